Context: an optimization exercise on an open-source flow, tuned for small area. The choices shown serve that exercise and are no tape-out recipe. At most, simulation tests tie the RTL to the original design; equivalence was not proved. The runs stand in the order in which they began. Some may have run side by side, so a run need not build on the results above it, and the first need not be the original design. Some runs may be left out. An edit can pass the tests and still lose a function that they never use. For runs 5 to 8, 10 and 11, only the layout was checked, not whether the RTL still works. In runs 16 and 17 the design's own scripts or RTL, not TritonCTS, make the clock network. The flow treats the clock pin as an ideal source. Dropping or thinning the clock tree relies on that and would not hold on a real chip. Power figures rest on the tool's default switching activity, not on a simulated workload.

## flow/run.sh

```bash
#!/bin/bash
# synth_recipe.tcl (not shown) runs the flow's synth.tcl, then flattens the netlist and writes it again
# the make line also repeats each setting of config.mk as NAME=value (left out here)
make -C /OpenROAD-flow-scripts/flow DESIGN_CONFIG=/design/flow/config.mk WORK_HOME=/design/flow/orfs CLKGATE_MAP_FILE= SYNTH_SCRIPT=/design/flow/synth_recipe.tcl finish
```

## flow/config.mk

```make
export PLATFORM = sky130hd
export DESIGN_NAME = fde_core
export DESIGN_NICKNAME = fde_core
export VERILOG_FILES = /design/flow/design.v
export SDC_FILE = /design/flow/constraint.sdc
export NUM_CORES = 4
export LEC_CHECK = 0
export CAP_MARGIN = 20
export CORE_MARGIN = 2
export CORE_UTILIZATION = 40
export PLACE_DENSITY = 0.6
export SLEW_MARGIN = 20
```

## flow/constraint.sdc

```tcl
create_clock -name core_clock -period 7.0 [get_ports {clk}]
set_input_delay 1.4000 -clock core_clock [delete_from_list [all_inputs] [get_ports {clk}]]
set_output_delay 1.4000 -clock core_clock [all_outputs]
set_load 0.01 [all_outputs]
```

## flow/design.v

```verilog
module fde_core (
    input  wire        clk,
    input  wire        rst,            
    input  wire [7:0]  key,            
    output reg  [7:0]  mem_addr,
    output wire        mem_we,
    output wire [15:0] mem_wdata,
    input  wire [15:0] mem_rdata,
    output reg  [15:0] out_data,
    output reg         out_valid,
    output reg  [15:0] disp_data,
    output reg         disp_data_valid,
    output reg  [15:0] disp_ctrl,
    output reg         disp_ctrl_valid,
    output reg         halted,
    output reg  [1:0]  fault,
    output wire [15:0] fault_info
);
    localparam [4:0] C_NOP = 5'h00, C_LDA = 5'h01, C_ADD = 5'h02, C_SUB = 5'h03,
                     C_STA = 5'h04, C_LDI = 5'h05, C_JMP = 5'h06, C_JC  = 5'h07,
                     C_JZ  = 5'h08, C_SHL = 5'h09, C_SHR = 5'h0A, C_KEY = 5'h0B,
                     C_OUT = 5'h0E, C_HLT = 5'h0F, C_PSH = 5'h10, C_POP = 5'h11,
                     C_CAL = 5'h12, C_RET = 5'h13, C_LSP = 5'h14, C_DSD = 5'h15,
                     C_DSC = 5'h16, C_INV = 5'h1F;
    reg [7:0]  pc;
    reg [7:0]  mar;
    reg [4:0]  opc;
    reg [15:0] a;
    reg        c;
    reg        z;
    reg [3:0]  sp;
    reg [3:0]  cnt;
    reg        t;
    assign fault_info = a;
    wire run   = !halted;
    wire c0    = (cnt == 4'd0);
    wire c14   = (cnt == 4'd14);
    wire fetch = (cnt == 4'd15);
    wire o_lda = (opc == C_LDA);
    wire o_add = (opc == C_ADD);
    wire o_sub = (opc == C_SUB);
    wire o_sta = (opc == C_STA);
    wire o_ldi = (opc == C_LDI);
    wire o_jmp = (opc == C_JMP);
    wire o_jc  = (opc == C_JC);
    wire o_jz  = (opc == C_JZ);
    wire o_shl = (opc == C_SHL);
    wire o_shr = (opc == C_SHR);
    wire o_key = (opc == C_KEY);
    wire o_out = (opc == C_OUT);
    wire o_hlt = (opc == C_HLT);
    wire o_psh = (opc == C_PSH);
    wire o_pop = (opc == C_POP);
    wire o_cal = (opc == C_CAL);
    wire o_ret = (opc == C_RET);
    wire o_lsp = (opc == C_LSP);
    wire o_dsd = (opc == C_DSD);
    wire o_dsc = (opc == C_DSC);
    wire o_inv = (opc == C_INV);
    wire [7:0] f_op = mem_rdata[15:8];
    reg f_valid;
    always @* begin
        case (f_op)
            8'h00, 8'h01, 8'h02, 8'h03, 8'h04, 8'h05, 8'h06, 8'h07,
            8'h08, 8'h09, 8'h0A, 8'h0B, 8'h0E, 8'h0F, 8'h10, 8'h11,
            8'h12, 8'h13, 8'h14, 8'h15, 8'h16: f_valid = 1'b1;
            default:                           f_valid = 1'b0;
        endcase
    end
    wire f_pop = (f_op == 8'h11) || (f_op == 8'h13);
    wire hi_nz    = (mem_rdata[15:8] != 8'd0);
    wire ret_flt  = o_ret && (fetch ? fault[1] : hi_nz);
    wire stack_sel = ((o_psh || o_cal) && c0) || ((o_pop || o_ret) && !fetch);
    wire mar_sel   = (o_lda || o_add || o_sub || o_sta) && !fetch;
    always @* begin
        if (stack_sel)    mem_addr = {4'hF, sp};
        else if (mar_sel) mem_addr = mar;
        else              mem_addr = pc;
    end
    wire [7:0] pc_inc = pc + 8'd1;
    assign mem_we    = run && c0 && (o_sta || o_psh || o_cal);
    assign mem_wdata = o_cal ? {8'd0, pc_inc} : a;
    wire [15:0] rvec = {t, mem_rdata[14:0]};
    wire [3:0]  ridx = {cnt[3] ^ o_inv, cnt[2:0]};
    wire        rbit = rvec[ridx];
    wire        kbit = key[cnt[2:0]];
    wire        bop  = o_shl ? a[0] : (rbit ^ o_sub);
    wire        cin  = c0 ? o_sub : c;
    wire        sum  = a[0] ^ bop ^ cin;
    wire        cout = (a[0] & bop) | (a[0] & cin) | (bop & cin);
    reg newbit;
    always @* begin
        if (o_add || o_sub || o_shl) newbit = sum;
        else if (o_shr)              newbit = a[1] && !fetch;
        else if (o_ldi || o_inv)     newbit = rbit && !cnt[3];
        else if (o_key)              newbit = kbit && !cnt[3];
        else                         newbit = rbit;    
    end
    wire ashift = run && (o_lda || o_add || o_sub || o_ldi || o_shl || o_shr ||
                          o_key || o_pop || o_inv || ret_flt);
    wire flags  = o_add || o_sub || o_shl || o_shr;
    wire take = o_jmp || (o_jc && c) || (o_jz && z) || o_cal || (o_ret && !hi_nz);
    always @(posedge clk) begin
        t <= mem_rdata[15];
        if (fetch) mar <= mem_rdata[7:0];
        if (rst) begin
            pc              <= 8'd0;
            opc             <= C_NOP;
            a               <= 16'd0;
            c               <= 1'b0;
            z               <= 1'b0;
            sp              <= 4'd0;
            cnt             <= 4'd15;
            halted          <= 1'b0;
            fault           <= 2'd0;
            out_data        <= 16'd0;
            out_valid       <= 1'b0;
            disp_data       <= 16'd0;
            disp_data_valid <= 1'b0;
            disp_ctrl       <= 16'd0;
            disp_ctrl_valid <= 1'b0;
        end else begin
            cnt             <= cnt + 4'd1;
            out_valid       <= run && c0 && o_out;
            disp_data_valid <= run && c0 && o_dsd;
            disp_ctrl_valid <= run && c0 && o_dsc;
            if (fetch) opc <= f_valid ? f_op[4:0] : C_INV;
            if (run) begin
                if (ashift) a <= {newbit, a[15:1]};
                if (flags) begin
                    if (o_shr) begin
                        if (c0) c <= a[0];
                    end else begin
                        c <= cout;
                    end
                    z <= (c0 || z) && !newbit;
                end
                if (c0 && o_out) out_data  <= a;
                if (c0 && o_dsd) disp_data <= a;
                if (c0 && o_dsc) disp_ctrl <= a;
                if (c0 && (o_psh || o_cal)) sp <= sp + 4'd1;
                if (c0 && o_lsp)            sp <= a[3:0];
                if (fetch && f_pop)         sp <= sp - 4'd1;
                if (c14) pc <= take ? mem_rdata[7:0] : pc_inc;
                if (c14 && o_inv)          fault <= 2'd1;
                if (c14 && ret_flt)        fault <= 2'd3;
                if ((c0 && o_hlt) || (fetch && fault[0])) halted <= 1'b1;
            end
        end
    end
endmodule
```

==> impl_metrics.yaml, run 1 <==
power_and_ir_drop:
  peakVddDrop_mv: 0.152
  powerDensity_nw_per_um2: 221
  p_leak_nw: 2.41
sta:
  slew_viol_final: 0
  finalHoldViolations: 0
  rsz0062_at_grt: "false"
  tns_ns: 0
  period_share_pct: 69.1
  final-setup-viol-count: 0
  max_freq_ghz: 0.207
  worst_slack_ns: 2.16
  holdWs_ns: 0.453
  skew_ns: 0.00767
  tightest_slew_ns: 0.987
  period_needed_ns: 4.84
  slew_headroom_pct: 34.0
floorplanning:
  die_area_um2: 13500
  core_um2: 12200
  io_pins: 121
  std_cell_rows: 40
  die_x_um: 116
  start_util_pct: 41.3
  die_h_um: 116
drt:
  ant_nets: 0
  wl_mm: 14.4
  post-route-drc-count: 0
  wl_per_cell_um: 17.0
  drtIter0Drc: 406
  wl_met1_mm: 6.63
  route.vias.total: 4510
  via_per_inst: 5.34
  highest_layer: "met4"
  dr_wl_met2_mm: 6.88
  wl_met3_um: 744
  firstDrtPassIters: 5
global_route:
  grt_max_degree: 86
  track_usage_pct: 21.8
  antenna_found_initial: 0
  grt_pass1_wl_mm: 22.7
  grt_overflow: 0
  grt_pass1_vias: 4273
finish:
  area_delta_synth_final_pct: 30.5
  final_area_um2: 6560
  final_nets: 705
  drive_gt1_share_pct: 6.50
  num_antenna_cells: 0
status:
  status: "finished clean"
place:
  placed_area_um2: 6250
  dp_slack_ns: 2.53
  gp_congestion: 0.828
  port-buffer-count: 120
  dpl.hpwl_mm: 10.1
clock_tree:
  cts.htree.levels: 3
  clkTransAtPathRegs_ns: 0.07
  ctsHoldBuffers: 0
  cts_made_buffers: 9
  cts_tree: "built"
  post_cts_buffers: 0
  clkSinkCount: 102
  cts_root_buffer: "clkbuf_16"
  cts_resized: 0
  clock_latency_ns: 0.35
  cts_buffer_depth: 2
critical_path:
  crit_buf_inv: 2
  max_stage_delay_ns: 0.73
  endpoint_kind: "output pin"
  worst-setup-path-type: "reg -> out"
  critical_path.max_fanout: 19
  crit_required_ns: 5.60
  cp-start-kind: "flop"
  path_cells: "ha_1, nand3_1, inv_1, nor4_4, mux2i_1, a21oi_1, clkdlybuf4s50_1"
  critPathTopFamily: "simple AND/OR/NAND/NOR gates"
  critPathSlowestCell: "nor4_4"
  critPathArrivalTime_ns: 3.44
logic_synthesis:
  syn-num-nets: 615
  synth_ff_type: "dfxtp_1"
  ys_seq_area_share_pct: 42.2
  synth_top_cell_by_area: "dfxtp_1"
  syn_inst: 582
  ys_types: 63
  synth_edf_count: 8
  synth.most_common_cell: "nand2_1"
  synthArstFlopShare_pct: 0
  synthTopCellsByCount: "nand2_1 (100), dfxtp_1 (94), nor2_1 (59), a21oi_1 (51), mux2i_1 (45)"
  synth_top_area_share_pct: 37.4
  yosys_warnings: 1
  synthTopCellsByArea: "dfxtp_1 (37%), mux2i_1 (9.0%), nand2_1 (7.5%)"
  synth.ff_latch_count: 102
  syn_area_per_cell_um2: 8.64
  synth_area_um2: 5030
worst_hold_path:
  hold_path_class: "reg -> reg"
run:
  cap_violations: 0
-- worst paths after layout --
check                     from  depth (start not counted)  slack, ns      endpoint
setup / recovery        cnt[0]                          7       2.16   mem_addr[3]
hold / removal    disp_ctrl[0]                          2       0.45  disp_ctrl[0]
setup reg to reg        opc[4]                         10       3.41         a[15]
hold reg to reg   disp_ctrl[0]                          2       0.45  disp_ctrl[0]
-- routing by layer --
layer	vias to the layer above	GRT usage, %
met2	130	35.1
met5	-	0
met4	0	5.24
met3	11	4.98
li1	2213	-
met1	2156	30.1
-- final cells by class --
cell class | instances | area, um^2
timing repair buffer | 121 | 1200
fill | 1167 | 5600
clock buffer | 9 | 225
multi-input combinational | 424 | 2670
inverter | 14 | 52.6
clock inverter | 7 | 71.3
sequential | 102 | 2120
tap | 168 | 210
-- flip-flops by register name, indices dropped and copies added, names as in the netlist, 2 cells and up --
register   cells
fault          2
opc            5
disp_data     16
disp_ctrl     16
mar            8
pc             8
a             16
out_data      16
sp             4
cnt            4
-- power breakdown --
group	switching [mW]	internal, mW	leakage (nW)	total [mW]
Combinational	0.143	0.139	1.42	0.282
Clock	0.225	0.279	0.150	0.503
Sequential	0.0543	0.613	0.836	0.667
-- placed cells by master (no fill, tap or decap), types with 5 or more instances in the layout --
cell,Yosys,final
a21oi_1,51,51
a31oi_1,6,6
and2_1,12,12
clkbuf_16,0,9
clkdlybuf4s50_1,0,119
dfxtp_1,94,94
edfxtp_1,8,8
ha_1,6,6
inv_1,14,14
mux2i_1,45,45
mux4_2,6,6
nand2_1,100,100
nand3_1,18,18
nor2_1,59,59
nor3_1,13,13
o21ai_0,17,17
o22ai_1,5,5
or3_1,5,5
or4_1,6,6
-- stage by stage --
step,power [mW],cells,utilization [%]
5_1_grt,1.52,845,53.9
3_5_place_dp,0.959,829,51.4
6_report,1.45,845,53.9
3_3_place_gp,0.954,829,51.4
2_1_floorplan,0.860,582,-
4_1_cts,1.46,845,53.9
-- worst min-delay path: stages, from the launching register on --
cell     delay (ns)
dfxtp_1        0.31
nand2_1        0.05
a21oi_1        0.05
-- cells by family after synthesis --
family                   Yosys count  synth area share [%]
AND/OR/NAND/NOR                  247                  23.8
AO/OA/AOI/OAI                    107                  13.4
flip-flops                       102                  42.2
buffers and inverters             56                  4.73
multiplexers                      54                  12.4
XOR/XNOR                           8                  1.39
adder cells (fa/ha/maj)            8                  2.12
==> run 2: changes to the inputs <==
==> flow/design.v (replaced) <==
module fde_core (
    input  wire        clk,
    input  wire        rst,            
    input  wire [7:0]  key,            
    output wire [7:0]  mem_addr,
    output wire        mem_we,
    output wire [15:0] mem_wdata,
    input  wire [15:0] mem_rdata,
    output reg  [15:0] out_data,
    output reg         out_valid,
    output reg  [15:0] disp_data,
    output reg         disp_data_valid,
    output reg  [15:0] disp_ctrl,
    output reg         disp_ctrl_valid,
    output reg         halted,
    output reg  [1:0]  fault,
    output wire [15:0] fault_info
);
    localparam [4:0] C_NOP = 5'h00, C_LDA = 5'h01, C_ADD = 5'h02, C_SUB = 5'h03,
                     C_STA = 5'h04, C_LDI = 5'h05, C_JMP = 5'h06, C_JC  = 5'h07,
                     C_JZ  = 5'h08, C_SHL = 5'h09, C_SHR = 5'h0A, C_KEY = 5'h0B,
                     C_OUT = 5'h0E, C_HLT = 5'h0F, C_PSH = 5'h10, C_POP = 5'h11,
                     C_CAL = 5'h12, C_RET = 5'h13, C_LSP = 5'h14, C_DSD = 5'h15,
                     C_DSC = 5'h16;
    reg [7:0]  pc;
    reg [7:0]  mar;
    reg [4:0]  opc;
    reg [15:0] a;
    reg        az;
    reg        c;
    reg        z;
    reg [3:0]  sp;
    reg [3:0]  cnt;
    reg        t;
    assign fault_info = a;
    wire run   = !halted;
    wire c0    = (cnt == 4'd0);
    wire c14   = (cnt == 4'd14);
    wire fetch = (cnt == 4'd15);
    wire o_lda = (opc == C_LDA);
    wire o_add = (opc == C_ADD);
    wire o_sub = (opc == C_SUB);
    wire o_sta = (opc == C_STA);
    wire o_ldi = (opc == C_LDI);
    wire o_jmp = (opc == C_JMP);
    wire o_jc  = (opc == C_JC);
    wire o_jz  = (opc == C_JZ);
    wire o_shl = (opc == C_SHL);
    wire o_shr = (opc == C_SHR);
    wire o_key = (opc == C_KEY);
    wire o_out = (opc == C_OUT);
    wire o_hlt = (opc == C_HLT);
    wire o_psh = (opc == C_PSH);
    wire o_pop = (opc == C_POP);
    wire o_cal = (opc == C_CAL);
    wire o_ret = (opc == C_RET);
    wire o_lsp = (opc == C_LSP);
    wire o_dsd = (opc == C_DSD);
    wire o_dsc = (opc == C_DSC);
    wire o_inv = (opc == 5'h0C) || (opc == 5'h0D) || (opc >= 5'h17);
    wire        kill = rst || az || o_cal;
    wire [15:0] am   = a & {16{!kill}};
    wire [7:0] f_op  = mem_rdata[15:8];
    wire       f_stk = (f_op[7:2] == 6'b000100);    
    wire       f_pop = f_stk && f_op[0];             
    wire [3:0] sp_nx = sp + {f_pop, f_pop, f_pop, 1'b1};
    wire hi_nz   = (mem_rdata[15:8] != 8'd0);
    wire ret_flt = o_ret && (fetch ? fault[1] : hi_nz);
    wire mar_sel = (o_lda || o_add || o_sub || o_sta || o_psh || o_pop || o_ret) ? !fetch
                                                                                 : (o_cal && c0);
    assign mem_addr = mar_sel ? mar : pc;
    wire [7:0] pc_inc = pc + 8'd1;
    assign mem_we    = run && c0 && (o_sta || o_psh || o_cal);
    assign mem_wdata = {am[15:8], am[7:0] | (pc_inc & {8{o_cal}})};
    wire [15:0] rvec = {t, mem_rdata[14:0]};
    wire [3:0]  ridx = {cnt[3] ^ o_inv, cnt[2:0]};
    wire        rbit = rvec[ridx];
    wire        kbit = key[cnt[2:0]];
    wire        bop  = o_shl ? am[0] : (rbit ^ o_sub);
    wire        cin  = c0 ? o_sub : c;
    wire        sum  = am[0] ^ bop ^ cin;
    wire        cout = (am[0] & bop) | (am[0] & cin) | (bop & cin);
    reg newbit;
    always @* begin
        if (o_add || o_sub || o_shl) newbit = sum;
        else if (o_shr)              newbit = am[1] && !fetch;
        else if (o_ldi || o_inv)     newbit = rbit && !cnt[3];
        else if (o_key)              newbit = kbit && !cnt[3];
        else                         newbit = rbit;    
    end
    wire ashift = run && (o_lda || o_add || o_sub || o_ldi || o_shl || o_shr ||
                          o_key || o_pop || o_inv || ret_flt);
    wire flags  = o_add || o_sub || o_shl || o_shr;
    wire take = o_jmp || (o_jc && c) || (o_jz && z) || o_cal || (o_ret && !hi_nz);
    wire ld_out = run && c0 && o_out;
    wire ld_dsd = run && c0 && o_dsd;
    wire ld_dsc = run && c0 && o_dsc;
    always @(posedge clk) begin
        t <= mem_rdata[15];
        if (ashift) a <= {newbit, a[15:1]};
        if (rst || ld_out) out_data  <= am;
        if (rst || ld_dsd) disp_data <= am;
        if (rst || ld_dsc) disp_ctrl <= am;
        if (fetch) mar <= f_stk ? {4'hF, f_pop ? sp_nx : sp} : mem_rdata[7:0];
        if (rst) begin
            pc              <= 8'd0;
            opc             <= C_NOP;
            az              <= 1'b1;
            c               <= 1'b0;
            z               <= 1'b0;
            sp              <= 4'd0;
            cnt             <= 4'd15;
            halted          <= 1'b0;
            fault           <= 2'd0;
            out_valid       <= 1'b0;
            disp_data_valid <= 1'b0;
            disp_ctrl_valid <= 1'b0;
        end else begin
            cnt             <= cnt + 4'd1;
            out_valid       <= ld_out;
            disp_data_valid <= ld_dsd;
            disp_ctrl_valid <= ld_dsc;
            if (fetch) opc <= (f_op[7:5] != 3'd0) ? 5'h1F : f_op[4:0];
            if (run) begin
                if (ashift && fetch) az <= 1'b0;
                if (flags) begin
                    if (o_shr) begin
                        if (c0) c <= am[0];
                    end else begin
                        c <= cout;
                    end
                    z <= (c0 || z) && !newbit;
                end
                if (fetch && f_stk) sp <= sp_nx;
                if (c0 && o_lsp)    sp <= am[3:0];
                if (c14) pc <= take ? mem_rdata[7:0] : pc_inc;
                if (c14 && o_inv)   fault <= 2'd1;
                if (c14 && ret_flt) fault <= 2'd3;
                if ((c0 && o_hlt) || (fetch && fault[0])) halted <= 1'b1;
            end
        end
    end
endmodule
--- a/flow/config.mk
+++ b/flow/config.mk
@@ -5,8 +5,10 @@
 export SDC_FILE = /design/flow/constraint.sdc
 export NUM_CORES = 4
 export LEC_CHECK = 0
+export ABC_AREA = 1
 export CAP_MARGIN = 20
 export CORE_MARGIN = 2
 export CORE_UTILIZATION = 40
+export CTS_BUF_LIST = sky130_fd_sc_hd__clkbuf_8
 export PLACE_DENSITY = 0.6
 export SLEW_MARGIN = 20
==> run 2 against run 1 <==
  * Via count fell by 13%
  * Final area shrank 4.1%
  * Clock power is 29% lower
  * Non-clock buffer count unchanged
  * Clock-buffer cell count stayed put
  * Final cell count down 7.6%
  * Critical path depth grew 1
  * Combinational power increased by 45%
  * Sequential power up about 20%
  * Critical endpoint is now mem_wdata[0]
==> impl_metrics.yaml, run 2 <==
status:
  status: "finished clean"
place:
  place_inst: 765
  port-buffer-count: 120
  dpl.hpwl_mm: 9.64
  dp_slack_ns: 1.82
  gp_congestion: 0.858
  placed_area_um2: 6110
drt:
  drtIter0Drc: 257
  wl_mm: 12.7
  ant_nets: 0
  wl_per_cell_um: 16.2
  route.vias.total: 3938
  via_per_inst: 5.04
  firstDrtPassIters: 5
  post-route-drc-count: 0
floorplanning:
  start_util_pct: 40.6
  io_pins: 121
  die_h_um: 114
  die_area_um2: 13000
  std_cell_rows: 40
  die_x_um: 114
  core_um2: 11900
critical_path:
  crit_path_start: "rst"
  worst-setup-path-type: "in -> out"
  critPathCapture: "mem_wdata[0]"
  critPathSlowestCell: "clkdlybuf4s50_1"
  reg2reg_from: "cnt[0]"
  path_cells: "clkdlybuf4s50_1, buf_4, nor2_1, nand2_2, nor2_1, inv_1, o21ai_0, clkdlybuf4s50_1"
  critical_path.max_fanout: 24
  crit_required_ns: 5.60
  endpoint_kind: "output pin"
  critPathArrivalTime_ns: 3.78
  cp-start-kind: "input port"
  r2r_cells: 7
  reg2reg_setup_slack_ns: 3.74
  r2r_end: "a[10]"
  max_stage_delay_ns: 0.62
logic_synthesis:
  ys_types: 42
  synthTopCellsByArea: "edfxtp_1 (45%), dfxtp_1 (13%), nand2_1 (8.8%)"
  synth.ff_latch_count: 103
  yosys_warnings: 1
  syn_area_per_cell_um2: 9.35
  synth_edf_count: 72
  synth.most_common_cell: "nand2_1"
  synth_top_area_share_pct: 44.7
  ys_seq_area_share_pct: 57.6
  synth_ff_type: "edfxtp_1"
  synthTopCellsByCount: "nand2_1 (113), edfxtp_1 (72), inv_1 (72), nand3_1 (38), nor2_1 (32)"
  synth_top_cell_by_area: "edfxtp_1"
  syn-num-nets: 551
  synth_area_um2: 4830
  syn_inst: 517
  synthArstFlopShare_pct: 0
power_and_ir_drop:
  p_leak_nw: 2.55
  peakVddDrop_mv: 0.0796
  powerDensity_nw_per_um2: 249
sta:
  tightest_slew_ns: 0.999
  rsz0062_at_grt: "false"
  slew_headroom_pct: 33.2
  max_freq_ghz: 0.193
  skew_ns: 0.0182
  final-setup-viol-count: 0
  tns_ns: 0
  period_share_pct: 74.0
  worst_slack_ns: 1.82
  slew_viol_final: 0
  finalHoldViolations: 0
  period_needed_ns: 5.18
clock_tree:
  cts_root_buffer: "clkbuf_8"
  post_cts_buffers: 0
  clock_latency_ns: 0.37
  cts.htree.levels: 3
  cts_buffer_depth: 2
  cts_resized: 0
  clkSinkCount: 103
  clkTransAtPathRegs_ns: 0.11
  cts_made_buffers: 9
  cts_tree: "built"
  ctsHoldBuffers: 0
finish:
  final_area_um2: 6290
  layout_commonest_cell: "clkdlybuf4s50_1"
  layout_common_cells: "clkdlybuf4s50_1 (120), nand2_1 (113), inv_1 (72), edfxtp_1 (72), nand3_1 (38)"
  fin_cells: 781
  drive_gt1_share_pct: 6.62
  fin_util_pct: 52.8
  area_delta_synth_final_pct: 30.1
  num_antenna_cells: 0
  final_nets: 663
  fill_cells: 1121
global_route:
  grt_overflow: 0
  track_usage_pct: 19.7
  grt_pass1_wl_mm: 19.8
  grt_max_degree: 25
  grt_pass1_vias: 3776
  antenna_found_initial: 0
worst_hold_path:
  min_from: "a[10]"
  hold_path_class: "reg -> reg"
run:
  cap_violations: 0
==> run 2: changes by cell type in the layout (fill, tap and decap cells not counted), sizes merged, moves of 15 or more <==
cell and delta:
inv +65, edfxtp +64, dfxtp -63, mux2i -45, a21oi -24, nor2 -24
nand3 +22, o21ai +17, nand2 +15
==> run 2: layout make-up <==
type	instances	area, um^2	area share [%]
clock inverters	7	56.3	0.895
inverters	80	303	4.81
flip-flops and latches	103	2780	44.2
multi-input cells	314	1630	26.0
clock buffers	9	124	1.97
repair buffers	121	1210	19.2
well taps	147	184	2.92
==> run 2: per-layer routing <==
metal	vias to the layer above	wire (um)	GRT usage, %
li1	1940	-	-
met1	1843	5690	26.5
met2	143	5990	32.1
met3	12	878	3.29
met4	0	132	7.32
met5	-	0	0
==> run 2: how the worst min path moves through the flow <==
stage	end	slack, ns	cells after the start
floorplan	c	0.44	2
global placement	a[13]	0.47	0
detailed placement	a[14]	0.47	0
CTS	c	0.50	2
global route	a[9]	0.51	0
finish	a[9]	0.49	0
==> run 2: critical path: cells and delay by family <==
family | cells | cell delay, ns
AND/OR/NAND/NOR | 3 | 0.82
buffers and inverters | 4 | 1.36
AO/OA/AOI/OAI | 1 | 0.18
==> run 2: metrics by stage <==
step / hold slack [ns] / power (mW)
2_1_floorplan: 0.444 / 1.01
3_3_place_gp: 0.467 / 1.22
3_5_place_dp: 0.468 / 1.23
4_1_cts: 0.496 / 1.57
5_1_grt: 0.508 / 1.65
6_report: 0.490 / 1.56
==> run 2: logic make-up after synthesis <==
family | after synthesis | share of synthesized area, %
simple gates | 213 | 19.7
flops | 103 | 57.6
buf+inv | 100 | 8.80
compound gates | 84 | 9.94
xor+xnor | 9 | 1.63
fa+ha+maj | 8 | 2.38
==> run 2: power by group <==
| part | switching (mW) | total (mW) | internal (mW) |
|---|---|---|---|
| clock | 0.221 | 0.355 | 0.135 |
| combinational | 0.228 | 0.409 | 0.181 |
| sequential | 0.0525 | 0.799 | 0.747 |
==> run 3: changes to the inputs <==
==> flow/flow/run.sh (new file) <==
#!/bin/bash
# Standard layout, with the port buffers made of the smallest buffer cell.
set -euo pipefail
export BUFFER_PORTS_ARGS="-buffer_cell sky130_fd_sc_hd__buf_1"
bash standard.sh > standard.log 2>&1
==> flow/standard.sh (new file) <==
#!/bin/bash
# synth_recipe.tcl (not shown) runs the flow's synth.tcl, then flattens the netlist and writes it again
# the make line also repeats each setting of config.mk as NAME=value (left out here)
make -C /OpenROAD-flow-scripts/flow DESIGN_CONFIG=/design/flow/config.mk WORK_HOME=/design/flow/orfs CLKGATE_MAP_FILE= SYNTH_SCRIPT=/design/flow/synth_recipe.tcl "${@:-finish}"
removed: flow/run.sh
==> run 3 against run 2 <==
  * Sequential share of layout area rose by 6.1 points
  * Clock power decreased by 3%
  * Non-clock buffer count did not move
  * Combinational power decreased by 23%
  * Final area is 12% lower
  * Hold slack got worse by 0.013 ns
  * First-iteration DRC count rose by 14%
==> impl_metrics.yaml, run 3 <==
sta:
  final-setup-viol-count: 0
  period_share_pct: 63.5
  tightest_slew_ns: 0.970
  slew_viol_final: 0
  finalHoldViolations: 0
  period_needed_ns: 4.44
  skew_ns: 0.0160
  rsz0062_at_grt: "false"
  slew_headroom_pct: 35.1
  holdWs_ns: 0.477
  worst_slack_ns: 2.56
  max_freq_ghz: 0.225
  tns_ns: 0
global_route:
  grt_pass1_wl_mm: 19.1
  use_met1_pct: 25.5
  grt_max_degree: 25
  met3_usage_pct: 3.93
  use_met2_pct: 30.0
  grt_pass1_vias: 3726
  grt_overflow: 0
  busiest_layer: "met2"
  antenna_found_initial: 0
  track_usage_pct: 18.8
logic_synthesis:
  synth.most_common_cell: "nand2_1"
  syn_area_per_cell_um2: 9.35
  syn_inst: 517
  yosys_warnings: 1
  ys_types: 42
  synth_top_cell_by_area: "edfxtp_1"
  ys_seq_area_share_pct: 57.6
  synth_top_area_share_pct: 44.7
  synth_area_um2: 4830
  synth_edf_count: 72
  synthArstFlopShare_pct: 0
  synthTopCellsByCount: "nand2_1 (113), edfxtp_1 (72), inv_1 (72), nand3_1 (38), nor2_1 (32)"
  synthTopCellsByArea: "edfxtp_1 (45%), dfxtp_1 (13%), nand2_1 (8.8%)"
  synth_ff_type: "edfxtp_1"
  syn-num-nets: 551
  synth.ff_latch_count: 103
clock_tree:
  clock_latency_ns: 0.38
  cts_root_buffer: "clkbuf_8"
  cts_resized: 0
  ctsHoldBuffers: 0
  cts_tree: "built"
  clkSinkCount: 103
  post_cts_buffers: 0
  clkTransAtPathRegs_ns: 0.10
  cts_made_buffers: 9
  cts_buffer_depth: 2
  cts.htree.levels: 3
floorplanning:
  die_area_um2: 13000
  io_pins: 121
  die_x_um: 114
  std_cell_rows: 40
  die_h_um: 114
  start_util_pct: 40.6
  core_um2: 11900
finish:
  layout_commonest_cell: "buf_1"
  fill_cells: 1186
  final_nets: 663
  final_area_um2: 5530
  num_antenna_cells: 0
  drive_gt1_share_pct: 6.62
  seqCellArea_um2: 2780
  layout_common_cells: "buf_1 (120), nand2_1 (113), inv_1 (73), edfxtp_1 (72), nand3_1 (38)"
  multi_input_area_um2: 1630
  area_delta_synth_final_pct: 14.4
critical_path:
  critPathArrivalTime_ns: 3.04
  critPathSlowestCell: "nor2_1"
  reg2reg_from: "cnt[0]"
  r2r_cells: 7
  crit_required_ns: 5.60
  critical_path.max_fanout: 24
  critPathCapture: "mem_wdata[0]"
  path_cells: "buf_1, buf_4, nor2_1, nand2_2, nor2_1, inv_1, o21ai_0, buf_1"
  reg2reg_setup_slack_ns: 3.80
  r2r_end: "a[8]"
  cp-start-kind: "input port"
  crit_path_start: "rst"
  endpoint_kind: "output pin"
  max_stage_delay_ns: 0.44
  worst-setup-path-type: "in -> out"
drt:
  wl_mm: 12.2
  firstDrtPassIters: 5
  drtIter0Drc: 292
  via_per_inst: 5.04
  route.vias.total: 3935
  wl_per_cell_um: 15.7
  post-route-drc-count: 0
  ant_nets: 0
place:
  gp_congestion: 0.867
  dp_slack_ns: 2.58
  port-buffer-count: 120
  placed_area_um2: 5360
  dpl.hpwl_mm: 9.15
power_and_ir_drop:
  peakVddDrop_mv: 0.0762
  p_leak_nw: 2.24
  powerDensity_nw_per_um2: 263
  p_total_mw: 1.46
worst_hold_path:
  hold_path_class: "reg -> reg"
run:
  cap_violations: 0
status:
  status: "finished clean"
run 3: kinds of logic (layout without fill, tap and decap cells):
group / Yosys count / in the layout / synth area share [%]
and+or+nand+nor: 213 / 213 / 19.7
DFF: 103 / 103 / 57.6
buffers and inverters: 100 / 217 / 8.80
AOI/OAI and AO/OA: 84 / 84 / 9.94
xor gates and xnor gates: 9 / 9 / 1.63
adders and majority gates: 8 / 8 / 2.38
run 3: critical path: cells and delay by family:
family / cells / cell delay [ns]
buf+inv: 4 / 0.61
compound gates: 1 / 0.16
simple gates: 3 / 0.85
run 3: worst min-delay path by stage:
stage	start	to	slack [ns]	depth (start not counted)
finish	fault[0]	fault[0]	0.48	2
global route	fault[0]	fault[0]	0.51	2
CTS	fault[0]	fault[0]	0.49	2
detailed placement	fault[0]	fault[0]	0.47	2
global placement	az	az	0.47	2
floorplan	c	c	0.44	2
run 3: cell type report:
cell class                 count  area share [%]
sequential                   103            50.3
multi-input combinational    314            29.5
timing repair buffer         121            8.28
inverter                      80            5.47
tap                          147            3.32
clock buffer                   9            2.24
clock inverter                 7           0.882
run 3: routing by layer:
metal,vias up,wire (um)
met4,0,207
met5,-,0
met1,1823,5750
met2,162,5470
li1,1935,-
met3,15,813
run 3: report_power, final:
group | switching, mW | total (mW) | internal (mW)
sequential | 0.0526 | 0.799 | 0.747
clock | 0.213 | 0.344 | 0.131
combinational | 0.224 | 0.313 | 0.0889
run 3: metrics by stage:
step                instances  utilization, %
floorplan                 517               -
global placement          765            45.0
detailed placement        765            45.0
CTS                       781            46.4
global route              781            46.4
finish                    781            46.4
==> run 4: changes to the inputs <==
--- a/flow/design.v
+++ b/flow/design.v
@@ -7,11 +7,11 @@
     output wire [15:0] mem_wdata,
     input  wire [15:0] mem_rdata,
     output reg  [15:0] out_data,
-    output reg         out_valid,
+    output wire        out_valid,
     output reg  [15:0] disp_data,
-    output reg         disp_data_valid,
+    output wire        disp_data_valid,
     output reg  [15:0] disp_ctrl,
-    output reg         disp_ctrl_valid,
+    output wire        disp_ctrl_valid,
     output reg         halted,
     output reg  [1:0]  fault,
     output wire [15:0] fault_info
@@ -95,6 +95,10 @@
     wire ld_out = run && c0 && o_out;
     wire ld_dsd = run && c0 && o_dsd;
     wire ld_dsc = run && c0 && o_dsc;
+    wire c1 = (cnt == 4'd1);
+    assign out_valid       = run && c1 && o_out;
+    assign disp_data_valid = run && c1 && o_dsd;
+    assign disp_ctrl_valid = run && c1 && o_dsc;
     always @(posedge clk) begin
         t <= mem_rdata[15];
         if (ashift) a <= {newbit, a[15:1]};
@@ -112,14 +116,8 @@
             cnt             <= 4'd15;
             halted          <= 1'b0;
             fault           <= 2'd0;
-            out_valid       <= 1'b0;
-            disp_data_valid <= 1'b0;
-            disp_ctrl_valid <= 1'b0;
         end else begin
             cnt             <= cnt + 4'd1;
-            out_valid       <= ld_out;
-            disp_data_valid <= ld_dsd;
-            disp_ctrl_valid <= ld_dsc;
             if (fetch) opc <= (f_op[7:5] != 3'd0) ? 5'h1F : f_op[4:0];
             if (run) begin
                 if (ashift && fetch) az <= 1'b0;
==> flow/flow/run.sh (replaced) <==
#!/bin/bash
# The standard layout (standard.sh), with two changes:
#  - synthesis maps logic with an area-oriented ABC script (flow/abc_area.script,
#    used through ABC_AREA=1) instead of ORFS's, which buffers and upsizes;
#  - the port buffers are the smallest buffer cell.
set -euo pipefail
here=$(pwd)
rm -rf "$here/scripts"
cp -r "$FLOW_HOME/scripts" "$here/scripts"
cp "$here/flow/abc_area.script" "$here/scripts/abc_area.script"
export SCRIPTS_DIR="$here/scripts"
export BUFFER_PORTS_ARGS="-buffer_cell sky130_fd_sc_hd__buf_1"
bash standard.sh > "$here/standard.log" 2>&1
==> flow/flow/abc_area.script (new file) <==
strash
&get -n
&deepsyn -T 20
&put
dch -f
amap
==> run 4 against run 3 <==
  * Still clean on timing, DRC and antenna
  * Sequential share of layout area up 1.5 points
  * Register-to-register slack worse by 0.28 ns
  * Synthesized cell count down 19%
  * Flip-flop and latch count fell by 3
  * Utilization increased by 2.0 points
  * Clock skew down 0.0032 ns
  * Hold slack better by 0.0047 ns
  * Worst setup slack got worse by 0.050 ns
  * Critical path depth down 1
  * Maximum frequency is 1.1% lower
  * Final area fell by 5.0%
==> impl_metrics.yaml, run 4 <==
status:
  status: "finished clean"
finish:
  layout_common_cells: "buf_1 (120), edfxtp_1 (72), nor2_1 (64), clkinv_1 (59), dfxtp_1 (28)"
  multi_input_area_um2: 1440
  fill_cells: 1061
  fin_util_pct: 48.5
  area_delta_synth_final_pct: 18.6
  final_nets: 579
  layout_commonest_cell: "buf_1"
  num_antenna_cells: 0
  drive_gt1_share_pct: 4.19
  seqCellArea_um2: 2720
power_and_ir_drop:
  power.switching_uw: 448
  switching_share_pct: 31.7
  p_int_uw: 965
  p_total_mw: 1.41
  combPwrFrac_pct: 18.9
  clkPwrFrac_pct: 28.4
  p_seq_share_pct: 52.8
  p_leak_nw: 1.77
  peakVddDrop_mv: 0.114
  powerDensity_nw_per_um2: 269
logic_synthesis:
  synth_top_area_share_pct: 48.8
  syn_area_per_cell_um2: 10.6
  synthTopCellsByArea: "edfxtp_1 (49%), dfxtp_1 (13%), nor2_1 (5.4%)"
  syn_inst: 417
  synth_edf_count: 72
  ys_seq_area_share_pct: 61.4
  synth_area_um2: 4430
  synth.most_common_cell: "edfxtp_1"
  synth_top_cell_by_area: "edfxtp_1"
  synth.ff_latch_count: 100
  synthTopCellsByCount: "edfxtp_1 (72), nor2_1 (64), clkinv_1 (59), dfxtp_1 (28)"
  synth_ff_type: "edfxtp_1"
  syn-num-nets: 452
  ys_types: 37
  synthArstFlopShare_pct: 0
  yosys_warnings: 1
global_route:
  grt_max_degree: 20
  antenna_found_initial: 0
  grt_pass1_vias: 3420
  grt_pass1_wl_mm: 17.9
  grt_overflow: 0
  track_usage_pct: 19.9
worst_hold_path:
  hold_depth: 0
  hold_path_class: "reg -> reg"
floorplanning:
  start_util_pct: 40.9
  die_h_um: 109
  io_pins: 121
  die_area_um2: 11900
  std_cell_rows: 38
  core_um2: 10800
  die_x_um: 109
sta:
  period_needed_ns: 4.49
  slew_viol_final: 0
  rsz0062_at_grt: "false"
  final-setup-viol-count: 0
  skew_ns: 0.0128
  tightest_slew_ns: 1.02
  slew_headroom_pct: 31.8
  max_freq_ghz: 0.222
  tns_ns: 0
  finalHoldViolations: 0
  holdWs_ns: 0.482
  period_share_pct: 64.2
clock_tree:
  post_cts_buffers: 0
  clock_latency_ns: 0.37
  ctsHoldBuffers: 0
  clkTransAtPathRegs_ns: 0.10
  cts_resized: 0
  cts_tree: "built"
  cts_made_buffers: 9
  clkSinkCount: 100
  cts_root_buffer: "clkbuf_8"
  cts_buffer_depth: 2
  cts.htree.levels: 3
critical_path:
  crit_required_ns: 5.60
  critical_path.max_fanout: 18
  endpoint_kind: "output pin"
  worst-setup-path-type: "in -> out"
  cp-start-kind: "input port"
  critPathArrivalTime_ns: 3.09
  r2r_cells: 15
drt:
  ant_nets: 0
  wl_mm: 11.7
  post-route-drc-count: 0
  firstDrtPassIters: 5
  route.vias.total: 3626
  drtIter0Drc: 193
  via_per_inst: 5.26
  wl_per_cell_um: 17.0
place:
  port-buffer-count: 120
  gp_congestion: 0.887
  dpl.hpwl_mm: 8.74
run:
  cap_violations: 0
==> run 4: cell types whose count changed after synthesis, moves of 9 or more <==
cell	change
clkinv_1	+57
nand3_1	-30
nor2_1	+32
o22ai_1	+12
nand2_1	-90
nor2b_1	+11
nor3_1	+9
inv_1	-72
o22a_1	+9
==> run 4: path summary, 6_finish.rpt <==
path / startpoint / end / slack, ns
setup / recovery: rst / mem_wdata[3] / 2.51
setup reg to reg: opc[1] / z / 3.52
hold / removal: a[13] / a[12] / 0.48
hold reg to reg: a[13] / a[12] / 0.48
==> run 4: metal layers <==
layer	track usage, %	vias to the layer above	routed length (um)
li1	-	1764	-
met1	26.2	1718	5050
met2	32.9	131	5830
met3	4.18	13	725
met4	6.33	0	118
met5	0	-	0
==> run 4: cell type report <==
type | instances | area share (%)
sequential | 100 | 51.8
multi-input combinational | 250 | 27.4
timing repair buffer | 124 | 9.14
inverter | 59 | 4.21
tap | 140 | 3.33
clock buffer | 9 | 2.36
clock inverter | 7 | 1.76
==> run 4: metrics by stage <==
step                      setup slack [ns]  std cells  area (um^2)
final                                 2.51        689         5260
after detailed placement              2.48        673         5040
after CTS                             2.47        689         5260
after global placement                2.54        673         5040
after global routing                  2.28        689         5260
after floorplan                       2.60        417         4430
==> run 4: critical path, cell delays in order <==
cell and delay [ns]:
buf_1 0.07, buf_4 0.18, nor2_1 0.22, nand2_1 0.41, nor2b_1 0.43, o21bai_1 0.20
buf_1 0.19
==> run 4: cells by family (layout without fill, tap and decap cells) <==
| kind of cell | count (synthesis) | after routing | share of synthesized area, % |
|---|---|---|---|
| flops | 100 | 100 | 61.4 |
| compound gates | 101 | 101 | 15.0 |
| simple gates | 140 | 140 | 14.3 |
| fa+ha+maj | 9 | 9 | 2.88 |
| buf+inv | 67 | 199 | 6.35 |
==> run 4: power groups by stage <==
| stage | Sequential [mW] | Combinational, mW | Clock, mW |
|---|---|---|---|
| 6_report | 0.745 | 0.267 | 0.401 |
| 3_5_place_dp | 0.759 | 0.269 | 0 |
| 2_1_floorplan | 0.769 | 0.145 | 0 |
| 4_1_cts | 0.746 | 0.269 | 0.407 |
| 5_1_grt | 0.752 | 0.298 | 0.428 |
| 3_3_place_gp | 0.760 | 0.267 | 0 |
==> run 5: changes to the inputs <==
--- a/flow/design.v
+++ b/flow/design.v
@@ -91,7 +91,7 @@
     wire ashift = run && (o_lda || o_add || o_sub || o_ldi || o_shl || o_shr ||
                           o_key || o_pop || o_inv || ret_flt);
     wire flags  = o_add || o_sub || o_shl || o_shr;
-    wire take = o_jmp || (o_jc && c) || (o_jz && z) || o_cal || (o_ret && !hi_nz);
+    wire take = o_jmp || (o_jc && c) || (o_jz && z) || o_cal || o_ret;
     wire ld_out = run && c0 && o_out;
     wire ld_dsd = run && c0 && o_dsd;
     wire ld_dsc = run && c0 && o_dsc;
@@ -119,19 +119,19 @@
         end else begin
             cnt             <= cnt + 4'd1;
             if (fetch) opc <= (f_op[7:5] != 3'd0) ? 5'h1F : f_op[4:0];
+            if (ashift && fetch) az <= 1'b0;
+            if (flags) begin
+                if (o_shr) begin
+                    if (c0) c <= am[0];
+                end else begin
+                    c <= cout;
+                end
+                z <= (c0 || z) && !newbit;
+            end
+            if (fetch && f_stk) sp <= sp_nx;
+            if (c0 && o_lsp)    sp <= am[3:0];
+            if (c14) pc <= take ? mem_rdata[7:0] : pc_inc;
             if (run) begin
-                if (ashift && fetch) az <= 1'b0;
-                if (flags) begin
-                    if (o_shr) begin
-                        if (c0) c <= am[0];
-                    end else begin
-                        c <= cout;
-                    end
-                    z <= (c0 || z) && !newbit;
-                end
-                if (fetch && f_stk) sp <= sp_nx;
-                if (c0 && o_lsp)    sp <= am[3:0];
-                if (c14) pc <= take ? mem_rdata[7:0] : pc_inc;
                 if (c14 && o_inv)   fault <= 2'd1;
                 if (c14 && ret_flt) fault <= 2'd3;
                 if ((c0 && o_hlt) || (fetch && fault[0])) halted <= 1'b1;
==> flow/flow/abc_area.script (replaced) <==
strash
&get -n
&deepsyn -T 30
&dch -f
&nf -R 1000 -a
&put
==> run 5 against run 4 <==
  * Synthesized cell count shrank 13%
  * Final area decreased by 1.6%
  * Combinational power shrank 4%
  * Sequential share of layout area grew 0.83 points
  * Largest cell class unchanged
  * Worst setup slack worse by 0.13 ns
  * Still clean on timing, DRC and antenna
  * Sequential power is 3.6% higher
  * Wire length down 7.4%
  * Highest routed layer unchanged
==> impl_metrics.yaml, run 5 <==
logic_synthesis:
  synth_top_area_share_pct: 49.5
  synthTopCellsByCount: "edfxtp_1 (72), nor2_1 (42), dfxtp_1 (28), nand2_1 (23), o21ai_0 (21)"
  ys_types: 45
  syn_area_per_cell_um2: 12.1
  synth_ff_type: "edfxtp_1"
  ys_seq_area_share_pct: 62.3
  syn-num-nets: 396
  syn_inst: 361
  synth_area_um2: 4370
  yosys_warnings: 1
  synthTopCellsByArea: "edfxtp_1 (49%), dfxtp_1 (13%), nor2_1 (3.6%)"
  synth_edf_count: 72
  synth.most_common_cell: "edfxtp_1"
  synth.ff_latch_count: 100
  synthArstFlopShare_pct: 0
  synth_top_cell_by_area: "edfxtp_1"
floorplanning:
  die_x_um: 109
  std_cell_rows: 38
  die_area_um2: 11800
  start_util_pct: 40.6
  io_pins: 121
  die_h_um: 109
  core_um2: 10700
critical_path:
  cp-start-kind: "flop"
  reg2reg_from: "opc[1]"
  r2r_end: "z"
  worst-setup-path-type: "reg -> out"
  reg2reg_setup_slack_ns: 3.47
  critPathSlowestCell: "clkinv_1"
  cp_num_cells: 7
  critPathCapture: "mem_addr[3]"
  critPathTopFamily: "buffers and inverters"
  max_stage_delay_ns: 0.55
  r2r_cells: 11
  crit_path_start: "cnt[0]"
  path_cells: "ha_1, nand3_1, clkinv_1, nor2_1, o211a_1, mux2_1, buf_1"
  critPathArrivalTime_ns: 3.22
  critical_path.max_fanout: 14
  crit_buf_inv: 2
  endpoint_kind: "output pin"
  crit_required_ns: 5.60
sta:
  final-setup-viol-count: 0
  slew_viol_final: 0
  tightest_slew_ns: 1.02
  tns_ns: 0
  period_share_pct: 66.1
  finalHoldViolations: 0
  skew_ns: 0.0123
  max_freq_ghz: 0.216
  rsz0062_at_grt: "false"
  slew_headroom_pct: 31.9
  period_needed_ns: 4.62
  worst_slack_ns: 2.38
drt:
  drtIter0Drc: 178
  post-route-drc-count: 0
  route.vias.total: 3341
  firstDrtPassIters: 4
  wl_mm: 10.8
  via_per_inst: 5.30
  ant_nets: 0
  wl_per_cell_um: 17.2
finish:
  multi_input_area_um2: 1560
  layout_commonest_cell: "buf_1"
  layout_common_cells: "buf_1 (120), edfxtp_1 (72), nor2_1 (41), dfxtp_1 (28), nand2_1 (23)"
  drive_gt1_share_pct: 4.29
  fill_cells: 1014
  num_antenna_cells: 0
  area_delta_synth_final_pct: 18.4
  fin_util_pct: 48.1
  final_nets: 521
  seqCellArea_um2: 2720
clock_tree:
  ctsHoldBuffers: 0
  post_cts_buffers: 0
  clkSinkCount: 100
  cts_tree: "built"
  cts_root_buffer: "clkbuf_8"
  cts.htree.levels: 3
  cts_resized: 0
  clkTransAtPathRegs_ns: 0.10
  clock_latency_ns: 0.36
  cts_buffer_depth: 2
  cts_made_buffers: 9
place:
  gp_congestion: 0.910
  dp_slack_ns: 2.36
  dpl.hpwl_mm: 7.80
  port-buffer-count: 120
global_route:
  track_usage_pct: 18.6
  antenna_found_initial: 0
  grt_overflow: 0
  grt_pass1_vias: 3133
  grt_max_degree: 25
  grt_pass1_wl_mm: 16.5
status:
  status: "finished clean"
power_and_ir_drop:
  peakVddDrop_mv: 0.111
  p_leak_nw: 1.85
  powerDensity_nw_per_um2: 275
run:
  cap_violations: 0
worst_hold_path:
  min_from: "fault[0]"
  hold_path_class: "reg -> reg"
## run 5: final cells by class
class	instances	share of cell area (%)
Sequential cell	100	52.6
Multi-Input combinational cell	242	30.1
Timing Repair Buffer	122	9.00
Tap cell	140	3.39
Clock buffer	9	2.39
Clock inverter	6	1.72
Inverter	11	0.798
## run 5: kinds of logic (layout without fill, tap and decap cells)
logic type	count (synthesis)	after routing	share of synthesized area, %
buf+inv	19	148	2.32
xor+xnor	10	10	2.01
simple gates	132	132	14.9
compound gates	79	79	12.0
fa+ha+maj	9	9	2.92
flops	100	100	62.3
mux	12	12	3.55
## run 5: report_power, final
part	switching, mW	leakage, nW	internal [mW]
clock	0.196	0.107	0.200
sequential	0.0546	0.952	0.718
combinational	0.167	0.791	0.0882
total	0.418	1.85	1.01
## run 5: worst reg2reg max path: stages, from the launching register on
cell and delay, ns:
dfxtp_1 0.55, nor2b_1 0.22, nand3_1 0.11, or3_1 0.67, nand3_1 0.37, clkinv_1 0.23
nand2_1 0.11, o21ai_0 0.08, mux2i_1 0.22, fa_1 0.47, o21ai_0 0.27, a211oi_1 0.11
## run 5: layer usage
layer	routed length [um]	GRT usage, %	vias to the layer above
li1	-	-	1605
met1	4890	25.7	1617
met2	5090	29.0	108
met3	737	3.80	11
met4	137	6.41	0
met5	0	0	-
## run 5: worst min path at each step
stage	endpoint	slack, ns	depth (start not counted)
final	fault[0]	0.46	2
after global routing	fault[0]	0.50	2
after CTS	fault[0]	0.47	2
after detailed placement	a[8]	0.46	0
after global placement	sp[3]	0.46	1
after floorplan	sp[3]	0.45	1
## run 5: through the flow
step	hold WS (ns)	cell area [um^2]	std cells	power (mW)
after CTS	0.473	5160	630	1.43
after detailed placement	0.456	4950	615	1.04
after floorplan	0.445	4370	361	0.930
final	0.464	5170	630	1.42
after global routing	0.500	5170	630	1.49
after global placement	0.458	4950	615	1.04
==> run 6: changes to the inputs <==
--- a/flow/config.mk
+++ b/flow/config.mk
@@ -6,9 +6,10 @@
 export NUM_CORES = 4
 export LEC_CHECK = 0
 export ABC_AREA = 1
-export CAP_MARGIN = 20
+export CAP_MARGIN = 0
 export CORE_MARGIN = 2
 export CORE_UTILIZATION = 40
 export CTS_BUF_LIST = sky130_fd_sc_hd__clkbuf_8
+export GPL_TIMING_DRIVEN = 0
 export PLACE_DENSITY = 0.6
-export SLEW_MARGIN = 20
+export SLEW_MARGIN = 0
==> run 6 against run 5 <==
  * Clock power is 3% lower
  * Maximum frequency is 7.9% lower
  * Largest cell class unchanged
  * First-iteration DRC count is 11% lower
  * Still clean
  * Clock-buffer cell count stayed put
  * Critical path depth is 2 lower
  * Non-clock buffer count is 7 higher
  * Worst setup slack worse by 0.40 ns
  * Critical path type is now in -> out
==> impl_metrics.yaml, run 6 <==
global_route:
  track_usage_pct: 18.7
  grt_pass1_vias: 3164
  grt_overflow: 0
  grt_max_degree: 25
  antenna_found_initial: 0
  grt_pass1_wl_mm: 16.7
finish:
  layout_commonest_cell: "buf_1"
  area_delta_synth_final_pct: 19.5
  fill_cells: 1012
  drive_gt1_share_pct: 5.62
  final_nets: 528
  num_antenna_cells: 0
  layout_common_cells: "buf_1 (120), edfxtp_1 (72), nor2_1 (41), dfxtp_1 (28), nand2_1 (23)"
sta:
  finalHoldViolations: 0
  skew_ns: 0.0110
  tns_ns: 0
  rsz0062_at_grt: "false"
  worst_slack_ns: 1.98
  period_share_pct: 71.7
  tightest_slew_ns: 1.10
  final-setup-viol-count: 0
  slew_viol_final: 0
  period_needed_ns: 5.02
  max_freq_ghz: 0.199
  slew_headroom_pct: 26.4
status:
  status: "finished clean"
clock_tree:
  cts_made_buffers: 9
  cts_tree: "built"
  ctsHoldBuffers: 0
  clkTransAtPathRegs_ns: 0.09
  clkSinkCount: 100
  clock_latency_ns: 0.37
  cts.htree.levels: 3
  cts_buffer_depth: 2
  cts_root_buffer: "clkbuf_8"
  cts_resized: 0
  post_cts_buffers: 0
power_and_ir_drop:
  switching_share_pct: 30.9
  combPwrFrac_pct: 18.3
  clkPwrFrac_pct: 27.4
  p_leak_nw: 1.89
  p_seq_share_pct: 54.3
  p_int_uw: 978
  powerDensity_nw_per_um2: 271
  peakVddDrop_mv: 0.118
  power.switching_uw: 437
floorplanning:
  start_util_pct: 40.6
  die_x_um: 109
  core_um2: 10700
  die_area_um2: 11800
  io_pins: 121
  std_cell_rows: 38
  die_h_um: 109
logic_synthesis:
  synth_edf_count: 72
  synth.most_common_cell: "edfxtp_1"
  synthTopCellsByArea: "edfxtp_1 (49%), dfxtp_1 (13%), nor2_1 (3.6%)"
  synthArstFlopShare_pct: 0
  ys_seq_area_share_pct: 62.3
  synth_ff_type: "edfxtp_1"
  ys_types: 45
  syn_inst: 361
  syn-num-nets: 396
  synthTopCellsByCount: "edfxtp_1 (72), nor2_1 (42), dfxtp_1 (28), nand2_1 (23), o21ai_0 (21)"
  syn_area_per_cell_um2: 12.1
  synth.ff_latch_count: 100
  synth_top_area_share_pct: 49.5
  yosys_warnings: 1
  synth_area_um2: 4370
  synth_top_cell_by_area: "edfxtp_1"
place:
  port-buffer-count: 120
  gp_congestion: 0.934
  dpl.hpwl_mm: 7.96
  dp_slack_ns: 2.00
drt:
  ant_nets: 0
  drtIter0Drc: 159
  wl_mm: 10.9
  post-route-drc-count: 0
  wl_per_cell_um: 17.1
  firstDrtPassIters: 5
  via_per_inst: 5.27
  route.vias.total: 3365
critical_path:
  max_stage_delay_ns: 0.98
  critPathTopFamily: "simple AND/OR/NAND/NOR gates"
  path_cells: "buf_1, nor2_1, and3_1, o21bai_1, buf_1"
  worst-setup-path-type: "in -> out"
  critPathSlowestCell: "nor2_1"
  crit_buf_inv: 2
  critical_path.max_fanout: 22
  reg2reg_from: "opc[1]"
  cp-start-kind: "input port"
  endpoint_kind: "output pin"
  r2r_cells: 11
  crit_required_ns: 5.60
  reg2reg_setup_slack_ns: 3.33
  r2r_end: "z"
  critPathArrivalTime_ns: 3.62
  cp_common_cell: "buf_1"
run:
  cap_violations: 0
worst_hold_path:
  worstHoldEndpoint: "fault[0]"
  hold_depth: 2
  min_from: "fault[0]"
  hold_path_class: "reg -> reg"
run 6: worst register-to-register path: cells and delay by family (launching register included):
kind | cells | cell delay [ns]
AO/OA/AOI/OAI | 3 | 0.56
adder cells (fa/ha/maj) | 1 | 0.45
buffers and inverters | 1 | 0.21
flip-flops | 1 | 0.56
multiplexers | 1 | 0.21
AND/OR/NAND/NOR | 5 | 1.53
run 6: power by group through the flow:
stage	Combinational (mW)	Clock (mW)	Sequential [mW]
finish	0.259	0.387	0.769
global route	0.289	0.416	0.778
CTS	0.261	0.392	0.770
global placement	0.254	0	0.782
floorplan	0.139	0	0.791
detailed placement	0.259	0	0.783
run 6: how the worst max path moves through the flow:
stage	startpoint	to	slack (ns)	cells after the start
after global routing	rst	mem_wdata[1]	1.83	5
after CTS	rst	mem_wdata[1]	2.00	5
after floorplan	mem_rdata[14]	sp[3]	3.32	12
after detailed placement	rst	mem_wdata[1]	2.00	5
after global placement	rst	mem_wdata[1]	1.97	5
final	rst	mem_wdata[1]	1.98	5
run 6: routing by layer:
metal | wire length [um] | GRT usage, % | vias up
li1 | - | - | 1625
met1 | 4830 | 25.4 | 1610
met2 | 5240 | 29.3 | 114
met3 | 625 | 3.74 | 16
met4 | 210 | 7.60 | 0
met5 | 0 | 0 | -
run 6: cell type report:
class,instances,area (um^2),share of cell area [%]
buffer,8,60.1,1.15
clock buffer,9,124,2.37
clock inverter,7,81.3,1.56
inverter,11,41.3,0.791
multi-input combinational,242,1550,29.7
sequential,100,2720,52.2
tap,140,175,3.36
timing repair buffer,121,465,8.92
run 6: cells by family after synthesis:
logic type,after synthesis,synth area share [%]
and+or+nand+nor,132,14.9
DFF,100,62.3
AOI/OAI and AO/OA,79,12.0
buffers and inverters,19,2.32
muxes,12,3.55
xor gates and xnor gates,10,2.01
adders and majority gates,9,2.92
run 6: through the flow:
step	util, %	power, mW	hold WS (ns)	instance area, um^2	cells
6_report	48.6	1.42	0.466	5220	638
5_1_grt	48.6	1.48	0.505	5220	638
4_1_cts	48.6	1.42	0.465	5220	638
3_5_place_dp	46.6	1.04	0.450	5010	622
3_3_place_gp	46.5	1.04	0.452	4990	621
2_1_floorplan	-	0.930	0.445	4370	361
==> run 7: changes to the inputs <==
==> flow/flow/run.sh (replaced) <==
#!/bin/bash
# The standard layout (standard.sh), with two changes:
#  - synthesis maps logic with an area-oriented ABC script (flow/abc_area.script,
#    used through ABC_AREA=1) instead of ORFS's, which buffers and upsizes;
#  - the port buffers are the smallest buffer cell;
#  - clock tree synthesis inserts no dummy loads.
set -euo pipefail
here=$(pwd)
rm -rf "$here/scripts"
cp -r "$FLOW_HOME/scripts" "$here/scripts"
cp "$here/flow/abc_area.script" "$here/scripts/abc_area.script"
export SCRIPTS_DIR="$here/scripts"
export BUFFER_PORTS_ARGS="-buffer_cell sky130_fd_sc_hd__buf_1"
export CTS_ARGS="-sink_clustering_enable -repair_clock_nets -buf_list sky130_fd_sc_hd__clkbuf_8 -dont_use_dummy_load"
bash standard.sh > "$here/standard.log" 2>&1
--- a/flow/config.mk
+++ b/flow/config.mk
@@ -6,10 +6,9 @@
 export NUM_CORES = 4
 export LEC_CHECK = 0
 export ABC_AREA = 1
-export CAP_MARGIN = 0
+export CAP_MARGIN = 20
 export CORE_MARGIN = 2
 export CORE_UTILIZATION = 40
 export CTS_BUF_LIST = sky130_fd_sc_hd__clkbuf_8
-export GPL_TIMING_DRIVEN = 0
 export PLACE_DENSITY = 0.6
-export SLEW_MARGIN = 0
+export SLEW_MARGIN = 20
==> run 7 against run 6 <==
  * Still clean on timing, DRC and antenna
  * Sequential share of layout area increased by 1.4 points
  * Hold slack got worse by 0.0027 ns
  * Largest power group unchanged
  * Die area unchanged
  * Via count decreased by 0.51%
  * First-iteration DRC count increased by 28%
  * Clock skew increased by 0.012 ns
  * Largest cell class unchanged
  * Synthesized cell count unchanged
==> impl_metrics.yaml, run 7 <==
status:
  status: "finished clean"
run:
  cap_violations: 0
place:
  dpl.hpwl_mm: 7.80
  port-buffer-count: 120
  dp_slack_ns: 2.36
  gp_congestion: 0.910
  placed_area_um2: 4950
floorplanning:
  io_pins: 121
  die_x_um: 109
  die_h_um: 109
  core_um2: 10700
  die_area_um2: 11800
  std_cell_rows: 38
  start_util_pct: 40.6
finish:
  num_antenna_cells: 0
  fin_util_pct: 47.3
  layout_commonest_cell: "buf_1"
  layout_common_cells: "buf_1 (120), edfxtp_1 (72), nor2_1 (42), dfxtp_1 (28), nand2_1 (23)"
  area_delta_synth_final_pct: 16.3
  final_area_um2: 5080
  drive_gt1_share_pct: 3.10
  final_nets: 521
clock_tree:
  ctsHoldBuffers: 0
  cts.htree.levels: 3
  clkSinkCount: 100
  cts_tree: "built"
  cts_resized: 0
  clock_latency_ns: 0.36
  cts_buffer_depth: 2
  cts_made_buffers: 9
  clkTransAtPathRegs_ns: 0.08
  post_cts_buffers: 0
  cts_root_buffer: "clkbuf_8"
power_and_ir_drop:
  switching_share_pct: 29.7
  p_leak_nw: 1.81
  combPwrFrac_pct: 19.4
  peakVddDrop_mv: 0.0886
  clkPwrFrac_pct: 21.8
  power.switching_uw: 390
  p_seq_share_pct: 58.8
  powerDensity_nw_per_um2: 258
  p_int_uw: 922
logic_synthesis:
  synth_compound_area_share_pct: 12.0
  syn_area_per_cell_um2: 12.1
  synthTopCellsByCount: "edfxtp_1 (72), nor2_1 (42), dfxtp_1 (28), nand2_1 (23), o21ai_0 (21)"
  synth.most_common_cell: "edfxtp_1"
  yosys_warnings: 1
  ys_types: 45
  synth_top_area_share_pct: 49.5
  ys_seq_area_share_pct: 62.3
  synth_area_um2: 4370
  synthAdderAreaFrac_pct: 2.92
  synth_ff_type: "edfxtp_1"
  synth_comb_area_leader: "simple AND/OR/NAND/NOR gates"
  synth_top_cell_by_area: "edfxtp_1"
  synthXorXnorAreaFrac_pct: 2.01
  synth_simple_gate_area_share_pct: 14.9
  syn_inst: 361
  synthTopCellsByArea: "edfxtp_1 (49%), dfxtp_1 (13%), nor2_1 (3.6%)"
  synthMuxAreaShare_pct: 3.55
  synth.ff_latch_count: 100
  synthArstFlopShare_pct: 0
  syn-num-nets: 396
  synth_edf_count: 72
drt:
  firstDrtPassIters: 5
  drtIter0Drc: 203
  wl_per_cell_um: 17.3
  route.vias.total: 3348
  wl_mm: 10.8
  ant_nets: 0
  via_per_inst: 5.37
  post-route-drc-count: 0
global_route:
  grt_max_degree: 25
  grt_pass1_wl_mm: 16.4
  grt_overflow: 0
  track_usage_pct: 18.5
  antenna_found_initial: 0
  grt_pass1_vias: 3108
worst_hold_path:
  hold_path_class: "reg -> reg"
  hold_depth: 2
  min_from: "fault[0]"
  worstHoldEndpoint: "fault[0]"
sta:
  tns_ns: 0
  skew_ns: 0.0233
  final-setup-viol-count: 0
  slew_viol_final: 0
  max_freq_ghz: 0.216
  finalHoldViolations: 0
  period_needed_ns: 4.63
  worst_slack_ns: 2.37
  tightest_slew_ns: 1.05
  rsz0062_at_grt: "false"
  holdWs_ns: 0.464
  period_share_pct: 66.1
  slew_headroom_pct: 29.6
critical_path:
  crit_required_ns: 5.60
  endpoint_kind: "output pin"
  critical_path.max_fanout: 22
  reg2reg_from: "opc[1]"
  r2r_cells: 11
  r2r_end: "z"
  reg2reg_setup_slack_ns: 3.49
  cp-start-kind: "input port"
  worst-setup-path-type: "in -> out"
  critPathArrivalTime_ns: 3.23
## run 7: cell types whose count changed in the layout (fill, tap and decap cells not counted), sizes merged
cell | previous run | this run
buf | 129 | 122
bufinv | 1 | 0
clkinvlp | 1 | 0
inv | 5 | 0
## run 7: metal layers
metal / up-vias / share of wire, % / GRT usage, %
li1: 1599 / - / -
met1: 1621 / 46 / 25.8
met2: 116 / 47 / 28.6
met3: 12 / 6.1 / 3.13
met4: 0 / 1.3 / 7.51
met5: - / 0 / 0
## run 7: final cells by class
| class | count | area [um^2] |
|---|---|---|
| repair buffers | 122 | 465 |
| well taps | 140 | 175 |
| clock buffers | 9 | 124 |
| inverters | 11 | 41.3 |
| flip-flops and latches | 100 | 2720 |
| multi-input cells | 242 | 1550 |
| fillers | 1025 | 5660 |
## run 7: cells by family (layout without fill, tap and decap cells)
group	count (synthesis)	count (layout)
DFF	100	100
and+or+nand+nor	132	132
muxes	12	12
xor gates and xnor gates	10	10
adders and majority gates	9	9
buffers and inverters	19	142
AOI/OAI and AO/OA	79	79
## run 7: worst max-delay path, stage by stage
cell      delay (ns)
buf_1           0.07
buf_4           0.20
nor2_1          0.82
and3_1          0.40
o21bai_1        0.17
buf_1           0.17
## run 7: worst max path at each step
stage | slack, ns | cells after the start | startpoint | to
after floorplan | 3.32 | 12 | mem_rdata[14] | sp[3]
after global placement | 2.36 | 6 | rst | mem_wdata[1]
after detailed placement | 2.36 | 6 | rst | mem_wdata[1]
after CTS | 2.35 | 6 | rst | mem_wdata[1]
after global routing | 2.14 | 6 | rst | mem_wdata[0]
final | 2.37 | 6 | rst | mem_wdata[1]
## run 7: power groups by stage
stage / logic, mW / registers, mW / clock network [mW]
global placement: 0.256 / 0.784 / 0
detailed placement: 0.257 / 0.784 / 0
finish: 0.255 / 0.771 / 0.286
global route: 0.282 / 0.779 / 0.321
floorplan: 0.139 / 0.791 / 0
CTS: 0.258 / 0.772 / 0.295
## run 7: through the flow
stage	power, mW	instances
2_1_floorplan	0.930	361
3_3_place_gp	1.04	615
3_5_place_dp	1.04	615
4_1_cts	1.32	624
5_1_grt	1.38	624
6_report	1.31	624
==> run 8: changes to the inputs <==
--- a/flow/flow/run.sh
+++ b/flow/flow/run.sh
@@ -11,5 +11,5 @@
 cp "$here/flow/abc_area.script" "$here/scripts/abc_area.script"
 export SCRIPTS_DIR="$here/scripts"
 export BUFFER_PORTS_ARGS="-buffer_cell sky130_fd_sc_hd__buf_1"
-export CTS_ARGS="-sink_clustering_enable -repair_clock_nets -buf_list sky130_fd_sc_hd__clkbuf_8 -dont_use_dummy_load"
+export CTS_ARGS="-sink_clustering_enable -repair_clock_nets -buf_list sky130_fd_sc_hd__clkbuf_16 -sink_clustering_size 25 -dont_use_dummy_load"
 bash standard.sh > "$here/standard.log" 2>&1
==> run 8 against run 7 <==
  * Still clean on timing, DRC and antenna
  * Register-to-register slack about the same
  * Non-clock buffer count unchanged
  * Via count up 0.54%
  * Clock skew down 0.0092 ns
  * Highest routed layer unchanged
==> impl_metrics.yaml, run 8 <==
place:
  placed_area_um2: 4950
  gp_congestion: 0.910
  dp_slack_ns: 2.36
  place_inst: 615
  port-buffer-count: 120
  dpl.hpwl_mm: 7.80
logic_synthesis:
  synth.ff_latch_count: 100
  syn_inst: 361
  synthArstFlopShare_pct: 0
  syn_area_per_cell_um2: 12.1
  synth_top_area_share_pct: 49.5
  syn-num-nets: 396
  synthTopCellsByCount: "edfxtp_1 (72), nor2_1 (42), dfxtp_1 (28), nand2_1 (23), o21ai_0 (21)"
  synth_top_cell_by_area: "edfxtp_1"
  synth_ff_type: "edfxtp_1"
  ys_seq_area_share_pct: 62.3
  synth.most_common_cell: "edfxtp_1"
  ys_types: 45
  synth_edf_count: 72
  synth_area_um2: 4370
  yosys_warnings: 1
  synthTopCellsByArea: "edfxtp_1 (49%), dfxtp_1 (13%), nor2_1 (3.6%)"
critical_path:
  critical_path.max_fanout: 22
  cp-start-kind: "input port"
  critPathSlowestCell: "nor2_1"
  max_stage_delay_ns: 0.80
  endpoint_kind: "output pin"
  cp_common_cell: "buf_1"
  r2r_cells: 11
  path_cells: "buf_1, buf_4, nor2_1, and3_1, o21bai_1, buf_1"
  crit_required_ns: 5.60
  worst-setup-path-type: "in -> out"
  r2r_end: "z"
  critPathArrivalTime_ns: 3.22
  reg2reg_setup_slack_ns: 3.48
  reg2reg_from: "opc[1]"
floorplanning:
  std_cell_rows: 38
  io_pins: 121
  core_um2: 10700
  start_util_pct: 40.6
  die_x_um: 109
  die_area_um2: 11800
  die_h_um: 109
sta:
  skew_ns: 0.0141
  rsz0062_at_grt: "false"
  final-setup-viol-count: 0
  holdWs_ns: 0.459
  worst_slack_ns: 2.38
  period_share_pct: 66.0
  tightest_slew_ns: 1.04
  finalHoldViolations: 0
  slew_viol_final: 0
  tns_ns: 0
  slew_headroom_pct: 30.5
  max_freq_ghz: 0.216
  period_needed_ns: 4.62
global_route:
  grt_overflow: 0
  grt_pass1_vias: 3116
  track_usage_pct: 18.5
  grt_max_degree: 25
  grt_pass1_wl_mm: 16.5
  antenna_found_initial: 0
power_and_ir_drop:
  p_seq_share_pct: 53.6
  peakVddDrop_mv: 0.105
  powerDensity_nw_per_um2: 278
  p_leak_nw: 1.85
  combPwrFrac_pct: 17.7
  p_int_mw: 1.03
  switching_share_pct: 28.3
  p_total_mw: 1.44
  power.switching_uw: 409
  clkPwrFrac_pct: 28.7
drt:
  firstDrtPassIters: 4
  wl_mm: 10.8
  route.vias.total: 3366
  wl_per_cell_um: 17.3
  ant_nets: 0
  via_per_inst: 5.39
  drtIter0Drc: 223
  post-route-drc-count: 0
run:
  cap_violations: 0
finish:
  final_area_um2: 5180
  drive_gt1_share_pct: 3.10
  fin_util_pct: 48.2
  area_delta_synth_final_pct: 18.6
  layout_common_cells: "buf_1 (120), edfxtp_1 (72), nor2_1 (42), dfxtp_1 (28), nand2_1 (23)"
  layout_commonest_cell: "buf_1"
  final_nets: 521
  fin_cells: 624
  num_antenna_cells: 0
  fill_cells: 1004
worst_hold_path:
  hold_path_class: "reg -> reg"
  worstHoldEndpoint: "fault[0]"
  min_from: "fault[0]"
  hold_depth: 2
clock_tree:
  cts.htree.levels: 3
  cts_buffer_depth: 2
  clkTransAtPathRegs_ns: 0.06
  post_cts_buffers: 0
  cts_tree: "built"
  cts_root_buffer: "clkbuf_16"
  cts_resized: 0
  cts_made_buffers: 9
  clkSinkCount: 100
  clock_latency_ns: 0.34
  ctsHoldBuffers: 0
status:
  status: "finished clean"
## run 8: routing by layer
layer | GRT usage (%) | vias to the layer above | routed length [um]
met1 | 25.8 | 1642 | 4980
met5 | 0 | - | 0
met4 | 5.13 | 0 | 119
met2 | 29.2 | 109 | 5070
li1 | - | 1604 | -
met3 | 4.22 | 11 | 654
## run 8: how the worst max path moves through the flow
stage / start / to / slack [ns] / cells past startpoint
floorplan: mem_rdata[14] / sp[3] / 3.32 / 12
global placement: rst / mem_wdata[1] / 2.36 / 6
detailed placement: rst / mem_wdata[1] / 2.36 / 6
CTS: rst / mem_wdata[1] / 2.35 / 6
global route: rst / mem_wdata[0] / 2.14 / 6
finish: rst / mem_wdata[1] / 2.38 / 6
## run 8: layout make-up
type                    instances  area, um^2  share of cell area, %
multi-input cells             242        1550                   30.0
clock buffers                   9         225                   4.35
inverters                      11        41.3                  0.797
repair buffers                122         465                   8.98
well taps                     140         175                   3.38
flip-flops and latches        100        2720                   52.5
## run 8: power by group through the flow
| stage | clock network (mW) | logic, mW | registers [mW] |
|---|---|---|---|
| after floorplan | 0 | 0.139 | 0.791 |
| after global placement | 0 | 0.256 | 0.784 |
| after detailed placement | 0 | 0.257 | 0.784 |
| after CTS | 0.421 | 0.258 | 0.773 |
| after global routing | 0.450 | 0.282 | 0.780 |
| final | 0.414 | 0.256 | 0.773 |
## run 8: logic make-up after synthesis
| family | count (synthesis) | share of synthesized area [%] |
|---|---|---|
| mux | 12 | 3.55 |
| flops | 100 | 62.3 |
| fa+ha+maj | 9 | 2.92 |
| xor+xnor | 10 | 2.01 |
| simple gates | 132 | 14.9 |
| buf+inv | 19 | 2.32 |
| compound gates | 79 | 12.0 |
## run 8: critical path: cells and delay by family
| kind | cells | cell delay [ns] |
|---|---|---|
| buffers and inverters | 3 | 0.44 |
| AOI/OAI and AO/OA | 1 | 0.17 |
| and+or+nand+nor | 2 | 1.20 |
==> run 9: changes to the inputs <==
--- a/flow/design.v
+++ b/flow/design.v
@@ -13,7 +13,7 @@
     output reg  [15:0] disp_ctrl,
     output wire        disp_ctrl_valid,
     output reg         halted,
-    output reg  [1:0]  fault,
+    output wire [1:0]  fault,
     output wire [15:0] fault_info
 );
     localparam [4:0] C_NOP = 5'h00, C_LDA = 5'h01, C_ADD = 5'h02, C_SUB = 5'h03,
@@ -32,6 +32,7 @@
     reg [3:0]  sp;
     reg [3:0]  cnt;
     reg        t;
+    reg        rf;             
     assign fault_info = a;
     wire run   = !halted;
     wire c0    = (cnt == 4'd0);
@@ -65,7 +66,9 @@
     wire       f_pop = f_stk && f_op[0];             
     wire [3:0] sp_nx = sp + {f_pop, f_pop, f_pop, 1'b1};
     wire hi_nz   = (mem_rdata[15:8] != 8'd0);
-    wire ret_flt = o_ret && (fetch ? fault[1] : hi_nz);
+    wire ret_flt = o_ret && (fetch ? rf : hi_nz);
+    assign fault = {o_ret, o_ret || o_inv};
+    wire halting = (c0 && o_hlt) || (fetch && (o_inv || rf));
     wire mar_sel = (o_lda || o_add || o_sub || o_sta || o_psh || o_pop || o_ret) ? !fetch
                                                                                  : (o_cal && c0);
     assign mem_addr = mar_sel ? mar : pc;
@@ -101,6 +104,7 @@
     assign disp_ctrl_valid = run && c1 && o_dsc;
     always @(posedge clk) begin
         t <= mem_rdata[15];
+        rf <= !rst && c14 && o_ret && hi_nz;
         if (ashift) a <= {newbit, a[15:1]};
         if (rst || ld_out) out_data  <= am;
         if (rst || ld_dsd) disp_data <= am;
@@ -115,10 +119,9 @@
             sp              <= 4'd0;
             cnt             <= 4'd15;
             halted          <= 1'b0;
-            fault           <= 2'd0;
         end else begin
             cnt             <= cnt + 4'd1;
-            if (fetch) opc <= (f_op[7:5] != 3'd0) ? 5'h1F : f_op[4:0];
+            if (fetch && run && !halting) opc <= (f_op[7:5] != 3'd0) ? 5'h1F : f_op[4:0];
             if (ashift && fetch) az <= 1'b0;
             if (flags) begin
                 if (o_shr) begin
@@ -131,11 +134,7 @@
             if (fetch && f_stk) sp <= sp_nx;
             if (c0 && o_lsp)    sp <= am[3:0];
             if (c14) pc <= take ? mem_rdata[7:0] : pc_inc;
-            if (run) begin
-                if (c14 && o_inv)   fault <= 2'd1;
-                if (c14 && ret_flt) fault <= 2'd3;
-                if ((c0 && o_hlt) || (fetch && fault[0])) halted <= 1'b1;
-            end
+            if (halting) halted <= 1'b1;
         end
     end
 endmodule
==> flow/flow/run.sh (replaced) <==
#!/bin/bash
# The standard layout (standard.sh), with three changes:
#  - synthesis maps logic with an area-oriented ABC script (flow/abc_area.script,
#    used through ABC_AREA=1) instead of ORFS's, which buffers and upsizes;
#  - the port buffers are the smallest buffer cell;
#  - clock tree synthesis inserts no dummy loads.
set -euo pipefail
here=$(pwd)
rm -rf "$here/scripts"
cp -r "$FLOW_HOME/scripts" "$here/scripts"
cp "$here/flow/abc_area.script" "$here/scripts/abc_area.script"
export SCRIPTS_DIR="$here/scripts"
export BUFFER_PORTS_ARGS="-buffer_cell sky130_fd_sc_hd__buf_1"
export CTS_ARGS="-sink_clustering_enable -repair_clock_nets -buf_list sky130_fd_sc_hd__clkbuf_8 -dont_use_dummy_load"
bash standard.sh > "$here/standard.log" 2>&1
==> run 9 against run 8 <==
  * Maximum frequency up 3.8%
  * Critical endpoint is now mem_addr[4]
  * Final area down 1.9%
  * Largest cell class unchanged
  * Sequential share of layout area up 0.64 points
  * Critical path depth unchanged
  * Still clean on timing, DRC and antenna
  * Global-route usage up 0.50 points
  * Area after synthesis up 0.34%
==> impl_metrics.yaml, run 9 <==
status:
  status: "finished clean"
worst_hold_path:
  worstHoldEndpoint: "a[11]"
  min_from: "a[12]"
  hold_depth: 0
  hold_path_class: "reg -> reg"
clock_tree:
  cts_root_buffer: "clkbuf_8"
  cts_tree: "built"
  clkTransAtPathRegs_ns: 0.11
  cts_resized: 0
  clkSinkCount: 99
  cts_buffer_depth: 2
  cts_made_buffers: 9
  ctsHoldBuffers: 0
  cts.htree.levels: 3
  clock_latency_ns: 0.36
  post_cts_buffers: 0
global_route:
  grt_max_degree: 24
  grt_overflow: 0
  grt_pass1_vias: 3189
  track_usage_pct: 19.0
  antenna_found_initial: 0
  grt_pass1_wl_mm: 17.0
power_and_ir_drop:
  peakVddDrop_mv: 0.110
  p_leak_nw: 1.83
  powerDensity_nw_per_um2: 255
critical_path:
  reg2reg_setup_slack_ns: 3.91
  reg2reg_from: "opc[2]"
  worst-setup-path-type: "reg -> out"
  crit_required_ns: 5.60
  r2r_cells: 11
  critical_path.max_fanout: 16
  critPathArrivalTime_ns: 3.05
  endpoint_kind: "output pin"
  cp-start-kind: "flop"
  r2r_end: "z"
sta:
  holdWs_ns: 0.462
  slew_headroom_pct: 34.3
  max_freq_ghz: 0.224
  tightest_slew_ns: 0.983
  final-setup-viol-count: 0
  period_share_pct: 63.6
  skew_ns: 0.0394
  tns_ns: 0
  slew_viol_final: 0
  rsz0062_at_grt: "false"
  period_needed_ns: 4.45
  finalHoldViolations: 0
logic_synthesis:
  synth_compound_area_share_pct: 11.4
  syn-num-nets: 413
  synth.most_common_cell: "edfxtp_1"
  synthTopCellsByCount: "edfxtp_1 (72), nor2_1 (44), nand2_1 (31), dfxtp_1 (27), a21oi_1 (19)"
  synthArstFlopShare_pct: 0
  synth_edf_count: 72
  ys_seq_area_share_pct: 61.7
  syn_inst: 378
  synthTopCellsByArea: "edfxtp_1 (49%), dfxtp_1 (12%), nor2_1 (3.8%)"
  synth_top_cell_by_area: "edfxtp_1"
  synthXorXnorAreaFrac_pct: 2.00
  yosys_warnings: 1
  synth_area_um2: 4380
  synthAdderAreaFrac_pct: 2.91
  syn_area_per_cell_um2: 11.6
  ys_types: 40
  synthMuxAreaShare_pct: 2.51
  synth.ff_latch_count: 99
  synth_comb_area_leader: "simple AND/OR/NAND/NOR gates"
  synth_simple_gate_area_share_pct: 17.1
  synth_ff_type: "edfxtp_1"
  synth_top_area_share_pct: 49.3
finish:
  multi_input_area_um2: 1580
  final_nets: 537
  fill_cells: 1069
  layout_commonest_cell: "buf_1"
  final_area_um2: 5080
  area_delta_synth_final_pct: 16.0
  drive_gt1_share_pct: 2.40
  layout_common_cells: "buf_1 (120), edfxtp_1 (72), nor2_1 (43), nand2_1 (31), dfxtp_1 (27)"
  seqCellArea_um2: 2700
  num_antenna_cells: 0
drt:
  wl_per_cell_um: 17.0
  post-route-drc-count: 0
  wl_mm: 10.9
  ant_nets: 0
  via_per_inst: 5.31
  drtIter0Drc: 226
  firstDrtPassIters: 4
  route.vias.total: 3397
place:
  dpl.hpwl_mm: 7.96
  gp_congestion: 0.855
  placed_area_um2: 4960
  port-buffer-count: 120
floorplanning:
  io_pins: 121
  start_util_pct: 40.8
  die_h_um: 109
  core_um2: 10700
  std_cell_rows: 38
  die_area_um2: 11800
  die_x_um: 109
run:
  cap_violations: 0
[run 9: cell types whose count changed after synthesis, moves of 3 or more]
cell | before | now
a22oi_1 | 5 | 10
a21oi_1 | 14 | 19
nand3_1 | 7 | 13
nand2_1 | 23 | 31
a31oi_1 | 3 | 6
o21ai_0 | 21 | 15
and2_0 | 1 | 4
[run 9: per-layer routing]
metal,up-vias,wire (um),global-route usage [%]
met5,-,0,0
met4,0,128,5.95
met3,9,471,2.69
met2,86,5400,31.6
met1,1657,4890,25.9
li1,1645,-,-
[run 9: how the worst max path moves through the flow]
stage | start | to | slack, ns | depth (start not counted)
finish | cnt[0] | mem_addr[4] | 2.55 | 6
global route | cnt[0] | mem_addr[4] | 2.24 | 6
CTS | rst | mem_wdata[0] | 2.36 | 6
detailed placement | rst | mem_wdata[0] | 2.37 | 6
global placement | rst | mem_wdata[0] | 2.37 | 6
floorplan | rst | mem_wdata[0] | 3.32 | 3
[run 9: logic make-up after synthesis]
family / after synthesis
simple gates: 153
flops: 99
compound gates: 78
buf+inv: 19
xor+xnor: 10
mux: 10
fa+ha+maj: 9
[run 9: layout make-up]
class	count	share of cell area [%]
Inverter	10	0.739
Multi-Input combinational cell	260	31.0
Sequential cell	99	53.2
Clock buffer	9	2.44
Tap cell	140	3.45
Timing Repair Buffer	122	9.16
[run 9: stage by stage]
stage | std cells | util, % | power [mW] | worst slack (ns)
2_1_floorplan | 378 | - | 0.920 | 3.32
3_3_place_gp | 631 | 46.1 | 1.03 | 2.37
3_5_place_dp | 631 | 46.1 | 1.03 | 2.37
4_1_cts | 640 | 47.3 | 1.31 | 2.36
5_1_grt | 640 | 47.3 | 1.37 | 2.24
6_report | 640 | 47.3 | 1.30 | 2.55
[run 9: report_power, final]
group          internal [mW]  switching, mW  leakage [nW]
Clock                  0.116          0.169        0.0647
Sequential             0.709         0.0542         0.943
Combinational         0.0831          0.167         0.819
[run 9: critical path: stages (launching register included)]
cell and delay (ns):
dfxtp_1 0.48, ha_1 0.31, nand3_1 0.22, clkinv_1 0.45, nor2_1 0.72, mux2_1 0.41, buf_1 0.13
==> run 10: changes to the inputs <==
--- a/flow/design.v
+++ b/flow/design.v
@@ -64,14 +64,15 @@
     wire [7:0] f_op  = mem_rdata[15:8];
     wire       f_stk = (f_op[7:2] == 6'b000100);    
     wire       f_pop = f_stk && f_op[0];             
-    wire [3:0] sp_nx = sp + {f_pop, f_pop, f_pop, 1'b1};
+    wire       sp_dn = fetch;    
+    wire [3:0] sp_nx = sp + {sp_dn, sp_dn, sp_dn, 1'b1};
     wire hi_nz   = (mem_rdata[15:8] != 8'd0);
     wire ret_flt = o_ret && (fetch ? rf : hi_nz);
     assign fault = {o_ret, o_ret || o_inv};
     wire halting = (c0 && o_hlt) || (fetch && (o_inv || rf));
-    wire mar_sel = (o_lda || o_add || o_sub || o_sta || o_psh || o_pop || o_ret) ? !fetch
-                                                                                 : (o_cal && c0);
-    assign mem_addr = mar_sel ? mar : pc;
+    wire stk_sel = (o_psh || o_cal) ? c0 : ((o_pop || o_ret) && !fetch);
+    wire mar_sel = (o_lda || o_add || o_sub || o_sta) && !fetch;
+    assign mem_addr = stk_sel ? {4'hF, sp} : (mar_sel ? mar : pc);
     wire [7:0] pc_inc = pc + 8'd1;
     assign mem_we    = run && c0 && (o_sta || o_psh || o_cal);
     assign mem_wdata = {am[15:8], am[7:0] | (pc_inc & {8{o_cal}})};
@@ -109,7 +110,7 @@
         if (rst || ld_out) out_data  <= am;
         if (rst || ld_dsd) disp_data <= am;
         if (rst || ld_dsc) disp_ctrl <= am;
-        if (fetch) mar <= f_stk ? {4'hF, f_pop ? sp_nx : sp} : mem_rdata[7:0];
+        if (fetch) mar <= mem_rdata[7:0];
         if (rst) begin
             pc              <= 8'd0;
             opc             <= C_NOP;
@@ -131,7 +132,7 @@
                 end
                 z <= (c0 || z) && !newbit;
             end
-            if (fetch && f_stk) sp <= sp_nx;
+            if ((fetch && f_pop) || (c0 && (o_psh || o_cal))) sp <= sp_nx;
             if (c0 && o_lsp)    sp <= am[3:0];
             if (c14) pc <= take ? mem_rdata[7:0] : pc_inc;
             if (halting) halted <= 1'b1;
==> run 10 against run 9 <==
  * Via count fell by 3.2%
  * Power rose by 1.9%
  * Utilization rose by 0.65 points
  * Clock power barely moved
  * Worst setup slack got worse by 0.15 ns
  * Area after synthesis fell by 2.4%
  * Wire length fell by 4.7%
  * Clock skew fell by 0.012 ns
  * Die area fell by 2.3%
  * Combinational power rose by 9.2%
  * Register-to-register slack got worse by 0.38 ns
  * Final area fell by 2.2%
==> impl_metrics.yaml, run 10 <==
sta:
  final-setup-viol-count: 0
  period_share_pct: 65.7
  slew_viol_final: 0
  period_needed_ns: 4.60
  skew_ns: 0.0269
  finalHoldViolations: 0
  tightest_slew_ns: 0.986
  tns_ns: 0
  max_freq_ghz: 0.217
  holdWs_ns: 0.480
  rsz0062_at_grt: "false"
  slew_headroom_pct: 34.2
drt:
  ant_nets: 0
  wl_mm: 10.4
  via_per_inst: 5.32
  post-route-drc-count: 0
  wl_per_cell_um: 16.8
  drtIter0Drc: 158
  firstDrtPassIters: 4
  route.vias.total: 3288
power_and_ir_drop:
  power.switching_uw: 405
  p_total_mw: 1.32
  powerDensity_nw_per_um2: 266
  combPwrFrac_pct: 20.7
  p_int_uw: 917
  clkPwrFrac_pct: 21.5
  peakVddDrop_mv: 0.110
  switching_share_pct: 30.6
  p_seq_share_pct: 57.8
  p_leak_nw: 1.74
finish:
  layout_common_cells: "buf_1 (120), edfxtp_1 (72), nor2_1 (36), nand2_1 (35), dfxtp_1 (27)"
  num_antenna_cells: 0
  multi_input_area_um2: 1460
  fill_cells: 1020
  final_nets: 519
  drive_gt1_share_pct: 2.70
  area_delta_synth_final_pct: 16.3
  seqCellArea_um2: 2700
  layout_commonest_cell: "buf_1"
logic_synthesis:
  synthTopCellsByCount: "edfxtp_1 (72), nor2_1 (36), nand2_1 (35), dfxtp_1 (27)"
  synth_top_cell_by_area: "edfxtp_1"
  syn_area_per_cell_um2: 11.9
  syn_inst: 360
  synth.most_common_cell: "edfxtp_1"
  syn-num-nets: 395
  ys_types: 44
  synth_top_area_share_pct: 50.6
  yosys_warnings: 1
  synthTopCellsByArea: "edfxtp_1 (51%), dfxtp_1 (13%), nor2_1 (3.2%)"
  synth.ff_latch_count: 99
  synth_ff_type: "edfxtp_1"
  synth_area_um2: 4280
  synthArstFlopShare_pct: 0
  synth_edf_count: 72
  ys_seq_area_share_pct: 63.2
clock_tree:
  cts_tree: "built"
  clock_latency_ns: 0.36
  cts_resized: 0
  cts_made_buffers: 9
  ctsHoldBuffers: 0
  clkSinkCount: 99
  cts_root_buffer: "clkbuf_8"
  post_cts_buffers: 0
  cts.htree.levels: 3
  clkTransAtPathRegs_ns: 0.10
  cts_buffer_depth: 2
floorplanning:
  die_x_um: 107
  start_util_pct: 41.2
  core_um2: 10400
  die_h_um: 107
  std_cell_rows: 37
  die_area_um2: 11500
  io_pins: 121
worst_hold_path:
  hold_path_class: "reg -> reg"
  min_from: "a[11]"
critical_path:
  max_stage_delay_ns: 0.75
  path_cells: "buf_1, buf_4, nor2_1, and2_0, nand2_1, o21ai_0, buf_1"
  reg2reg_from: "opc[4]"
  cp-start-kind: "input port"
  worst-setup-path-type: "in -> out"
  critical_path.max_fanout: 22
  critPathSlowestCell: "nor2_1"
  crit_path_start: "rst"
  endpoint_kind: "output pin"
  crit_required_ns: 5.60
  cp_common_cell: "buf_1"
  critPathArrivalTime_ns: 3.20
global_route:
  grt_overflow: 0
  grt_pass1_wl_mm: 16.2
  antenna_found_initial: 0
  grt_pass1_vias: 3044
  grt_max_degree: 23
  track_usage_pct: 18.5
place:
  gp_congestion: 0.868
  dpl.hpwl_mm: 7.66
  port-buffer-count: 120
run:
  cap_violations: 0
status:
  status: "finished clean"
==> run 10: cell types whose count changed after synthesis, sizes merged, moves of 4 or more <==
cell and delta:
mux2 -8, nand3 -8, nor2 -8, nand2b -5, o21ai +5, a31oi -4
nand2 +4, o22a +4
==> run 10: metrics by stage <==
stage	util, %	setup slack (ns)	cells	area, um^2
floorplan	-	3.32	360	4280
global placement	46.8	2.39	609	4850
detailed placement	46.8	2.37	609	4850
CTS	47.9	2.37	618	4970
global route	47.9	2.13	618	4970
finish	47.9	2.40	618	4970
==> run 10: path summary, 6_finish.rpt <==
kind,end,cells after the start,slack [ns]
min reg2reg,a[10],0,0.48
min,a[10],0,0.48
max reg2reg,a[15],15,3.53
max,mem_wdata[0],7,2.40
==> run 10: worst max-delay path, delay by kind of cell <==
| family | cells | cell delay [ns] |
|---|---|---|
| buffers and inverters | 3 | 0.47 |
| AND/OR/NAND/NOR | 3 | 1.20 |
| AO/OA/AOI/OAI | 1 | 0.13 |
==> run 10: cell type report <==
type / count / area share (%)
tap: 136 / 3.42
sequential: 99 / 54.4
clock buffer: 9 / 2.49
multi-input combinational: 239 / 29.4
inverter: 13 / 0.981
timing repair buffer: 122 / 9.36
==> run 10: power by group through the flow <==
stage	combinational, mW	clock, mW	sequential, mW
6_report	0.273	0.284	0.765
3_5_place_dp	0.275	0	0.778
3_3_place_gp	0.273	0	0.778
4_1_cts	0.276	0.296	0.765
5_1_grt	0.306	0.321	0.774
2_1_floorplan	0.158	0	0.783
==> run 10: logic make-up after synthesis <==
| group | after synthesis | synth area share (%) |
|---|---|---|
| simple gates | 130 | 14.7 |
| flops | 99 | 63.2 |
| compound gates | 86 | 13.2 |
| buf+inv | 22 | 2.72 |
| xor+xnor | 11 | 2.25 |
| fa+ha+maj | 9 | 2.98 |
| mux | 3 | 0.995 |
==> run 10: per-layer routing <==
| metal | wire, um | global-route usage [%] | part of all wire, % |
|---|---|---|---|
| met1 | 4700 | 25.5 | 45 |
| met2 | 4930 | 29.0 | 48 |
| met3 | 543 | 3.09 | 5.2 |
| met4 | 204 | 7.60 | 2.0 |
| met5 | 0 | 0 | 0 |
==> run 11: changes to the inputs <==
--- a/flow/config.mk
+++ b/flow/config.mk
@@ -8,7 +8,7 @@
 export ABC_AREA = 1
 export CAP_MARGIN = 20
 export CORE_MARGIN = 2
-export CORE_UTILIZATION = 40
+export CORE_UTILIZATION = 65
 export CTS_BUF_LIST = sky130_fd_sc_hd__clkbuf_8
-export PLACE_DENSITY = 0.6
+export PLACE_DENSITY = 0.8
 export SLEW_MARGIN = 20
==> run 11 against run 10 <==
  * Clock skew down 0.0044 ns
  * Clock power barely moved
  * Wire length shrank 3.0%
  * Maximum frequency about the same
  * Worst setup slack is essentially flat
  * Clock-buffer cell count unchanged
  * Utilization increased by 29 points
  * Final cell count fell by 9.7%
  * Flip-flop and latch count is the same
  * Sequential share of layout area up 0.90 points
  * Sequential power hardly changed
  * Final area decreased by 1.6%
  * Critical endpoint unchanged
  * Highest routed layer unchanged
==> impl_metrics.yaml, run 11 <==
status:
  status: "finished clean"
logic_synthesis:
  synthTopCellsByCount: "edfxtp_1 (72), nor2_1 (36), nand2_1 (35), dfxtp_1 (27)"
  syn_area_per_cell_um2: 11.9
  synth_area_um2: 4280
  synthTopCellsByArea: "edfxtp_1 (51%), dfxtp_1 (13%), nor2_1 (3.2%)"
  ys_types: 44
  synth_ff_type: "edfxtp_1"
  synth_compound_area_share_pct: 13.2
  synth_edf_count: 72
  syn_inst: 360
  synth_comb_area_leader: "simple AND/OR/NAND/NOR gates"
  synth.most_common_cell: "edfxtp_1"
  synth.ff_latch_count: 99
  synth_top_area_share_pct: 50.6
  syn-num-nets: 395
  ys_seq_area_share_pct: 63.2
  yosys_warnings: 1
  synth_simple_gate_area_share_pct: 14.7
  synthAdderAreaFrac_pct: 2.98
  synthXorXnorAreaFrac_pct: 2.25
  synthMuxAreaShare_pct: 0.995
  synthArstFlopShare_pct: 0
  synth_top_cell_by_area: "edfxtp_1"
drt:
  post-route-drc-count: 0
  via_per_inst: 5.95
  firstDrtPassIters: 4
  wl_per_cell_um: 18.0
  ant_nets: 0
  wl_mm: 10.1
  route.vias.total: 3319
  drtIter0Drc: 197
sta:
  rsz0062_at_grt: "false"
  skew_ns: 0.0225
  tns_ns: 0
  final-setup-viol-count: 0
  slew_headroom_pct: 29.2
  period_needed_ns: 4.60
  worst_slack_ns: 2.40
  finalHoldViolations: 0
  max_freq_ghz: 0.217
  tightest_slew_ns: 1.05
  slew_viol_final: 0
  period_share_pct: 65.7
global_route:
  grt_overflow: 0
  grt_pass1_vias: 3030
  antenna_found_initial: 0
  track_usage_pct: 28.3
  grt_max_degree: 23
  grt_pass1_wl_mm: 15.6
floorplanning:
  die_x_um: 85.1
  die_h_um: 85.1
  io_pins: 121
  die_area_um2: 7240
  std_cell_rows: 29
  core_um2: 6350
  start_util_pct: 67.3
finish:
  layout_common_cells: "buf_1 (120), edfxtp_1 (72), nor2_1 (36), nand2_1 (35), dfxtp_1 (27)"
  drive_gt1_share_pct: 2.49
  fill_cells: 441
  num_antenna_cells: 0
  layout_commonest_cell: "buf_1"
  final_nets: 518
  area_delta_synth_final_pct: 14.4
clock_tree:
  clkTransAtPathRegs_ns: 0.09
  ctsHoldBuffers: 0
  cts_resized: 0
  cts_root_buffer: "clkbuf_8"
  cts.htree.levels: 3
  cts_buffer_depth: 2
  clkSinkCount: 99
  cts_made_buffers: 9
  post_cts_buffers: 0
  cts_tree: "built"
  clock_latency_ns: 0.37
power_and_ir_drop:
  powerDensity_nw_per_um2: 270
  peakVddDrop_mv: 0.198
  p_leak_nw: 1.74
  p_total_mw: 1.32
  p_seq_share_pct: 57.8
  power.switching_uw: 404
  p_int_uw: 917
  switching_share_pct: 30.6
  combPwrFrac_pct: 20.6
  clkPwrFrac_pct: 21.5
place:
  dp_slack_ns: 2.41
  port-buffer-count: 120
  dpl.hpwl_mm: 7.34
  gp_congestion: 0.929
critical_path:
  critical_path.max_fanout: 22
  critPathArrivalTime_ns: 3.20
  r2r_cells: 11
  endpoint_kind: "output pin"
  cp-start-kind: "input port"
  worst-setup-path-type: "in -> out"
  crit_required_ns: 5.60
run:
  cap_violations: 0
worst_hold_path:
  hold_path_class: "reg -> reg"
  hold_depth: 0
[run 11: changes by cell type in the layout (fill, tap and decap cells not counted), sizes merged]
cell | before | now
buf | 122 | 121
[run 11: metal layers]
| layer | track usage [%] | wire (um) | vias up |
|---|---|---|---|
| met3 | 6.13 | 768 | 16 |
| met1 | 39.6 | 4190 | 1570 |
| met2 | 44.5 | 4930 | 152 |
| met5 | 0 | 0 | - |
| met4 | 9.38 | 177 | 0 |
| li1 | - | - | 1581 |
[run 11: power groups by stage]
stage          Combinational [mW]  Clock (mW)  Sequential, mW
4_1_cts                     0.273       0.283           0.764
3_3_place_gp                0.265           0           0.774
6_report                    0.273       0.285           0.764
5_1_grt                     0.301       0.304           0.773
3_5_place_dp                0.272           0           0.776
2_1_floorplan               0.158           0           0.783
[run 11: cell families (layout without fill, tap and decap cells)]
logic type | count (synthesis) | after routing
multiplexers | 3 | 3
AND/OR/NAND/NOR | 130 | 130
AO/OA/AOI/OAI | 86 | 86
buffers and inverters | 22 | 143
adder cells (fa/ha/maj) | 9 | 9
XOR/XNOR | 11 | 11
flip-flops | 99 | 99
[run 11: worst max-delay path, cell delays in order]
cell	delay, ns
buf_1	0.07
buf_4	0.20
nor2_1	0.70
and2_0	0.30
nand2_1	0.18
o21ai_0	0.15
buf_1	0.18
[run 11: worst paths after layout]
path | from | to | slack [ns]
hold / removal | a[12] | a[11] | 0.48
setup reg to reg | opc[3] | a[15] | 3.41
setup / recovery | rst | mem_wdata[0] | 2.40
hold reg to reg | a[12] | a[11] | 0.48
[run 11: area by class of cell]
| class | count | area [um^2] | share of cell area (%) |
|---|---|---|---|
| sequential | 99 | 2700 | 55.3 |
| multi-input combinational | 239 | 1460 | 29.9 |
| timing repair buffer | 121 | 458 | 9.36 |
| clock buffer | 9 | 124 | 2.53 |
| tap | 77 | 96.3 | 1.97 |
| inverter | 13 | 48.8 | 0.998 |
[run 11: stage by stage]
stage	utilization, %	area, um^2	cells	hold WS (ns)
floorplan	-	4280	360	0.458
global placement	75.1	4770	549	0.462
detailed placement	75.1	4770	549	0.469
CTS	77.0	4890	558	0.488
global route	77.0	4890	558	0.502
finish	77.0	4890	558	0.483
==> run 12: changes to the inputs <==
--- a/flow/design.v
+++ b/flow/design.v
@@ -59,7 +59,7 @@
     wire o_dsd = (opc == C_DSD);
     wire o_dsc = (opc == C_DSC);
     wire o_inv = (opc == 5'h0C) || (opc == 5'h0D) || (opc >= 5'h17);
-    wire        kill = rst || az || o_cal;
+    wire        kill = rst || az || (opc[4] && !opc[2] && opc[1]);
     wire [15:0] am   = a & {16{!kill}};
     wire [7:0] f_op  = mem_rdata[15:8];
     wire       f_stk = (f_op[7:2] == 6'b000100);    
@@ -70,12 +70,13 @@
     wire ret_flt = o_ret && (fetch ? rf : hi_nz);
     assign fault = {o_ret, o_ret || o_inv};
     wire halting = (c0 && o_hlt) || (fetch && (o_inv || rf));
-    wire stk_sel = (o_psh || o_cal) ? c0 : ((o_pop || o_ret) && !fetch);
-    wire mar_sel = (o_lda || o_add || o_sub || o_sta) && !fetch;
+    wire stk_op  = (opc[4:2] == 3'b100);
+    wire stk_sel = stk_op && (opc[0] ? !fetch : c0);
+    wire mar_sel = (opc < 5'h05) && !fetch;
     assign mem_addr = stk_sel ? {4'hF, sp} : (mar_sel ? mar : pc);
     wire [7:0] pc_inc = pc + 8'd1;
     assign mem_we    = run && c0 && (o_sta || o_psh || o_cal);
-    assign mem_wdata = {am[15:8], am[7:0] | (pc_inc & {8{o_cal}})};
+    assign mem_wdata = {am[15:8], am[7:0] | (pc_inc & {8{opc[1]}})};
     wire [15:0] rvec = {t, mem_rdata[14:0]};
     wire [3:0]  ridx = {cnt[3] ^ o_inv, cnt[2:0]};
     wire        rbit = rvec[ridx];
@@ -132,7 +133,7 @@
                 end
                 z <= (c0 || z) && !newbit;
             end
-            if ((fetch && f_pop) || (c0 && (o_psh || o_cal))) sp <= sp_nx;
+            if ((fetch && f_pop) || (c0 && stk_op && !opc[0])) sp <= sp_nx;
             if (c0 && o_lsp)    sp <= am[3:0];
             if (c14) pc <= take ? mem_rdata[7:0] : pc_inc;
             if (halting) halted <= 1'b1;
--- a/flow/config.mk
+++ b/flow/config.mk
@@ -8,7 +8,7 @@
 export ABC_AREA = 1
 export CAP_MARGIN = 20
 export CORE_MARGIN = 2
-export CORE_UTILIZATION = 65
+export CORE_UTILIZATION = 40
 export CTS_BUF_LIST = sky130_fd_sc_hd__clkbuf_8
-export PLACE_DENSITY = 0.8
+export PLACE_DENSITY = 0.6
 export SLEW_MARGIN = 20
==> run 12 against run 11 <==
  * Global-route usage shrank 9.8 points
  * Non-clock buffer count shrank 1
  * Critical path depth shrank 1
  * Critical endpoint unchanged
  * Highest routed layer unchanged
  * Wire length grew 3.0%
==> impl_metrics.yaml, run 12 <==
status:
  status: "finished clean"
finish:
  final_area_um2: 4950
  layout_commonest_cell: "buf_1"
  drive_gt1_share_pct: 2.52
  final_nets: 513
  fin_util_pct: 47.9
  fin_cells: 612
  num_antenna_cells: 0
  area_delta_synth_final_pct: 16.3
  layout_common_cells: "buf_1 (120), edfxtp_1 (72), nor2_1 (50), dfxtp_1 (27), nand2_1 (23)"
critical_path:
  endpoint_kind: "output pin"
  cp-start-kind: "input port"
  path_cells: "buf_1, nor2_1, o21a_1, and2_0, o21bai_1, buf_1"
  critPathSlowestCell: "and2_0"
  cp_common_cell: "buf_1"
  critical_path.max_fanout: 20
  crit_buf_inv: 2
  critPathArrivalTime_ns: 3.34
  worst-setup-path-type: "in -> out"
  crit_required_ns: 5.60
  reg2reg_from: "opc[1]"
  crit_path_start: "rst"
  critPathTopFamily: "simple AND/OR/NAND/NOR gates"
  max_stage_delay_ns: 0.49
clock_tree:
  cts_made_buffers: 9
  cts_tree: "built"
  clkTransAtPathRegs_ns: 0.11
  cts.htree.levels: 3
  cts_resized: 0
  cts_buffer_depth: 2
  clkSinkCount: 99
  clock_latency_ns: 0.37
  cts_root_buffer: "clkbuf_8"
  ctsHoldBuffers: 0
  post_cts_buffers: 0
worst_hold_path:
  min_from: "a[9]"
  hold_path_class: "reg -> reg"
floorplanning:
  die_x_um: 107
  core_um2: 10300
  die_area_um2: 11500
  std_cell_rows: 37
  die_h_um: 107
  start_util_pct: 41.2
  io_pins: 121
place:
  placed_area_um2: 4820
  place_inst: 603
  gp_congestion: 0.901
  dpl.hpwl_mm: 7.39
  port-buffer-count: 120
sta:
  tightest_slew_ns: 1.07
  slew_viol_final: 0
  finalHoldViolations: 0
  max_freq_ghz: 0.211
  holdWs_ns: 0.459
  period_needed_ns: 4.74
  rsz0062_at_grt: "false"
  tns_ns: 0
  slew_headroom_pct: 27.8
  final-setup-viol-count: 0
  period_share_pct: 67.6
  skew_ns: 0.0354
logic_synthesis:
  yosys_warnings: 1
  ys_seq_area_share_pct: 63.5
  synth.most_common_cell: "edfxtp_1"
  synth_area_um2: 4260
  synth_top_cell_by_area: "edfxtp_1"
  synthArstFlopShare_pct: 0
  syn-num-nets: 391
  synth_ff_type: "edfxtp_1"
  synth.ff_latch_count: 99
  syn_inst: 356
  synthTopCellsByArea: "edfxtp_1 (51%), dfxtp_1 (13%), nor2_1 (4.5%)"
  syn_area_per_cell_um2: 12.0
  synth_edf_count: 72
  ys_types: 46
  synth_top_area_share_pct: 50.8
  synthTopCellsByCount: "edfxtp_1 (72), nor2_1 (51), dfxtp_1 (27), nand2_1 (23), and2_0 (18)"
global_route:
  grt_pass1_vias: 3052
  track_usage_pct: 18.4
  grt_pass1_wl_mm: 16.2
  grt_max_degree: 21
  grt_overflow: 0
  antenna_found_initial: 0
drt:
  wl_met1_mm: 4.48
  highest_layer: "met4"
  dr_wl_met2_mm: 4.94
  ant_nets: 0
  wl_met3_um: 766
  post-route-drc-count: 0
  via_per_inst: 5.43
  drtIter0Drc: 216
  firstDrtPassIters: 7
  wl_mm: 10.4
  route.vias.total: 3322
  wl_per_cell_um: 16.9
power_and_ir_drop:
  peakVddDrop_mv: 0.106
  p_leak_nw: 1.75
  powerDensity_nw_per_um2: 275
run:
  cap_violations: 0
==> run 12: worst reg2reg max path, cell delays in order, from the launching register on <==
cell and delay (ns):
dfxtp_1 0.69, clkinv_1 0.31, nor2_1 0.20, o22ai_1 0.23, xnor2_1 0.25, a211oi_1 0.07, a21oi_1 0.26, nor2_1 0.11
a22oi_1 0.17, nand2_1 0.10, fa_1 0.50, nor2_1 0.05, a31oi_1 0.23, a211oi_1 0.11
==> run 12: cell type report <==
type                       count  area, um^2
inverter                      14        52.6
clock buffer                   9         124
sequential                    99        2700
tap                          136         170
timing repair buffer         120         450
multi-input combinational    234        1450
fill                         977        5370
==> run 12: logic make-up (layout without fill, tap and decap cells) <==
logic type / count (synthesis) / in the layout / share of synthesized area, %
compound gates: 76 / 76 / 12.8
xor+xnor: 10 / 10 / 2.06
fa+ha+maj: 9 / 9 / 3.00
buf+inv: 23 / 143 / 2.82
flops: 99 / 99 / 63.5
mux: 2 / 2 / 0.470
simple gates: 137 / 137 / 15.3
==> run 12: per-layer routing <==
layer  vias to the layer above  track usage, %
met5                         -               0
met4                         0            7.24
met3                        14            3.04
met2                       161            28.7
met1                      1577            25.8
li1                       1570               -
==> run 12: final timing paths <==
path | endpoint | slack [ns] | cells after the start
setup / recovery | mem_wdata[0] | 2.26 | 6
hold / removal | a[8] | 0.46 | 0
setup reg to reg | z | 3.58 | 13
hold reg to reg | a[8] | 0.46 | 0
==> run 12: per-stage QoR <==
step                      power, mW  worst slack, ns
after global routing           1.43             1.95
after floorplan               0.967             3.26
after global placement         1.08             2.35
after CTS                      1.37             2.16
final                          1.36             2.26
after detailed placement       1.09             2.24
==> run 12: report_power, final <==
| group | switching [mW] | internal (mW) |
|---|---|---|
| combinational | 0.199 | 0.101 |
| sequential | 0.0608 | 0.712 |
| clock | 0.172 | 0.116 |
==> run 13: changes to the inputs <==
--- a/flow/design.v
+++ b/flow/design.v
@@ -36,6 +36,7 @@
     assign fault_info = a;
     wire run   = !halted;
     wire c0    = (cnt == 4'd0);
+    wire c13   = (cnt == 4'd13);
     wire c14   = (cnt == 4'd14);
     wire fetch = (cnt == 4'd15);
     wire o_lda = (opc == C_LDA);
@@ -71,10 +72,10 @@
     assign fault = {o_ret, o_ret || o_inv};
     wire halting = (c0 && o_hlt) || (fetch && (o_inv || rf));
     wire stk_op  = (opc[4:2] == 3'b100);
-    wire stk_sel = stk_op && (opc[0] ? !fetch : c0);
-    wire mar_sel = (opc < 5'h05) && !fetch;
-    assign mem_addr = stk_sel ? {4'hF, sp} : (mar_sel ? mar : pc);
-    wire [7:0] pc_inc = pc + 8'd1;
+    wire pc_sel  = fetch || o_ldi || o_inv;
+    assign mem_addr = pc_sel ? pc : (stk_op ? {4'hF, sp} : mar);
+    wire       pc_ci  = c14 || (c0 && o_cal);
+    wire [7:0] pc_inc = pc + {7'd0, pc_ci};
     assign mem_we    = run && c0 && (o_sta || o_psh || o_cal);
     assign mem_wdata = {am[15:8], am[7:0] | (pc_inc & {8{opc[1]}})};
     wire [15:0] rvec = {t, mem_rdata[14:0]};
@@ -111,7 +112,7 @@
         if (rst || ld_out) out_data  <= am;
         if (rst || ld_dsd) disp_data <= am;
         if (rst || ld_dsc) disp_ctrl <= am;
-        if (fetch) mar <= mem_rdata[7:0];
+        if (fetch || (c13 && o_ret)) mar <= mem_rdata[7:0];
         if (rst) begin
             pc              <= 8'd0;
             opc             <= C_NOP;
@@ -135,7 +136,7 @@
             end
             if ((fetch && f_pop) || (c0 && stk_op && !opc[0])) sp <= sp_nx;
             if (c0 && o_lsp)    sp <= am[3:0];
-            if (c14) pc <= take ? mem_rdata[7:0] : pc_inc;
+            pc <= (c14 && take) ? mar : pc_inc;
             if (halting) halted <= 1'b1;
         end
     end
==> run 13 against run 12 <==
  * Critical endpoint is now mem_wdata[6]
  * Worst setup slack improved by 0.050 ns
  * Hold slack improved by 0.022 ns
  * Clock power barely moved
  * Combinational power fell by 12%
  * Sequential power fell by 2%
  * Largest power group unchanged
  * Largest cell class unchanged
  * Via count fell by 3.9%
  * Maximum frequency rose by 1.1%
  * Still clean on timing, DRC and antenna
==> impl_metrics.yaml, run 13 <==
sta:
  finalHoldViolations: 0
  tns_ns: 0
  skew_ns: 0.0256
  rsz0062_at_grt: "false"
  slew_viol_final: 0
  holdWs_ns: 0.480
  final-setup-viol-count: 0
  worst_slack_ns: 2.31
  max_freq_ghz: 0.213
  tightest_slew_ns: 1.02
  slew_headroom_pct: 32.1
  period_share_pct: 66.9
  period_needed_ns: 4.69
place:
  place_inst: 597
  port-buffer-count: 120
  gp_congestion: 0.877
  placed_area_um2: 4800
  dp_slack_ns: 2.47
  dpl.hpwl_mm: 7.30
drt:
  highest_layer: "met4"
  wl_met3_um: 531
  dr_wl_met2_mm: 4.71
  drtIter0Drc: 248
  route.vias.total: 3194
  wl_mm: 10.2
  firstDrtPassIters: 5
  wl_met1_mm: 4.78
  post-route-drc-count: 0
  ant_nets: 0
  wl_per_cell_um: 16.8
  via_per_inst: 5.27
logic_synthesis:
  syn_inst: 348
  syn-num-nets: 384
  synth_area_um2: 4230
  synthArstFlopShare_pct: 0
  synth.ff_latch_count: 99
  synthTopCellsByCount: "edfxtp_1 (72), nor2_1 (42), dfxtp_1 (27), nand2_1 (24), and3_1 (17)"
  synth_edf_count: 72
  synthTopCellsByArea: "edfxtp_1 (51%), dfxtp_1 (13%), nor2_1 (3.7%)"
  yosys_warnings: 1
  synth_top_area_share_pct: 51.1
  ys_seq_area_share_pct: 63.9
  synth_ff_type: "edfxtp_1"
  syn_area_per_cell_um2: 12.2
  ys_types: 44
  synth.most_common_cell: "edfxtp_1"
  synth_top_cell_by_area: "edfxtp_1"
finish:
  drive_gt1_share_pct: 2.55
  final_area_um2: 4930
  num_antenna_cells: 0
  fin_cells: 606
  layout_commonest_cell: "buf_1"
  final_nets: 508
  area_delta_synth_final_pct: 16.4
  layout_common_cells: "buf_1 (120), edfxtp_1 (72), nor2_1 (42), dfxtp_1 (27), nand2_1 (24)"
critical_path:
  crit_required_ns: 5.60
  worst-setup-path-type: "reg -> out"
  endpoint_kind: "output pin"
  critPathArrivalTime_ns: 3.29
  cp-start-kind: "flop"
  critical_path.max_fanout: 17
global_route:
  grt_pass1_wl_mm: 15.4
  grt_overflow: 0
  grt_max_degree: 22
  antenna_found_initial: 0
  track_usage_pct: 17.6
  grt_pass1_vias: 2854
status:
  status: "finished clean"
floorplanning:
  std_cell_rows: 37
  start_util_pct: 41.2
  io_pins: 121
  die_h_um: 107
  die_x_um: 107
  die_area_um2: 11400
  core_um2: 10300
clock_tree:
  clkTransAtPathRegs_ns: 0.09
  ctsHoldBuffers: 0
  cts_tree: "built"
  post_cts_buffers: 0
  clkSinkCount: 99
  cts.htree.levels: 3
  cts_resized: 0
  cts_buffer_depth: 2
  clock_latency_ns: 0.36
  cts_made_buffers: 9
  cts_root_buffer: "clkbuf_8"
run:
  cap_violations: 0
power_and_ir_drop:
  p_leak_nw: 1.84
  peakVddDrop_mv: 0.0890
  powerDensity_nw_per_um2: 267
worst_hold_path:
  hold_path_class: "reg -> reg"
-- run 13: worst paths after layout --
check               from           end  slack [ns]  cells after the start
setup reg to reg  opc[1]             z        3.54                     12
setup / recovery  opc[1]  mem_wdata[6]        2.31                      9
hold / removal     a[13]         a[12]        0.48                      0
hold reg to reg    a[13]         a[12]        0.48                      0
-- run 13: through the flow --
stage / utilization, % / total power, mW
after detailed placement: 46.7 / 1.04
after global placement: 46.7 / 1.04
after CTS: 47.9 / 1.32
after global routing: 47.9 / 1.37
final: 47.9 / 1.31
after floorplan: - / 0.932
-- run 13: cells by family (layout without fill, tap and decap cells) --
family | count (synthesis) | count (layout) | synth area share [%]
flops | 99 | 99 | 63.9
simple gates | 130 | 130 | 14.9
xor+xnor | 10 | 10 | 2.07
buf+inv | 22 | 144 | 2.75
compound gates | 77 | 77 | 13.0
fa+ha+maj | 10 | 10 | 3.31
-- run 13: final cells by class --
cell class	instances	area, um^2
Fill cell	994	5350
Sequential cell	99	2700
Multi-Input combinational cell	227	1420
Timing Repair Buffer	122	465
Tap cell	136	170
Clock buffer	9	124
Inverter	13	48.8
-- run 13: power breakdown --
| group | internal (mW) | leakage, nW | switching, mW |
|---|---|---|---|
| clock | 0.116 | 0.0647 | 0.172 |
| sequential | 0.707 | 0.944 | 0.0540 |
| combinational | 0.0924 | 0.833 | 0.173 |
| total | 0.915 | 1.84 | 0.398 |
-- run 13: layer usage --
layer  vias up  track usage (%)
li1       1555                -
met1      1519             25.3
met2       110             27.0
met3        10             3.34
met4         0             5.57
met5         -                0
-- run 13: critical path, cell delays in order (launching register included) --
cell and delay [ns]:
dfxtp_1 0.73, nand2_1 0.54, o21ai_0 0.35, ha_1 0.24, ha_1 0.20, and3_1 0.21
nand3_1 0.11, xnor2_1 0.25, a21o_1 0.17, buf_1 0.16
==> run 14: changes to the inputs <==
--- a/flow/design.v
+++ b/flow/design.v
@@ -65,8 +65,9 @@
     wire [7:0] f_op  = mem_rdata[15:8];
     wire       f_stk = (f_op[7:2] == 6'b000100);    
     wire       f_pop = f_stk && f_op[0];             
-    wire       sp_dn = fetch;    
-    wire [3:0] sp_nx = sp + {sp_dn, sp_dn, sp_dn, 1'b1};
+    wire       sp_dn = fetch && f_pop;
+    wire       sp_up = c0 && (opc[4:2] == 3'b100) && !opc[0];
+    wire [3:0] sp_nx = sp + {sp_dn, sp_dn, sp_dn, sp_dn || sp_up};
     wire hi_nz   = (mem_rdata[15:8] != 8'd0);
     wire ret_flt = o_ret && (fetch ? rf : hi_nz);
     assign fault = {o_ret, o_ret || o_inv};
@@ -134,8 +135,7 @@
                 end
                 z <= (c0 || z) && !newbit;
             end
-            if ((fetch && f_pop) || (c0 && stk_op && !opc[0])) sp <= sp_nx;
-            if (c0 && o_lsp)    sp <= am[3:0];
+            sp <= (c0 && o_lsp) ? am[3:0] : sp_nx;
             pc <= (c14 && take) ? mar : pc_inc;
             if (halting) halted <= 1'b1;
         end
==> run 14 against run 13 <==
  * Synthesized cell count fell by 4.6%
  * Global-route usage rose by 0.73 points
  * Sequential share of layout area rose by 0.58 points
  * Wire length fell by 0.98%
  * Maximum frequency fell by 5.1%
  * First-iteration DRC count fell by 56%
  * Power rose by 4.7%
  * Area after synthesis fell by 1.3%
  * Utilization fell by 0.28 points
  * Largest cell class unchanged
  * Critical path type unchanged
  * Worst setup slack got worse by 0.25 ns
==> impl_metrics.yaml, run 14 <==
sta:
  max_freq_ghz: 0.203
  skew_ns: 0.0230
  tns_ns: 0
  finalHoldViolations: 0
  slew_headroom_pct: 34.3
  rsz0062_at_grt: "false"
  slew_viol_final: 0
  period_needed_ns: 4.94
  final-setup-viol-count: 0
  tightest_slew_ns: 0.986
  worst_slack_ns: 2.06
  holdWs_ns: 0.480
  period_share_pct: 70.5
logic_synthesis:
  syn_inst: 332
  syn_area_per_cell_um2: 12.6
  synth_area_um2: 4180
  synth_top_cell_by_area: "edfxtp_1"
  synthTopCellsByCount: "edfxtp_1 (72), nor2_1 (28), dfxtp_1 (27), nand2_1 (27), and2_0 (17)"
  ys_types: 41
  synthMuxAreaShare_pct: 0.719
  synthTopCellsByArea: "edfxtp_1 (52%), dfxtp_1 (13%), ha_1 (2.7%)"
  synth.most_common_cell: "edfxtp_1"
  synth_top_area_share_pct: 51.8
  synth.ff_latch_count: 99
  yosys_warnings: 1
  synthArstFlopShare_pct: 0
  synth_compound_area_share_pct: 13.4
  synthAdderAreaFrac_pct: 3.66
  ys_seq_area_share_pct: 64.7
  synthXorXnorAreaFrac_pct: 2.10
  synth_ff_type: "edfxtp_1"
  synth_edf_count: 72
  syn-num-nets: 369
  synth_simple_gate_area_share_pct: 12.8
  synth_comb_area_leader: "compound AO/OA/AOI/OAI gates"
power_and_ir_drop:
  p_leak_nw: 1.74
  peakVddDrop_mv: 0.108
  power.switching_uw: 435
  clkPwrFrac_pct: 20.6
  powerDensity_nw_per_um2: 282
  p_total_mw: 1.38
  p_int_uw: 940
  combPwrFrac_pct: 21.9
  switching_share_pct: 31.6
  p_seq_share_pct: 57.5
clock_tree:
  clkTransAtPathRegs_ns: 0.09
  cts.htree.levels: 3
  cts_made_buffers: 9
  cts_tree: "built"
  ctsHoldBuffers: 0
  cts_resized: 0
  clock_latency_ns: 0.36
  post_cts_buffers: 0
  cts_root_buffer: "clkbuf_8"
  clkSinkCount: 99
  cts_buffer_depth: 2
global_route:
  antenna_found_initial: 0
  grt_pass1_vias: 3089
  grt_pass1_wl_mm: 15.8
  grt_max_degree: 22
  grt_overflow: 0
  track_usage_pct: 18.3
finish:
  final_area_um2: 4870
  area_delta_synth_final_pct: 16.8
  num_antenna_cells: 0
  final_nets: 492
  layout_commonest_cell: "buf_1"
  fin_util_pct: 47.6
  fin_cells: 589
  drive_gt1_share_pct: 2.87
  layout_common_cells: "buf_1 (120), edfxtp_1 (72), nor2_1 (28), nand2_1 (27), dfxtp_1 (27)"
place:
  gp_congestion: 0.918
  place_inst: 580
  dp_slack_ns: 2.24
  dpl.hpwl_mm: 7.27
  placed_area_um2: 4750
  port-buffer-count: 120
status:
  status: "finished clean"
drt:
  ant_nets: 0
  firstDrtPassIters: 4
  route.vias.total: 3093
  post-route-drc-count: 0
  wl_mm: 10.1
  drtIter0Drc: 110
  via_per_inst: 5.25
  wl_per_cell_um: 17.1
critical_path:
  crit_required_ns: 5.60
  critical_path.max_fanout: 21
  worst-setup-path-type: "reg -> out"
  critPathArrivalTime_ns: 3.54
  r2r_cells: 11
  endpoint_kind: "output pin"
  cp-start-kind: "flop"
worst_hold_path:
  hold_path_class: "reg -> reg"
  hold_depth: 0
floorplanning:
  start_util_pct: 40.8
  die_area_um2: 11300
  die_h_um: 106
  core_um2: 10200
  std_cell_rows: 37
  die_x_um: 106
  io_pins: 121
run:
  cap_violations: 0
## run 14: routing by layer
metal | vias to the layer above | track usage, % | part of all wire [%]
li1 | 1490 | - | -
met1 | 1493 | 24.1 | 44
met3 | 11 | 3.25 | 5.3
met5 | - | 0 | 0
met4 | 0 | 8.18 | 1.5
met2 | 99 | 29.8 | 49
## run 14: area by class of cell
cell class / count / area (um^2)
Timing Repair Buffer: 121 / 458
Sequential cell: 99 / 2700
Multi-Input combinational cell: 213 / 1380
Clock buffer: 9 / 124
Inverter: 11 / 41.3
Tap cell: 136 / 170
Fill cell: 984 / 5360
## run 14: logic make-up (layout without fill, tap and decap cells)
family / Yosys count / in the layout
flops: 99 / 99
buf+inv: 20 / 141
fa+ha+maj: 11 / 11
compound gates: 81 / 81
xor+xnor: 10 / 10
simple gates: 108 / 108
mux: 3 / 3
## run 14: worst paths after layout
kind,startpoint,end,slack [ns]
hold / removal,a[12],a[11],0.48
hold reg to reg,a[12],a[11],0.48
setup reg to reg,opc[1],a[15],2.99
setup / recovery,opc[1],mem_addr[3],2.06
## run 14: power groups by stage
stage / clock, mW / sequential [mW] / combinational, mW
floorplan: 0 / 0.811 / 0.163
global placement: 0 / 0.802 / 0.302
detailed placement: 0 / 0.803 / 0.304
CTS: 0.292 / 0.790 / 0.305
global route: 0.312 / 0.802 / 0.332
finish: 0.284 / 0.791 / 0.301
## run 14: worst max-delay path, stage by stage, from the launching register on
cell and delay, ns:
dfxtp_1 0.88, nand3_1 0.28, clkinv_1 0.14, nor3_1 0.14, a31o_1 0.25, nor2_1 0.64
nand2_1 0.39, o22ai_1 0.25, nor2_1 0.09, buf_1 0.13
==> run 15: changes to the inputs <==
--- a/flow/design.v
+++ b/flow/design.v
@@ -83,7 +83,7 @@
     wire [3:0]  ridx = {cnt[3] ^ o_inv, cnt[2:0]};
     wire        rbit = rvec[ridx];
     wire        kbit = key[cnt[2:0]];
-    wire        bop  = o_shl ? am[0] : (rbit ^ o_sub);
+    wire        bop  = (o_shl || o_shr) ? am[0] : (rbit ^ o_sub);
     wire        cin  = c0 ? o_sub : c;
     wire        sum  = am[0] ^ bop ^ cin;
     wire        cout = (am[0] & bop) | (am[0] & cin) | (bop & cin);
@@ -128,11 +128,7 @@
             if (fetch && run && !halting) opc <= (f_op[7:5] != 3'd0) ? 5'h1F : f_op[4:0];
             if (ashift && fetch) az <= 1'b0;
             if (flags) begin
-                if (o_shr) begin
-                    if (c0) c <= am[0];
-                end else begin
-                    c <= cout;
-                end
+                if (!o_shr || c0) c <= cout;
                 z <= (c0 || z) && !newbit;
             end
             sp <= (c0 && o_lsp) ? am[3:0] : sp_nx;
==> run 15 against run 14 <==
  * Still clean
  * Non-clock buffer count unchanged
  * Flip-flop and latch count did not move
  * Power is 1.6% lower
  * Wire length is 2.8% higher
  * Area after synthesis grew 0.21%
  * Combinational power shrank 7.3%
  * First-iteration DRC count is 80% higher
  * Sequential power shrank 0.9%
  * Synthesized cell count shrank 0.60%
==> impl_metrics.yaml, run 15 <==
global_route:
  grt_overflow: 0
  grt_max_degree: 22
  grt_pass1_wl_mm: 15.9
  track_usage_pct: 18.5
  grt_pass1_vias: 2996
  antenna_found_initial: 0
drt:
  firstDrtPassIters: 5
  route.vias.total: 3111
  drtIter0Drc: 198
  post-route-drc-count: 0
  ant_nets: 0
  wl_mm: 10.3
  wl_per_cell_um: 17.6
  via_per_inst: 5.30
power_and_ir_drop:
  peakVddDrop_mv: 0.105
  p_leak_nw: 1.74
  p_total_mw: 1.35
  powerDensity_nw_per_um2: 275
floorplanning:
  die_area_um2: 11300
  die_x_um: 106
  start_util_pct: 40.9
  io_pins: 121
  std_cell_rows: 37
  die_h_um: 106
  core_um2: 10200
sta:
  max_freq_ghz: 0.205
  period_share_pct: 69.7
  worst_slack_ns: 2.12
  final-setup-viol-count: 0
  slew_headroom_pct: 35.9
  skew_ns: 0.0368
  rsz0062_at_grt: "false"
  period_needed_ns: 4.88
  tns_ns: 0
  tightest_slew_ns: 0.961
  slew_viol_final: 0
  finalHoldViolations: 0
critical_path:
  crit_required_ns: 5.60
  endpoint_kind: "output pin"
  reg2reg_from: "opc[1]"
  worst-setup-path-type: "reg -> out"
  critical_path.max_fanout: 15
  critPathArrivalTime_ns: 3.48
  crit_path_start: "cnt[0]"
  cp-start-kind: "flop"
place:
  port-buffer-count: 120
  dpl.hpwl_mm: 7.49
  dp_slack_ns: 2.38
  gp_congestion: 0.868
logic_synthesis:
  ys_seq_area_share_pct: 64.6
  synth.most_common_cell: "edfxtp_1"
  synth_top_cell_by_area: "edfxtp_1"
  synth_top_area_share_pct: 51.7
  syn_inst: 330
  synth_area_um2: 4180
  synthTopCellsByArea: "edfxtp_1 (52%), dfxtp_1 (13%), nor2_1 (2.8%)"
  syn-num-nets: 367
  synth_edf_count: 72
  yosys_warnings: 1
  syn_area_per_cell_um2: 12.7
  synth.ff_latch_count: 99
  synthArstFlopShare_pct: 0
  synthTopCellsByCount: "edfxtp_1 (72), nor2_1 (31), dfxtp_1 (27), nand2_1 (21), and2_0 (16)"
  synth_ff_type: "edfxtp_1"
  ys_types: 40
clock_tree:
  clock_latency_ns: 0.37
  cts_root_buffer: "clkbuf_8"
  cts_resized: 0
  ctsHoldBuffers: 0
  cts.htree.levels: 3
  post_cts_buffers: 0
  cts_buffer_depth: 2
  clkTransAtPathRegs_ns: 0.11
  cts_tree: "built"
  cts_made_buffers: 9
  clkSinkCount: 99
finish:
  num_antenna_cells: 0
  drive_gt1_share_pct: 3.33
  layout_commonest_cell: "buf_1"
  layout_common_cells: "buf_1 (120), edfxtp_1 (72), nor2_1 (31), dfxtp_1 (27), nand2_1 (21)"
  area_delta_synth_final_pct: 17.8
  fin_util_pct: 48.2
  final_nets: 490
  fill_cells: 986
status:
  status: "finished clean"
worst_hold_path:
  min_from: "a[10]"
  hold_path_class: "reg -> reg"
run:
  cap_violations: 0
## run 15: cell types whose count changed after synthesis, sizes merged, moves of 4 or more
cell    before  now
o21ai       12    7
a222oi       0    7
nor3         5   11
nand2       27   21
o31ai        1    5
o22ai       13    3
## run 15: critical path: stages, from the launching register on
cell and delay [ns]:
dfxtp_1 0.64, clkinv_1 0.29, ha_1 0.27, nand2_1 0.41, nor4_1 0.11, nand2_1 0.09
nand2_1 0.07, ha_1 0.22, ha_1 0.21, and3_1 0.21, nand3_1 0.10, xnor2_1 0.18
a21o_1 0.16, buf_1 0.17
## run 15: stage by stage
step / cells / hold slack [ns] / cell area, um^2
6_report: 587 / 0.467 / 4930
5_1_grt: 587 / 0.497 / 4930
4_1_cts: 587 / 0.463 / 4930
3_5_place_dp: 578 / 0.455 / 4800
3_3_place_gp: 578 / 0.448 / 4800
2_1_floorplan: 330 / 0.433 / 4180
## run 15: final timing paths
check                 end  cells after the start  slack, ns
max reg2reg         a[15]                     11       3.20
max          mem_wdata[6]                     13       2.12
min reg2reg          a[9]                      0       0.47
min                  a[9]                      0       0.47
## run 15: routing by layer
metal  routed length, um  vias up  global-route usage, %  share of wire (%)
li1                    -     1491                      -                  -
met1                4630     1506                   24.4                 45
met2                5070       99                   30.4                 49
met3                 443       15                   3.31                4.3
met4                 189        0                   7.05                1.8
met5                   0        -                      0                  0
## run 15: final cells by class
class	count	area, um^2	area share [%]
tap	136	170	3.45
clock buffer	9	124	2.51
inverter	13	48.8	0.990
timing repair buffer	121	458	9.29
multi-input combinational	209	1420	28.9
sequential	99	2700	54.9
## run 15: cells by family after synthesis
kind of cell    share of synthesized area, %
compound gates                          13.0
xor+xnor                                2.09
fa+ha+maj                               3.65
buf+inv                                 2.78
flops                                   64.6
mux                                    0.508
simple gates                            13.4
## run 15: where the power goes
part	switching, mW	internal, mW
clock network	0.175	0.116
registers	0.0651	0.718
logic	0.185	0.0941
==> run 16: changes to the inputs <==
--- a/flow/design.v
+++ b/flow/design.v
@@ -83,7 +83,7 @@
     wire [3:0]  ridx = {cnt[3] ^ o_inv, cnt[2:0]};
     wire        rbit = rvec[ridx];
     wire        kbit = key[cnt[2:0]];
-    wire        bop  = (o_shl || o_shr) ? am[0] : (rbit ^ o_sub);
+    wire        bop  = o_shl ? am[0] : (rbit ^ o_sub);
     wire        cin  = c0 ? o_sub : c;
     wire        sum  = am[0] ^ bop ^ cin;
     wire        cout = (am[0] & bop) | (am[0] & cin) | (bop & cin);
@@ -128,7 +128,11 @@
             if (fetch && run && !halting) opc <= (f_op[7:5] != 3'd0) ? 5'h1F : f_op[4:0];
             if (ashift && fetch) az <= 1'b0;
             if (flags) begin
-                if (!o_shr || c0) c <= cout;
+                if (o_shr) begin
+                    if (c0) c <= am[0];
+                end else begin
+                    c <= cout;
+                end
                 z <= (c0 || z) && !newbit;
             end
             sp <= (c0 && o_lsp) ? am[3:0] : sp_nx;
==> flow/flow/run.sh (replaced) <==
#!/bin/bash
# The standard layout (standard.sh), with three changes:
#  - synthesis maps logic with an area-oriented ABC script (flow/abc_area.script,
#    used through ABC_AREA=1) instead of ORFS's, which buffers and upsizes;
#  - the port buffers are the smallest buffer cell;
#  - the clock tree is made by flow/manual_cts.tcl (four clkbuf_16 leaf buffers
#    on the clock port, one per quarter of the registers) in place of
#    clock_tree_synthesis; the rest of ORFS's CTS step (legalisation, timing
#    repair) runs unchanged.
set -euo pipefail
here=$(pwd)
rm -rf "$here/scripts"
cp -r "$FLOW_HOME/scripts" "$here/scripts"
cp "$here/flow/abc_area.script" "$here/scripts/abc_area.script"
sed -i "s|^log_cmd clock_tree_synthesis {\*}\$cts_args|source $here/flow/manual_cts.tcl|" "$here/scripts/cts.tcl"
grep -q "manual_cts.tcl" "$here/scripts/cts.tcl"
export SCRIPTS_DIR="$here/scripts"
export BUFFER_PORTS_ARGS="-buffer_cell sky130_fd_sc_hd__buf_1"
bash standard.sh > "$here/standard.log" 2>&1
==> flow/flow/manual_cts.tcl (new file) <==
# Clock tree made by hand: the clock port drives four clkbuf_16 leaf buffers,
# each driving the clock pins of one quarter of the registers (split by x,
# then by y), placed at the centre of its registers. A balanced tree of one
# level: every register's clock passes through exactly one buffer.
proc manual_cts { nx ny bufname } {
  set db [ord::get_db]
  set block [ord::get_db_block]
  set clknet [$block findNet clk]
  set master [$db findMaster $bufname]
  set sinks {}
  foreach it [$clknet getITerms] {
    set inst [$it getInst]
    set loc [$inst getLocation]
    lappend sinks [list $it [lindex $loc 0] [lindex $loc 1]]
  }
  set n [llength $sinks]
  set sx [lsort -integer -index 1 $sinks]
  set groups {}
  for { set i 0 } { $i < $nx } { incr i } {
    set a [expr { $i * $n / $nx }]
    set b [expr { ($i + 1) * $n / $nx - 1 }]
    set col [lsort -integer -index 2 [lrange $sx $a $b]]
    set m [llength $col]
    for { set j 0 } { $j < $ny } { incr j } {
      set c [expr { $j * $m / $ny }]
      set d [expr { ($j + 1) * $m / $ny - 1 }]
      lappend groups [lrange $col $c $d]
    }
  }
  set k 0
  foreach g $groups {
    set inst [odb::dbInst_create $block $master "clkbuf_leaf_$k"]
    set net [odb::dbNet_create $block "clknet_leaf_$k"]
    $net setSigType CLOCK
    [$inst findITerm A] connect $clknet
    [$inst findITerm X] connect $net
    set sumx 0
    set sumy 0
    foreach s $g {
      set it [lindex $s 0]
      $it disconnect
      $it connect $net
      incr sumx [lindex $s 1]
      incr sumy [lindex $s 2]
    }
    set cnt [llength $g]
    $inst setLocation [expr { $sumx / $cnt }] [expr { $sumy / $cnt }]
    $inst setPlacementStatus PLACED
    puts "manual_cts: leaf $k drives $cnt clock pins"
    incr k
  }
}
manual_cts 2 2 sky130_fd_sc_hd__clkbuf_16
==> run 16 against run 15 <==
  * Still clean
  * Utilization down 0.75 points
  * Critical path depth down 4
  * Die area down 0.21%
  * Sequential share of layout area up 0.86 points
  * Final area down 1.5%
  * First-iteration DRC count down 8.6%
  * Clock power down 15%
  * Sequential power up 0.8%
  * Global-route usage down 1.3 points
  * Register-to-register slack worse by 0.23 ns
  * Via count down 1.1%
  * Critical path type unchanged
==> impl_metrics.yaml, run 16 <==
status:
  status: "finished clean"
finish:
  drive_gt1_share_pct: 1.79
  layout_common_cells: "buf_1 (120), edfxtp_1 (72), nor2_1 (28), nand2_1 (27), dfxtp_1 (27)"
  area_delta_synth_final_pct: 16.2
  final_nets: 487
  final_area_um2: 4850
  fill_cells: 978
  layout_commonest_cell: "buf_1"
  num_antenna_cells: 0
  fin_util_pct: 47.4
floorplanning:
  std_cell_rows: 37
  die_area_um2: 11300
  die_x_um: 106
  die_h_um: 106
  core_um2: 10200
  io_pins: 121
  start_util_pct: 40.8
critical_path:
  critPathTopFamily: "simple AND/OR/NAND/NOR gates"
  critical_path.max_fanout: 21
  worst-setup-path-type: "reg -> out"
  reg2reg_from: "opc[1]"
  cp-start-kind: "flop"
  crit_buf_inv: 2
  r2r_cells: 11
  reg2reg_setup_slack_ns: 2.97
  crit_path_start: "opc[1]"
  max_stage_delay_ns: 0.90
  endpoint_kind: "output pin"
  critPathArrivalTime_ns: 3.38
  critPathSlowestCell: "dfxtp_1"
  cp_common_cell: "nor2_1"
  r2r_end: "a[15]"
  path_cells: "nand3_1, clkinv_1, nor3_1, a31o_1, nor2_1, nand2_1, o22ai_1, nor2_1, buf_1"
  crit_required_ns: 5.60
sta:
  rsz0062_at_grt: "false"
  holdWs_ns: 0.481
  finalHoldViolations: 0
  period_needed_ns: 4.78
  tns_ns: 0
  max_freq_ghz: 0.209
  final-setup-viol-count: 0
  skew_ns: 0.0168
  slew_headroom_pct: 34.6
  period_share_pct: 68.3
  slew_viol_final: 0
  tightest_slew_ns: 0.981
drt:
  wl_per_cell_um: 17.1
  firstDrtPassIters: 5
  via_per_inst: 5.27
  ant_nets: 0
  wl_mm: 9.96
  drtIter0Drc: 181
  route.vias.total: 3078
  post-route-drc-count: 0
logic_synthesis:
  synthArstFlopShare_pct: 0
  synth_edf_count: 72
  syn-num-nets: 369
  synth.most_common_cell: "edfxtp_1"
  synth_area_um2: 4180
  synthTopCellsByCount: "edfxtp_1 (72), nor2_1 (28), dfxtp_1 (27), nand2_1 (27), and2_0 (17)"
  synthTopCellsByArea: "edfxtp_1 (52%), dfxtp_1 (13%), ha_1 (2.7%)"
  ys_types: 41
  synth_ff_type: "edfxtp_1"
  synth_top_cell_by_area: "edfxtp_1"
  ys_seq_area_share_pct: 64.7
  synth.ff_latch_count: 99
  yosys_warnings: 1
  synth_top_area_share_pct: 51.8
  syn_inst: 332
  syn_area_per_cell_um2: 12.6
power_and_ir_drop:
  peakVddDrop_mv: 0.128
  powerDensity_nw_per_um2: 276
  combPwrFrac_pct: 22.5
  p_leak_nw: 1.72
  p_total_mw: 1.34
  p_int_uw: 929
  clkPwrFrac_pct: 18.5
  switching_share_pct: 30.6
  p_seq_share_pct: 59.0
  power.switching_uw: 410
worst_hold_path:
  min_from: "a[12]"
  hold_depth: 0
  hold_path_class: "reg -> reg"
  worstHoldEndpoint: "a[11]"
run:
  cap_violations: 0
global_route:
  grt_pass1_wl_mm: 15.6
  antenna_found_initial: 0
  grt_overflow: 0
  grt_pass1_vias: 3027
  grt_max_degree: 26
  track_usage_pct: 17.2
place:
  placed_area_um2: 4750
  port-buffer-count: 120
  gp_congestion: 0.918
  dpl.hpwl_mm: 7.27
clock_tree:
  cts_resized: 0
  post_cts_buffers: 0
  clock_latency_ns: 0.17
  clkTransAtPathRegs_ns: 0.10
  ctsHoldBuffers: 0
run 16: final cells by class:
| type | count | area, um^2 | area share [%] |
|---|---|---|---|
| Sequential cell | 99 | 2700 | 55.7 |
| Multi-Input combinational cell | 213 | 1380 | 28.4 |
| Timing Repair Buffer | 121 | 458 | 9.44 |
| Tap cell | 136 | 170 | 3.51 |
| Buffer | 4 | 100 | 2.06 |
| Inverter | 11 | 41.3 | 0.851 |
run 16: worst max path at each step:
stage | to | slack [ns] | cells past startpoint
floorplan | mem_wdata[2] | 2.95 | 4
global placement | mem_wdata[2] | 2.31 | 6
detailed placement | mem_wdata[3] | 2.24 | 6
CTS | mem_wdata[3] | 2.22 | 6
global route | mem_addr[3] | 1.93 | 11
finish | mem_addr[3] | 2.22 | 9
run 16: worst reg2reg max path, stage by stage, from the launching register on:
cell     delay, ns
dfxtp_1       0.90
a21oi_1       0.20
nor3_1        0.72
xor2_1        0.25
o21ai_0       0.12
o22ai_1       0.35
mux2i_1       0.13
mux2i_1       0.20
fa_1          0.44
a22o_1        0.23
a21oi_1       0.12
o21ai_0       0.10
run 16: cell families (layout without fill, tap and decap cells):
kind of cell,count (synthesis),in the layout,share of synthesized area (%)
and+or+nand+nor,108,108,12.8
DFF,99,99,64.7
AOI/OAI and AO/OA,81,81,13.4
buffers and inverters,20,136,2.61
adders and majority gates,11,11,3.66
xor gates and xnor gates,10,10,2.10
muxes,3,3,0.719
run 16: power by group through the flow:
stage	logic [mW]	registers, mW	clock network, mW
floorplan	0.163	0.811	0
global placement	0.302	0.802	0
CTS	0.305	0.804	0.187
global route	0.332	0.802	0.268
finish	0.301	0.790	0.248
detailed placement	0.304	0.803	0
run 16: through the flow:
stage | worst slack (ns) | cells
after floorplan | 2.95 | 332
after global placement | 2.31 | 580
after detailed placement | 2.24 | 580
after CTS | 2.22 | 584
after global routing | 1.93 | 584
final | 2.22 | 584
run 16: per-layer routing:
metal | global-route usage [%] | routed length (um) | up-vias
met5 | 0 | 0 | -
met4 | 2.73 | 145 | 0
met3 | 1.66 | 582 | 13
met2 | 29.6 | 4920 | 109
met1 | 24.2 | 4310 | 1477
li1 | - | - | 1479
==> run 17: changes to the inputs <==
==> flow/flow/abc_area.script (replaced) <==
strash
&get -n
&deepsyn -T 120
&dch -f
&nf -R 1000 -a
&put
==> run 17 against run 16 <==
  * Largest cell class unchanged
  * Die area did not move
  * Maximum frequency unchanged
  * Still clean
  * Flip-flop and latch count unchanged
  * Register-to-register slack is essentially flat
  * Clock skew unchanged
  * Combinational power about the same
==> impl_metrics.yaml, run 17 <==
status:
  status: "finished clean"
logic_synthesis:
  synthMuxAreaShare_pct: 0.719
  synth_top_area_share_pct: 51.8
  yosys_warnings: 1
  synthAdderAreaFrac_pct: 3.66
  synthTopCellsByCount: "edfxtp_1 (72), nor2_1 (28), dfxtp_1 (27), nand2_1 (27), and2_0 (17)"
  synth_ff_type: "edfxtp_1"
  synthArstFlopShare_pct: 0
  synth_comb_area_leader: "compound AO/OA/AOI/OAI gates"
  synth_top_cell_by_area: "edfxtp_1"
  synthXorXnorAreaFrac_pct: 2.10
  synthTopCellsByArea: "edfxtp_1 (52%), dfxtp_1 (13%), ha_1 (2.7%)"
  synth.ff_latch_count: 99
  synth_edf_count: 72
  ys_seq_area_share_pct: 64.7
  synth_simple_gate_area_share_pct: 12.8
  ys_types: 41
  syn-num-nets: 369
  syn_inst: 332
  synth_compound_area_share_pct: 13.4
  synth_area_um2: 4180
  synth.most_common_cell: "edfxtp_1"
  syn_area_per_cell_um2: 12.6
clock_tree:
  clock_latency_ns: 0.17
  clkTransAtPathRegs_ns: 0.10
  cts_resized: 0
  ctsHoldBuffers: 0
  post_cts_buffers: 0
critical_path:
  critPathSlowestCell: "dfxtp_1"
  max_stage_delay_ns: 0.90
  critPathTopFamily: "simple AND/OR/NAND/NOR gates"
  crit_required_ns: 5.60
  crit_buf_inv: 2
  critical_path.max_fanout: 21
  path_cells: "nand3_1, clkinv_1, nor3_1, a31o_1, nor2_1, nand2_1, o22ai_1, nor2_1, buf_1"
  r2r_cells: 11
  cp_num_cells: 9
  cp_common_cell: "nor2_1"
  critPathArrivalTime_ns: 3.38
  worst-setup-path-type: "reg -> out"
  cp-start-kind: "flop"
  reg2reg_setup_slack_ns: 2.97
  endpoint_kind: "output pin"
power_and_ir_drop:
  p_seq_share_pct: 59.0
  power.switching_uw: 410
  clkPwrFrac_pct: 18.5
  peakVddDrop_mv: 0.128
  p_int_uw: 929
  switching_share_pct: 30.6
  powerDensity_nw_per_um2: 276
  combPwrFrac_pct: 22.5
  p_leak_nw: 1.72
finish:
  multi_input_area_um2: 1380
  fin_util_pct: 47.4
  fill_cells: 978
  layout_commonest_cell: "buf_1"
  drive_gt1_share_pct: 1.79
  layout_common_cells: "buf_1 (120), edfxtp_1 (72), nor2_1 (28), nand2_1 (27), dfxtp_1 (27)"
  seqCellArea_um2: 2700
  area_delta_synth_final_pct: 16.2
  final_nets: 487
  num_antenna_cells: 0
sta:
  tightest_slew_ns: 0.981
  rsz0062_at_grt: "false"
  finalHoldViolations: 0
  period_share_pct: 68.3
  skew_ns: 0.0168
  max_freq_ghz: 0.209
  period_needed_ns: 4.78
  slew_viol_final: 0
  tns_ns: 0
  slew_headroom_pct: 34.6
  final-setup-viol-count: 0
drt:
  wl_per_cell_um: 17.1
  ant_nets: 0
  via_per_inst: 5.27
  post-route-drc-count: 0
  route.vias.total: 3078
  wl_mm: 9.96
  drtIter0Drc: 181
  firstDrtPassIters: 5
global_route:
  grt_pass1_wl_mm: 15.6
  track_usage_pct: 17.2
  grt_overflow: 0
  antenna_found_initial: 0
  grt_max_degree: 26
  grt_pass1_vias: 3027
worst_hold_path:
  hold_depth: 0
  hold_path_class: "reg -> reg"
floorplanning:
  die_area_um2: 11300
  die_x_um: 106
  std_cell_rows: 37
  die_h_um: 106
  start_util_pct: 40.8
  core_um2: 10200
  io_pins: 121
place:
  dpl.hpwl_mm: 7.27
  gp_congestion: 0.918
  port-buffer-count: 120
run:
  cap_violations: 0
==> run 17: metrics by stage <==
stage | power, mW | hold slack (ns) | instances | area, um^2 | worst slack (ns)
3_3_place_gp | 1.10 | 0.448 | 580 | 4750 | 2.31
2_1_floorplan | 0.975 | 0.448 | 332 | 4180 | 2.95
5_1_grt | 1.40 | 0.503 | 584 | 4850 | 1.93
6_report | 1.34 | 0.481 | 584 | 4850 | 2.22
4_1_cts | 1.30 | 0.451 | 584 | 4850 | 2.22
3_5_place_dp | 1.11 | 0.451 | 580 | 4750 | 2.24
==> run 17: cell families (layout without fill, tap and decap cells) <==
kind of cell,Yosys count,in the layout
buffers and inverters,20,136
AOI/OAI and AO/OA,81,81
xor gates and xnor gates,10,10
DFF,99,99
adders and majority gates,11,11
and+or+nand+nor,108,108
muxes,3,3
==> run 17: layout make-up <==
cell class | instances | share of cell area, %
flip-flops and latches | 99 | 55.7
well taps | 136 | 3.51
plain buffers | 4 | 2.06
multi-input cells | 213 | 28.4
inverters | 11 | 0.851
repair buffers | 121 | 9.44
==> run 17: path summary, 6_finish.rpt <==
path / startpoint / to
max: opc[1] / mem_addr[3]
min: a[12] / a[11]
max reg2reg: opc[1] / a[15]
min reg2reg: a[12] / a[11]
==> run 17: per-layer routing <==
layer  vias up  part of all wire, %  track usage, %
met4         0                  1.5            2.73
met5         -                    0               0
met1      1477                   43            24.2
met3        13                  5.8            1.66
met2       109                   49            29.6
li1       1479                    -               -
==> run 17: power by group through the flow <==
stage | Sequential, mW | Combinational, mW | Clock [mW]
finish | 0.790 | 0.301 | 0.248
global route | 0.802 | 0.332 | 0.268
CTS | 0.804 | 0.305 | 0.187
detailed placement | 0.803 | 0.304 | 0
global placement | 0.802 | 0.302 | 0
floorplan | 0.811 | 0.163 | 0
==> run 17: worst reg2reg max path: stages, from the launching register on <==
cell     delay, ns
dfxtp_1       0.90
a21oi_1       0.20
nor3_1        0.72
xor2_1        0.25
o21ai_0       0.12
o22ai_1       0.35
mux2i_1       0.13
mux2i_1       0.20
fa_1          0.44
a22o_1        0.23
a21oi_1       0.12
o21ai_0       0.10

static timing again, ports no longer ideal:
How much do the figures lean on ideal ports? The routed layouts below were timed once more, with nothing changed but the port constraints.
Step 1 assumes that a clkbuf_16 drives the clock port and a buf_2 every other input.
Step 2 moves the port delays by t, midway between the first and last clock arrival at a register: inputs arrive t later, outputs are due t later. That takes back most of the time a late clock gives input paths.
a / b / c = no drivers / after step 1 / after step 2; a / b = the first two.
run	t, ns	setup slack, ns	hold slack, ns	worst register clock-pin slew, ns
run 1	0.386	2.160 / 2.121 / 2.507	0.453 / 0.453 / 0.453	0.07 / 0.07
run 2	0.397	1.818 / 1.797 / 1.797	0.490 / 0.490 / 0.490	0.11 / 0.11
run 3	0.400	2.556 / 2.535 / 2.535	0.477 / 0.477 / 0.477	0.11 / 0.11
run 4	0.400	2.505 / 2.484 / 2.473	0.482 / 0.482 / 0.482	0.11 / 0.11
run 5	0.390	2.376 / 2.342 / 2.618	0.464 / 0.464 / 0.464	0.10 / 0.10
run 6	0.402	1.979 / 1.960 / 1.960	0.466 / 0.466 / 0.466	0.11 / 0.11
run 7	0.379	2.370 / 2.347 / 2.347	0.464 / 0.464 / 0.464	0.09 / 0.09
run 8	0.370	2.377 / 2.354 / 2.354	0.459 / 0.459 / 0.459	0.07 / 0.07
run 9	0.376	2.545 / 2.512 / 2.668	0.462 / 0.462 / 0.462	0.11 / 0.11
run 10	0.382	2.399 / 2.379 / 2.379	0.480 / 0.480 / 0.480	0.10 / 0.10
run 11	0.393	2.399 / 2.380 / 2.380	0.483 / 0.483 / 0.483	0.09 / 0.09
run 12	0.389	2.265 / 2.245 / 2.245	0.459 / 0.459 / 0.459	0.11 / 0.11
run 13	0.382	2.314 / 2.284 / 2.436	0.480 / 0.480 / 0.480	0.09 / 0.09
run 14	0.379	2.064 / 2.030 / 2.409	0.480 / 0.480 / 0.480	0.09 / 0.09
run 15	0.387	2.118 / 2.086 / 2.414	0.467 / 0.467 / 0.467	0.11 / 0.11
run 16	0.231	2.220 / 2.146 / 2.378	0.481 / 0.481 / 0.481	0.10 / 0.10
run 17	0.231	2.220 / 2.146 / 2.378	0.481 / 0.481 / 0.481	0.10 / 0.10
After both steps every run listed still meets setup and hold. The setup slack of run 4, which loses most, moves by -0.021 ns with the drivers and by -0.032 ns with both steps.
